This is an optimization exercise on Yosys and OpenROAD, whose aim is small area, a short achievable clock period and few clock cycles, not a production implementation.
RTL that was checked went through simulation tests only; none was proved equivalent to the original.
The runs stand in the order in which they began. Some may have run side by side, so a run need not build on the results above it, and the first need not be the original design.
Some runs may be left out. An edit can pass the tests and still lose a function that they never use.
For runs 3 to 12, 15 to 17, 20, 21, 27 and 28, only the layout was checked, not whether the RTL still works.
Power figures rest on the tool's default switching activity, not on a simulated workload.

$ cat run.sh
#!/bin/bash
# synth_recipe.tcl (not shown) runs the flow's synth.tcl, then flattens the netlist and writes it again
# the make line also repeats each setting of config.mk as NAME=value (left out here)
make -C /OpenROAD-flow-scripts/flow DESIGN_CONFIG=/design/flow/config.mk WORK_HOME=/design/flow/orfs CLKGATE_MAP_FILE= SYNTH_SCRIPT=/design/flow/synth_recipe.tcl finish
$ cat config.mk
export PLATFORM = sky130hd
export DESIGN_NAME = ssb_seqgen
export DESIGN_NICKNAME = ssb_seqgen
export VERILOG_FILES = /design/flow/design.v
export SDC_FILE = /design/flow/constraint.sdc
export NUM_CORES = 4
export LEC_CHECK = 0
export CAP_MARGIN = 20
export CORE_MARGIN = 2
export CORE_UTILIZATION = 40
export SLEW_MARGIN = 20
$ cat constraint.sdc
create_clock -name core_clock -period 10.0 [get_ports {clk}]
set_input_delay 2.0000 -clock core_clock [delete_from_list [all_inputs] [get_ports {clk}]]
set_output_delay 2.0000 -clock core_clock [all_outputs]
set_load 0.01 [all_outputs]
$ cat design.v
module ssb_seqgen (
    input  wire        clk,
    input  wire        rst,           
    input  wire        start,
    input  wire [1:0]  op,
    input  wire [11:0] len,           
    input  wire [30:0] cinit,         
    input  wire [8:0]  nid1,          
    input  wire [1:0]  nid2,          
    input  wire [9:0]  ncell,         
    input  wire [5:0]  issb,          
    input  wire [6:0]  lmax,          
    input  wire        nhf,           
    output wire        ready,
    output wire        out_valid,
    output wire [31:0] out_data,
    input  wire        out_ready
);
    localparam [1:0] OP_PRSG = 2'd0, OP_PSS = 2'd1, OP_SSS = 2'd2, OP_DMRS = 2'd3;
    localparam [126:0] XP  = 127'h098bad833539ed0abe946e3f87796481;  
    localparam [126:0] XS0 = 127'h44c5d6c19a9cf6855f4a371fc3bcb240;  
    localparam [126:0] XS1 = 127'h7f54cee9637b5b2470be57344f143040;  
    localparam [15:0] P_ONE  = 16'h4000;   
    localparam [15:0] M_ONE  = 16'hC000;   
    localparam [15:0] P_QPSK = 16'h2D41;   
    localparam [15:0] M_QPSK = 16'hD2BF;   
    localparam [2:0] S_IDLE = 3'd0,
                     S_WARM = 3'd1,       
                     S_GEN  = 3'd2,       
                     S_OUT  = 3'd3,       
                     S_SEQ  = 3'd4;       
    reg  [2:0]  state;
    reg  [1:0]  cmd_op;
    reg  [6:0]  m0, m1;                   
    reg  [30:0] x1, x2;
    reg  [10:0] warm_cnt;
    reg  [12:0] bits_left;                
    reg  [4:0]  bit_pos;                  
    reg  [31:0] word;
    reg  [6:0]  n;                        
    wire [2:0]  ip     = (lmax == 7'd4) ? {nhf, issb[1:0]} : issb[2:0];
    wire [3:0]  ip1    = ip + 4'd1;
    wire [7:0]  q1     = ncell[9:2] + 8'd1;
    wire [11:0] prod   = ip1 * q1;
    wire [30:0] dmrs_c = {8'd0, prod[10:0], 11'd0} + {21'd0, ip1, 6'd0} + {29'd0, ncell[1:0]};
    wire        x1_new = x1[3] ^ x1[0];
    wire        x2_new = x2[3] ^ x2[2] ^ x2[1] ^ x2[0];
    wire        c_bit  = x1[0] ^ x2[0];
    wire [7:0]  sa = n + m0;
    wire [7:0]  sb = n + m1;
    wire [6:0]  ia = (sa >= 8'd127) ? sa - 8'd127 : sa[6:0];
    wire [6:0]  ib = (sb >= 8'd127) ? sb - 8'd127 : sb[6:0];
    wire        seq_neg = (cmd_op == OP_PSS) ? XP[ia] : (XS0[ia] ^ XS1[ib]);
    wire [31:0] seq_word = {16'd0, seq_neg ? M_ONE : P_ONE};
    wire [1:0]  grp   = (nid1 >= 9'd224) ? 2'd2 : (nid1 >= 9'd112) ? 2'd1 : 2'd0;
    wire [8:0]  nid1m = nid1 - 9'd112 * grp;
    assign ready     = (state == S_IDLE);
    assign out_valid = (state == S_OUT) || (state == S_SEQ);
    assign out_data  = (state == S_SEQ) ? seq_word : word;
    always @(posedge clk) begin
        if (rst) begin
            state <= S_IDLE;
        end else begin
            case (state)
                S_IDLE: begin
                    if (start) begin
                        cmd_op   <= op;
                        x1       <= 31'd1;
                        x2       <= (op == OP_DMRS) ? dmrs_c : cinit;
                        warm_cnt <= 11'd0;
                        bits_left <= (op == OP_DMRS) ? 13'd288 : {1'b0, len};
                        bit_pos  <= 5'd0;
                        word     <= 32'd0;
                        n        <= 7'd0;
                        if (op == OP_PSS) begin
                            m0 <= (nid2 == 2'd0) ? 7'd0 : (nid2 == 2'd1) ? 7'd43 : 7'd86;
                            m1 <= 7'd0;
                        end else begin
                            m0 <= 7'd15 * grp + 7'd5 * nid2;
                            m1 <= nid1m[6:0];
                        end
                        case (op)
                            OP_PSS, OP_SSS: state <= S_SEQ;
                            OP_PRSG:        state <= (len == 12'd0) ? S_IDLE : S_WARM;
                            default:        state <= S_WARM;
                        endcase
                    end
                end
                S_WARM: begin
                    x1 <= {x1_new, x1[30:1]};
                    x2 <= {x2_new, x2[30:1]};
                    warm_cnt <= warm_cnt + 11'd1;
                    if (warm_cnt == 11'd1599)
                        state <= S_GEN;
                end
                S_GEN: begin
                    x1 <= {x1_new, x1[30:1]};
                    x2 <= {x2_new, x2[30:1]};
                    bits_left <= bits_left - 13'd1;
                    bit_pos   <= bit_pos + 5'd1;
                    if (cmd_op == OP_DMRS) begin
                        if (bit_pos[0] == 1'b0) begin
                            word[15:0] <= c_bit ? M_QPSK : P_QPSK;
                        end else begin
                            word[31:16] <= c_bit ? M_QPSK : P_QPSK;
                            state <= S_OUT;
                        end
                    end else begin
                        word[bit_pos] <= c_bit;
                        if (bit_pos == 5'd31 || bits_left == 13'd1)
                            state <= S_OUT;
                    end
                end
                S_OUT: begin
                    if (out_ready) begin
                        word    <= 32'd0;
                        bit_pos <= 5'd0;
                        if (bits_left == 13'd0)
                            state <= S_IDLE;
                        else
                            state <= S_GEN;
                    end
                end
                S_SEQ: begin
                    if (out_ready) begin
                        if (n == 7'd126)
                            state <= S_IDLE;
                        else
                            n <= n + 7'd1;
                    end
                end
                default: state <= S_IDLE;
            endcase
        end
    end
endmodule
==> results of run 1 <==
[metrics by stage]
step | utilization, % | hold slack (ns) | instances
floorplan | - | 0.4773 | 1221
global placement | 46.06 | 0.4861 | 1659
detailed placement | 46.06 | 0.4948 | 1659
CTS | 48.19 | 0.5149 | 1691
global route | 48.23 | 0.5234 | 1691
finish | 48.23 | 0.5094 | 1691
[where the power goes]
| part | switching (uW) | internal, uW |
|---|---|---|
| clock | 258 | 395 |
| sequential | 125 | 986 |
| combinational | 1290 | 868 |
| total | 1670 | 2250 |
[logic make-up (layout without fill, tap and decap cells)]
| family | Yosys count | count (layout) | share of synthesized area (%) |
|---|---|---|---|
| AO/OA/AOI/OAI | 261 | 261 | 15.52 |
| XOR/XNOR | 63 | 63 | 4.900 |
| adder cells (fa/ha/maj) | 88 | 88 | 10.83 |
| buffers and inverters | 130 | 222 | 4.582 |
| flip-flops | 149 | 149 | 38.94 |
| multiplexers | 44 | 44 | 4.067 |
| AND/OR/NAND/NOR | 486 | 486 | 21.16 |
[worst max-delay path, cell delays in order, from the launching register on]
cell and delay (ns):
edfxtp_1 0.49, ha_1 0.27, fa_1 0.45, a211oi_1 0.36, nor2_1 0.13, o211ai_1 0.81
a31oi_4 0.18, mux2_2 0.44, inv_1 0.19, ha_1 0.32, nor2_1 0.15, a31oi_1 0.18
o21ai_0 0.09, a311oi_1 0.27, a21oi_1 0.10, o32a_1 0.30, nand4b_1 0.14, nor4b_1 0.06
or3_1 0.36, clkdlybuf4s50_1 0.50
[placed cells by master (no fill, tap or decap), drive strengths merged, types with 10 or more instances in the layout]
master	netlist	final
fa	18	18
xnor2	34	34
a211oi	11	11
and2	74	74
mux2	10	10
inv	62	64
nand2b	13	13
clkdlybuf4s50	0	114
nor4	12	12
o211ai	10	10
nand3	35	35
nand2	121	121
nor2b	25	25
clkbuf	45	21
edfxtp	146	146
buf	22	13
nor2	128	128
or2	11	11
xor2	29	29
and3	10	10
o21ai	69	69
nor3	20	20
a21oi	66	66
ha	70	70
mux2i	34	34
a221oi	19	19
[final cells by class]
| type | count | area [um^2] |
|---|---|---|
| well taps | 378 | 473.0 |
| flip-flops and latches | 149 | 4444 |
| multi-input cells | 942 | 6484 |
| clock inverters | 11 | 153.9 |
| fillers | 2663 | 14460 |
| inverters | 63 | 237.7 |
| clock buffers | 21 | 440.4 |
| repair buffers | 127 | 1239 |
[state kept, by name, indices dropped and copies added, names as in the netlist, 5 cells and up]
name	count
bit_pos	5
bits_left	13
m0	7
m1	7
n	7
warm_cnt	11
word	32
x1	31
x2	31
[how the worst min path moves through the flow]
stage | cells past startpoint | slack (ns) | end
finish | 1 | 0.51 | x1[0]
global route | 1 | 0.52 | x1[0]
CTS | 1 | 0.51 | x1[0]
detailed placement | 1 | 0.49 | x1[0]
global placement | 1 | 0.49 | x1[0]
floorplan | 1 | 0.48 | x1[0]
[per-layer routing]
metal  up-vias  wire [um]  track usage [%]  share of wire, %
met5         -          0                0                 0
met4         0        312            4.449               1.2
met3        26       1067            2.748               4.1
met2       217      12070            28.57                46
met1      4242      12550            24.19                48
li1       4546          -                -                 -
==> run notes, run 1 <==
drt drc 0; Syn Nets 1393; Distinct cells, synth 86; R2R cell count 11; CTS H-tree lvls 4; CP Launch Type flop; clk_skew 0.009335 ns; Syn Inst Count 1221; Starting Density 40.86%; CP endpoint out_data[15]; Routed WL 26.00 mm; Hold Fails Final Rpt 0; CP endpoint kind output pin; DR vias/cell 5.341; CTS tree done; vias 9031; drt pass-1 iters 5; Num CTS Buffers 17; Mapped Area 11410 um^2; Area contributors post-synth edfxtp_1 (38%), ha_1 (7.7%), nor2_1 (4.1%); CTS Hold Bufs 0; most frequent cells after synthesis edfxtp_1 (146), nor2_1 (125), nand2_1 (121); Worst R2R End word[6]; Leak Pwr 0.005120 uW; Ys Warns 1; Global Route Usage Sum 17.46%; I/O pins 118; first-pass GRT wire length 43.35 mm; Req. time, crit path 8.00 ns; ys flop type edfxtp_1; post-layout min period 8.239 ns; routability cong. 0.8475; largest net degree at the start of global routing 93; remaining global-route overflow 0; die area 29900 um^2; post-route setup slack 1.761 ns; Final Power 3921 uW; FF-to-FF setup slack 7.01 ns; vias in the first global route 8767; worst setup path class flop to output pin; # diodes 0; power density cells 291.1 nW/um^2; WL/cell 15.37 um; f_max 0.1214 GHz; asr flop ratio synth 0%; Avg Synthesized Cell Area 9.348 um^2; outcome no timing/DRC/antenna violations; Peak VDD IR 0.1074 mV; crit share post-route 82.39%; Worst-Margin Slew 0.9833 ns; RSZ-0062 raised after global routing false; top-area cell type share of the netlist area 38.41%; Worst-Skew Late Latency 0.42 ns; placed cell areas 12870 um^2; relative slew slack 34.16%; post-CTS sizing 0; Hold Startpoint x1[1]; Worst Path Max Fanout 12; crit path DAT 6.24 ns; ratio of cells with drive above 1 in the final layout 6.931%; most common cell in the netlist edfxtp_1; initial antenna violation count 0; crit path from n[0]; max-cap viol count 0; final setup violation count 0; number of synthesized flops with an enable pin 146; DIE WIDTH 172.9 um; CTS clk-pin slew, worst paths 0.06 ns; final instance area 13470 um^2; Iteration-0 DRC Markers 778; Rows 61; Area Overhead vs Synth 18.03%; dpl ws 2.207 ns; Reg-to-Reg Start bit_pos[0]; Post-CTS Setup Repair Bufs 0; setup_tns 0 ns; area leader, netlist edfxtp_1; register bit total from synthesis 149; Die Ht 172.9 um; I/O Buffers 114; core area 27930 um^2; DP HPWL 19.06 mm; Slew Limit Fails 0; sequential area share after synthesis 38.94%; worst-case clock buffer depth 2; clk sink count 149; root buf cell clkbuf_16; worst hold path type flop to flop; DRT antenna net count 0; Final #Nets 1472
Testbench counts, summed over its fixed seeds: cycles 220,594.
==> inputs of run 2 (changes only) <==
==> design.v (replaced) <==
module ssb_seqgen (
    input  wire        clk,
    input  wire        rst,           
    input  wire        start,
    input  wire [1:0]  op,
    input  wire [11:0] len,           
    input  wire [30:0] cinit,         
    input  wire [8:0]  nid1,          
    input  wire [1:0]  nid2,          
    input  wire [9:0]  ncell,         
    input  wire [5:0]  issb,          
    input  wire [6:0]  lmax,          
    input  wire        nhf,           
    output wire        ready,
    output wire        out_valid,
    output wire [31:0] out_data,
    input  wire        out_ready
);
    localparam [1:0] OP_PRSG = 2'd0, OP_PSS = 2'd1, OP_SSS = 2'd2, OP_DMRS = 2'd3;
    localparam [126:0] XS1 = 127'h7f54cee9637b5b2470be57344f143040;
    localparam [30:0] X1_S0    = 31'h00000001;
    localparam [30:0] X1_S32   = 31'h48000000;
    localparam [30:0] X1_S1536 = 31'h58406080;
    localparam [15:0] P_QPSK = 16'h2D41;   
    localparam [15:0] M_QPSK = 16'hD2BF;   
    localparam [2:0] G_FREE  = 3'd0,      
                     G_START = 3'd1,      
                     G_SPEND = 3'd2,      
                     G_WARM  = 3'd3,      
                     G_EMIT  = 3'd4;      
    function [63:0] ext1(input [30:0] s);
        integer j;
        reg [63:0] e;
        begin
            e = 64'd0;
            e[30:0] = s;
            for (j = 31; j < 64; j = j + 1)
                e[j] = e[j-31] ^ e[j-28];
            ext1 = e;
        end
    endfunction
    function [63:0] ext2(input [30:0] s);
        integer j;
        reg [63:0] e;
        begin
            e = 64'd0;
            e[30:0] = s;
            for (j = 31; j < 64; j = j + 1)
                e[j] = e[j-31] ^ e[j-30] ^ e[j-29] ^ e[j-28];
            ext2 = e;
        end
    endfunction
    reg  [2:0]  gst;
    reg         gfree;
    reg  [1:0]  gop;
    reg  [30:0] x1, x2;
    reg  [11:0] rem;                      
    reg         seq_act, sss;
    reg  [6:0]  a0;                       
    reg  [6:0]  idx1;                     
    reg  [6:0]  scnt;
    reg         ovalid;
    reg  [31:0] odata;
    assign ready     = gfree;
    assign out_valid = ovalid;
    assign out_data  = odata;
    wire [63:0] e1 = ext1(x1);
    wire [63:0] e2 = ext2(x2);
    wire [30:0] x1_step = e1[62:32];
    wire [30:0] x2_step = e2[62:32];
    wire [31:0] cw = e1[63:32] ^ e2[63:32];      
    wire        dmrs  = gop[0];
    wire        short = (rem[11:5] == 7'd0);
    reg  [31:0] prsg_word;
    integer k;
    always @* begin
        for (k = 0; k < 32; k = k + 1)
            prsg_word[k] = cw[k] & (!short || (rem[4:0] > k));
    end
    reg         qi, qq;
    integer p;
    always @* begin
        qi = 1'b0;
        qq = 1'b0;
        for (p = 0; p < 16; p = p + 1)
            if (rem[4:1] == ((16 - p) & 15)) begin
                qi = cw[2*p];
                qq = cw[2*p+1];
            end
    end
    wire [31:0] dmrs_word = {qq ? M_QPSK : P_QPSK, qi ? M_QPSK : P_QPSK};
    wire [31:0] gold_word = dmrs ? dmrs_word : prsg_word;
    wire        g_last    = dmrs ? (rem == 12'd2) : (short || rem == 12'd32);
    wire        g_adv     = !dmrs || (rem[4:0] == 5'd2);
    wire [9:0]  f_ncell = x1[20:11];
    wire [2:0]  f_issb  = x1[23:21];
    wire        f_nhf   = x1[24];
    wire        f_l4    = x1[25];
    wire [2:0]  ip      = f_l4 ? {f_nhf, f_issb[1:0]} : f_issb;
    wire [3:0]  ip1     = ip + 4'd1;
    wire [7:0]  q1      = f_ncell[9:2] + 8'd1;
    wire [11:0] prod    = ip1 * q1;
    wire [30:0] dmrs_c  = {9'd0, prod[10:0], 1'b0, ip1, 4'd0, f_ncell[1:0]};
    wire [8:0]  f_nid1 = x1[8:0];
    wire [1:0]  f_nid2 = x1[10:9];
    wire [1:0]  grp    = (f_nid1 >= 9'd224) ? 2'd2 : (f_nid1 >= 9'd112) ? 2'd1 : 2'd0;
    wire [8:0]  nid1m  = f_nid1 - 9'd112 * grp;
    reg  [6:0]  a0_init;
    always @* begin
        if (gop == OP_PSS) begin
            case (f_nid2)
                2'd0:    a0_init = 7'b0000001;
                2'd1:    a0_init = 7'b0001101;
                default: a0_init = 7'b1010100;
            endcase
        end else begin
            case ({grp, f_nid2})
                4'b0000: a0_init = 7'b1000000;
                4'b0001: a0_init = 7'b0010010;
                4'b0010: a0_init = 7'b0101100;
                4'b0100: a0_init = 7'b1111001;
                4'b0101: a0_init = 7'b0111011;
                4'b0110: a0_init = 7'b1100001;
                4'b1000: a0_init = 7'b1111111;
                4'b1001: a0_init = 7'b1100011;
                default: a0_init = 7'b0110111;
            endcase
        end
    end
    wire        slot     = !ovalid || out_ready;
    wire        seq_last = (scnt == 7'd126);
    wire        seq_emit = seq_act && slot;
    wire        seq_free = !seq_act || (seq_emit && seq_last);
    wire        gold_emit = (gst == G_EMIT) && !seq_act && slot;
    wire        seq_load = ((gst == G_START) || (gst == G_SPEND)) && gop[0] != gop[1] && seq_free;
    wire        seq_neg  = a0[0] ^ (sss & XS1[idx1]);
    wire [31:0] seq_word = {16'd0, seq_neg, 15'h4000};
    always @(posedge clk) begin
        if (rst) begin
            seq_act <= 1'b0;
        end else if (seq_load) begin
            seq_act <= 1'b1;
            sss     <= (gop == OP_SSS);
            a0      <= a0_init;
            idx1    <= nid1m[6:0];
            scnt    <= 7'd0;
        end else if (seq_emit) begin
            if (seq_last)
                seq_act <= 1'b0;
            a0   <= {a0[4] ^ a0[0], a0[6:1]};
            idx1 <= (idx1 == 7'd126) ? 7'd0 : idx1 + 7'd1;
            scnt <= scnt + 7'd1;
        end
    end
    always @(posedge clk) begin
        if (rst) begin
            gst   <= G_FREE;
            gfree <= 1'b1;
        end else begin
            case (gst)
                G_FREE: begin
                    if (start) begin
                        gst   <= G_START;
                        gfree <= 1'b0;
                    end
                end
                G_START: begin
                    if (gop == OP_PRSG) begin
                        if (rem == 12'd0) begin
                            gst   <= G_FREE;
                            gfree <= 1'b1;
                        end else begin
                            gst <= G_WARM;
                        end
                    end else if (gop == OP_DMRS) begin
                        gst <= G_WARM;
                    end else if (seq_free) begin
                        gst   <= G_FREE;
                        gfree <= 1'b1;
                    end else begin
                        gst <= G_SPEND;
                    end
                end
                G_SPEND: begin
                    if (seq_free) begin
                        gst   <= G_FREE;
                        gfree <= 1'b1;
                    end
                end
                G_WARM: begin
                    if (x1 == X1_S1536)
                        gst <= G_EMIT;
                end
                G_EMIT: begin
                    if (gold_emit && g_last) begin
                        gst   <= G_FREE;
                        gfree <= 1'b1;
                    end
                end
                default: begin
                    gst   <= G_FREE;
                    gfree <= 1'b1;
                end
            endcase
        end
    end
    always @(posedge clk) begin
        case (gst)
            G_FREE: begin
                x1  <= {5'd0, lmax == 7'd4, nhf, issb[2:0], ncell, nid2, nid1};
                x2  <= cinit;
                rem <= len;
                gop <= op;
            end
            G_START: begin
                if (gop == OP_DMRS) begin
                    x1  <= X1_S0;
                    x2  <= dmrs_c;
                    rem <= 12'd288;
                end else if (gop == OP_PRSG) begin
                    x1  <= X1_S32;
                    x2  <= x2_step;
                end
            end
            G_WARM: begin
                x1 <= x1_step;
                x2 <= x2_step;
            end
            G_EMIT: begin
                if (gold_emit) begin
                    rem <= rem - (dmrs ? 12'd2 : 12'd32);
                    if (g_adv) begin
                        x1 <= x1_step;
                        x2 <= x2_step;
                    end
                end
            end
            default: ;
        endcase
    end
    always @(posedge clk) begin
        if (rst)
            ovalid <= 1'b0;
        else
            ovalid <= seq_emit || gold_emit || (ovalid && !out_ready);
        if (seq_emit || gold_emit)
            odata <= seq_act ? seq_word : gold_word;
    end
endmodule
==> run notes, run 2 <==
Worst Hold Path EP a0[1]; asr flop ratio synth 0% (unchanged); sequential area share after synthesis 38.70% (-0.24 points); die area 27300 um^2 (-8.7%); switching pwr 1684 uW (+0.70%); clk_skew 0.01096 ns (+0.001621 ns); crit share post-route 49.79% (-33 points); Mapped Area 10400 um^2 (-8.9%); most frequent cells after synthesis edfxtp_1 (130), nor2_1 (102), a21oi_1 (100); largest stage delay on the critical path 0.70 ns (-0.11 ns); Final Power 3861 uW (-1.5%); final setup violation count 0 (unchanged); Slew Limit Fails 0 (unchanged); vias 8395 (-7.0%); Peak VDD IR 0.1341 mV (+25%); setup_tns 0 ns (unchanged); largest net degree at the start of global routing 63 (-32%); top-area cell type share of the netlist area 37.55% (-0.87 points); root buf cell clkbuf_16; register bit total from synthesis 136 (-8.7%); Biggest register odata; Reg-to-Reg Start x1[21]; remaining global-route overflow 0 (unchanged); R2R cell count 16 (+5); commonest non-fill, non-tap cell in the layout edfxtp_1; drt pass-1 iters 5 (unchanged); worst setup path class flop to flop; worst-case clock buffer depth 2 (unchanged); CP endpoint kind flop; critical path's slowest cell xnor2_1; CTS tree done; Post-CTS Setup Repair Bufs 0 (unchanged); crit path from x1[21]; DR vias/cell 5.657 (+5.9%); I/O Buffers 114 (unchanged); ys flop type edfxtp_1; Area contributors post-synth edfxtp_1 (38%), xnor2_1 (8.3%), a21oi_1 (4.8%); CTS H-tree lvls 4 (unchanged); Worst-Skew Late Latency 0.43 ns (about the same); initial antenna violation count 0 (unchanged); final instance area 12330 um^2 (-8.5%); Syn Inst Count 1063 (-13%); Avg Synthesized Cell Area 9.781 um^2 (+4.6%); power density cells 313.2 nW/um^2 (+7.6%); Routed WL 30.20 mm (+16%); most common cell in the netlist edfxtp_1; core area 25760 um^2 (-7.8%); Ys Warns 1 (unchanged); Worst R2R End x2[21]; CP Launch Type flop; fillers 2399 (-9.9%); ratio of cells with drive above 1 in the final layout 6.527% (-0.40 points); Syn Nets 1193 (-14%); number of synthesized flops with an enable pin 130 (-11%); CTS Hold Bufs 0 (unchanged); # diodes 0 (unchanged); DRT antenna net count 0 (unchanged); P_int 2176 uW (-3.2%); Worst-Margin Slew 1.055 ns (+0.07150 ns); worst hold path type flop to flop; max-cap viol count 0 (unchanged); max FFs per register 32 (unchanged); Leak Pwr 0.004635 uW (-9.5%); routability cong. 0.9401 (+11%); top flop regs odata x32, x1 x31, x2 x31; placed cell areas 11780 um^2 (-8.5%); Rows 59 (-3.3%); DP HPWL 22.39 mm (+17%); outcome no timing/DRC/antenna violations; clk sink count 136 (-8.7%); vias in the first global route 8080 (-7.8%); Cells on Worst Hold Path 2 (+1); area leader, netlist edfxtp_1; Req. time, crit path 10.17 ns (+2.17 ns); Global Route Usage Sum 22.70% (+5.2 points); Reg power frac 26.4% (-2.0 points); Area Overhead vs Synth 18.54%; crit path DAT 5.15 ns (-1.09 ns); Worst Path Max Fanout 14 (+2); f_max 0.2008 GHz (+65%); fin util 47.84% (-0.39 points); Hold Fails Final Rpt 0 (unchanged); Iteration-0 DRC Markers 739 (-5.0%); Distinct cells, synth 77 (-10%); Final #Nets 1266 (-14%); Clk network pwr share 14.7% (-2.0 points); Num CTS Buffers 17 (unchanged); post-layout min period 4.979 ns (-3.260 ns); Sw Ratio 43.63% (+0.97 points); Hold WS 0.5110 ns (+0.001529 ns); FF-to-FF setup slack 5.02 ns (-1.99 ns); Die Ht 165.2 um (-4.5%); CTS clk-pin slew, worst paths 0.06 ns (about the same); drt drc 0 (unchanged); first-pass GRT wire length 46.38 mm (+7.0%); most frequent cells in the layout edfxtp_1 (130), clkdlybuf4s50_1 (114), nor2_1 (101); Starting Density 40.36% (-0.50 points); WL/cell 20.35 um (+32%); CP cell instances ha_1, xnor2_1, nor2_1, fa_1, inv_1, fa_1, inv_1, ha_1, nor2b_1, o21ai_0, a21boi_0, o21ai_0, a21oi_1, xnor2_1, a211oi_1, a221o_1; RSZ-0062 raised after global routing false; DIE WIDTH 165.2 um (-4.5%); Hold Startpoint a0[2]; relative slew slack 29.14% (-5.0 points); Comb pwr share 58.9% (+3.9 points); post-CTS sizing 0 (unchanged); I/O pins 118 (unchanged)
[run 2: cell types whose count changed in the layout (fill, tap and decap cells not counted), moves of 18 or more]
cell	delta
nand2_1	-29
mux2i_1	-23
a221oi_1	-18
xnor3_1	+18
ha_1	-37
a21oi_1	+32
inv_1	-20
and2_1	-68
nor2_1	-24
xnor2_1	+65
[run 2: metrics by stage]
| stage | instances | setup slack (ns) |
|---|---|---|
| after global routing | 1484 | 4.632 |
| after detailed placement | 1451 | 4.836 |
| final | 1484 | 5.021 |
| after CTS | 1483 | 5.033 |
| after global placement | 1451 | 4.851 |
| after floorplan | 1063 | 3.928 |
[run 2: worst max path at each step]
stage / to / slack [ns]
final: x2[21] / 5.02
after global routing: x2[21] / 4.63
after CTS: x2[21] / 5.03
after detailed placement: idx1[0] / 4.84
after global placement: idx1[0] / 4.85
after floorplan: x1[0] / 3.93
[run 2: cell families after synthesis]
| family | count (synthesis) | synth area share, % |
|---|---|---|
| AND/OR/NAND/NOR | 299 | 13.36 |
| AO/OA/AOI/OAI | 285 | 16.82 |
| XOR/XNOR | 169 | 18.36 |
| flip-flops | 136 | 38.70 |
| buffers and inverters | 110 | 4.128 |
| adder cells (fa/ha/maj) | 46 | 6.474 |
| multiplexers | 18 | 2.154 |
[run 2: final cells by class]
cell class	count	area (um^2)	share of cell area, %
multi-input cells	817	5995	48.63
flip-flops and latches	136	4024	32.65
repair buffers	121	1214	9.847
clock buffers	22	454.2	3.685
well taps	335	419.2	3.401
inverters	43	161.4	1.310
clock inverters	10	58.81	0.4771
[run 2: worst max-delay path, delay by kind of cell (launching register included)]
family | cells | cell delay, ns
adders and majority gates | 4 | 1.71
AOI/OAI and AO/OA | 6 | 1.05
xor gates and xnor gates | 2 | 0.92
DFF | 1 | 0.63
and+or+nand+nor | 2 | 0.30
buffers and inverters | 2 | 0.10
[run 2: per-layer routing]
layer	track usage [%]	vias up	share of wire, %
met5	0	-	0
met4	9.565	0	3.5
met3	3.846	61	7.5
met2	35.51	376	46
met1	31.20	4001	43
li1	-	3957	-
[run 2: power by group through the flow]
stage | combinational, uW | clock, uW | sequential [uW]
floorplan | 1640 | 0 | 948
global placement | 2240 | 0 | 1020
detailed placement | 2250 | 0 | 1030
CTS | 2270 | 571 | 1020
global route | 2440 | 594 | 1040
finish | 2270 | 567 | 1020
Testbench counts for the RTL of run 2, summed over its fixed seeds: cycles 18,354.
==> inputs of run 3 (changes only) <==
--- a/design.v
+++ b/design.v
@@ -23,11 +23,6 @@
     localparam [30:0] X1_S1536 = 31'h58406080;
     localparam [15:0] P_QPSK = 16'h2D41;   
     localparam [15:0] M_QPSK = 16'hD2BF;   
-    localparam [2:0] G_FREE  = 3'd0,      
-                     G_START = 3'd1,      
-                     G_SPEND = 3'd2,      
-                     G_WARM  = 3'd3,      
-                     G_EMIT  = 3'd4;      
     function [63:0] ext1(input [30:0] s);
         integer j;
         reg [63:0] e;
@@ -50,8 +45,12 @@
             ext2 = e;
         end
     endfunction
-    reg  [2:0]  gst;
-    reg         gfree;
+    reg         st_free;                  
+    reg         st_start;                 
+    reg         st_spend;                 
+    reg         st_fb, st_fc;             
+    reg         st_warm;                  
+    reg         st_emit;                  
     reg  [1:0]  gop;
     reg  [30:0] x1, x2;
     reg  [11:0] rem;                      
@@ -61,9 +60,12 @@
     reg  [6:0]  scnt;
     reg         ovalid;
     reg  [31:0] odata;
-    assign ready     = gfree;
+    assign ready     = st_free;
     assign out_valid = ovalid;
     assign out_data  = odata;
+    wire        op_prsg = (gop == OP_PRSG);
+    wire        op_dmrs = (gop == OP_DMRS);
+    wire        op_seq  = gop[0] ^ gop[1];
     wire [63:0] e1 = ext1(x1);
     wire [63:0] e2 = ext2(x2);
     wire [30:0] x1_step = e1[62:32];
@@ -97,10 +99,16 @@
     wire        f_nhf   = x1[24];
     wire        f_l4    = x1[25];
     wire [2:0]  ip      = f_l4 ? {f_nhf, f_issb[1:0]} : f_issb;
-    wire [3:0]  ip1     = ip + 4'd1;
+    wire [3:0]  ip1     = {1'b0, ip} + 4'd1;
     wire [7:0]  q1      = f_ncell[9:2] + 8'd1;
-    wire [11:0] prod    = ip1 * q1;
-    wire [30:0] dmrs_c  = {9'd0, prod[10:0], 1'b0, ip1, 4'd0, f_ncell[1:0]};
+    wire [30:0] dmrs_a  = {9'd0, q1, 4'd0, ip1, 4'd0, f_ncell[1:0]};
+    wire [3:0]  b_ip1   = x2[9:6];
+    wire [7:0]  b_q1    = x2[21:14];
+    wire [9:0]  b_t     = (b_ip1[0] ? {2'd0, b_q1} : 10'd0) + (b_ip1[1] ? {1'b0, b_q1, 1'b0} : 10'd0);
+    wire [10:0] b_u     = (b_ip1[2] ? {1'b0, b_q1, 2'd0} : 11'd0) | (b_ip1[3] ? {b_q1, 3'd0} : 11'd0);
+    wire [30:0] dmrs_b  = {b_t, b_u, x2[9:0]};
+    wire [10:0] c_prod  = {1'b0, x2[30:21]} + x2[20:10];
+    wire [30:0] dmrs_c  = {9'd0, c_prod, 1'b0, x2[9:6], 4'd0, x2[1:0]};
     wire [8:0]  f_nid1 = x1[8:0];
     wire [1:0]  f_nid2 = x1[10:9];
     wire [1:0]  grp    = (f_nid1 >= 9'd224) ? 2'd2 : (f_nid1 >= 9'd112) ? 2'd1 : 2'd0;
@@ -127,12 +135,13 @@
             endcase
         end
     end
-    wire        slot     = !ovalid || out_ready;
-    wire        seq_last = (scnt == 7'd126);
-    wire        seq_emit = seq_act && slot;
-    wire        seq_free = !seq_act || (seq_emit && seq_last);
-    wire        gold_emit = (gst == G_EMIT) && !seq_act && slot;
-    wire        seq_load = ((gst == G_START) || (gst == G_SPEND)) && gop[0] != gop[1] && seq_free;
+    wire        slot      = !ovalid || out_ready;
+    wire        seq_last  = (scnt == 7'd126);
+    wire        seq_emit  = seq_act && slot;
+    wire        seq_free  = !seq_act || (seq_emit && seq_last);
+    wire        gold_emit = st_emit && !seq_act && slot;
+    wire        gold_done = gold_emit && g_last;
+    wire        seq_load  = (st_start || st_spend) && op_seq && seq_free;
     wire        seq_neg  = a0[0] ^ (sss & XS1[idx1]);
     wire [31:0] seq_word = {16'd0, seq_neg, 15'h4000};
     always @(posedge clk) begin
@@ -152,91 +161,54 @@
             scnt <= scnt + 7'd1;
         end
     end
+    wire        prsg_empty = (rem == 12'd0);
     always @(posedge clk) begin
         if (rst) begin
-            gst   <= G_FREE;
-            gfree <= 1'b1;
+            st_free  <= 1'b1;
+            st_start <= 1'b0;
+            st_spend <= 1'b0;
+            st_fb    <= 1'b0;
+            st_fc    <= 1'b0;
+            st_warm  <= 1'b0;
+            st_emit  <= 1'b0;
         end else begin
-            case (gst)
-                G_FREE: begin
-                    if (start) begin
-                        gst   <= G_START;
-                        gfree <= 1'b0;
-                    end
-                end
-                G_START: begin
-                    if (gop == OP_PRSG) begin
-                        if (rem == 12'd0) begin
-                            gst   <= G_FREE;
-                            gfree <= 1'b1;
-                        end else begin
-                            gst <= G_WARM;
-                        end
-                    end else if (gop == OP_DMRS) begin
-                        gst <= G_WARM;
-                    end else if (seq_free) begin
-                        gst   <= G_FREE;
-                        gfree <= 1'b1;
-                    end else begin
-                        gst <= G_SPEND;
-                    end
-                end
-                G_SPEND: begin
-                    if (seq_free) begin
-                        gst   <= G_FREE;
-                        gfree <= 1'b1;
-                    end
-                end
-                G_WARM: begin
-                    if (x1 == X1_S1536)
-                        gst <= G_EMIT;
-                end
-                G_EMIT: begin
-                    if (gold_emit && g_last) begin
-                        gst   <= G_FREE;
-                        gfree <= 1'b1;
-                    end
-                end
-                default: begin
-                    gst   <= G_FREE;
-                    gfree <= 1'b1;
-                end
-            endcase
-        end
-    end
-    always @(posedge clk) begin
-        case (gst)
-            G_FREE: begin
-                x1  <= {5'd0, lmax == 7'd4, nhf, issb[2:0], ncell, nid2, nid1};
-                x2  <= cinit;
-                rem <= len;
-                gop <= op;
+            st_free  <= (st_free && !start) || (st_start && op_prsg && prsg_empty) ||
+                        ((st_start || st_spend) && op_seq && seq_free) || gold_done;
+            st_start <= st_free && start;
+            st_spend <= (st_start || st_spend) && op_seq && !seq_free;
+            st_fb    <= st_start && op_dmrs;
+            st_fc    <= st_fb;
+            st_warm  <= (st_start && op_prsg && !prsg_empty) || st_fc ||
+                        (st_warm && x1 != X1_S1536);
+            st_emit  <= (st_warm && x1 == X1_S1536) || (st_emit && !gold_done);
+        end
+    end
+    wire        g_step = st_warm || (gold_emit && g_adv);
+    always @(posedge clk) begin
+        if (st_free) begin
+            x1  <= {5'd0, lmax == 7'd4, nhf, issb[2:0], ncell, nid2, nid1};
+            x2  <= cinit;
+            rem <= len;
+            gop <= op;
+        end else if (st_start) begin
+            if (op_dmrs) begin
+                x2  <= dmrs_a;
+                rem <= 12'd288;
+            end else if (op_prsg) begin
+                x1  <= X1_S32;
+                x2  <= x2_step;
             end
-            G_START: begin
-                if (gop == OP_DMRS) begin
-                    x1  <= X1_S0;
-                    x2  <= dmrs_c;
-                    rem <= 12'd288;
-                end else if (gop == OP_PRSG) begin
-                    x1  <= X1_S32;
-                    x2  <= x2_step;
-                end
-            end
-            G_WARM: begin
-                x1 <= x1_step;
-                x2 <= x2_step;
-            end
-            G_EMIT: begin
-                if (gold_emit) begin
-                    rem <= rem - (dmrs ? 12'd2 : 12'd32);
-                    if (g_adv) begin
-                        x1 <= x1_step;
-                        x2 <= x2_step;
-                    end
-                end
-            end
-            default: ;
-        endcase
+        end else if (st_fb) begin
+            x2 <= dmrs_b;
+        end else if (st_fc) begin
+            x1 <= X1_S0;
+            x2 <= dmrs_c;
+        end else if (g_step) begin
+            x1 <= x1_step;
+            x2 <= x2_step;
+        end
+        if (gold_emit)
+            rem <= rem - (dmrs ? 12'd2 : 12'd32);
     end
     always @(posedge clk) begin
         if (rst)
==> run notes, run 3 <==
Worst-Margin Slew 1.045 ns (-0.01022 ns); setup_tns 0 ns (unchanged); first-pass GRT wire length 49.13 mm (+5.9%); I/O Buffers 114 (unchanged); remaining global-route overflow 0 (unchanged); commonest non-fill, non-tap cell in the layout edfxtp_1; final setup violation count 0 (unchanged); crit share post-route 48.12% (-1.7 points); Adder-Cell Fraction of Synth Area 4.939% (-1.5 points); FF-to-FF setup slack 6.51 ns (+1.49 ns); CP Launch Type primary input; Slew Limit Fails 0 (unchanged); post-route setup slack 5.188 ns (+0.1676 ns); Post-CTS Setup Repair Bufs 0 (unchanged); CTS Hold Bufs 0 (unchanged); worst-case clock buffer depth 2 (unchanged); Hold Fails Final Rpt 0 (unchanged); final instance area 12380 um^2 (+0.41%); Peak VDD IR 0.1073 mV (-20%); max FFs per register 32 (unchanged); Avg Synthesized Cell Area 9.833 um^2 (+0.53%); critical path's slowest cell clkdlybuf4s50_1; drt drc 0 (unchanged); CP endpoint kind flop; compound-cell area share of the yosys netlist 18.67% (+1.8 points); Worst R2R End odata[18]; Rows 58 (-1.7%); Worst Path Max Fanout 21 (+7); Ys Warns 1 (unchanged); die area 27140 um^2 (-0.59%); Req. time, crit path 10.11 ns (-0.06 ns); Final Power 3326 uW (-14%); drt pass-1 iters 5 (unchanged); most common cell in the netlist edfxtp_1; simple-gate share of the synthesized area 13.40% (+0.045 points); Cells on Worst Hold Path 1 (-1); DP HPWL 24.76 mm (+11%); most frequent cells in the layout edfxtp_1 (125), clkdlybuf4s50_1 (114), nand2_1 (107); number of synthesized flops with an enable pin 125 (-3.8%); core area 25250 um^2 (-2.0%); CTS H-tree lvls 4 (unchanged); post-synthesis mux area share 1.453% (-0.70 points); CTS tree done; Leak Pwr 0.004642 uW (+0.16%); Hold Startpoint a0[1]; Syn Nets 1174 (-1.6%); relative slew slack 30.20% (+1.1 points); # diodes 0 (unchanged); Die Ht 164.7 um (-0.29%); DR vias/cell 5.807 (+2.6%); routability cong. 0.9565 (+1.7%); most frequent CP cell nand2b_1; CP Buf/Inv Count 2 (unchanged); worst hold path type flop to flop; family with the most delay on the worst path simple AND/OR/NAND/NOR gates; Starting Density 40.92% (+0.57 points); ys flop type edfxtp_1; Reg-to-Reg Start rem[1]; Mapped Area 10330 um^2 (-0.60%); clk_skew 0.01167 ns (+0.0007138 ns); worst setup path class primary input to flop; DRT antenna net count 0 (unchanged); CP cell instances clkdlybuf4s50_1, nand2b_1, and3b_1, a21oi_1, a211o_1, o21ai_1, nand2b_1, buf_4; ratio of cells with drive above 1 in the final layout 6.387% (-0.14 points); Global Route Usage Sum 24.49% (+1.8 points); R2R cell count 8 (-8); CTS clk-pin slew, worst paths 0.06 ns (about the same); Area contributors post-synth edfxtp_1 (36%), xnor2_1 (7.5%), o21ai_0 (5.0%); max-cap viol count 0 (unchanged); Final #Nets 1253 (-1.0%); Distinct cells, synth 71 (-7.8%); WL/cell 22.43 um (+10%); placed cell areas 11710 um^2 (-0.54%); root buf cell clkbuf_16; register bit total from synthesis 139 (+2.2%); vias 8553 (+1.9%); sequential area share after synthesis 39.03% (+0.33 points); dpl ws 4.824 ns (-0.01211 ns); crit path DAT 4.92 ns (-0.23 ns); initial antenna violation count 1 (+1); RSZ-0062 raised after global routing false; top flop regs odata x32, x1 x31, x2 x31; Worst Hold Path EP a0[0]; most frequent cells after synthesis edfxtp_1 (125), nand2_1 (107), o21ai_0 (104); Iteration-0 DRC Markers 932 (+26%); power density cells 268.7 nW/um^2 (-14%); Routed WL 33.05 mm (+9.4%); f_max 0.2078 GHz (+3.5%); Area Overhead vs Synth 19.75%; fin util 49.00% (+1.2 points); area leader, netlist edfxtp_1; vias in the first global route 8284 (+2.5%); xor/xnor share of the synthesized area 18.87% (+0.51 points); largest stage delay on the critical path 0.45 ns (-0.25 ns); Worst-Skew Late Latency 0.43 ns (about the same); largest net degree at the start of global routing 47 (-25%); post-CTS sizing 0 (unchanged); clk sink count 139 (+2.2%); main combinational cell family by area after synthesis XOR/XNOR gates; fillers 2401 (+0.083%); post-layout min period 4.812 ns (-0.1676 ns); I/O pins 118 (unchanged); top-area cell type share of the netlist area 36.32% (-1.2 points); Num CTS Buffers 17 (unchanged); outcome no timing/DRC/antenna violations; Biggest register odata; DIE WIDTH 164.7 um (-0.29%); asr flop ratio synth 0% (unchanged); Syn Inst Count 1051 (-1.1%)
[run 3: where the power goes]
group          internal, uW  switching, uW  leakage (uW)
clock                   444            267      0.000314
sequential              779            154       0.00135
combinational           738            943       0.00298
[run 3: worst max-delay path by stage]
stage               startpoint      to  slack, ns  cells after the start
floorplan            out_ready   a0[0]       5.58                      6
global placement     out_ready  x1[13]       4.86                      8
detailed placement   out_ready  x1[14]       4.82                      8
CTS                  out_ready   x1[5]       5.26                      8
global route         out_ready   x1[4]       5.10                      8
finish               out_ready   x1[8]       5.19                      8
[run 3: cell families (layout without fill, tap and decap cells)]
logic type	count (synthesis)	count (layout)
fa+ha+maj	39	39
buf+inv	97	189
xor+xnor	171	171
flops	139	139
simple gates	291	291
mux	12	12
compound gates	302	302
[run 3: cell type report]
type | instances | area [um^2] | area share [%]
multi-input cells | 815 | 5944 | 48.03
flip-flops and latches | 139 | 4035 | 32.61
repair buffers | 123 | 1209 | 9.766
clock buffers | 18 | 429.2 | 3.468
well taps | 330 | 412.9 | 3.336
clock inverters | 14 | 217.7 | 1.759
inverters | 34 | 127.6 | 1.031
[run 3: metrics by stage]
stage                     cells  hold slack (ns)
after floorplan            1051           0.4806
after global placement     1441           0.5153
after detailed placement   1441           0.5088
after CTS                  1473           0.5198
after global routing       1473           0.5350
final                      1473           0.5188
[run 3: routing by layer]
metal	track usage, %	part of all wire [%]
met3	5.073	8.4
met4	8.063	2.6
met1	34.15	44
met5	0	0
met2	38.13	45
==> inputs of run 4 (changes only) <==
--- a/config.mk
+++ b/config.mk
@@ -8,4 +8,5 @@
 export CAP_MARGIN = 20
 export CORE_MARGIN = 2
 export CORE_UTILIZATION = 40
+export SETUP_SLACK_MARGIN = 5
 export SLEW_MARGIN = 20
==> run notes, run 4 <==
worst setup path class primary input to flop; P_int 1961 uW (unchanged); max-cap viol count 0 (unchanged); top-area cell type share of the netlist area 36.32% (unchanged); Mapped Area 10330 um^2 (unchanged); post-synthesis mux area share 1.453% (unchanged); CP cell instances clkdlybuf4s50_1, nand2b_1, and3b_1, a21oi_1, a211o_1, o21ai_1, nand2b_1, buf_4; RSZ-0062 raised after global routing false; worst-case clock buffer depth 2 (unchanged); worst hold path type flop to flop; Syn Nets 1174 (unchanged); post-route setup slack 5.188 ns (unchanged); crit path DAT 4.92 ns (about the same); drt pass-1 iters 5 (unchanged); largest net degree at the start of global routing 47 (unchanged); ratio of cells with drive above 1 in the final layout 6.387% (unchanged); Peak VDD IR 0.1073 mV (unchanged); CTS Hold Bufs 0 (unchanged); Hold Fails Final Rpt 0 (unchanged); simple-gate share of the synthesized area 13.40% (unchanged); ys flop type edfxtp_1; vias 8553 (unchanged); most frequent cells after synthesis edfxtp_1 (125), nand2_1 (107), o21ai_0 (104); vias in the first global route 8284 (unchanged); first-pass GRT wire length 49.13 mm (unchanged); routability cong. 0.9565 (unchanged); setup_tns 0 ns (unchanged); DR vias/cell 5.807 (unchanged); sequential area share after synthesis 39.03% (unchanged); crit share post-route 48.12% (unchanged); core area 25250 um^2 (unchanged); CP endpoint kind flop; Die Ht 164.7 um (unchanged); initial antenna violation count 1 (unchanged); Slew Limit Fails 0 (unchanged); compound-cell area share of the yosys netlist 18.67% (unchanged); Final #Nets 1253 (unchanged); max FFs per register 32 (unchanged); xor/xnor share of the synthesized area 18.87% (unchanged); register bit total from synthesis 139 (unchanged); area leader, netlist edfxtp_1; Reg power frac 28.0% (about the same); most frequent cells in the layout edfxtp_1 (125), clkdlybuf4s50_1 (114), nand2_1 (107); CTS H-tree lvls 4 (unchanged); CP Launch Type primary input; I/O pins 118 (unchanged); Sw Ratio 41.02% (unchanged); f_max 0.2078 GHz (unchanged); main combinational cell family by area after synthesis XOR/XNOR gates; Global Route Usage Sum 24.49% (unchanged); asr flop ratio synth 0% (unchanged); largest stage delay on the critical path 0.45 ns (about the same); Area Overhead vs Synth 19.75% (unchanged); Ys Warns 1 (unchanged); Distinct cells, synth 71 (unchanged); Worst-Skew Late Latency 0.43 ns (about the same); number of synthesized flops with an enable pin 125 (unchanged); outcome no timing/DRC/antenna violations; final setup violation count 0 (unchanged); Iteration-0 DRC Markers 932 (unchanged); # diodes 0 (unchanged); top flop regs odata x32, x1 x31, x2 x31; remaining global-route overflow 0 (unchanged); Clk network pwr share 21.4% (about the same); I/O Buffers 114 (unchanged); Comb pwr share 50.6% (about the same); Routed WL 33.05 mm (unchanged); Worst Path Max Fanout 21 (unchanged); Biggest register odata; die area 27140 um^2 (unchanged); post-CTS sizing 0 (unchanged); clk_skew 0.01167 ns (unchanged); WL/cell 22.43 um (unchanged); most frequent CP cell nand2b_1; Area contributors post-synth edfxtp_1 (36%), xnor2_1 (7.5%), o21ai_0 (5.0%); DP HPWL 24.76 mm (unchanged); Leak Pwr 0.004642 uW (unchanged); Req. time, crit path 10.11 ns (about the same); dpl ws 4.824 ns (unchanged); commonest non-fill, non-tap cell in the layout edfxtp_1; Worst-Margin Slew 1.045 ns (unchanged); Num CTS Buffers 17 (unchanged); switching pwr 1364 uW (unchanged); root buf cell clkbuf_16; critical path's slowest cell clkdlybuf4s50_1; Syn Inst Count 1051 (unchanged); DRT antenna net count 0 (unchanged); CTS tree done; Post-CTS Setup Repair Bufs 0 (unchanged); drt drc 0 (unchanged); Cells on Worst Hold Path 1 (unchanged); Rows 58 (unchanged); post-layout min period 4.812 ns (unchanged); CTS clk-pin slew, worst paths 0.06 ns (about the same); Avg Synthesized Cell Area 9.833 um^2 (unchanged); relative slew slack 30.20% (unchanged); Adder-Cell Fraction of Synth Area 4.939% (unchanged); power density cells 268.7 nW/um^2 (unchanged); R2R cell count 8 (unchanged); clk sink count 139 (unchanged); Starting Density 40.92% (unchanged); most common cell in the netlist edfxtp_1; DIE WIDTH 164.7 um (unchanged)
run 4: cell counts after synthesis:
Identical to the previous run, type by type.
run 4: cell families after synthesis:
kind of cell,count (synthesis)
buffers and inverters,97
AND/OR/NAND/NOR,291
flip-flops,139
adder cells (fa/ha/maj),39
AO/OA/AOI/OAI,302
XOR/XNOR,171
multiplexers,12
run 4: cell type report:
cell class	instances	area (um^2)
Timing Repair Buffer	123	1209
Clock inverter	14	217.7
Multi-Input combinational cell	815	5944
Sequential cell	139	4035
Clock buffer	18	429.2
Inverter	34	127.6
Fill cell	2401	12880
Tap cell	330	412.9
run 4: routing by layer:
metal | track usage, % | vias to the layer above | share of wire (%)
li1 | - | 4006 | -
met2 | 38.13 | 402 | 45
met4 | 8.063 | 0 | 2.6
met1 | 34.15 | 4103 | 44
met3 | 5.073 | 42 | 8.4
met5 | 0 | - | 0
run 4: final timing paths:
path | startpoint | to | slack [ns]
setup reg to reg | rem[1] | odata[18] | 6.51
hold reg to reg | a0[1] | a0[0] | 0.52
setup / recovery | out_ready | x1[8] | 5.19
hold / removal | a0[1] | a0[0] | 0.52
run 4: power groups by stage:
stage          clock network, uW  logic, uW  registers (uW)
3_5_place_dp                   0       1650             939
5_1_grt                      744       1780             943
2_1_floorplan                  0       1170             865
4_1_cts                      721       1660             929
6_report                     712       1680             933
3_3_place_gp                   0       1640             939
run 4: worst max-delay path, delay by kind of cell:
family	cells	cell delay, ns
buf+inv	2	0.82
compound gates	3	0.87
simple gates	3	1.21
run 4: through the flow:
step | cells | utilization (%) | instance area, um^2 | hold WS, ns | total power [uW]
final | 1473 | 49.00 | 12380 | 0.5188 | 3326
after global placement | 1441 | 46.38 | 11710 | 0.5153 | 2580
after detailed placement | 1441 | 46.38 | 11710 | 0.5088 | 2587
after CTS | 1473 | 48.94 | 12360 | 0.5198 | 3308
after floorplan | 1051 | - | 10330 | 0.4806 | 2032
after global routing | 1473 | 49.00 | 12380 | 0.5350 | 3470
==> inputs of run 5 (changes only) <==
==> flow/run.sh (new file) <==
#!/bin/bash
# Standard layout, with repair_timing asked for extra setup margin.
bash standard.sh synth > synth.log 2>&1
bash standard.sh SETUP_SLACK_MARGIN=6.5 finish > finish.log 2>&1
==> standard.sh (new file) <==
#!/bin/bash
# synth_recipe.tcl (not shown) runs the flow's synth.tcl, then flattens the netlist and writes it again
# the make line also repeats each setting of config.mk as NAME=value (left out here)
make -C /OpenROAD-flow-scripts/flow DESIGN_CONFIG=/design/flow/config.mk WORK_HOME=/design/flow/orfs CLKGATE_MAP_FILE= SYNTH_SCRIPT=/design/flow/synth_recipe.tcl "${@:-finish}"
--- a/config.mk
+++ b/config.mk
@@ -8,5 +8,4 @@
 export CAP_MARGIN = 20
 export CORE_MARGIN = 2
 export CORE_UTILIZATION = 40
-export SETUP_SLACK_MARGIN = 5
 export SLEW_MARGIN = 20
removed: run.sh
==> run notes, run 5 <==
Peak VDD IR 0.1571 mV (+46%); Ys Warns 1 (unchanged); ys flop type edfxtp_1; Worst R2R End odata[18]; Biggest register odata; Worst-Skew Late Latency 0.44 ns (about the same); CP endpoint ready; asr flop ratio synth 0% (unchanged); ratio of cells with drive above 1 in the final layout 8.073% (+1.7 points); Iteration-0 DRC Markers 960 (+3.0%); setup_tns 0 ns (unchanged); Worst path depth 1 (-7); Routed met3 length 2.679 mm (-3.8%); Distinct cells, synth 71 (unchanged); Final #Nets 1262 (+0.72%); Die Ht 164.7 um (unchanged); sequential area share after synthesis 39.03% (unchanged); DR vias/cell 5.817 (+0.18%); crit share post-route 34.18% (-14 points); Sw Ratio 41.57% (+0.54 points); Hold Startpoint a0[2]; first-pass GRT wire length 49.09 mm (about the same); Mapped Area 10330 um^2 (unchanged); clk_skew 0.009661 ns (-0.002008 ns); Leak Pwr 0.004688 uW (+0.99%); Hold Fails Final Rpt 0 (unchanged); CP Buf/Inv Count 1 (-1); core area 25250 um^2 (unchanged); die area 27140 um^2 (unchanged); drt pass-1 iters 5 (unchanged); vias 8621 (+0.80%); post-layout min period 3.418 ns (-1.394 ns); clk sink count 139 (unchanged); remaining global-route overflow 0 (unchanged); DIE WIDTH 164.7 um (unchanged); power density cells 262.9 nW/um^2 (-2.2%); CTS tree done; most common cell in the netlist edfxtp_1; initial antenna violation count 0 (-1); crit path DAT 1.42 ns (-3.50 ns); Reg-to-Reg Start x2[9]; CP cell instances clkdlybuf4s50_1; Syn Inst Count 1051 (unchanged); Final Power 3282 uW (-1.3%); CP endpoint kind output pin; Rows 58 (unchanged); area leader, netlist edfxtp_1; family with the most delay on the worst path buffers and inverters; Clk network pwr share 20.6% (-0.8 points); largest net degree at the start of global routing 75 (+60%); uppermost layer routed met4; I/O pins 118 (unchanged); worst hold path type flop to flop; WL/cell 22.26 um (-0.79%); DP HPWL 24.28 mm (-2.0%); Global Route Usage Sum 24.61% (+0.12 points); max FFs per register 32 (unchanged); CTS H-tree lvls 4 (unchanged); met2 WL 15.09 mm (+1.2%); CTS clk-pin slew, worst paths 0.06 ns (about the same); I/O Buffers 114 (unchanged); top-area cell type share of the netlist area 36.32% (unchanged); Worst-Margin Slew 1.058 ns (+0.01333 ns); register bit total from synthesis 139 (unchanged); Comb pwr share 51.0% (+0.4 points); commonest non-fill, non-tap cell in the layout edfxtp_1; max-cap viol count 0 (unchanged); Metal-1 WL 14.25 mm (-1.7%); Num CTS Buffers 17 (unchanged); FF-to-FF setup slack 6.61 ns (+0.10 ns); RSZ-0062 raised after global routing false; CP Launch Type flop; top flop regs odata x32, x1 x31, x2 x31; critical path's slowest cell clkdlybuf4s50_1; number of synthesized flops with an enable pin 125 (unchanged); Worst Path Max Fanout 6 (-71%); outcome no timing/DRC/antenna violations; vias in the first global route 8292 (+0.097%); P_int 1917 uW (-2.2%); Reg power frac 28.5% (+0.5 points); worst setup path class flop to output pin; most frequent cells in the layout edfxtp_1 (125), clkdlybuf4s50_1 (113), nand2_1 (105); largest stage delay on the critical path 0.57 ns (+0.12 ns); worst-case clock buffer depth 2 (unchanged); R2R cell count 8 (unchanged); f_max 0.2926 GHz (+41%); most frequent cells after synthesis edfxtp_1 (125), nand2_1 (107), o21ai_0 (104); relative slew slack 28.93% (-1.3 points); DRT antenna net count 0 (unchanged); fillers 2422 (+0.87%); # diodes 0 (unchanged); Routed WL 32.98 mm (-0.18%); Req. time, crit path 8.00 ns (-2.11 ns); Area contributors post-synth edfxtp_1 (36%), xnor2_1 (7.5%), o21ai_0 (5.0%); final setup violation count 0 (unchanged); Slew Limit Fails 0 (unchanged); Area Overhead vs Synth 20.78%; Syn Nets 1174 (unchanged); root buf cell clkbuf_16; drt drc 0 (unchanged); switching pwr 1364 uW (about the same); Avg Synthesized Cell Area 9.833 um^2 (unchanged); crit path from st_free; routability cong. 0.9434 (-1.4%); Starting Density 40.92% (unchanged)
-- run 5: logic make-up (layout without fill, tap and decap cells) --
family / count (synthesis) / after routing / share of synthesized area, %
simple gates: 291 / 295 / 13.40
fa+ha+maj: 39 / 39 / 4.939
buf+inv: 97 / 194 / 3.632
flops: 139 / 139 / 39.03
compound gates: 302 / 302 / 18.67
xor+xnor: 171 / 171 / 18.87
mux: 12 / 12 / 1.453
-- run 5: per-stage QoR --
step / std cells / cell area, um^2 / hold WS (ns) / worst slack (ns) / utilization [%]
2_1_floorplan: 1051 / 10390 / 0.4946 / 6.442 / -
3_3_place_gp: 1438 / 11740 / 0.5013 / 5.417 / 46.47
3_5_place_dp: 1438 / 11740 / 0.5156 / 5.446 / 46.47
4_1_cts: 1480 / 12460 / 0.5293 / 6.556 / 49.34
5_1_grt: 1482 / 12480 / 0.5524 / 6.502 / 49.43
6_report: 1482 / 12480 / 0.5329 / 6.582 / 49.43
-- run 5: layout make-up --
| cell class | count | area (um^2) | area share, % |
|---|---|---|---|
| Sequential cell | 139 | 4035 | 32.33 |
| Inverter | 34 | 127.6 | 1.022 |
| Clock inverter | 15 | 185.2 | 1.484 |
| Multi-Input combinational cell | 819 | 6051 | 48.48 |
| Tap cell | 330 | 412.9 | 3.308 |
| Timing Repair Buffer | 128 | 1245 | 9.974 |
| Clock buffer | 17 | 425.4 | 3.408 |
-- run 5: per-layer routing --
metal,GRT usage [%],vias to the layer above
met5,0,-
met4,8.379,0
met3,5.048,65
met2,38.95,390
met1,33.68,4128
li1,-,4038
-- run 5: timing repair --
action	in CTS	in global routing
setup buffers	7	1
endpoints found under the setup margin	125	57
pin swaps	2	1
cloned	3	1
hold buffers	0	0
gates resized for setup	10	5
-- run 5: worst min path at each step --
stage                     slack (ns)  endpoint  cells after the start
after floorplan                 0.49     a0[1]                      2
after global placement          0.50     a0[1]                      2
after detailed placement        0.52     a0[1]                      2
after CTS                       0.53     a0[1]                      2
after global routing            0.55    gop[1]                      0
final                           0.53     a0[1]                      2
-- run 5: power groups by stage --
| stage | clock network, uW | registers, uW | logic [uW] |
|---|---|---|---|
| floorplan | 0 | 865 | 1170 |
| global placement | 0 | 945 | 1630 |
| detailed placement | 0 | 943 | 1640 |
| CTS | 677 | 932 | 1660 |
| global route | 699 | 946 | 1780 |
| finish | 675 | 934 | 1670 |
==> inputs of run 6 (changes only) <==
--- a/design.v
+++ b/design.v
@@ -20,7 +20,7 @@
     localparam [126:0] XS1 = 127'h7f54cee9637b5b2470be57344f143040;
     localparam [30:0] X1_S0    = 31'h00000001;
     localparam [30:0] X1_S32   = 31'h48000000;
-    localparam [30:0] X1_S1536 = 31'h58406080;
+    localparam [30:0] X1_S1568 = 31'h29a43648;
     localparam [15:0] P_QPSK = 16'h2D41;   
     localparam [15:0] M_QPSK = 16'hD2BF;   
     function [63:0] ext1(input [30:0] s);
@@ -51,18 +51,20 @@
     reg         st_fb, st_fc;             
     reg         st_warm;                  
     reg         st_emit;                  
+    reg         st_pres;                  
     reg  [1:0]  gop;
     reg  [30:0] x1, x2;
+    reg         c31;                      
     reg  [11:0] rem;                      
     reg         seq_act, sss;
     reg  [6:0]  a0;                       
     reg  [6:0]  idx1;                     
     reg  [6:0]  scnt;
     reg         ovalid;
-    reg  [31:0] odata;
+    reg         o_dmrs;
+    reg         qi, qq;
     assign ready     = st_free;
     assign out_valid = ovalid;
-    assign out_data  = odata;
     wire        op_prsg = (gop == OP_PRSG);
     wire        op_dmrs = (gop == OP_DMRS);
     wire        op_seq  = gop[0] ^ gop[1];
@@ -70,30 +72,32 @@
     wire [63:0] e2 = ext2(x2);
     wire [30:0] x1_step = e1[62:32];
     wire [30:0] x2_step = e2[62:32];
-    wire [31:0] cw = e1[63:32] ^ e2[63:32];      
+    wire        c31_step = e1[63] ^ e2[63];
+    wire [31:0] cur = {c31, x1 ^ x2};            
     wire        dmrs  = gop[0];
-    wire        short = (rem[11:5] == 7'd0);
-    reg  [31:0] prsg_word;
+    wire [11:0] rem_n    = st_pres ? rem - 12'd32 : rem;
+    wire        short_n  = (rem_n[11:5] == 7'd0);
+    wire        plast    = (rem[11:5] == 7'd0) || (rem == 12'd32);
+    reg  [31:0] pmask;
     integer k;
     always @* begin
         for (k = 0; k < 32; k = k + 1)
-            prsg_word[k] = cw[k] & (!short || (rem[4:0] > k));
-    end
-    reg         qi, qq;
+            pmask[k] = !short_n || (rem[4:0] > k);
+    end
+    wire [30:0] x2_pstep = (x2_step & pmask[30:0]) | (x1_step & ~pmask[30:0]);
+    reg         pi, pq;
     integer p;
     always @* begin
-        qi = 1'b0;
-        qq = 1'b0;
+        pi = 1'b0;
+        pq = 1'b0;
         for (p = 0; p < 16; p = p + 1)
             if (rem[4:1] == ((16 - p) & 15)) begin
-                qi = cw[2*p];
-                qq = cw[2*p+1];
+                pi = cur[2*p];
+                pq = cur[2*p+1];
             end
     end
-    wire [31:0] dmrs_word = {qq ? M_QPSK : P_QPSK, qi ? M_QPSK : P_QPSK};
-    wire [31:0] gold_word = dmrs ? dmrs_word : prsg_word;
-    wire        g_last    = dmrs ? (rem == 12'd2) : (short || rem == 12'd32);
-    wire        g_adv     = !dmrs || (rem[4:0] == 5'd2);
+    wire        d_last = (rem == 12'd2);
+    wire        d_adv  = (rem[4:0] == 5'd2);
     wire [9:0]  f_ncell = x1[20:11];
     wire [2:0]  f_issb  = x1[23:21];
     wire        f_nhf   = x1[24];
@@ -139,11 +143,13 @@
     wire        seq_last  = (scnt == 7'd126);
     wire        seq_emit  = seq_act && slot;
     wire        seq_free  = !seq_act || (seq_emit && seq_last);
-    wire        gold_emit = st_emit && !seq_act && slot;
-    wire        gold_done = gold_emit && g_last;
+    wire        gold_emit = st_emit && !seq_act && slot;     
+    wire        warm_end  = st_warm && x1 == X1_S1568;
+    wire        p_take    = st_pres && out_ready;            
+    wire        p_next    = p_take && !plast;
+    wire        gold_done = (gold_emit && dmrs && d_last) || (p_take && plast);
     wire        seq_load  = (st_start || st_spend) && op_seq && seq_free;
     wire        seq_neg  = a0[0] ^ (sss & XS1[idx1]);
-    wire [31:0] seq_word = {16'd0, seq_neg, 15'h4000};
     always @(posedge clk) begin
         if (rst) begin
             seq_act <= 1'b0;
@@ -171,6 +177,7 @@
             st_fc    <= 1'b0;
             st_warm  <= 1'b0;
             st_emit  <= 1'b0;
+            st_pres  <= 1'b0;
         end else begin
             st_free  <= (st_free && !start) || (st_start && op_prsg && prsg_empty) ||
                         ((st_start || st_spend) && op_seq && seq_free) || gold_done;
@@ -179,11 +186,14 @@
             st_fb    <= st_start && op_dmrs;
             st_fc    <= st_fb;
             st_warm  <= (st_start && op_prsg && !prsg_empty) || st_fc ||
-                        (st_warm && x1 != X1_S1536);
-            st_emit  <= (st_warm && x1 == X1_S1536) || (st_emit && !gold_done);
-        end
-    end
-    wire        g_step = st_warm || (gold_emit && g_adv);
+                        (st_warm && !warm_end);
+            st_emit  <= warm_end ||
+                        (st_emit && !(gold_emit && (!dmrs || d_last)));
+            st_pres  <= (gold_emit && !dmrs) || (st_pres && !(p_take && plast));
+        end
+    end
+    wire        g_step  = st_warm || (gold_emit && dmrs && d_adv) || p_next;
+    wire        p_step  = warm_end || p_next;
     always @(posedge clk) begin
         if (st_free) begin
             x1  <= {5'd0, lmax == 7'd4, nhf, issb[2:0], ncell, nid2, nid1};
@@ -205,17 +215,33 @@
             x2 <= dmrs_c;
         end else if (g_step) begin
             x1 <= x1_step;
-            x2 <= x2_step;
-        end
-        if (gold_emit)
-            rem <= rem - (dmrs ? 12'd2 : 12'd32);
+            x2 <= p_step ? x2_pstep : x2_step;
+        end
+        if (g_step)
+            c31 <= c31_step & pmask[31];
+        if (gold_emit && dmrs)
+            rem <= rem - 12'd2;
+        else if (p_next)
+            rem <= rem - 12'd32;
     end
     always @(posedge clk) begin
         if (rst)
             ovalid <= 1'b0;
         else
-            ovalid <= seq_emit || gold_emit || (ovalid && !out_ready);
-        if (seq_emit || gold_emit)
-            odata <= seq_act ? seq_word : gold_word;
-    end
+            ovalid <= seq_emit || gold_emit || p_next || (ovalid && !out_ready);
+        if (seq_emit) begin
+            o_dmrs <= 1'b0;
+            qi     <= seq_neg;
+        end else if (gold_emit && dmrs) begin
+            o_dmrs <= 1'b1;
+            qi     <= pi;
+            qq     <= pq;
+        end
+    end
+    wire [31:0] pword = cur;
+    wire [15:0] wi    = qi ? M_QPSK : P_QPSK;
+    wire [15:0] wq    = qq ? M_QPSK : P_QPSK;
+    assign out_data = st_pres ? pword :
+                      o_dmrs  ? {wq, wi} :
+                                {16'd0, qi, 15'h4000};
 endmodule
==> run.sh (new file) <==
#!/bin/bash
# synth_recipe.tcl (not shown) runs the flow's synth.tcl, then flattens the netlist and writes it again
# the make line also repeats each setting of config.mk as NAME=value (left out here)
make -C /OpenROAD-flow-scripts/flow DESIGN_CONFIG=/design/flow/config.mk WORK_HOME=/design/flow/orfs CLKGATE_MAP_FILE= SYNTH_SCRIPT=/design/flow/synth_recipe.tcl finish
removed: flow/run.sh
removed: standard.sh
==> run notes, run 6 <==
fillers 2500 (+3.2%); largest net degree at the start of global routing 49 (-35%); asr flop ratio synth 0% (unchanged); RSZ-0062 raised after global routing false; vias in the first global route 8802 (+6.2%); sequential area share after synthesis 31.75% (-7.3 points); I/O pins 118 (unchanged); Ys Warns 1 (unchanged); Rows 58 (unchanged); Worst-Margin Slew 1.035 ns (-0.02310 ns); Worst Path Max Fanout 26 (+20); commonest non-fill, non-tap cell in the layout nand2_1; ratio of cells with drive above 1 in the final layout 5.134% (-2.9 points); most frequent cells after synthesis nand2_1 (119), edfxtp_1 (96), a21oi_1 (89); relative slew slack 30.85% (+1.9 points); top-area cell type share of the netlist area 28.57% (-7.7 points); Syn Nets 1306 (+11%); post-CTS sizing 0 (-10); initial antenna violation count 0 (unchanged); Worst-Skew Late Latency 0.38 ns (-0.06 ns); f_max 0.2031 GHz (-31%); CTS tree done; CTS clk-pin slew, worst paths 0.08 ns (+0.02 ns); max-cap viol count 0 (unchanged); Mapped Area 10090 um^2 (-2.4%); die area 26510 um^2 (-2.3%); ys flop type edfxtp_1; routability cong. 0.9804 (+3.9%); I/O Buffers 114 (unchanged); Leak Pwr 0.004340 uW (-7.4%); setup_tns 0 ns (unchanged); DIE WIDTH 162.8 um (-1.2%); CTS H-tree lvls 3 (-1); crit path DAT 4.92 ns (+3.50 ns); Req. time, crit path 10.00 ns (+2.00 ns); Post-CTS Setup Repair Bufs 0 (-7); Starting Density 40.41% (-0.51 points); final setup violation count 0 (unchanged); clk sink count 112 (-19%); CTS Hold Bufs 0 (unchanged); Iteration-0 DRC Markers 1040 (+8.3%); CP endpoint kind flop; most frequent cells in the layout nand2_1 (118), clkdlybuf4s50_1 (114), edfxtp_1 (96); # diodes 0 (unchanged); drt pass-1 iters 5 (unchanged); Routed WL 36.48 mm (+11%); crit share post-route 49.23% (+15 points); power density cells 200.1 nW/um^2 (-24%); first-pass GRT wire length 54.01 mm (+10%); register bit total from synthesis 112 (-19%); area leader, netlist edfxtp_1; Area Overhead vs Synth 15.80%; final instance area 11680 um^2 (-6.4%); placed cell areas 11350 um^2 (-3.2%); DR vias/cell 5.996 (+3.1%); worst hold path type flop to flop; DRT antenna net count 0 (unchanged); vias 9336 (+8.3%); Global Route Usage Sum 27.09% (+2.5 points); Final #Nets 1350 (+7.0%); Final Power 2337 uW (-29%); remaining global-route overflow 0 (unchanged); Die Ht 162.8 um (-1.2%); WL/cell 23.43 um (+5.3%); critical path's slowest cell inv_1; clk_skew 0.01605 ns (+0.006392 ns); top flop regs x1 x31, x2 x31, rem x12; Distinct cells, synth 84 (+18%); worst-case clock buffer depth 2 (unchanged); Hold Fails Final Rpt 0 (unchanged); worst setup path class primary input to flop; most common cell in the netlist nand2_1; Avg Synthesized Cell Area 8.564 um^2 (-13%); DP HPWL 27.45 mm (+13%); Syn Inst Count 1178 (+12%); root buf cell clkbuf_16; Slew Limit Fails 0 (unchanged); core area 24960 um^2 (-1.1%); CP cell instances clkdlybuf4s50_1, nand2b_1, nand4b_1, nor2_1, o41ai_4, o21ai_2, nor2_2, inv_1; Num CTS Buffers 9 (-8); largest stage delay on the critical path 0.76 ns (+0.19 ns); drt drc 0 (unchanged); CP Launch Type primary input; Peak VDD IR 0.1303 mV (-17%); Area contributors post-synth edfxtp_1 (29%), xor2_1 (7.5%), xnor2_1 (7.2%); post-layout min period 4.923 ns (+1.505 ns); number of synthesized flops with an enable pin 96 (-23%); outcome no timing/DRC/antenna violations
==> run 6: changes by cell type after synthesis, moves of 16 or more <==
cell      delta
o21ai_0     -25
clkbuf_1    +19
a22o_1      +22
edfxtp_1    -29
nor2_1      +24
xor2_1      +39
mux2i_1     +22
a21oi_1     +26
xnor3_1     -16
==> run 6: routing by layer <==
layer | up-vias | share of wire [%] | track usage [%]
met5 | - | 0 | 0
met4 | 0 | 4.4 | 11.91
met3 | 82 | 8.0 | 4.023
met2 | 478 | 45 | 42.95
met1 | 4441 | 43 | 36.69
li1 | 4335 | - | -
==> run 6: final timing paths <==
kind / depth (start not counted) / endpoint / slack (ns) / from
max reg2reg: 9 / x2[27] / 6.25 / rem[5]
min: 0 / gop[1] / 0.49 / st_free
min reg2reg: 0 / gop[1] / 0.49 / st_free
max: 8 / x1[10] / 5.08 / out_ready
==> run 6: layout make-up <==
| class | instances | area, um^2 | share of cell area, % |
|---|---|---|---|
| tap | 330 | 412.9 | 3.534 |
| clock buffer | 9 | 225.2 | 1.928 |
| clock inverter | 7 | 85.08 | 0.7283 |
| inverter | 46 | 172.7 | 1.478 |
| sequential | 112 | 3204 | 27.43 |
| timing repair buffer | 124 | 1216 | 10.41 |
| multi-input combinational | 929 | 6366 | 54.49 |
==> run 6: report_power, final <==
group,total (uW),internal [uW],switching [uW]
clock network,392,180,211
logic,1140,480,664
registers,802,607,196
==> run 6: cells by family (layout without fill, tap and decap cells) <==
family | Yosys count | count (layout) | synth area share (%)
XOR/XNOR | 169 | 169 | 14.67
AO/OA/AOI/OAI | 343 | 343 | 22.80
AND/OR/NAND/NOR | 340 | 340 | 16.14
flip-flops | 112 | 112 | 31.75
buffers and inverters | 137 | 186 | 5.407
adder cells (fa/ha/maj) | 44 | 44 | 5.680
multiplexers | 33 | 33 | 3.559
==> run 6: stage by stage <==
step	hold slack (ns)	instances	worst slack [ns]	util, %
after floorplan	0.4836	1178	5.588	-
after global placement	0.4698	1541	4.720	45.48
after detailed placement	0.4790	1541	4.651	45.48
after CTS	0.4972	1557	5.036	46.73
after global routing	0.5160	1557	4.860	46.80
final	0.4931	1557	5.077	46.80
==> run 6: critical path: cells and delay by family <==
family / cells / cell delay (ns)
AOI/OAI and AO/OA: 2 / 0.33
and+or+nand+nor: 4 / 1.27
buffers and inverters: 2 / 1.29
==> inputs of run 7 (changes only) <==
==> flow/run.sh (new file) <==
#!/bin/bash
# The standard layout (standard.sh, unchanged synthesis), with
# repair_timing asked for extra setup margin so that the layout is
# optimised for a shorter achieved period. Each step's output is logged.
bash standard.sh synth > synth.log 2>&1
bash standard.sh SETUP_SLACK_MARGIN=7.0 finish > finish.log 2>&1
==> standard.sh (new file) <==
#!/bin/bash
# synth_recipe.tcl (not shown) runs the flow's synth.tcl, then flattens the netlist and writes it again
# the make line also repeats each setting of config.mk as NAME=value (left out here)
make -C /OpenROAD-flow-scripts/flow DESIGN_CONFIG=/design/flow/config.mk WORK_HOME=/design/flow/orfs CLKGATE_MAP_FILE= SYNTH_SCRIPT=/design/flow/synth_recipe.tcl "${@:-finish}"
removed: run.sh
==> run notes, run 7 <==
DIE WIDTH 162.8 um (unchanged); largest stage delay on the critical path 0.52 ns (-0.24 ns); Syn Inst Count 1178 (unchanged); Leak Pwr 0.005676 uW (+31%); final setup violation count 0 (unchanged); outcome no timing/DRC/antenna violations; core area 24960 um^2 (unchanged); register bit total from synthesis 112 (unchanged); initial antenna violation count 0 (unchanged); setup_tns 0 ns (unchanged); critical path's slowest cell edfxtp_1; CP cell instances xor2_2, nand2_1, nand2_1, buf_6; Hold Fails Final Rpt 0 (unchanged); Routed WL 42.03 mm (+15%); worst-case clock buffer depth 2 (unchanged); Iteration-0 DRC Markers 1101 (+5.9%); die area 26510 um^2 (unchanged); RSZ-0062 raised after global routing true; DRT antenna net count 0 (unchanged); Rows 58 (unchanged); # diodes 0 (unchanged); area of the multi-input gates 7609 um^2 (+20%); remaining global-route overflow 0 (unchanged); crit path DAT 1.51 ns (-3.41 ns); Final #Nets 1515 (+12%); worst setup path class flop to output pin; fillers 2177 (-13%); Area contributors post-synth edfxtp_1 (29%), xor2_1 (7.5%), xnor2_1 (7.2%); Worst-Skew Late Latency 0.38 ns (about the same); cell count after placement 1542 (+0.065%); Num CTS Buffers 9 (unchanged); post-layout min period 3.511 ns (-1.413 ns); worst hold path type flop to flop; vias 10472 (+12%); drt drc 0 (unchanged); ys flop type edfxtp_1; WL/cell 24.41 um (+4.2%); Mapped Area 10090 um^2 (unchanged); Area Overhead vs Synth 43.59%; CTS H-tree lvls 3 (unchanged); CTS clk-pin slew, worst paths 0.09 ns (about the same); drt pass-1 iters 5 (unchanged); f_max 0.2848 GHz (+40%); Peak VDD IR 0.09312 mV (-29%); ratio of cells with drive above 1 in the final layout 29.67% (+25 points); clk_skew 0.01711 ns (+0.001055 ns); routability cong. 0.9854 (+0.51%); clk sink count 112 (unchanged); DP HPWL 27.32 mm (-0.46%); DR vias/cell 6.081 (+1.4%); Slew Limit Fails 0 (unchanged); top flop regs x1 x31, x2 x31, rem x12; sequential cell area 3221 um^2 (+0.51%); most common cell in the netlist nand2_1; root buf cell clkbuf_16; first-pass GRT wire length 61.91 mm (+15%); sequential area share after synthesis 31.75% (unchanged); area leader, netlist edfxtp_1; Ys Warns 1 (unchanged); Worst Path Max Fanout 2 (-92%); crit share post-route 35.11% (-14 points); fin util 58.03% (+11 points); top-area cell type share of the netlist area 28.57% (unchanged); relative slew slack 35.27% (+4.4 points); max-cap viol count 0 (unchanged); power density cells 183.7 nW/um^2 (-8.2%); largest net degree at the start of global routing 57 (+16%); Starting Density 40.41% (unchanged); Non-Filler Instances 1722 (+11%); Worst-Margin Slew 0.9709 ns (-0.06387 ns); Avg Synthesized Cell Area 8.564 um^2 (unchanged); Global Route Usage Sum 31.15% (+4.1 points); most frequent cells in the layout nand2_1 (102), buf_4 (102), edfxtp_1 (96); I/O Buffers 114 (unchanged); Distinct cells, synth 84 (unchanged); Die Ht 162.8 um (unchanged); CP endpoint kind output pin; crit path from x1[18]; I/O pins 118 (unchanged); Reg-to-Reg Start rem[2]; Req. time, crit path 8.00 ns (-2.00 ns); number of synthesized flops with an enable pin 96 (unchanged); Hold Startpoint a0[1]; asr flop ratio synth 0% (unchanged); CTS tree done; most frequent CP cell nand2_1; most frequent cells after synthesis nand2_1 (119), edfxtp_1 (96), a21oi_1 (89); vias in the first global route 10178 (+16%); CP Launch Type flop; Hold WS 0.5306 ns (+0.03748 ns); Syn Nets 1306 (unchanged)
==> run 7: changes by cell type in the layout (fill, tap and decap cells not counted), sizes merged <==
cell           change
clkinv             -1
clkinvlp           +3
clkbuf             +3
inv                -1
nand2              +3
a21oi              +1
nand2b             +1
buf              +189
clkdlybuf4s50     -36
dlygate4sd2        +2
clkdlybuf4s15      +1
==> run 7: metrics by stage <==
step | total power [uW] | instance area (um^2) | setup slack (ns)
3_3_place_gp | 1912 | 11510 | 4.950
6_report | 2661 | 14490 | 6.489
5_1_grt | 2789 | 14490 | 6.453
3_5_place_dp | 1919 | 11510 | 4.965
4_1_cts | 2555 | 13870 | 6.512
2_1_floorplan | 1577 | 10300 | 6.179
==> run 7: timing repair <==
item                       in CTS  in global routing
pin swaps                     105                 44
hold buffers                    0                  0
cloned                          8                  1
gates resized for setup       336                 97
setup buffers                 134                 21
setup endpoints to repair     201                190
==> run 7: routing by layer <==
metal / track usage (%) / vias up / share of wire (%)
li1: - / 4670 / -
met1: 39.33 / 5025 / 38
met2: 50.77 / 619 / 47
met3: 5.679 / 158 / 9.0
met4: 16.41 / 0 / 6.2
met5: 0 / - / 0
==> run 7: critical path: cells and delay by family (launching register included) <==
kind                      cells  cell delay (ns)
DFF                           1             0.52
and+or+nand+nor               2             0.20
buffers and inverters         1             0.10
xor gates and xnor gates      1             0.32
==> run 7: report_power, final <==
group          switching, uW  internal [uW]
clock network            213            181
registers                108            605
logic                    891            662
==> run 7: logic make-up after synthesis <==
logic type	count (synthesis)	share of synthesized area, %
multiplexers	33	3.559
adder cells (fa/ha/maj)	44	5.680
AO/OA/AOI/OAI	343	22.80
XOR/XNOR	169	14.67
flip-flops	112	31.75
buffers and inverters	137	5.407
AND/OR/NAND/NOR	340	16.14
==> run 7: layout make-up <==
class	instances	area share (%)
multi-input combinational	934	52.52
sequential	112	22.23
timing repair buffer	283	18.91
tap	330	2.850
clock buffer	9	1.555
inverter	46	1.330
clock inverter	7	0.5528
timing repair inverter	1	0.05182
==> run 7: path summary, 6_finish.rpt <==
| path | end | slack (ns) | cells after the start |
|---|---|---|---|
| worst max-delay path | out_data[18] | 6.49 | 4 |
| worst min-delay path | a0[0] | 0.53 | 2 |
| worst max register to register | x2[17] | 6.81 | 8 |
| worst min register to register | a0[0] | 0.53 | 2 |
==> inputs of run 8 (changes only) <==
==> design.v (replaced) <==
module ssb_seqgen (
    input  wire        clk,
    input  wire        rst,           
    input  wire        start,
    input  wire [1:0]  op,
    input  wire [11:0] len,           
    input  wire [30:0] cinit,         
    input  wire [8:0]  nid1,          
    input  wire [1:0]  nid2,          
    input  wire [9:0]  ncell,         
    input  wire [5:0]  issb,          
    input  wire [6:0]  lmax,          
    input  wire        nhf,           
    output wire        ready,
    output wire        out_valid,
    output wire [31:0] out_data,
    input  wire        out_ready
);
    localparam [1:0] OP_PRSG = 2'd0, OP_PSS = 2'd1, OP_SSS = 2'd2, OP_DMRS = 2'd3;
    localparam [126:0] XS1 = 127'h7f54cee9637b5b2470be57344f143040;
    localparam [30:0] X1_S0    = 31'h00000001;
    localparam [30:0] X1_S32   = 31'h48000000;
    localparam [30:0] X1_S96   = 31'h12480000;
    localparam [30:0] X1_S352  = 31'h0812c800;
    localparam [30:0] X1_S1600 = 31'h5e485840;
    localparam [15:0] P_QPSK = 16'h2D41;   
    localparam [15:0] M_QPSK = 16'hD2BF;   
    reg         st_free;                  
    reg         st_start;                 
    reg         st_spend;                 
    reg         st_fb;                    
    reg         st_warm;                  
    reg         st_wa;                    
    reg         st_emit;                  
    reg  [1:0]  gop;
    reg  [30:0] x1, x2;
    reg  [11:0] rem;                      
    reg         seq_act, sss;
    reg  [6:0]  a0;                       
    reg  [6:0]  idx1;                     
    reg  [6:0]  scnt;
    reg         ovalid;
    reg  [31:0] odata;
    assign ready     = st_free;
    assign out_valid = ovalid;
    assign out_data  = odata;
    wire        op_prsg = (gop == OP_PRSG);
    wire        op_dmrs = (gop == OP_DMRS);
    wire        op_seq  = gop[0] ^ gop[1];
    wire p1_t0 = x1[1] ^ x1[4];
    wire p1_t1 = x1[2] ^ x1[5];
    wire x1_s0 = p1_t0;
    wire x1_s1 = p1_t1;
    wire x1_s2 = x1[3] ^ x1[6];
    wire x1_s3 = x1[4] ^ x1[7];
    wire x1_s4 = x1[5] ^ x1[8];
    wire x1_s5 = x1[6] ^ x1[9];
    wire x1_s6 = x1[7] ^ x1[10];
    wire x1_s7 = x1[8] ^ x1[11];
    wire x1_s8 = x1[9] ^ x1[12];
    wire x1_s9 = x1[10] ^ x1[13];
    wire x1_s10 = x1[11] ^ x1[14];
    wire x1_s11 = x1[12] ^ x1[15];
    wire x1_s12 = x1[13] ^ x1[16];
    wire x1_s13 = x1[14] ^ x1[17];
    wire x1_s14 = x1[15] ^ x1[18];
    wire x1_s15 = x1[16] ^ x1[19];
    wire x1_s16 = x1[17] ^ x1[20];
    wire x1_s17 = x1[18] ^ x1[21];
    wire x1_s18 = x1[19] ^ x1[22];
    wire x1_s19 = x1[20] ^ x1[23];
    wire x1_s20 = x1[21] ^ x1[24];
    wire x1_s21 = x1[22] ^ x1[25];
    wire x1_s22 = x1[23] ^ x1[26];
    wire x1_s23 = x1[24] ^ x1[27];
    wire x1_s24 = x1[25] ^ x1[28];
    wire x1_s25 = x1[26] ^ x1[29];
    wire x1_s26 = x1[27] ^ x1[30];
    wire x1_s27 = x1[0] ^ x1[3] ^ x1[28];
    wire x1_s28 = x1[29] ^ p1_t0;
    wire x1_s29 = x1[30] ^ p1_t1;
    wire x1_s30 = x1[0] ^ x1[6];
    wire x1_b63 = x1[1] ^ x1[7];
    wire p2_t0 = x2[1] ^ x2[2];
    wire p2_t1 = x2[3] ^ x2[5];
    wire p2_t2 = x2[26] ^ x2[27];
    wire p2_t3 = x2[28] ^ x2[29];
    wire p2_t4 = x2[0] ^ x2[30];
    wire p2_t5 = x2[4] ^ x2[6];
    wire p2_t6 = x2[7] ^ x2[8];
    wire p2_t7 = x2[9] ^ x2[10];
    wire p2_t8 = x2[11] ^ x2[12];
    wire p2_t9 = x2[13] ^ x2[14];
    wire p2_t10 = x2[15] ^ x2[16];
    wire p2_t11 = x2[17] ^ x2[18];
    wire p2_t12 = x2[19] ^ x2[20];
    wire p2_t13 = x2[21] ^ x2[22];
    wire p2_t14 = x2[23] ^ x2[24];
    wire p2_t15 = x2[3] ^ p2_t0;
    wire p2_t16 = x2[2] ^ p2_t1;
    wire p2_t17 = x2[6] ^ p2_t6;
    wire p2_t18 = x2[25] ^ p2_t14;
    wire p2_t19 = x2[25] ^ p2_t2;
    wire p2_t20 = x2[4] ^ p2_t4;
    wire x2_s0 = x2[4] ^ p2_t15;
    wire x2_s1 = x2[4] ^ p2_t16;
    wire x2_s2 = p2_t1 ^ p2_t5;
    wire x2_s3 = x2[5] ^ x2[7] ^ p2_t5;
    wire x2_s4 = x2[5] ^ p2_t17;
    wire x2_s5 = x2[9] ^ p2_t17;
    wire x2_s6 = p2_t6 ^ p2_t7;
    wire x2_s7 = x2[8] ^ x2[11] ^ p2_t7;
    wire x2_s8 = p2_t7 ^ p2_t8;
    wire x2_s9 = x2[10] ^ x2[13] ^ p2_t8;
    wire x2_s10 = p2_t8 ^ p2_t9;
    wire x2_s11 = x2[12] ^ x2[15] ^ p2_t9;
    wire x2_s12 = p2_t9 ^ p2_t10;
    wire x2_s13 = x2[14] ^ x2[17] ^ p2_t10;
    wire x2_s14 = p2_t10 ^ p2_t11;
    wire x2_s15 = x2[16] ^ x2[19] ^ p2_t11;
    wire x2_s16 = p2_t11 ^ p2_t12;
    wire x2_s17 = x2[18] ^ x2[21] ^ p2_t12;
    wire x2_s18 = p2_t12 ^ p2_t13;
    wire x2_s19 = x2[20] ^ x2[23] ^ p2_t13;
    wire x2_s20 = p2_t13 ^ p2_t14;
    wire x2_s21 = x2[22] ^ p2_t18;
    wire x2_s22 = x2[26] ^ p2_t18;
    wire x2_s23 = x2[24] ^ p2_t19;
    wire x2_s24 = x2[28] ^ p2_t19;
    wire x2_s25 = p2_t2 ^ p2_t3;
    wire x2_s26 = x2[27] ^ x2[30] ^ p2_t3;
    wire x2_s27 = p2_t3 ^ p2_t4 ^ p2_t15;
    wire x2_s28 = x2[29] ^ p2_t20;
    wire x2_s29 = p2_t4 ^ p2_t16;
    wire x2_s30 = x2[0] ^ x2[2] ^ p2_t5;
    wire x2_b63 = x2[1] ^ x2[7] ^ p2_t1;
    wire x2_j0 = x2[30] ^ p2_t0 ^ p2_t2;
    wire x2_j1 = x2[0] ^ x2[1] ^ x2[27] ^ x2[28];
    wire x2_j2 = p2_t0 ^ p2_t3;
    wire x2_j3 = x2[2] ^ x2[3] ^ x2[29] ^ x2[30];
    wire x2_j4 = p2_t0 ^ p2_t20;
    wire x2_j5 = x2[0] ^ x2[5];
    wire x2_j6 = x2[1] ^ x2[6];
    wire x2_j7 = x2[2] ^ x2[7];
    wire x2_j8 = x2[3] ^ x2[8];
    wire x2_j9 = x2[4] ^ x2[9];
    wire x2_j10 = x2[5] ^ x2[10];
    wire x2_j11 = x2[6] ^ x2[11];
    wire x2_j12 = x2[7] ^ x2[12];
    wire x2_j13 = x2[8] ^ x2[13];
    wire x2_j14 = x2[9] ^ x2[14];
    wire x2_j15 = x2[10] ^ x2[15];
    wire x2_j16 = x2[11] ^ x2[16];
    wire x2_j17 = x2[12] ^ x2[17];
    wire x2_j18 = x2[13] ^ x2[18];
    wire x2_j19 = x2[14] ^ x2[19];
    wire x2_j20 = x2[15] ^ x2[20];
    wire x2_j21 = x2[16] ^ x2[21];
    wire x2_j22 = x2[17] ^ x2[22];
    wire x2_j23 = x2[18] ^ x2[23];
    wire x2_j24 = x2[19] ^ x2[24];
    wire x2_j25 = x2[20] ^ x2[25];
    wire x2_j26 = x2[21] ^ x2[26];
    wire x2_j27 = x2[22] ^ x2[27];
    wire x2_j28 = x2[23] ^ x2[28];
    wire x2_j29 = x2[24] ^ x2[29];
    wire x2_j30 = x2[25] ^ x2[30];
    wire [30:0] x1_step = {x1_s30, x1_s29, x1_s28, x1_s27, x1_s26, x1_s25, x1_s24, x1_s23, x1_s22, x1_s21, x1_s20, x1_s19, x1_s18, x1_s17, x1_s16, x1_s15, x1_s14, x1_s13, x1_s12, x1_s11, x1_s10, x1_s9, x1_s8, x1_s7, x1_s6, x1_s5, x1_s4, x1_s3, x1_s2, x1_s1, x1_s0};
    wire [30:0] x2_step = {x2_s30, x2_s29, x2_s28, x2_s27, x2_s26, x2_s25, x2_s24, x2_s23, x2_s22, x2_s21, x2_s20, x2_s19, x2_s18, x2_s17, x2_s16, x2_s15, x2_s14, x2_s13, x2_s12, x2_s11, x2_s10, x2_s9, x2_s8, x2_s7, x2_s6, x2_s5, x2_s4, x2_s3, x2_s2, x2_s1, x2_s0};
    wire [30:0] x2_jump = {x2_j30, x2_j29, x2_j28, x2_j27, x2_j26, x2_j25, x2_j24, x2_j23, x2_j22, x2_j21, x2_j20, x2_j19, x2_j18, x2_j17, x2_j16, x2_j15, x2_j14, x2_j13, x2_j12, x2_j11, x2_j10, x2_j9, x2_j8, x2_j7, x2_j6, x2_j5, x2_j4, x2_j3, x2_j2, x2_j1, x2_j0};
    wire [31:0] cur = {x1[3] ^ x1[0] ^ x2[3] ^ x2[2] ^ x2[1] ^ x2[0], x1 ^ x2};
    wire        dmrs  = gop[0];
    wire        short = (rem[11:5] == 7'd0);
    reg  [31:0] prsg_word;
    integer k;
    always @* begin
        for (k = 0; k < 32; k = k + 1)
            prsg_word[k] = cur[k] & (!short || (rem[4:0] > k));
    end
    reg         qi, qq;
    integer p;
    always @* begin
        qi = 1'b0;
        qq = 1'b0;
        for (p = 0; p < 16; p = p + 1)
            if (rem[4:1] == ((16 - p) & 15)) begin
                qi = cur[2*p];
                qq = cur[2*p+1];
            end
    end
    wire [31:0] dmrs_word = {qq ? M_QPSK : P_QPSK, qi ? M_QPSK : P_QPSK};
    wire [31:0] gold_word = dmrs ? dmrs_word : prsg_word;
    wire        g_last    = dmrs ? (rem == 12'd2) : (short || rem == 12'd32);
    wire        g_adv     = !dmrs || (rem[4:0] == 5'd2);
    wire [9:0]  f_ncell = x1[20:11];
    wire [2:0]  f_issb  = x1[23:21];
    wire        f_nhf   = x1[24];
    wire        f_l4    = x1[25];
    wire [2:0]  ip      = f_l4 ? {f_nhf, f_issb[1:0]} : f_issb;
    wire [3:0]  ip1     = {1'b0, ip} + 4'd1;
    wire [7:0]  q1      = f_ncell[9:2] + 8'd1;
    wire [30:0] dmrs_a  = {9'd0, q1, 4'd0, ip1, 4'd0, f_ncell[1:0]};
    wire [3:0]  b_ip1   = x2[9:6];
    wire [7:0]  b_q1    = x2[21:14];
    wire [10:0] b_prod  = (b_ip1[0] ? {3'd0, b_q1} : 11'd0) +
                          (b_ip1[1] ? {2'd0, b_q1, 1'b0} : 11'd0) +
                          ((b_ip1[2] ? {1'b0, b_q1, 2'd0} : 11'd0) | (b_ip1[3] ? {b_q1, 3'd0} : 11'd0));
    wire [30:0] dmrs_b  = {9'd0, b_prod, 1'b0, x2[9:6], 4'd0, x2[1:0]};
    wire [8:0]  f_nid1 = x1[8:0];
    wire [1:0]  f_nid2 = x1[10:9];
    wire [1:0]  grp    = (f_nid1 >= 9'd224) ? 2'd2 : (f_nid1 >= 9'd112) ? 2'd1 : 2'd0;
    wire [8:0]  nid1m  = f_nid1 - 9'd112 * grp;
    reg  [6:0]  a0_init;
    always @* begin
        if (gop == OP_PSS) begin
            case (f_nid2)
                2'd0:    a0_init = 7'b0000001;
                2'd1:    a0_init = 7'b0001101;
                default: a0_init = 7'b1010100;
            endcase
        end else begin
            case ({grp, f_nid2})
                4'b0000: a0_init = 7'b1000000;
                4'b0001: a0_init = 7'b0010010;
                4'b0010: a0_init = 7'b0101100;
                4'b0100: a0_init = 7'b1111001;
                4'b0101: a0_init = 7'b0111011;
                4'b0110: a0_init = 7'b1100001;
                4'b1000: a0_init = 7'b1111111;
                4'b1001: a0_init = 7'b1100011;
                default: a0_init = 7'b0110111;
            endcase
        end
    end
    wire        slot      = !ovalid || out_ready;
    wire        seq_last  = (scnt == 7'd126);
    wire        seq_emit  = seq_act && slot;
    wire        seq_free  = !seq_act || (seq_emit && seq_last);
    wire        gold_emit = st_emit && !seq_act && slot;
    wire        gold_done = gold_emit && g_last;
    wire        seq_load  = (st_start || st_spend) && op_seq && seq_free;
    wire        warm_end  = st_warm && !st_wa && x1 == X1_S352;
    wire        seq_neg  = a0[0] ^ (sss & XS1[idx1]);
    wire [31:0] seq_word = {16'd0, seq_neg, 15'h4000};
    always @(posedge clk) begin
        if (rst) begin
            seq_act <= 1'b0;
        end else if (seq_load) begin
            seq_act <= 1'b1;
            sss     <= (gop == OP_SSS);
            a0      <= a0_init;
            idx1    <= nid1m[6:0];
            scnt    <= 7'd0;
        end else if (seq_emit) begin
            if (seq_last)
                seq_act <= 1'b0;
            a0   <= {a0[4] ^ a0[0], a0[6:1]};
            idx1 <= (idx1 == 7'd126) ? 7'd0 : idx1 + 7'd1;
            scnt <= scnt + 7'd1;
        end
    end
    wire        prsg_empty = (rem == 12'd0);
    always @(posedge clk) begin
        if (rst) begin
            st_free  <= 1'b1;
            st_start <= 1'b0;
            st_spend <= 1'b0;
            st_fb    <= 1'b0;
            st_warm  <= 1'b0;
            st_wa    <= 1'b0;
            st_emit  <= 1'b0;
        end else begin
            st_free  <= (st_free && !start) || (st_start && op_prsg && prsg_empty) ||
                        ((st_start || st_spend) && op_seq && seq_free) || gold_done;
            st_start <= st_free && start;
            st_spend <= (st_start || st_spend) && op_seq && !seq_free;
            st_fb    <= st_start && op_dmrs;
            st_warm  <= (st_start && op_prsg && !prsg_empty) || st_fb ||
                        (st_warm && !warm_end);
            st_wa    <= (st_start && op_prsg && !prsg_empty) || st_fb ||
                        (st_wa && x1 != X1_S96);
            st_emit  <= warm_end || (st_emit && !gold_done);
        end
    end
    wire        g_step = st_warm || (gold_emit && g_adv);
    always @(posedge clk) begin
        if (st_free) begin
            x1  <= {5'd0, lmax == 7'd4, nhf, issb[2:0], ncell, nid2, nid1};
            x2  <= cinit;
            rem <= len;
            gop <= op;
        end else if (st_start) begin
            if (op_dmrs) begin
                x2  <= dmrs_a;
                rem <= 12'd288;
            end else if (op_prsg) begin
                x1  <= X1_S32;
                x2  <= x2_jump;
            end
        end else if (st_fb) begin
            x1 <= X1_S0;
            x2 <= dmrs_b;
        end else if (g_step) begin
            x1 <= warm_end ? X1_S1600 : x1_step;
            x2 <= st_wa ? x2_jump : x2_step;
        end
        if (gold_emit)
            rem <= rem - (dmrs ? 12'd2 : 12'd32);
    end
    always @(posedge clk) begin
        if (rst)
            ovalid <= 1'b0;
        else
            ovalid <= seq_emit || gold_emit || (ovalid && !out_ready);
        if (seq_emit || gold_emit)
            odata <= seq_act ? seq_word : gold_word;
    end
endmodule
==> run notes, run 8 <==
outcome no timing/DRC/antenna violations; number of synthesized flops with an enable pin 125 (+30%); sequential area share after synthesis 37.48% (+5.7 points); drt drc 0 (unchanged); CTS Hold Bufs 0 (unchanged); Worst R2R End x2[20]; Routed WL 33.98 mm (-19%); R2R cell count 13 (+5); Final #Nets 1417 (-6.5%); worst-case clock buffer depth 2 (unchanged); dpl ws 5.315 ns (+0.3495 ns); core area 26650 um^2 (+6.8%); Cells on Worst Hold Path 2 (unchanged); ratio of cells with drive above 1 in the final layout 19.04% (-11 points); drt pass-1 iters 5 (unchanged); Worst Path Max Fanout 6 (+4); Hold WS 0.5268 ns (-0.003736 ns); Final Power 2941 uW (+11%); root buf cell clkbuf_16; placed cell areas 12000 um^2 (+4.2%); DIE WIDTH 168.0 um (+3.2%); Peak VDD IR 0.1815 mV (+95%); Syn Nets 1312 (+0.46%); setup_tns 0 ns (unchanged); critical path's slowest cell and3b_2; WL/cell 20.60 um (-16%); Distinct cells, synth 84 (unchanged); CTS tree done; CTS H-tree lvls 4 (+1); I/O Buffers 114 (unchanged); commonest non-fill, non-tap cell in the layout xnor2_1; Ys Warns 1 (unchanged); Comb pwr share 46.7% (-12 points); Die Ht 168.0 um (+3.2%); DRT antenna net count 0 (unchanged); final instance area 13400 um^2 (-7.5%); most frequent cells in the layout xnor2_1 (132), edfxtp_1 (125), nand2_1 (111); Rows 60 (+3.4%); Hold Fails Final Rpt 0 (unchanged); first-pass GRT wire length 51.69 mm (-17%); switching pwr 1168 uW (-3.6%); top flop regs odata x32, x1 x31, x2 x31; Num CTS Buffers 17 (+8); worst setup path class primary input to flop; CP Launch Type primary input; top-area cell type share of the netlist area 34.88% (+6.3 points); Avg Synthesized Cell Area 9.043 um^2 (+5.6%); die area 28230 um^2 (+6.5%); Hold Startpoint st_warm; max-cap viol count 0 (unchanged); largest net degree at the start of global routing 70 (+23%); fillers 2490 (+14%); clk_skew 0.01580 ns (-0.001309 ns); Worst-Skew Late Latency 0.43 ns (+0.05 ns); Reg power frac 31.2% (+4.4 points); Reg-to-Reg Start x2[6]; crit path DAT 3.48 ns (+1.97 ns); Area Overhead vs Synth 24.52%; f_max 0.3047 GHz (+7.0%); ys flop type edfxtp_1; Global Route Usage Sum 23.72% (-7.4 points); Sw Ratio 39.72% (-5.8 points); DP HPWL 22.87 mm (-16%); most common cell in the netlist xnor2_1; register bit total from synthesis 139 (+24%); most frequent cells after synthesis xnor2_1 (133), edfxtp_1 (125), nand2_1 (119); RSZ-0062 raised after global routing true; DR vias/cell 5.716 (-6.0%); asr flop ratio synth 0% (unchanged); relative slew slack 38.77% (+3.5 points); vias 9425 (-10%); crit path from out_ready; CTS clk-pin slew, worst paths 0.06 ns (-0.03 ns); routability cong. 0.9070 (-8.0%); Mapped Area 10760 um^2 (+6.7%); Leak Pwr 0.004965 uW (-13%); FF-to-FF setup slack 6.89 ns (+0.08 ns); Slew Limit Fails 0 (unchanged); Syn Inst Count 1190 (+1.0%); Clk network pwr share 22.1% (+7.3 points); vias in the first global route 9013 (-11%); Req. time, crit path 10.19 ns (+2.19 ns); post-route setup slack 6.718 ns (+0.2293 ns); clk sink count 139 (+24%); remaining global-route overflow 0 (unchanged); Area contributors post-synth edfxtp_1 (35%), xnor2_1 (11%), xor2_1 (5.0%); max FFs per register 32; Starting Density 40.38% (about the same); final setup violation count 0 (unchanged); initial antenna violation count 0 (unchanged); largest stage delay on the critical path 0.23 ns (-0.29 ns); crit share post-route 32.82% (-2.3 points); most frequent CP cell buf_6; Biggest register odata; P_int 1773 uW (+22%); worst hold path type flop to flop; Worst Hold Path EP st_warm; post-layout min period 3.282 ns (-0.2293 ns); Worst-Margin Slew 0.9172 ns (-0.05367 ns); # diodes 0 (unchanged); area leader, netlist edfxtp_1; CP endpoint kind flop; power density cells 219.5 nW/um^2 (+20%); I/O pins 118 (unchanged); Iteration-0 DRC Markers 945 (-14%); CP cell instances buf_6, nand2b_4, and3b_2, a21oi_4, nor2b_4, o22ai_4, nor2_4, clkinvlp_4, buf_6, buf_16
-- run 8: per-stage QoR --
stage / std cells / util, %
2_1_floorplan: 1190 / -
3_3_place_gp: 1537 / 45.01
3_5_place_dp: 1537 / 45.01
4_1_cts: 1631 / 49.10
5_1_grt: 1649 / 50.28
6_report: 1649 / 50.28
-- run 8: what timing repair did --
action | in CTS | in global routing
gates resized for setup | 177 | 32
endpoints found under the setup margin | 178 | 122
hold endpoints to repair | 0 | 0
pin swaps | 18 | 14
setup buffers | 58 | 17
cloned | 4 | 1
-- run 8: area by class of cell --
type                    count  area (um^2)  area share [%]
clock inverters            14        157.7           1.176
well taps                 341        426.7           3.184
repair inverters            1        7.507         0.05602
multi-input cells         897         6381           47.62
inverters                  38        146.4           1.092
clock buffers              18        439.2           3.277
repair buffers            201         1803           13.45
flip-flops and latches    139         4039           30.14
-- run 8: how the worst max path moves through the flow --
stage,to,depth (start not counted)
after floorplan,x1[0],7
after global placement,idx1[2],6
after detailed placement,idx1[2],6
after CTS,x1[0],10
after global routing,x1[13],10
final,x1[9],10
-- run 8: power groups by stage --
stage | clock network [uW] | registers [uW] | logic [uW]
after floorplan | 0 | 792 | 1030
after global placement | 0 | 962 | 1140
after detailed placement | 0 | 964 | 1160
after CTS | 654 | 918 | 1290
after global routing | 680 | 926 | 1500
final | 649 | 917 | 1380
-- run 8: worst max-delay path, delay by kind of cell --
family                 cells  cell delay [ns]
AND/OR/NAND/NOR            4             0.73
buffers and inverters      4             0.50
AO/OA/AOI/OAI              2             0.24
-- run 8: logic make-up (layout without fill, tap and decap cells) --
logic type	Yosys count	in the layout	synth area share, %
fa+ha+maj	38	38	4.976
simple gates	331	332	14.52
mux	15	15	1.581
xor+xnor	195	195	16.00
compound gates	316	317	19.02
buf+inv	156	272	6.418
flops	139	139	37.48
-- run 8: metal layers --
| layer | vias to the layer above | track usage [%] | share of wire, % |
|---|---|---|---|
| met3 | 51 | 4.866 | 7.4 |
| li1 | 4433 | - | - |
| met5 | - | 0 | 0 |
| met1 | 4550 | 31.85 | 43 |
| met2 | 391 | 38.36 | 47 |
| met4 | 0 | 7.864 | 2.2 |
==> inputs of run 9 (changes only) <==
==> flow/run.sh (replaced) <==
#!/bin/bash
# The standard layout (standard.sh, unchanged synthesis), with
# repair_timing asked for extra setup margin so that the layout is
# optimised for a shorter achieved period. Each step's output is logged.
bash standard.sh synth > synth.log 2>&1
bash standard.sh SETUP_SLACK_MARGIN=6.5 finish > finish.log 2>&1
==> run notes, run 9 <==
max-cap viol count 0 (unchanged); family with the most delay on the worst path buffers and inverters; Peak VDD IR 0.1140 mV (-37%); critical path's slowest cell clkdlybuf4s50_1; Final #Nets 1377 (-2.8%); DRT antenna net count 0 (unchanged); Starting Density 40.38% (unchanged); I/O pins 118 (unchanged); die area 28230 um^2 (unchanged); largest net degree at the start of global routing 53 (-24%); CP Buf/Inv Count 1 (-3); f_max 0.2901 GHz (-4.8%); Die Ht 168.0 um (unchanged); final setup violation count 0 (unchanged); CP cell instances clkdlybuf4s50_1; core area 26650 um^2 (unchanged); Distinct cells, synth 84 (unchanged); I/O Buffers 114 (unchanged); CP Launch Type flop; commonest non-fill, non-tap cell in the layout xnor2_1; CTS H-tree lvls 4 (unchanged); max FFs per register 32 (unchanged); Avg Synthesized Cell Area 9.043 um^2 (unchanged); Iteration-0 DRC Markers 924 (-2.2%); first-pass GRT wire length 50.32 mm (-2.6%); Cells on Worst Hold Path 2 (unchanged); CTS clk-pin slew, worst paths 0.06 ns (about the same); Mapped Area 10760 um^2 (unchanged); DR vias/cell 5.746 (+0.53%); asr flop ratio synth 0% (unchanged); Area Overhead vs Synth 19.77%; most frequent cells in the layout xnor2_1 (133), edfxtp_1 (125), nand2_1 (118); Biggest register odata; Slew Limit Fails 0 (unchanged); ys flop type edfxtp_1; R2R cell count 12 (-1); Syn Inst Count 1190 (unchanged); Reg-to-Reg Start x2[9]; CTS tree done; vias in the first global route 8789 (-2.5%); worst-case clock buffer depth 2 (unchanged); Hold Startpoint st_warm; outcome no timing/DRC/antenna violations; most common cell in the netlist xnor2_1; crit path DAT 1.45 ns (-2.03 ns); Global Route Usage Sum 23.20% (-0.52 points); CTS Hold Bufs 0 (unchanged); Worst-Margin Slew 0.9986 ns (+0.08132 ns); DIE WIDTH 168.0 um (unchanged); routability cong. 0.9038 (-0.35%); RSZ-0062 raised after global routing true; CP endpoint kind output pin; Hold Fails Final Rpt 0 (unchanged); DP HPWL 22.76 mm (-0.48%); crit share post-route 34.47% (+1.7 points); Worst Hold Path EP st_warm; sequential area share after synthesis 37.48% (unchanged); root buf cell clkbuf_16; relative slew slack 33.34% (-5.4 points); FF-to-FF setup slack 6.67 ns (-0.22 ns); Worst Path Max Fanout 14 (+8); worst hold path type flop to flop; Ys Warns 1 (unchanged); clk sink count 139 (unchanged); clk_skew 0.01150 ns (-0.004295 ns); most frequent cells after synthesis xnor2_1 (133), edfxtp_1 (125), nand2_1 (119); top flop regs odata x32, x1 x31, x2 x31; register bit total from synthesis 139 (unchanged); Routed WL 32.73 mm (-3.7%); Num CTS Buffers 17 (unchanged); drt pass-1 iters 5 (unchanged); initial antenna violation count 0 (unchanged); largest stage delay on the critical path 0.56 ns (+0.33 ns); vias 9245 (-1.9%); area leader, netlist edfxtp_1; # diodes 0 (unchanged); Leak Pwr 0.004671 uW (-5.9%); Non-Filler Instances 1609 (-2.4%); Worst-Skew Late Latency 0.44 ns (about the same); WL/cell 20.34 um (-1.3%); top-area cell type share of the netlist area 34.88% (unchanged); Syn Nets 1312 (unchanged); number of synthesized flops with an enable pin 125 (unchanged); setup_tns 0 ns (unchanged); ratio of cells with drive above 1 in the final layout 10.41% (-8.6 points); cell count after placement 1538 (+0.065%); Req. time, crit path 8.00 ns (-2.19 ns); worst setup path class flop to output pin; Area contributors post-synth edfxtp_1 (35%), xnor2_1 (11%), xor2_1 (5.0%); post-layout min period 3.447 ns (+0.1654 ns); drt drc 0 (unchanged); Worst R2R End x2[20]; power density cells 217.0 nW/um^2 (-1.1%); remaining global-route overflow 0 (unchanged); Rows 60 (unchanged)
==> run 9: cell counts after synthesis <==
Identical to the previous run, type by type.
==> run 9: cells by family (layout without fill, tap and decap cells) <==
| kind of cell | after synthesis | after routing | synth area share (%) |
|---|---|---|---|
| and+or+nand+nor | 331 | 332 | 14.52 |
| AOI/OAI and AO/OA | 316 | 317 | 19.02 |
| xor gates and xnor gates | 195 | 195 | 16.00 |
| buffers and inverters | 156 | 232 | 6.418 |
| DFF | 139 | 139 | 37.48 |
| adders and majority gates | 38 | 38 | 4.976 |
| muxes | 15 | 15 | 1.581 |
==> run 9: power breakdown <==
part           switching, uW  internal [uW]
sequential               183            752
combinational            658            575
clock                    256            373
total                   1100           1700
==> run 9: metrics by stage <==
stage | hold WS, ns | total power, uW | utilization (%) | instance area, um^2 | setup WS (ns)
2_1_floorplan | 0.4774 | 1796 | - | 10840 | 6.237
3_3_place_gp | 0.5054 | 2091 | 44.78 | 11930 | 5.452
3_5_place_dp | 0.5133 | 2101 | 44.78 | 11930 | 5.435
4_1_cts | 0.5268 | 2773 | 48.16 | 12830 | 6.537
5_1_grt | 0.5517 | 2955 | 48.36 | 12890 | 6.472
6_report | 0.5351 | 2797 | 48.36 | 12890 | 6.553
==> run 9: layout make-up <==
type | instances | area [um^2]
Clock buffer | 21 | 450.4
Timing Repair inverter | 1 | 7.507
Inverter | 38 | 146.4
Clock inverter | 11 | 121.4
Fill cell | 2540 | 13760
Timing Repair Buffer | 161 | 1545
Multi-Input combinational cell | 897 | 6153
Sequential cell | 139 | 4038
Tap cell | 341 | 426.7
==> run 9: worst max-delay path by stage <==
stage | from | endpoint | cells past startpoint
CTS | x2[18] | x2[21] | 11
global route | x2[9] | x2[21] | 11
detailed placement | out_ready | x1[3] | 8
finish | st_free | ready | 1
global placement | out_ready | x1[14] | 8
floorplan | out_ready | x1[0] | 7
==> run 9: timing repair <==
item,CTS,global route
resized for setup,11,2
pin swaps,5,0
setup endpoints to repair,107,2
gates cloned,4,0
setup buffers,29,6
==> run 9: per-layer routing <==
layer	vias to the layer above	routed length [um]	GRT usage, %
li1	4350	-	-
met2	378	14980	36.53
met1	4440	14440	31.39
met3	77	2186	4.372
met4	0	1122	9.792
met5	-	0	0
==> inputs of run 10 (changes only) <==
--- a/design.v
+++ b/design.v
@@ -32,6 +32,7 @@
     reg         st_warm;                  
     reg         st_wa;                    
     reg         st_emit;                  
+    reg         st_clr;                   
     reg  [1:0]  gop;
     reg  [30:0] x1, x2;
     reg  [11:0] rem;                      
@@ -171,23 +172,18 @@
     wire [31:0] cur = {x1[3] ^ x1[0] ^ x2[3] ^ x2[2] ^ x2[1] ^ x2[0], x1 ^ x2};
     wire        dmrs  = gop[0];
     wire        short = (rem[11:5] == 7'd0);
-    reg  [31:0] prsg_word;
-    integer k;
-    always @* begin
-        for (k = 0; k < 32; k = k + 1)
-            prsg_word[k] = cur[k] & (!short || (rem[4:0] > k));
-    end
-    reg         qi, qq;
+    wire [31:0] prsg_word = cur;
+    wire [3:0]  psel = 4'd0 - rem[4:1];
+    reg  [15:0] cur_i, cur_q;
     integer p;
     always @* begin
-        qi = 1'b0;
-        qq = 1'b0;
-        for (p = 0; p < 16; p = p + 1)
-            if (rem[4:1] == ((16 - p) & 15)) begin
-                qi = cur[2*p];
-                qq = cur[2*p+1];
-            end
+        for (p = 0; p < 16; p = p + 1) begin
+            cur_i[p] = cur[2*p];
+            cur_q[p] = cur[2*p+1];
+        end
     end
+    wire        qi = cur_i[psel];
+    wire        qq = cur_q[psel];
     wire [31:0] dmrs_word = {qq ? M_QPSK : P_QPSK, qi ? M_QPSK : P_QPSK};
     wire [31:0] gold_word = dmrs ? dmrs_word : prsg_word;
     wire        g_last    = dmrs ? (rem == 12'd2) : (short || rem == 12'd32);
@@ -238,6 +234,8 @@
     wire        seq_free  = !seq_act || (seq_emit && seq_last);
     wire        gold_emit = st_emit && !seq_act && slot;
     wire        gold_done = gold_emit && g_last;
+    wire        clr_go    = gold_done && !dmrs && short;     
+    wire        clr_done  = st_clr && scnt[4:0] == 5'd31;
     wire        seq_load  = (st_start || st_spend) && op_seq && seq_free;
     wire        warm_end  = st_warm && !st_wa && x1 == X1_S352;
     wire        seq_neg  = a0[0] ^ (sss & XS1[idx1]);
@@ -257,6 +255,10 @@
             a0   <= {a0[4] ^ a0[0], a0[6:1]};
             idx1 <= (idx1 == 7'd126) ? 7'd0 : idx1 + 7'd1;
             scnt <= scnt + 7'd1;
+        end else if (clr_go) begin
+            scnt <= 7'd0;
+        end else if (st_clr) begin
+            scnt <= scnt + 7'd1;
         end
     end
     wire        prsg_empty = (rem == 12'd0);
@@ -269,9 +271,11 @@
             st_warm  <= 1'b0;
             st_wa    <= 1'b0;
             st_emit  <= 1'b0;
+            st_clr   <= 1'b0;
         end else begin
             st_free  <= (st_free && !start) || (st_start && op_prsg && prsg_empty) ||
-                        ((st_start || st_spend) && op_seq && seq_free) || gold_done;
+                        ((st_start || st_spend) && op_seq && seq_free) ||
+                        (gold_done && !clr_go) || clr_done;
             st_start <= st_free && start;
             st_spend <= (st_start || st_spend) && op_seq && !seq_free;
             st_fb    <= st_start && op_dmrs;
@@ -280,6 +284,7 @@
             st_wa    <= (st_start && op_prsg && !prsg_empty) || st_fb ||
                         (st_wa && x1 != X1_S96);
             st_emit  <= warm_end || (st_emit && !gold_done);
+            st_clr   <= clr_go || (st_clr && !clr_done);
         end
     end
     wire        g_step = st_warm || (gold_emit && g_adv);
@@ -311,8 +316,10 @@
         if (rst)
             ovalid <= 1'b0;
         else
-            ovalid <= seq_emit || gold_emit || (ovalid && !out_ready);
+            ovalid <= seq_emit || (gold_emit && !clr_go) || clr_done || (ovalid && !out_ready);
         if (seq_emit || gold_emit)
             odata <= seq_act ? seq_word : gold_word;
+        else if (st_clr)
+            odata <= {odata[0] & (scnt[4:0] < rem[4:0]), odata[31:1]};
     end
 endmodule
==> flow/run.sh (replaced) <==
#!/bin/bash
# The standard layout (standard.sh, unchanged synthesis), with
# repair_timing asked for extra setup margin so that the layout is
# optimised for a shorter achieved period. Each step's output is logged.
bash standard.sh synth > synth.log 2>&1
bash standard.sh SETUP_SLACK_MARGIN=7.0 finish > finish.log 2>&1
--- a/config.mk
+++ b/config.mk
@@ -5,6 +5,7 @@
 export SDC_FILE = /design/flow/constraint.sdc
 export NUM_CORES = 4
 export LEC_CHECK = 0
+export ABC_CLOCK_PERIOD_IN_PS = 3000
 export CAP_MARGIN = 20
 export CORE_MARGIN = 2
 export CORE_UTILIZATION = 40
==> run notes, run 10 <==
setup_tns 0 ns (unchanged); critical path's slowest cell edfxtp_1; most frequent cells after synthesis nand2_1 (138), edfxtp_1 (125), xnor2_1 (122); Mapped Area 10530 um^2 (-2.1%); cell count after placement 1498 (-2.6%); largest stage delay on the critical path 0.51 ns (-0.05 ns); R2R cell count 11 (-1); outcome no timing/DRC/antenna violations; Leak Pwr 0.005129 uW (+9.8%); I/O pins 118 (unchanged); Hold Fails Final Rpt 0 (unchanged); WL/cell 20.07 um (-1.3%); met2 Use GR 37.09% (+0.57 points); Req. time, crit path 10.19 ns (+2.19 ns); M1 GR Usage 32.04% (+0.65 points); Routed WL 32.45 mm (-0.84%); Worst path depth 11 (+10); max-cap viol count 0 (unchanged); Starting Density 40.53% (+0.15 points); f_max 0.3022 GHz (+4.2%); power density cells 218.0 nW/um^2 (+0.44%); Slew Limit Fails 0 (unchanged); Die Ht 166.3 um (-1.0%); dpl ws 5.307 ns (-0.1277 ns); post-layout min period 3.309 ns (-0.1380 ns); top-area cell type share of the netlist area 35.64% (+0.76 points); CP cell instances and2_4, fa_1, ha_2, fa_2, a21o_1, a21oi_2, o21bai_2, a2111oi_2, nor3_1, xnor2_1, a221o_1; asr flop ratio synth 0% (unchanged); Non-Filler Instances 1617 (+0.50%); GRT Max-Usage Layer met2; Sw Ratio 38.46% (-0.77 points); CP Buf/Inv Count 0 (-1); DP HPWL 21.79 mm (-4.2%); first-pass GRT wire length 49.65 mm (-1.3%); crit path DAT 3.50 ns (+2.05 ns); worst hold path type flop to flop; largest net degree at the start of global routing 54 (+1.9%); Syn Inst Count 1144 (-3.9%); Distinct cells, synth 70 (-17%); Cells on Worst Hold Path 2 (unchanged); die area 27650 um^2 (-2.1%); Final #Nets 1398 (+1.5%); Final Power 2880 uW (+2.9%); routability cong. 0.9016 (-0.24%); initial antenna violation count 0 (unchanged); CTS H-tree lvls 4 (unchanged); final setup violation count 0 (unchanged); worst setup path class flop to flop; Ys Warns 1 (unchanged); ys flop type edfxtp_1; P_int 1772 uW (+4.3%); most frequent cells in the layout nand2_1 (136), edfxtp_1 (125), xnor2_1 (121); relative slew slack 47.25% (+14 points); CTS clk-pin slew, worst paths 0.07 ns (about the same); top flop regs odata x32, x1 x31, x2 x31; drt pass-1 iters 5 (unchanged); Worst-Margin Slew 0.7902 ns (-0.2084 ns); Syn Nets 1272 (-3.0%); core area 25980 um^2 (-2.5%); root buf cell clkbuf_16; Comb pwr share 46.5% (+2.4 points); RSZ-0062 raised after global routing true; Global Route Usage Sum 22.98% (-0.22 points); Avg Synthesized Cell Area 9.207 um^2 (+1.8%); fillers 2416 (-4.9%); clk_skew 0.01134 ns (-0.0001626 ns); vias in the first global route 8538 (-2.9%); Area Overhead vs Synth 25.42%; Biggest register odata; CTS tree done; post-route setup slack 6.691 ns (+0.1380 ns); Peak VDD IR 0.1548 mV (+36%); Hold WS 0.5115 ns (-0.02357 ns); drt drc 0 (unchanged); remaining global-route overflow 0 (unchanged); Worst-Skew Late Latency 0.43 ns (about the same); Worst Path Max Fanout 4 (-10); max FFs per register 32 (unchanged); ratio of cells with drive above 1 in the final layout 18.33% (+7.9 points); Iteration-0 DRC Markers 780 (-16%); CP Launch Type flop; sequential area share after synthesis 38.49% (+1.0 points); DIE WIDTH 166.3 um (-1.0%); clk sink count 140 (+0.72%); Area contributors post-synth edfxtp_1 (36%), xnor2_1 (10%), xor2_1 (5.7%); commonest non-fill, non-tap cell in the layout nand2_1; most common cell in the netlist nand2_1; crit share post-route 33.09% (-1.4 points); vias 9079 (-1.8%); area leader, netlist edfxtp_1; worst-case clock buffer depth 2 (unchanged); CP endpoint kind flop; switching pwr 1107 uW (+0.93%); register bit total from synthesis 140 (+0.72%); family with the most delay on the worst path compound AO/OA/AOI/OAI gates; Reg power frac 32.1% (-1.3 points); Clk network pwr share 21.4% (-1.1 points); # diodes 0 (unchanged); DR vias/cell 5.615 (-2.3%); M3 GR Usage 3.980% (-0.39 points); number of synthesized flops with an enable pin 125 (unchanged); Num CTS Buffers 17 (unchanged); Rows 59 (-1.7%); DRT antenna net count 0 (unchanged); I/O Buffers 114 (unchanged)
==> run 10: cell count changes after synthesis, moves of 8 or more <==
| cell | before | now |
|---|---|---|
| a211oi_1 | 11 | 3 |
| a21oi_1 | 80 | 54 |
| buf_2 | 25 | 5 |
| clkbuf_1 | 73 | 91 |
| nand2_1 | 119 | 138 |
| nand3_1 | 36 | 27 |
| o21a_1 | 15 | 1 |
| o21ai_2 | 11 | 0 |
| o221ai_1 | 14 | 1 |
| xnor2_1 | 133 | 122 |
| xor2_1 | 61 | 69 |
==> run 10: cell families (layout without fill, tap and decap cells) <==
family	after synthesis	after routing	synth area share, %
AO/OA/AOI/OAI	252	252	14.85
XOR/XNOR	194	194	16.62
adder cells (fa/ha/maj)	44	44	5.797
buffers and inverters	143	273	5.156
flip-flops	140	140	38.49
multiplexers	29	29	4.122
AND/OR/NAND/NOR	342	350	14.97
==> run 10: area by class of cell <==
| cell class | instances | area, um^2 | area share, % |
|---|---|---|---|
| Multi-Input combinational cell | 869 | 6296 | 47.66 |
| Inverter | 39 | 147.6 | 1.118 |
| Tap cell | 335 | 419.2 | 3.173 |
| Timing Repair Buffer | 203 | 1730 | 13.10 |
| Clock inverter | 13 | 126.4 | 0.9566 |
| Clock buffer | 18 | 429.2 | 3.249 |
| Sequential cell | 140 | 4061 | 30.74 |
==> run 10: path summary, 6_finish.rpt <==
kind	startpoint	slack (ns)	endpoint
setup / recovery	x2[8]	6.69	x2[21]
hold / removal	a0[1]	0.51	a0[0]
setup reg to reg	x2[8]	6.69	x2[21]
hold reg to reg	a0[1]	0.51	a0[0]
==> run 10: through the flow <==
step	util, %	instance area (um^2)
2_1_floorplan	-	10720
3_3_place_gp	45.80	11900
3_5_place_dp	45.82	11910
4_1_cts	49.75	12930
5_1_grt	50.84	13210
6_report	50.84	13210
==> run 10: routing by layer <==
layer / share of wire, % / wire (um) / vias up
met5: 0 / 0 / -
met4: 1.9 / 621 / 0
met3: 7.0 / 2282 / 42
met2: 47 / 15180 / 377
met1: 44 / 14360 / 4392
li1: - / - / 4268
==> run 10: timing repair <==
item | 4_1_cts | 5_1_grt
setup endpoints to repair | 245 | 133
pin swaps | 11 | 18
gates cloned | 7 | 2
setup buffers | 59 | 20
gates resized for setup | 171 | 21
hold buffers | 0 | 0
==> run 10: worst reg2reg max path, cell delays in order (launching register included) <==
cell and delay (ns):
edfxtp_1 0.51, and2_4 0.22, fa_1 0.48, ha_2 0.21
fa_2 0.34, a21o_1 0.20, a21oi_2 0.16, o21bai_2 0.09
a2111oi_2 0.30, nor3_1 0.11, xnor2_1 0.14, a221o_1 0.31
==> run 10: power by group through the flow <==
stage	Combinational, uW	Sequential [uW]	Clock [uW]
floorplan	1050	787	0
global placement	1150	967	0
detailed placement	1160	968	0
CTS	1270	921	621
global route	1470	936	645
finish	1340	926	616
==> inputs of run 11 (changes only) <==
--- a/config.mk
+++ b/config.mk
@@ -5,7 +5,6 @@
 export SDC_FILE = /design/flow/constraint.sdc
 export NUM_CORES = 4
 export LEC_CHECK = 0
-export ABC_CLOCK_PERIOD_IN_PS = 3000
 export CAP_MARGIN = 20
 export CORE_MARGIN = 2
 export CORE_UTILIZATION = 40
==> run notes, run 11 <==
root buf cell clkbuf_16; number of synthesized flops with an enable pin 125 (unchanged); Syn Inst Count 1144 (unchanged); die area 27650 um^2 (unchanged); most common cell in the netlist nand2_1; commonest non-fill, non-tap cell in the layout nand2_1; Die Ht 166.3 um (unchanged); Worst-Skew Late Latency 0.43 ns (about the same); crit path DAT 3.50 ns (about the same); Distinct cells, synth 70 (unchanged); top flop regs odata x32, x1 x31, x2 x31; most frequent cells after synthesis nand2_1 (138), edfxtp_1 (125), xnor2_1 (122); Hold Startpoint a0[1]; worst-case clock buffer depth 2 (unchanged); final setup violation count 0 (unchanged); CTS clk-pin slew, worst paths 0.07 ns (about the same); Hold Fails Final Rpt 0 (unchanged); register bit total from synthesis 140 (unchanged); remaining global-route overflow 0 (unchanged); core area 25980 um^2 (unchanged); Routed WL 32.45 mm (unchanged); DRT antenna net count 0 (unchanged); power density cells 218.0 nW/um^2 (unchanged); Worst Hold Path EP a0[0]; top-area cell type share of the netlist area 35.64% (unchanged); crit share post-route 33.09% (unchanged); Starting Density 40.53% (unchanged); Global Route Usage Sum 22.98% (unchanged); fillers 2416 (unchanged); Peak VDD IR 0.1548 mV (unchanged); Mapped Area 10530 um^2 (unchanged); fin util 50.84% (unchanged); RSZ-0062 raised after global routing true; Avg Synthesized Cell Area 9.207 um^2 (unchanged); R2R cell count 11 (unchanged); clk_skew 0.01134 ns (unchanged); vias in the first global route 8538 (unchanged); Hold WS 0.5115 ns (unchanged); Worst R2R End x2[21]; I/O pins 118 (unchanged); Iteration-0 DRC Markers 780 (unchanged); Num CTS Buffers 17 (unchanged); CTS H-tree lvls 4 (unchanged); Ys Warns 1 (unchanged); DP HPWL 21.79 mm (unchanged); Syn Nets 1272 (unchanged); ratio of cells with drive above 1 in the final layout 18.33% (unchanged); post-layout min period 3.309 ns (unchanged); CTS tree done; area leader, netlist edfxtp_1; Rows 59 (unchanged); worst hold path type flop to flop; Reg-to-Reg Start x2[8]; outcome no timing/DRC/antenna violations; most frequent cells in the layout nand2_1 (136), edfxtp_1 (125), xnor2_1 (121); DIE WIDTH 166.3 um (unchanged); Cells on Worst Hold Path 2 (unchanged); Slew Limit Fails 0 (unchanged); max-cap viol count 0 (unchanged); worst setup path class flop to flop; Req. time, crit path 10.19 ns (about the same); initial antenna violation count 0 (unchanged); Final #Nets 1398 (unchanged); CP endpoint kind flop; WL/cell 20.07 um (unchanged); sequential area share after synthesis 38.49% (unchanged); drt pass-1 iters 5 (unchanged); DR vias/cell 5.615 (unchanged); routability cong. 0.9016 (unchanged); max FFs per register 32 (unchanged); f_max 0.3022 GHz (unchanged); clk sink count 140 (unchanged); FF-to-FF setup slack 6.69 ns (about the same); asr flop ratio synth 0% (unchanged); setup_tns 0 ns (unchanged); relative slew slack 47.25% (unchanged); largest net degree at the start of global routing 54 (unchanged); Leak Pwr 0.005129 uW (unchanged); Area Overhead vs Synth 25.42% (unchanged); Area contributors post-synth edfxtp_1 (36%), xnor2_1 (10%), xor2_1 (5.7%); Worst-Margin Slew 0.7902 ns (unchanged); CP Launch Type flop; vias 9079 (unchanged); first-pass GRT wire length 49.65 mm (unchanged); # diodes 0 (unchanged); Worst Path Max Fanout 4 (unchanged); drt drc 0 (unchanged); I/O Buffers 114 (unchanged); Biggest register odata; ys flop type edfxtp_1
==> run 11: cell counts after synthesis <==
Identical to the previous run, type by type.
==> run 11: logic make-up after synthesis <==
group	Yosys count	synth area share (%)
AND/OR/NAND/NOR	342	14.97
AO/OA/AOI/OAI	252	14.85
XOR/XNOR	194	16.62
buffers and inverters	143	5.156
flip-flops	140	38.49
adder cells (fa/ha/maj)	44	5.797
multiplexers	29	4.122
==> run 11: final cells by class <==
type / count / area (um^2) / area share, %
Sequential cell: 140 / 4061 / 30.74
Clock buffer: 18 / 429.2 / 3.249
Tap cell: 335 / 419.2 / 3.173
Timing Repair Buffer: 203 / 1730 / 13.10
Inverter: 39 / 147.6 / 1.118
Clock inverter: 13 / 126.4 / 0.9566
Multi-Input combinational cell: 869 / 6296 / 47.66
==> run 11: worst max-delay path by stage <==
| stage | startpoint | end | slack, ns | cells after the start |
|---|---|---|---|---|
| after floorplan | out_ready | a0[0] | 6.64 | 6 |
| after global placement | out_ready | scnt[2] | 5.32 | 5 |
| after detailed placement | out_ready | scnt[2] | 5.31 | 5 |
| after CTS | x2[9] | x2[21] | 6.70 | 12 |
| after global routing | x2[8] | x2[21] | 6.56 | 11 |
| final | x2[8] | x2[21] | 6.69 | 11 |
==> run 11: timing repair <==
action,in CTS,in global routing
cloned,7,2
hold buffers,0,0
setup buffers,59,20
setup endpoints to repair,245,133
pin swaps,11,18
gates resized for setup,171,21
==> run 11: layer usage <==
layer / wire, um / global-route usage, % / vias to the layer above / share of wire (%)
li1: - / - / 4268 / -
met1: 14360 / 32.04 / 4392 / 44
met2: 15180 / 37.09 / 377 / 47
met3: 2282 / 3.980 / 42 / 7.0
met4: 621 / 6.147 / 0 / 1.9
met5: 0 / 0 / - / 0
==> run 11: critical path, stage by stage, from the launching register on <==
cell       delay (ns)
edfxtp_1         0.51
and2_4           0.22
fa_1             0.48
ha_2             0.21
fa_2             0.34
a21o_1           0.20
a21oi_2          0.16
o21bai_2         0.09
a2111oi_2        0.30
nor3_1           0.11
xnor2_1          0.14
a221o_1          0.31
==> run 11: report_power, final <==
group | internal [uW] | leakage (uW) | switching (uW)
registers | 745 | 0.00135 | 181
clock network | 362 | 0.000264 | 254
logic | 665 | 0.00351 | 672
==> run 11: through the flow <==
stage               power, uW  setup slack, ns  cells  cell area, um^2
floorplan                1841            6.638   1144            10720
global placement         2112            5.319   1498            11900
detailed placement       2123            5.307   1498            11910
CTS                      2814            6.702   1595            12930
global route             3049            6.561   1617            13210
finish                   2880            6.691   1617            13210
==> inputs of run 12 (changes only) <==
==> flow/run.sh (replaced) <==
#!/bin/bash
# The standard layout (standard.sh, unchanged synthesis), with
# repair_timing asked for extra setup margin so that the layout is
# optimised for a shorter achieved period, and ports buffered with a
# small buffer cell. Each step's output is logged.
bash standard.sh synth > synth.log 2>&1
bash standard.sh SETUP_SLACK_MARGIN=7.0 "BUFFER_PORTS_ARGS=-buffer_cell sky130_fd_sc_hd__buf_2" finish > finish.log 2>&1
==> run notes, run 12 <==
outcome no timing/DRC/antenna violations; crit path DAT 3.43 ns (-0.07 ns); max-cap viol count 0 (unchanged); Routed met3 length 2.340 mm (+2.5%); register bit total from synthesis 140 (unchanged); Routed WL 32.48 mm (about the same); Biggest register odata; Worst Hold Path EP a0[0]; ratio of cells with drive above 1 in the final layout 24.39% (+6.1 points); Syn Nets 1272 (unchanged); Worst-Skew Late Latency 0.44 ns (about the same); largest net degree at the start of global routing 82 (+52%); number of synthesized flops with an enable pin 125 (unchanged); uppermost layer routed met4; CTS H-tree lvls 4 (unchanged); Starting Density 40.53% (unchanged); most frequent cells in the layout nand2_1 (136), edfxtp_1 (125), xnor2_1 (121); setup_tns 0 ns (unchanged); worst setup path class flop to flop; Req. time, crit path 10.19 ns (about the same); Reg-to-Reg Start x2[9]; Iteration-0 DRC Markers 750 (-3.8%); DRT antenna net count 0 (unchanged); RSZ-0062 raised after global routing true; power density cells 227.1 nW/um^2 (+4.2%); CP endpoint kind flop; commonest non-fill, non-tap cell in the layout nand2_1; worst-case clock buffer depth 2 (unchanged); top-area cell type share of the netlist area 35.64% (unchanged); DP HPWL 21.86 mm (+0.34%); Distinct cells, synth 70 (unchanged); met2 WL 14.88 mm (-2.0%); Hold Startpoint a0[1]; dpl ws 5.751 ns (+0.4436 ns); clk sink count 140 (unchanged); final setup violation count 0 (unchanged); I/O Buffers 114 (unchanged); relative slew slack 40.85% (-6.4 points); f_max 0.3085 GHz (+2.1%); Syn Inst Count 1144 (unchanged); fin util 49.16% (-1.7 points); DIE WIDTH 166.3 um (unchanged); Rows 59 (unchanged); FF-to-FF setup slack 6.76 ns (+0.07 ns); Final #Nets 1394 (-0.29%); vias in the first global route 8822 (+3.3%); Peak VDD IR 0.1499 mV (-3.2%); Metal-1 WL 14.26 mm (-0.70%); R2R cell count 12 (+1); sequential area share after synthesis 38.49% (unchanged); routability cong. 0.9499 (+5.4%); area leader, netlist edfxtp_1; Worst-Margin Slew 0.8873 ns (+0.09714 ns); Worst R2R End x2[21]; root buf cell clkbuf_16; CTS clk-pin slew, worst paths 0.07 ns (about the same); Leak Pwr 0.005093 uW (-0.71%); die area 27650 um^2 (unchanged); Die Ht 166.3 um (unchanged); CTS tree done; WL/cell 20.12 um (+0.28%); Cells on Worst Hold Path 2 (unchanged); post-route setup slack 6.759 ns (+0.06792 ns); # diodes 0 (unchanged); remaining global-route overflow 0 (unchanged); top flop regs odata x32, x1 x31, x2 x31; Slew Limit Fails 0 (unchanged); Worst Path Max Fanout 2 (-2); clk_skew 0.01524 ns (+0.003902 ns); Global Route Usage Sum 23.07% (+0.097 points); initial antenna violation count 0 (unchanged); most common cell in the netlist nand2_1; Avg Synthesized Cell Area 9.207 um^2 (unchanged); first-pass GRT wire length 49.94 mm (+0.58%); drt pass-1 iters 5 (unchanged); DR vias/cell 5.602 (-0.22%); most frequent cells after synthesis nand2_1 (138), edfxtp_1 (125), xnor2_1 (122); drt drc 0 (unchanged); asr flop ratio synth 0% (unchanged); core area 25980 um^2 (unchanged); Hold Fails Final Rpt 0 (unchanged); post-layout min period 3.241 ns (-0.06792 ns); CP Launch Type flop; Mapped Area 10530 um^2 (unchanged); max FFs per register 32 (unchanged); Num CTS Buffers 17 (unchanged); Ys Warns 1 (unchanged); I/O pins 118 (unchanged); Area contributors post-synth edfxtp_1 (36%), xnor2_1 (10%), xor2_1 (5.7%); worst hold path type flop to flop; Area Overhead vs Synth 21.28%; vias 9042 (-0.41%); crit share post-route 32.41% (-0.68 points); ys flop type edfxtp_1
-- run 12: cell counts after synthesis --
No cell type changed its count.
-- run 12: worst max path at each step --
stage	startpoint	slack [ns]	to	cells past startpoint
global route	x2[9]	6.59	x2[21]	12
detailed placement	out_ready	5.75	scnt[0]	5
finish	x2[9]	6.76	x2[21]	12
CTS	x2[8]	6.68	x2[21]	11
global placement	out_ready	5.78	scnt[3]	5
floorplan	out_ready	6.64	a0[0]	6
-- run 12: worst max-delay path: stages (launching register included) --
cell	delay, ns
edfxtp_1	0.44
ha_2	0.23
a21oi_2	0.05
fa_1	0.55
inv_2	0.05
fa_2	0.38
a21o_1	0.19
a21oi_2	0.17
o21bai_2	0.11
a2111oi_4	0.31
nor3_2	0.08
xnor2_1	0.13
a221o_1	0.32
-- run 12: area by class of cell --
type                    count  area [um^2]
repair buffers            200         1267
fillers                  2496        13210
clock buffers              21        470.5
multi-input cells         868         6291
inverters                  39        147.6
clock inverters            11        118.9
well taps                 335        419.2
flip-flops and latches    140         4059
-- run 12: report_power, final --
group          internal, uW  switching [uW]
sequential              745             182
combinational           643             684
clock                   385             261
total                  1770            1130
-- run 12: metal layers --
metal,global-route usage [%],up-vias
li1,-,4261
met1,32.01,4318
met2,35.85,394
met3,3.932,69
met4,9.558,0
met5,0,-
-- run 12: kinds of logic after synthesis --
family,Yosys count,share of synthesized area (%)
mux,29,4.122
xor+xnor,194,16.62
compound gates,252,14.85
simple gates,342,14.97
fa+ha+maj,44,5.797
flops,140,38.49
buf+inv,143,5.156
-- run 12: metrics by stage --
| step | instance area, um^2 | std cells | hold slack (ns) | total power, uW |
|---|---|---|---|---|
| final | 12770 | 1614 | 0.5169 | 2901 |
| after global routing | 12770 | 1614 | 0.5619 | 3068 |
| after CTS | 12390 | 1581 | 0.5188 | 2824 |
| after detailed placement | 11330 | 1498 | 0.5054 | 2103 |
| after global placement | 11330 | 1498 | 0.4918 | 2087 |
| after floorplan | 10720 | 1144 | 0.4836 | 1841 |
-- run 12: repair_timing --
action                     in CTS  in global routing
pin swaps                       9                 13
setup buffers                  45                 31
hold buffers                    0                  0
setup endpoints to repair     196                176
gates cloned                    6                  2
gates resized for setup        25                 20
==> inputs of run 13 (changes only) <==
--- a/design.v
+++ b/design.v
@@ -28,11 +28,12 @@
     reg         st_free;                  
     reg         st_start;                 
     reg         st_spend;                 
-    reg         st_fb;                    
     reg         st_warm;                  
     reg         st_wa;                    
     reg         st_emit;                  
     reg         st_clr;                   
+    reg         geq;                      
+    reg         xq;                       
     reg  [1:0]  gop;
     reg  [30:0] x1, x2;
     reg  [11:0] rem;                      
@@ -48,6 +49,20 @@
     wire        op_prsg = (gop == OP_PRSG);
     wire        op_dmrs = (gop == OP_DMRS);
     wire        op_seq  = gop[0] ^ gop[1];
+    function [10:0] ks_add(input [10:0] a, input [10:0] b);
+        reg [10:0] g, p;
+        integer i, d;
+        begin
+            g = a & b;
+            p = a ^ b;
+            for (d = 1; d < 11; d = d * 2)
+                for (i = 10; i >= d; i = i - 1) begin
+                    g[i] = g[i] | (p[i] & g[i-d]);
+                    p[i] = p[i] & p[i-d];
+                end
+            ks_add = a ^ b ^ {g[9:0], 1'b0};
+        end
+    endfunction
     wire p1_t0 = x1[1] ^ x1[4];
     wire p1_t1 = x1[2] ^ x1[5];
     wire x1_s0 = p1_t0;
@@ -188,20 +203,23 @@
     wire [31:0] gold_word = dmrs ? dmrs_word : prsg_word;
     wire        g_last    = dmrs ? (rem == 12'd2) : (short || rem == 12'd32);
     wire        g_adv     = !dmrs || (rem[4:0] == 5'd2);
-    wire [9:0]  f_ncell = x1[20:11];
-    wire [2:0]  f_issb  = x1[23:21];
-    wire        f_nhf   = x1[24];
-    wire        f_l4    = x1[25];
-    wire [2:0]  ip      = f_l4 ? {f_nhf, f_issb[1:0]} : f_issb;
+    wire [2:0]  ip      = (lmax == 7'd4) ? {nhf, issb[1:0]} : issb[2:0];
     wire [3:0]  ip1     = {1'b0, ip} + 4'd1;
-    wire [7:0]  q1      = f_ncell[9:2] + 8'd1;
-    wire [30:0] dmrs_a  = {9'd0, q1, 4'd0, ip1, 4'd0, f_ncell[1:0]};
-    wire [3:0]  b_ip1   = x2[9:6];
-    wire [7:0]  b_q1    = x2[21:14];
-    wire [10:0] b_prod  = (b_ip1[0] ? {3'd0, b_q1} : 11'd0) +
-                          (b_ip1[1] ? {2'd0, b_q1, 1'b0} : 11'd0) +
-                          ((b_ip1[2] ? {1'b0, b_q1, 2'd0} : 11'd0) | (b_ip1[3] ? {b_q1, 3'd0} : 11'd0));
-    wire [30:0] dmrs_b  = {9'd0, b_prod, 1'b0, x2[9:6], 4'd0, x2[1:0]};
+    reg  [7:0]  q1;                       
+    integer qb;
+    always @* begin
+        for (qb = 0; qb < 8; qb = qb + 1)
+            q1[qb] = ncell[2+qb] ^ (&(ncell[9:2] | ~((8'd1 << qb) - 8'd1)));
+    end
+    wire [3:0]  b_ip1   = x1[24:21];
+    wire [7:0]  b_q1    = x1[20:13];
+    wire [10:0] pp0     = b_ip1[0] ? {3'd0, b_q1} : 11'd0;
+    wire [10:0] pp1     = b_ip1[1] ? {2'd0, b_q1, 1'b0} : 11'd0;
+    wire [10:0] pp2     = (b_ip1[2] ? {1'b0, b_q1, 2'd0} : 11'd0) | (b_ip1[3] ? {b_q1, 3'd0} : 11'd0);
+    wire [10:0] csa_s   = pp0 ^ pp1 ^ pp2;
+    wire [10:0] csa_c   = {(pp0[9:0] & pp1[9:0]) | (pp0[9:0] & pp2[9:0]) | (pp1[9:0] & pp2[9:0]), 1'b0};
+    wire [10:0] b_prod  = ks_add(csa_s, csa_c);
+    wire [30:0] dmrs_b  = {9'd0, b_prod, 1'b0, b_ip1, 4'd0, x1[12:11]};
     wire [8:0]  f_nid1 = x1[8:0];
     wire [1:0]  f_nid2 = x1[10:9];
     wire [1:0]  grp    = (f_nid1 >= 9'd224) ? 2'd2 : (f_nid1 >= 9'd112) ? 2'd1 : 2'd0;
@@ -232,7 +250,7 @@
     wire        seq_last  = (scnt == 7'd126);
     wire        seq_emit  = seq_act && slot;
     wire        seq_free  = !seq_act || (seq_emit && seq_last);
-    wire        gold_emit = st_emit && !seq_act && slot;
+    wire        gold_emit = geq && slot;
     wire        gold_done = gold_emit && g_last;
     wire        clr_go    = gold_done && !dmrs && short;     
     wire        clr_done  = st_clr && scnt[4:0] == 5'd31;
@@ -267,7 +285,6 @@
             st_free  <= 1'b1;
             st_start <= 1'b0;
             st_spend <= 1'b0;
-            st_fb    <= 1'b0;
             st_warm  <= 1'b0;
             st_wa    <= 1'b0;
             st_emit  <= 1'b0;
@@ -278,33 +295,38 @@
                         (gold_done && !clr_go) || clr_done;
             st_start <= st_free && start;
             st_spend <= (st_start || st_spend) && op_seq && !seq_free;
-            st_fb    <= st_start && op_dmrs;
-            st_warm  <= (st_start && op_prsg && !prsg_empty) || st_fb ||
+            st_warm  <= (st_start && op_dmrs) || (st_start && op_prsg && !prsg_empty) ||
                         (st_warm && !warm_end);
-            st_wa    <= (st_start && op_prsg && !prsg_empty) || st_fb ||
+            st_wa    <= (st_start && op_dmrs) || (st_start && op_prsg && !prsg_empty) ||
                         (st_wa && x1 != X1_S96);
-            st_emit  <= warm_end || (st_emit && !gold_done);
+            st_emit  <= st_emit_n;
             st_clr   <= clr_go || (st_clr && !clr_done);
         end
     end
-    wire        g_step = st_warm || (gold_emit && g_adv);
+    wire        st_emit_n = warm_end || (st_emit && !gold_done);
+    wire        seq_act_n = seq_load || (seq_act && !(seq_emit && seq_last));
+    wire        geq_n     = st_emit_n && !seq_act_n;
+    wire        xq_n      = geq_n && (!gop[0] || (gold_emit ? rem[4:0] == 5'd4 : rem[4:0] == 5'd2));
+    always @(posedge clk) begin
+        geq <= !rst && geq_n;
+        xq  <= !rst && xq_n;
+    end
+    wire        g_step = st_warm || (xq && slot);
     always @(posedge clk) begin
         if (st_free) begin
-            x1  <= {5'd0, lmax == 7'd4, nhf, issb[2:0], ncell, nid2, nid1};
+            x1  <= {6'd0, ip1, q1, ncell[1:0], nid2, nid1};
             x2  <= cinit;
             rem <= len;
             gop <= op;
         end else if (st_start) begin
             if (op_dmrs) begin
-                x2  <= dmrs_a;
+                x1  <= X1_S0;
+                x2  <= dmrs_b;
                 rem <= 12'd288;
             end else if (op_prsg) begin
                 x1  <= X1_S32;
                 x2  <= x2_jump;
             end
-        end else if (st_fb) begin
-            x1 <= X1_S0;
-            x2 <= dmrs_b;
         end else if (g_step) begin
             x1 <= warm_end ? X1_S1600 : x1_step;
             x2 <= st_wa ? x2_jump : x2_step;
==> run notes, run 13 <==
outcome no timing/DRC/antenna violations; most common cell in the netlist edfxtp_1; Leak Pwr 0.004966 uW (-2.5%); Comb pwr share 40.3% (-5.5 points); Cells on Worst Hold Path 2 (unchanged); WL/cell 19.97 um (-0.75%); crit path DAT 3.41 ns (-0.02 ns); relative slew slack 35.97% (-4.9 points); R2R cell count 11 (-1); largest net degree at the start of global routing 77 (-6.1%); worst hold path type flop to flop; RSZ-0062 raised after global routing true; first-pass GRT wire length 48.93 mm (-2.0%); area leader, netlist edfxtp_1; Ys Warns 1 (unchanged); CTS tree done; Worst R2R End x2[21]; top flop regs odata x32, x1 x31, x2 x31; Global Route Usage Sum 22.55% (-0.53 points); register bit total from synthesis 141 (+0.71%); CP endpoint kind flop; Hold WS 0.5083 ns (-0.008619 ns); number of synthesized flops with an enable pin 124 (-0.80%); core area 25910 um^2 (-0.28%); CTS H-tree lvls 4 (unchanged); most frequent cells after synthesis edfxtp_1 (124), xnor2_1 (116), nand2_1 (105); Reg power frac 35.2% (+3.3 points); CTS clk-pin slew, worst paths 0.06 ns (about the same); Num CTS Buffers 17 (unchanged); Sw Ratio 37.56% (-1.3 points); drt drc 0 (unchanged); CP Launch Type primary input; Starting Density 40.61% (+0.077 points); Biggest register odata; DP HPWL 21.69 mm (-0.80%); Hold Fails Final Rpt 0 (unchanged); sequential area share after synthesis 38.62% (+0.13 points); clk_skew 0.01265 ns (-0.002588 ns); Final #Nets 1347 (-3.4%); initial antenna violation count 0 (unchanged); I/O pins 118 (unchanged); asr flop ratio synth 0% (unchanged); Hold Startpoint a0[1]; Mapped Area 10520 um^2 (about the same); setup_tns 0 ns (unchanged); Syn Inst Count 1116 (-2.4%); Worst Path Max Fanout 2 (unchanged); remaining global-route overflow 0 (unchanged); Avg Synthesized Cell Area 9.429 um^2 (+2.4%); commonest non-fill, non-tap cell in the layout edfxtp_1; I/O Buffers 114 (unchanged); Worst Hold Path EP a0[0]; Peak VDD IR 0.1170 mV (-22%); routability cong. 0.9107 (-4.1%); Reg-to-Reg Start x1[14]; ratio of cells with drive above 1 in the final layout 24.23% (-0.17 points); DRT antenna net count 0 (unchanged); DR vias/cell 5.600 (about the same); top-area cell type share of the netlist area 35.39% (-0.25 points); Slew Limit Fails 0 (unchanged); ys flop type edfxtp_1; final setup violation count 0 (unchanged); post-layout min period 3.253 ns (+0.01165 ns); Rows 59 (unchanged); CTS Hold Bufs 0 (unchanged); Area contributors post-synth edfxtp_1 (35%), xnor2_1 (9.7%), xor2_1 (6.3%); worst-case clock buffer depth 2 (unchanged); most frequent cells in the layout edfxtp_1 (124), xnor2_1 (115), buf_2 (113); Clk network pwr share 24.4% (+2.1 points); FF-to-FF setup slack 6.92 ns (+0.16 ns); vias 8742 (-3.3%); max-cap viol count 0 (unchanged); drt pass-1 iters 5 (unchanged); f_max 0.3074 GHz (-0.36%); Syn Nets 1250 (-1.7%); Distinct cells, synth 76 (+8.6%); Worst-Skew Late Latency 0.43 ns (about the same); Iteration-0 DRC Markers 708 (-5.6%); die area 27620 um^2 (about the same); Worst-Margin Slew 0.9568 ns (+0.06953 ns); Die Ht 166.2 um (about the same); Routed WL 31.18 mm (-4.0%); DIE WIDTH 166.2 um (about the same); # diodes 0 (unchanged); vias in the first global route 8634 (-2.1%); Area Overhead vs Synth 19.57%; Req. time, crit path 10.16 ns (-0.03 ns); P_int 1609 uW (-9.3%); clk sink count 141 (+0.71%); power density cells 204.7 nW/um^2 (-9.9%); switching pwr 967.4 uW (-14%); crit share post-route 32.53% (+0.12 points); root buf cell clkbuf_16; max FFs per register 32 (unchanged); worst setup path class primary input to flop
==> run 13: cell count changes after synthesis, sizes merged, moves of 7 or more <==
cell and change:
nand2 -35, o21ai -17, xor2 +8, nor3 -8, and3 +7, mux2 -9
a21o -7, a22oi -10, a22o +11, a211oi +10, and2 +12, xnor2 -8
==> run 13: area by class of cell <==
class                           count  area (um^2)
Clock buffer                       20        436.7
Clock inverter                     12        125.1
Fill cell                        2461        13330
Inverter                           39        151.4
Multi-Input combinational cell    834         6302
Sequential cell                   141         4068
Tap cell                          335        419.2
Timing Repair Buffer              180         1080
==> run 13: logic make-up after synthesis <==
group           synth area share [%]
simple gates                   13.73
compound gates                 16.30
xor+xnor                       16.58
buf+inv                        5.446
flops                          38.62
fa+ha+maj                      6.516
mux                            2.806
==> run 13: power groups by stage <==
stage | combinational [uW] | clock [uW] | sequential [uW]
2_1_floorplan | 873 | 0 | 780
3_3_place_gp | 935 | 0 | 932
3_5_place_dp | 946 | 0 | 933
4_1_cts | 1010 | 634 | 903
5_1_grt | 1150 | 659 | 917
6_report | 1040 | 629 | 908
==> run 13: what timing repair did <==
item | in CTS | in global routing
setup endpoints to repair | 187 | 146
setup buffers | 47 | 13
pin swaps | 7 | 14
cloned | 2 | 1
resized for setup | 17 | 24
==> run 13: how the worst max path moves through the flow <==
stage	startpoint	slack, ns	end	depth (start not counted)
2_1_floorplan	lmax[5]	6.54	x1[23]	5
3_3_place_gp	out_ready	6.17	a0[6]	7
3_5_place_dp	lmax[5]	6.18	x1[23]	6
4_1_cts	lmax[5]	6.72	x1[23]	6
5_1_grt	lmax[5]	6.69	x1[23]	6
6_report	lmax[5]	6.75	x1[23]	6
==> run 13: per-layer routing <==
metal | part of all wire (%) | GRT usage [%] | routed length, um | vias to the layer above
met5 | 0 | 0 | 0 | -
met4 | 1.8 | 6.314 | 559 | 0
met3 | 7.2 | 4.266 | 2231 | 34
met2 | 47 | 36.91 | 14730 | 338
met1 | 44 | 30.59 | 13650 | 4225
li1 | - | - | - | 4145
==> run 13: worst max-delay path, cell delays in order <==
cell     delay (ns)
buf_6          0.09
or4b_4         0.54
nor4_4         0.18
mux2i_2        0.31
xor2_1         0.19
o22ai_1        0.09
==> run 13: through the flow <==
stage	power (uW)	area (um^2)	utilization, %	std cells	setup WS (ns)
6_report	2576	12580	48.56	1561	6.747
5_1_grt	2723	12580	48.56	1561	6.691
4_1_cts	2551	12360	47.71	1547	6.716
3_5_place_dp	1879	11340	43.76	1466	6.179
3_3_place_gp	1866	11340	43.76	1466	6.167
2_1_floorplan	1653	10800	-	1116	6.535
Testbench counts for the RTL of run 13, summed over its fixed seeds: cycles 16,393.
==> inputs of run 14 (changes only) <==
--- a/config.mk
+++ b/config.mk
@@ -8,4 +8,5 @@
 export CAP_MARGIN = 20
 export CORE_MARGIN = 2
 export CORE_UTILIZATION = 40
+export CTS_BUF_LIST = sky130_fd_sc_hd__clkbuf_8
 export SLEW_MARGIN = 20
==> run notes, run 14 <==
vias 8709 (-0.38%); CTS H-tree lvls 4 (unchanged); DIE WIDTH 166.2 um (unchanged); # diodes 0 (unchanged); most frequent cells after synthesis edfxtp_1 (124), xnor2_1 (116), nand2_1 (105); initial antenna violation count 0 (unchanged); final instance area 12410 um^2 (-1.4%); most frequent cells in the layout edfxtp_1 (124), xnor2_1 (115), buf_2 (112); remaining global-route overflow 0 (unchanged); drt drc 0 (unchanged); die area 27620 um^2 (unchanged); Final #Nets 1352 (+0.37%); CTS tree done; CP cell instances buf_6, or4b_4, nor4_4, mux2i_2, xor2_1, o22ai_1; worst-case clock buffer depth 2 (unchanged); outcome no timing/DRC/antenna violations; sequential cell area 4069 um^2 (about the same); clk sink count 141 (unchanged); register bit total from synthesis 141 (unchanged); Distinct cells, synth 76 (unchanged); DP HPWL 21.69 mm (unchanged); power density cells 193.6 nW/um^2 (-5.5%); Req. time, crit path 10.19 ns (+0.03 ns); asr flop ratio synth 0% (unchanged); setup_tns 0 ns (unchanged); number of synthesized flops with an enable pin 124 (unchanged); top flop regs odata x32, x1 x31, x2 x31; RSZ-0062 raised after global routing true; Biggest register odata; Syn Inst Count 1116 (unchanged); WL/cell 19.98 um (about the same); crit path DAT 3.41 ns (about the same); largest stage delay on the critical path 0.54 ns (about the same); CP endpoint kind flop; core area 25910 um^2 (unchanged); max FFs per register 32 (unchanged); CP Launch Type primary input; Slew Limit Fails 0 (unchanged); Routed WL 31.29 mm (+0.37%); Area contributors post-synth edfxtp_1 (35%), xnor2_1 (9.7%), xor2_1 (6.3%); Worst-Skew Late Latency 0.46 ns (+0.03 ns); post-layout min period 3.220 ns (-0.03288 ns); commonest non-fill, non-tap cell in the layout edfxtp_1; Leak Pwr 0.004902 uW (-1.3%); top-area cell type share of the netlist area 35.39% (unchanged); Syn Nets 1250 (unchanged); worst setup path class primary input to flop; Die Ht 166.2 um (unchanged); most common cell in the netlist edfxtp_1; DRT antenna net count 0 (unchanged); root buf cell clkbuf_8; Num CTS Buffers 17 (unchanged); Mapped Area 10520 um^2 (unchanged); clk_skew 0.02083 ns (+0.008172 ns); f_max 0.3106 GHz (+1.0%); critical path's slowest cell or4b_4; crit share post-route 32.20% (-0.33 points); area leader, netlist edfxtp_1; worst hold path type flop to flop; Worst-Margin Slew 0.9451 ns (-0.01179 ns); Worst Path Max Fanout 2 (unchanged); vias in the first global route 8658 (+0.28%); max-cap viol count 0 (unchanged); sequential area share after synthesis 38.62% (unchanged); I/O pins 118 (unchanged); relative slew slack 36.76% (+0.79 points); Starting Density 40.61% (unchanged); CTS clk-pin slew, worst paths 0.08 ns (+0.02 ns); Avg Synthesized Cell Area 9.429 um^2 (unchanged); family with the most delay on the worst path simple AND/OR/NAND/NOR gates; final setup violation count 0 (unchanged); CTS Hold Bufs 0 (unchanged); DR vias/cell 5.561 (-0.70%); ratio of cells with drive above 1 in the final layout 24.53% (+0.31 points); CP Buf/Inv Count 1 (unchanged); ys flop type edfxtp_1; Hold Fails Final Rpt 0 (unchanged); largest net degree at the start of global routing 77 (unchanged); I/O Buffers 114 (unchanged); drt pass-1 iters 5 (unchanged); first-pass GRT wire length 48.94 mm (about the same); fillers 2492 (+1.3%); Rows 59 (unchanged); Ys Warns 1 (unchanged); area of the multi-input gates 6280 um^2 (-0.36%); Global Route Usage Sum 22.57% (about the same); placed cell areas 11340 um^2 (unchanged); Iteration-0 DRC Markers 771 (+8.9%); Area Overhead vs Synth 17.94%; Peak VDD IR 0.08083 mV (-31%); routability cong. 0.9107 (unchanged)
[run 14: final timing paths]
check	from	endpoint	slack, ns	cells past startpoint
worst max-delay path	lmax[5]	x1[23]	6.78	6
worst min-delay path	a0[1]	a0[0]	0.51	2
worst max register to register	x1[14]	x2[21]	6.92	11
worst min register to register	a0[1]	a0[0]	0.51	2
[run 14: routing by layer]
layer | vias up | track usage (%) | part of all wire (%)
li1 | 4150 | - | -
met1 | 4224 | 30.55 | 44
met2 | 303 | 37.13 | 48
met3 | 32 | 4.862 | 7.1
met4 | 0 | 5.180 | 1.5
met5 | - | 0 | 0
[run 14: where the power goes]
| part | internal [uW] | switching [uW] | total [uW] |
|---|---|---|---|
| clock network | 217 | 240 | 456 |
| registers | 740 | 166 | 906 |
| logic | 504 | 535 | 1040 |
| total | 1460 | 941 | 2400 |
[run 14: kinds of logic (layout without fill, tap and decap cells)]
logic type | after synthesis | after routing | synth area share (%)
and+or+nand+nor | 310 | 313 | 13.73
buffers and inverters | 144 | 256 | 5.446
xor gates and xnor gates | 195 | 195 | 16.58
adders and majority gates | 50 | 50 | 6.516
muxes | 19 | 19 | 2.806
AOI/OAI and AO/OA | 257 | 257 | 16.30
DFF | 141 | 141 | 38.62
[run 14: final cells by class]
class | instances | area share, %
clock inverters | 15 | 1.099
multi-input cells | 834 | 50.60
clock buffers | 17 | 1.885
flip-flops and latches | 141 | 32.79
inverters | 39 | 1.200
repair buffers | 185 | 9.053
well taps | 335 | 3.377
[run 14: tightest hold or removal path, stage by stage, from the launching register on]
cell,delay [ns]
edfxtp_1,0.32
nand2_1,0.05
nand2_1,0.04
[run 14: what timing repair did]
item,CTS,global route
endpoints found under the setup margin,168,120
pin swaps,6,15
gates resized for setup,17,22
cloned,2,1
setup buffers,51,14
[run 14: stage by stage]
step	std cells	setup WS [ns]	hold slack (ns)	total power, uW	util [%]
2_1_floorplan	1116	6.535	0.4624	1653	-
3_3_place_gp	1466	6.167	0.4976	1866	43.76
3_5_place_dp	1466	6.179	0.4966	1879	43.76
4_1_cts	1551	6.763	0.5174	2383	47.11
5_1_grt	1566	6.738	0.5619	2553	47.90
6_report	1566	6.780	0.5136	2402	47.90
==> inputs of run 15 (changes only) <==
--- a/design.v
+++ b/design.v
@@ -30,6 +30,7 @@
     reg         st_spend;                 
     reg         st_warm;                  
     reg         st_wa;                    
+    reg         st_fb;                    
     reg         st_emit;                  
     reg         st_clr;                   
     reg         geq;                      
@@ -203,23 +204,26 @@
     wire [31:0] gold_word = dmrs ? dmrs_word : prsg_word;
     wire        g_last    = dmrs ? (rem == 12'd2) : (short || rem == 12'd32);
     wire        g_adv     = !dmrs || (rem[4:0] == 5'd2);
-    wire [2:0]  ip      = (lmax == 7'd4) ? {nhf, issb[1:0]} : issb[2:0];
+    wire [9:0]  f_ncell = x1[20:11];
+    wire [2:0]  f_issb  = x1[23:21];
+    wire        f_nhf   = x1[24];
+    wire        f_l4    = x1[25];
+    wire [2:0]  ip      = f_l4 ? {f_nhf, f_issb[1:0]} : f_issb;
     wire [3:0]  ip1     = {1'b0, ip} + 4'd1;
     reg  [7:0]  q1;                       
     integer qb;
     always @* begin
         for (qb = 0; qb < 8; qb = qb + 1)
-            q1[qb] = ncell[2+qb] ^ (&(ncell[9:2] | ~((8'd1 << qb) - 8'd1)));
+            q1[qb] = f_ncell[2+qb] ^ (&(f_ncell[9:2] | ~((8'd1 << qb) - 8'd1)));
     end
-    wire [3:0]  b_ip1   = x1[24:21];
-    wire [7:0]  b_q1    = x1[20:13];
-    wire [10:0] pp0     = b_ip1[0] ? {3'd0, b_q1} : 11'd0;
-    wire [10:0] pp1     = b_ip1[1] ? {2'd0, b_q1, 1'b0} : 11'd0;
-    wire [10:0] pp2     = (b_ip1[2] ? {1'b0, b_q1, 2'd0} : 11'd0) | (b_ip1[3] ? {b_q1, 3'd0} : 11'd0);
+    wire [10:0] pp0     = ip1[0] ? {3'd0, q1} : 11'd0;
+    wire [10:0] pp1     = ip1[1] ? {2'd0, q1, 1'b0} : 11'd0;
+    wire [10:0] pp2     = (ip1[2] ? {1'b0, q1, 2'd0} : 11'd0) | (ip1[3] ? {q1, 3'd0} : 11'd0);
     wire [10:0] csa_s   = pp0 ^ pp1 ^ pp2;
-    wire [10:0] csa_c   = {(pp0[9:0] & pp1[9:0]) | (pp0[9:0] & pp2[9:0]) | (pp1[9:0] & pp2[9:0]), 1'b0};
-    wire [10:0] b_prod  = ks_add(csa_s, csa_c);
-    wire [30:0] dmrs_b  = {9'd0, b_prod, 1'b0, b_ip1, 4'd0, x1[12:11]};
+    wire [9:0]  csa_c   = (pp0[9:0] & pp1[9:0]) | (pp0[9:0] & pp2[9:0]) | (pp1[9:0] & pp2[9:0]);
+    wire [30:0] dmrs_a  = {csa_c, csa_s, ip1, 4'd0, f_ncell[1:0]};
+    wire [10:0] b_prod  = ks_add(x2[20:10], {x2[30:21], 1'b0});
+    wire [30:0] dmrs_b  = {9'd0, b_prod, 1'b0, x2[9:6], 4'd0, x2[1:0]};
     wire [8:0]  f_nid1 = x1[8:0];
     wire [1:0]  f_nid2 = x1[10:9];
     wire [1:0]  grp    = (f_nid1 >= 9'd224) ? 2'd2 : (f_nid1 >= 9'd112) ? 2'd1 : 2'd0;
@@ -287,6 +291,7 @@
             st_spend <= 1'b0;
             st_warm  <= 1'b0;
             st_wa    <= 1'b0;
+            st_fb    <= 1'b0;
             st_emit  <= 1'b0;
             st_clr   <= 1'b0;
         end else begin
@@ -295,9 +300,10 @@
                         (gold_done && !clr_go) || clr_done;
             st_start <= st_free && start;
             st_spend <= (st_start || st_spend) && op_seq && !seq_free;
-            st_warm  <= (st_start && op_dmrs) || (st_start && op_prsg && !prsg_empty) ||
+            st_fb    <= st_start && op_dmrs;
+            st_warm  <= st_fb || (st_start && op_prsg && !prsg_empty) ||
                         (st_warm && !warm_end);
-            st_wa    <= (st_start && op_dmrs) || (st_start && op_prsg && !prsg_empty) ||
+            st_wa    <= st_fb || (st_start && op_prsg && !prsg_empty) ||
                         (st_wa && x1 != X1_S96);
             st_emit  <= st_emit_n;
             st_clr   <= clr_go || (st_clr && !clr_done);
@@ -314,19 +320,21 @@
     wire        g_step = st_warm || (xq && slot);
     always @(posedge clk) begin
         if (st_free) begin
-            x1  <= {6'd0, ip1, q1, ncell[1:0], nid2, nid1};
+            x1  <= {5'd0, lmax == 7'd4, nhf, issb[2:0], ncell, nid2, nid1};
             x2  <= cinit;
             rem <= len;
             gop <= op;
         end else if (st_start) begin
             if (op_dmrs) begin
                 x1  <= X1_S0;
-                x2  <= dmrs_b;
+                x2  <= dmrs_a;
                 rem <= 12'd288;
             end else if (op_prsg) begin
                 x1  <= X1_S32;
                 x2  <= x2_jump;
             end
+        end else if (st_fb) begin
+            x2 <= dmrs_b;
         end else if (g_step) begin
             x1 <= warm_end ? X1_S1600 : x1_step;
             x2 <= st_wa ? x2_jump : x2_step;
==> run notes, run 15 <==
root buf cell clkbuf_8; Slew Limit Fails 0 (unchanged); Biggest register odata; Ys Warns 1 (unchanged); Worst path depth 1 (-5); Mapped Area 10900 um^2 (+3.6%); outcome no timing/DRC/antenna violations; DR vias/cell 5.639 (+1.4%); core area 26880 um^2 (+3.7%); ratio of cells with drive above 1 in the final layout 21.98% (-2.6 points); CTS tree done; CP endpoint kind output pin; family with the most delay on the worst path flip-flops; most frequent cells in the layout nand2_1 (137), edfxtp_1 (125), xnor2_1 (116); Global Route Usage Sum 22.98% (+0.41 points); RSZ-0062 raised after global routing true; remaining global-route overflow 0 (unchanged); worst-case clock buffer depth 2 (unchanged); WL/cell 20.16 um (+0.89%); Area Overhead vs Synth 15.71%; main combinational cell family by area after synthesis compound AO/OA/AOI/OAI gates; ys flop type edfxtp_1; crit path DAT 1.07 ns (-2.34 ns); asr flop ratio synth 0% (unchanged); post-synthesis mux area share 3.375% (+0.57 points); max-cap viol count 0 (unchanged); vias in the first global route 8813 (+1.8%); Num CTS Buffers 17 (unchanged); die area 28590 um^2 (+3.5%); Hold Fails Final Rpt 0 (unchanged); CTS clk-pin slew, worst paths 0.09 ns (about the same); R2R cell count 7 (-4); DIE WIDTH 169.1 um (+1.7%); drt drc 0 (unchanged); Req. time, crit path 8.00 ns (-2.19 ns); routability cong. 0.9355 (+2.7%); Starting Density 40.56% (-0.052 points); top-area cell type share of the netlist area 34.44% (-0.95 points); I/O pins 118 (unchanged); crit share post-route 30.71% (-1.5 points); compound-cell area share of the yosys netlist 16.92% (+0.62 points); Cells on Worst Hold Path 2 (unchanged); number of synthesized flops with an enable pin 125 (+0.81%); Final Power 2640 uW (+9.9%); area leader, netlist edfxtp_1; Final #Nets 1401 (+3.6%); xor/xnor share of the synthesized area 16.40% (-0.17 points); CP Launch Type flop; Die Ht 169.1 um (+1.7%); Leak Pwr 0.004942 uW (+0.82%); largest stage delay on the critical path 0.43 ns (-0.11 ns); Syn Inst Count 1180 (+5.7%); clk_skew 0.01650 ns (-0.004327 ns); Peak VDD IR 0.09352 mV (+16%); Worst-Margin Slew 1.114 ns (+0.1688 ns); f_max 0.3257 GHz (+4.9%); Iteration-0 DRC Markers 872 (+13%); Worst Path Max Fanout 2 (unchanged); vias 9158 (+5.2%); register bit total from synthesis 142 (+0.71%); largest net degree at the start of global routing 78 (+1.3%); CTS H-tree lvls 4 (unchanged); clk sink count 142 (+0.71%); Routed WL 32.74 mm (+4.6%); most common cell in the netlist nand2_1; Syn Nets 1311 (+4.9%); Avg Synthesized Cell Area 9.238 um^2 (-2.0%); Worst-Skew Late Latency 0.48 ns (+0.02 ns); CP Buf/Inv Count 1 (unchanged); critical path's slowest cell edfxtp_1; most frequent cells after synthesis nand2_1 (144), edfxtp_1 (125), xnor2_1 (117); max FFs per register 32 (unchanged); commonest non-fill, non-tap cell in the layout nand2_1; DRT antenna net count 0 (unchanged); initial antenna violation count 0 (unchanged); Adder-Cell Fraction of Synth Area 5.946% (-0.57 points); I/O Buffers 114 (unchanged); Area contributors post-synth edfxtp_1 (34%), xnor2_1 (9.4%), xor2_1 (6.3%); sequential area share after synthesis 37.56% (-1.1 points); # diodes 0 (unchanged); worst hold path type flop to flop; CP cell instances buf_2; final setup violation count 0 (unchanged); worst setup path class flop to output pin; Rows 60 (+1.7%); simple-gate share of the synthesized area 14.12% (+0.38 points); Distinct cells, synth 78 (+2.6%); setup_tns 0 ns (unchanged); power density cells 209.3 nW/um^2 (+8.1%); relative slew slack 25.47% (-11 points); DP HPWL 23.39 mm (+7.8%); drt pass-1 iters 5 (unchanged); post-layout min period 3.071 ns (-0.1492 ns); top flop regs odata x32, x1 x31, x2 x31; first-pass GRT wire length 50.35 mm (+2.9%)
==> run 15: cell types whose count changed after synthesis, sizes merged, moves of 5 or more <==
cell    before  now
a221o        9   15
clkbuf      89   98
and2        18    7
o221ai       5   10
buf         16   10
o22ai       13    8
a22o        17   12
nand2      105  144
nor3        12   21
nand3       24   18
o21ai       78  111
and3        12    6
==> run 15: cells by family after synthesis <==
logic type / Yosys count
xor+xnor: 198
flops: 142
mux: 25
simple gates: 339
buf+inv: 144
compound gates: 285
fa+ha+maj: 47
==> run 15: what timing repair did <==
item | CTS | global route
pin swaps | 0 | 4
hold buffers | 0 | 0
setup buffers | 28 | 28
gates resized for setup | 13 | 13
gates cloned | 2 | 1
setup endpoints to repair | 171 | 155
==> run 15: power breakdown <==
group	total (uW)	switching [uW]	internal (uW)
Combinational	1190	633	558
Clock	505	275	230
Sequential	944	197	747
Total	2640	1110	1530
==> run 15: path summary, 6_finish.rpt <==
kind / from / end / slack, ns
max: odata[7] / out_data[7] / 6.93
min: st_emit / st_emit / 0.51
max reg2reg: x2[2] / odata[22] / 7.19
min reg2reg: st_emit / st_emit / 0.51
==> run 15: layout make-up <==
class	count	area, um^2
fill	2615	14260
multi-input combinational	897	6482
sequential	142	4099
timing repair buffer	176	1061
tap	341	426.7
clock buffer	17	234.0
clock inverter	15	173.9
inverter	36	136.4
==> run 15: stage by stage <==
| step | setup WS (ns) | std cells | hold slack (ns) | utilization, % | area, um^2 |
|---|---|---|---|---|---|
| final | 6.929 | 1624 | 0.5082 | 46.93 | 12610 |
| after global routing | 6.883 | 1624 | 0.5409 | 46.93 | 12610 |
| after CTS | 6.877 | 1595 | 0.5057 | 45.82 | 12320 |
| after detailed placement | 5.979 | 1533 | 0.4900 | 43.18 | 11610 |
| after global placement | 5.947 | 1533 | 0.4827 | 43.18 | 11610 |
| after floorplan | 6.753 | 1180 | 0.4390 | - | 11100 |
==> run 15: metal layers <==
layer	track usage, %	wire (um)	vias to the layer above
met2	36.37	15190	351
met3	4.700	2556	62
met1	30.92	13920	4387
met5	0	0	-
met4	9.142	1074	0
li1	-	-	4358
==> inputs of run 16 (changes only) <==
--- a/design.v
+++ b/design.v
@@ -97,13 +97,12 @@
     wire x1_s28 = x1[29] ^ p1_t0;
     wire x1_s29 = x1[30] ^ p1_t1;
     wire x1_s30 = x1[0] ^ x1[6];
-    wire x1_b63 = x1[1] ^ x1[7];
     wire p2_t0 = x2[1] ^ x2[2];
-    wire p2_t1 = x2[3] ^ x2[5];
-    wire p2_t2 = x2[26] ^ x2[27];
-    wire p2_t3 = x2[28] ^ x2[29];
-    wire p2_t4 = x2[0] ^ x2[30];
-    wire p2_t5 = x2[4] ^ x2[6];
+    wire p2_t1 = x2[26] ^ x2[27];
+    wire p2_t2 = x2[28] ^ x2[29];
+    wire p2_t3 = x2[0] ^ x2[30];
+    wire p2_t4 = x2[3] ^ x2[4];
+    wire p2_t5 = x2[5] ^ x2[6];
     wire p2_t6 = x2[7] ^ x2[8];
     wire p2_t7 = x2[9] ^ x2[10];
     wire p2_t8 = x2[11] ^ x2[12];
@@ -113,18 +112,18 @@
     wire p2_t12 = x2[19] ^ x2[20];
     wire p2_t13 = x2[21] ^ x2[22];
     wire p2_t14 = x2[23] ^ x2[24];
-    wire p2_t15 = x2[3] ^ p2_t0;
-    wire p2_t16 = x2[2] ^ p2_t1;
-    wire p2_t17 = x2[6] ^ p2_t6;
-    wire p2_t18 = x2[25] ^ p2_t14;
-    wire p2_t19 = x2[25] ^ p2_t2;
-    wire p2_t20 = x2[4] ^ p2_t4;
-    wire x2_s0 = x2[4] ^ p2_t15;
-    wire x2_s1 = x2[4] ^ p2_t16;
-    wire x2_s2 = p2_t1 ^ p2_t5;
-    wire x2_s3 = x2[5] ^ x2[7] ^ p2_t5;
-    wire x2_s4 = x2[5] ^ p2_t17;
-    wire x2_s5 = x2[9] ^ p2_t17;
+    wire p2_t15 = x2[2] ^ x2[5];
+    wire p2_t16 = x2[25] ^ p2_t14;
+    wire p2_t17 = x2[25] ^ p2_t1;
+    wire p2_t18 = x2[3] ^ p2_t3;
+    wire p2_t19 = p2_t0 ^ p2_t2;
+    wire p2_t20 = x2[4] ^ p2_t3;
+    wire x2_s0 = p2_t0 ^ p2_t4;
+    wire x2_s1 = p2_t4 ^ p2_t15;
+    wire x2_s2 = p2_t4 ^ p2_t5;
+    wire x2_s3 = x2[4] ^ x2[7] ^ p2_t5;
+    wire x2_s4 = p2_t5 ^ p2_t6;
+    wire x2_s5 = x2[6] ^ x2[9] ^ p2_t6;
     wire x2_s6 = p2_t6 ^ p2_t7;
     wire x2_s7 = x2[8] ^ x2[11] ^ p2_t7;
     wire x2_s8 = p2_t7 ^ p2_t8;
@@ -140,20 +139,19 @@
     wire x2_s18 = p2_t12 ^ p2_t13;
     wire x2_s19 = x2[20] ^ x2[23] ^ p2_t13;
     wire x2_s20 = p2_t13 ^ p2_t14;
-    wire x2_s21 = x2[22] ^ p2_t18;
-    wire x2_s22 = x2[26] ^ p2_t18;
-    wire x2_s23 = x2[24] ^ p2_t19;
-    wire x2_s24 = x2[28] ^ p2_t19;
-    wire x2_s25 = p2_t2 ^ p2_t3;
-    wire x2_s26 = x2[27] ^ x2[30] ^ p2_t3;
-    wire x2_s27 = p2_t3 ^ p2_t4 ^ p2_t15;
+    wire x2_s21 = x2[22] ^ p2_t16;
+    wire x2_s22 = x2[26] ^ p2_t16;
+    wire x2_s23 = x2[24] ^ p2_t17;
+    wire x2_s24 = x2[28] ^ p2_t17;
+    wire x2_s25 = p2_t1 ^ p2_t2;
+    wire x2_s26 = x2[27] ^ x2[30] ^ p2_t2;
+    wire x2_s27 = p2_t18 ^ p2_t19;
     wire x2_s28 = x2[29] ^ p2_t20;
-    wire x2_s29 = p2_t4 ^ p2_t16;
-    wire x2_s30 = x2[0] ^ x2[2] ^ p2_t5;
-    wire x2_b63 = x2[1] ^ x2[7] ^ p2_t1;
-    wire x2_j0 = x2[30] ^ p2_t0 ^ p2_t2;
+    wire x2_s29 = p2_t15 ^ p2_t18;
+    wire x2_s30 = x2[0] ^ x2[2] ^ x2[4] ^ x2[6];
+    wire x2_j0 = x2[30] ^ p2_t0 ^ p2_t1;
     wire x2_j1 = x2[0] ^ x2[1] ^ x2[27] ^ x2[28];
-    wire x2_j2 = p2_t0 ^ p2_t3;
+    wire x2_j2 = p2_t19;
     wire x2_j3 = x2[2] ^ x2[3] ^ x2[29] ^ x2[30];
     wire x2_j4 = p2_t0 ^ p2_t20;
     wire x2_j5 = x2[0] ^ x2[5];
==> flow/run.sh (replaced) <==
#!/bin/bash
# The standard layout (standard.sh, unchanged synthesis), with
# repair_timing asked for extra setup margin so that the layout is
# optimised for a shorter achieved period, and ports buffered with a
# small buffer cell. Each step's output is logged.
bash standard.sh synth > synth.log 2>&1
bash standard.sh SETUP_SLACK_MARGIN=7.3 "BUFFER_PORTS_ARGS=-buffer_cell sky130_fd_sc_hd__buf_2" finish > finish.log 2>&1
==> run notes, run 16 <==
Sw Ratio 41.60% (-0.28 points); crit path DAT 1.06 ns (about the same); Num CTS Buffers 17 (unchanged); Hold WS 0.4785 ns (-0.02967 ns); Avg Synthesized Cell Area 9.375 um^2 (+1.5%); Hold Fails Final Rpt 0 (unchanged); most frequent cells in the layout edfxtp_1 (125), xnor2_1 (111), buf_2 (111); ys flop type edfxtp_1; CP Launch Type flop; ratio of cells with drive above 1 in the final layout 31.91% (+9.9 points); sequential area share after synthesis 37.48% (-0.073 points); critical path's slowest cell edfxtp_1; worst-case clock buffer depth 2 (unchanged); most frequent cells after synthesis nand2_1 (127), edfxtp_1 (125), xnor2_1 (114); Clk network pwr share 17.8% (-1.3 points); most common cell in the netlist nand2_1; Leak Pwr 0.005539 uW (+12%); sequential cell area 4099 um^2 (unchanged); die area 28640 um^2 (+0.19%); CP endpoint kind output pin; vias 9795 (+7.0%); Peak VDD IR 0.1355 mV (+45%); power density cells 202.3 nW/um^2 (-3.3%); Area contributors post-synth edfxtp_1 (34%), xnor2_1 (9.1%), xor2_1 (6.3%); number of synthesized flops with an enable pin 125 (unchanged); final instance area 14030 um^2 (+11%); Area Overhead vs Synth 28.43%; RSZ-0062 raised after global routing true; Syn Inst Count 1165 (-1.3%); CP Buf/Inv Count 1 (unchanged); register bit total from synthesis 142 (unchanged); worst hold path type flop to flop; area leader, netlist edfxtp_1; DRT antenna net count 0 (unchanged); commonest non-fill, non-tap cell in the layout edfxtp_1; area of the multi-input gates 6978 um^2 (+7.6%); CP cell instances buf_2; remaining global-route overflow 0 (unchanged); Req. time, crit path 8.00 ns (about the same); Die Ht 169.2 um (about the same); max-cap viol count 0 (unchanged); R2R cell count 11 (+4); Ys Warns 1 (unchanged); DP HPWL 23.98 mm (+2.5%); top-area cell type share of the netlist area 34.37% (-0.067 points); initial antenna violation count 0 (unchanged); # diodes 0 (unchanged); drt pass-1 iters 5 (unchanged); CTS clk-pin slew, worst paths 0.09 ns (about the same); Biggest register odata; WL/cell 21.38 um (+6.0%); DR vias/cell 5.779 (+2.5%); Rows 60 (unchanged); routability cong. 0.9020 (-3.6%); CTS H-tree lvls 4 (unchanged); worst setup path class flop to output pin; Worst Path Max Fanout 2 (unchanged); Mapped Area 10920 um^2 (+0.20%); Syn Nets 1296 (-1.1%); CTS tree done; asr flop ratio synth 0% (unchanged); clk_skew 0.02260 ns (+0.006100 ns); Starting Density 40.64% (+0.079 points); Non-Filler Instances 1695 (+4.4%); placed cell areas 11630 um^2 (+0.25%); post-layout min period 3.063 ns (-0.007330 ns); Worst-Skew Late Latency 0.48 ns (about the same); crit share post-route 30.63% (-0.073 points); top flop regs odata x32, x1 x31, x2 x31; Iteration-0 DRC Markers 980 (+12%); switching pwr 1181 uW (+6.8%); largest net degree at the start of global routing 82 (+5.1%); Final #Nets 1472 (+5.1%); setup_tns 0 ns (unchanged); cell count after placement 1517 (-1.0%); f_max 0.3264 GHz (+0.24%); family with the most delay on the worst path flip-flops; fillers 2407 (-8.0%); drt drc 0 (unchanged); final setup violation count 0 (unchanged); core area 26880 um^2 (unchanged); first-pass GRT wire length 54.86 mm (+8.9%); Reg power frac 33.2% (-2.5 points); I/O Buffers 114 (unchanged); clk sink count 142 (unchanged); Global Route Usage Sum 25.20% (+2.2 points); Routed WL 36.23 mm (+11%); vias in the first global route 9302 (+5.5%); Distinct cells, synth 82 (+5.1%); largest stage delay on the critical path 0.44 ns (about the same); Slew Limit Fails 0 (unchanged); Worst-Margin Slew 0.9015 ns (-0.2123 ns); DIE WIDTH 169.2 um (about the same); Final Power 2838 uW (+7.5%); Comb pwr share 49.0% (+3.9 points); Cells on Worst Hold Path 2 (unchanged); Worst path depth 1 (unchanged); root buf cell clkbuf_8; max FFs per register 32 (unchanged); outcome no timing/DRC/antenna violations; P_int 1657 uW (+8.0%); I/O pins 118 (unchanged); relative slew slack 39.82% (+14 points)
==> run 16: worst paths after layout <==
kind / slack (ns) / from / endpoint
max: 6.94 / odata[14] / out_data[14]
min reg2reg: 0.48 / st_emit / st_emit
min: 0.48 / st_emit / st_emit
max reg2reg: 7.22 / x1[6] / idx1[6]
==> run 16: metal layers <==
metal / wire length [um] / global-route usage (%) / vias up
met5: 0 / 0 / -
met4: 772 / 6.652 / 0
met3: 2814 / 6.017 / 72
met2: 17080 / 40.44 / 426
met1: 15560 / 34.21 / 4794
li1: - / - / 4503
==> run 16: final cells by class <==
cell class	count	area share, %
Multi-Input combinational cell	885	49.75
Sequential cell	142	29.22
Timing Repair Buffer	254	13.93
Tap cell	341	3.042
Clock buffer	17	1.668
Clock inverter	15	1.213
Inverter	41	1.177
==> run 16: power by group through the flow <==
stage / clock (uW) / combinational (uW) / sequential, uW
3_3_place_gp: 0 / 1170 / 980
5_1_grt: 532 / 1520 / 947
4_1_cts: 509 / 1310 / 936
2_1_floorplan: 0 / 1060 / 798
6_report: 505 / 1390 / 942
3_5_place_dp: 0 / 1180 / 980
==> run 16: kinds of logic after synthesis <==
kind of cell | synth area share (%)
adder cells (fa/ha/maj) | 5.934
AND/OR/NAND/NOR | 13.63
flip-flops | 37.48
XOR/XNOR | 16.49
buffers and inverters | 5.556
multiplexers | 3.895
AO/OA/AOI/OAI | 17.01
==> run 16: through the flow <==
step / utilization [%] / setup slack (ns)
5_1_grt: 52.19 / 6.878
6_report: 52.19 / 6.937
3_3_place_gp: 43.29 / 6.046
2_1_floorplan: - / 6.606
4_1_cts: 49.62 / 6.914
3_5_place_dp: 43.29 / 6.043
==> run 16: what timing repair did <==
action,in CTS,in global routing
setup endpoints to repair,269,264
gates cloned,15,1
setup buffers,79,51
resized for setup,110,73
pin swaps,54,24
hold buffers,0,0
==> inputs of run 17 (changes only) <==
==> flow/run.sh (replaced) <==
#!/bin/bash
# The standard layout (standard.sh, unchanged synthesis), with
# repair_timing asked for extra setup margin so that the layout is
# optimised for a shorter achieved period, and ports buffered with a
# small buffer cell. Each step's output is logged.
bash standard.sh synth > synth.log 2>&1
bash standard.sh SETUP_SLACK_MARGIN=7.0 "BUFFER_PORTS_ARGS=-buffer_cell sky130_fd_sc_hd__buf_1" finish > finish.log 2>&1
==> run notes, run 17 <==
# diodes 0 (unchanged); Peak VDD IR 0.1557 mV (+15%); core area 26880 um^2 (unchanged); most common cell in the netlist nand2_1; CTS tree done; Biggest register odata; WL/cell 20.91 um (-2.2%); routability cong. 0.9167 (+1.6%); DRT antenna net count 0 (unchanged); Syn Nets 1296 (unchanged); largest net degree at the start of global routing 86 (+4.9%); main combinational cell family by area after synthesis compound AO/OA/AOI/OAI gates; CTS clk-pin slew, worst paths 0.09 ns (about the same); Mapped Area 10920 um^2 (unchanged); DR vias/cell 5.770 (-0.15%); Iteration-0 DRC Markers 921 (-6.0%); DP HPWL 23.92 mm (-0.27%); Routed met3 length 2.854 mm (+1.4%); ratio of cells with drive above 1 in the final layout 15.46% (-16 points); Hold Startpoint st_emit; clk_skew 0.01195 ns (-0.01065 ns); cell count after placement 1517 (unchanged); I/O Buffers 114 (unchanged); CTS H-tree lvls 4 (unchanged); met2 WL 15.04 mm (-12%); final setup violation count 0 (unchanged); Num CTS Buffers 17 (unchanged); max-cap viol count 0 (unchanged); fillers 2607 (+8.3%); power density cells 218.0 nW/um^2 (+7.7%); Hold Fails Final Rpt 0 (unchanged); initial antenna violation count 0 (unchanged); CP Launch Type primary input; ys flop type edfxtp_1; crit path from out_ready; top flop regs odata x32, x1 x31, x2 x31; drt drc 0 (unchanged); vias 9244 (-5.6%); area leader, netlist edfxtp_1; Die Ht 169.2 um (unchanged); Slew Limit Fails 0 (unchanged); max FFs per register 32 (unchanged); switching pwr 1126 uW (-4.6%); Distinct cells, synth 82 (unchanged); crit path DAT 3.33 ns (+2.27 ns); Leak Pwr 0.004709 uW (-15%); Hold WS 0.4834 ns (+0.004813 ns); Reg-to-Reg Start x1[14]; outcome no timing/DRC/antenna violations; Avg Synthesized Cell Area 9.375 um^2 (unchanged); remaining global-route overflow 0 (unchanged); Routed WL 33.50 mm (-7.5%); Reg power frac 35.2% (+2.0 points); Req. time, crit path 10.24 ns (+2.24 ns); Global Route Usage Sum 23.03% (-2.2 points); CTS Hold Bufs 0 (unchanged); simple-gate share of the synthesized area 13.63% (unchanged); number of synthesized flops with an enable pin 125 (unchanged); relative slew slack 40.77% (+0.95 points); Clk network pwr share 19.1% (+1.3 points); uppermost layer routed met4; top-area cell type share of the netlist area 34.37% (unchanged); DIE WIDTH 169.2 um (unchanged); clk sink count 142 (unchanged); CP endpoint kind flop; Final #Nets 1379 (-6.3%); Rows 60 (unchanged); Area contributors post-synth edfxtp_1 (34%), xnor2_1 (9.1%), xor2_1 (6.3%); Metal-1 WL 14.78 mm (-5.0%); most frequent cells after synthesis nand2_1 (127), edfxtp_1 (125), xnor2_1 (114); register bit total from synthesis 142 (unchanged); Worst-Skew Late Latency 0.46 ns (-0.02 ns); vias in the first global route 8607 (-7.5%); Adder-Cell Fraction of Synth Area 5.934% (unchanged); RSZ-0062 raised after global routing true; root buf cell clkbuf_8; Starting Density 40.64% (unchanged); crit share post-route 30.91% (+0.28 points); Ys Warns 1 (unchanged); Area Overhead vs Synth 14.96%; Syn Inst Count 1165 (unchanged); most frequent cells in the layout edfxtp_1 (125), nand2_1 (123), xnor2_1 (113); worst-case clock buffer depth 2 (unchanged); P_int 1611 uW (-2.8%); Comb pwr share 45.8% (-3.2 points); setup_tns 0 ns (unchanged); xor/xnor share of the synthesized area 16.49% (unchanged); Final Power 2737 uW (-3.6%); first-pass GRT wire length 50.49 mm (-8.0%); Sw Ratio 41.15% (-0.46 points); asr flop ratio synth 0% (unchanged); Non-Filler Instances 1602 (-5.5%); Worst-Margin Slew 0.8885 ns (-0.01298 ns); worst hold path type flop to flop; post-synthesis mux area share 3.895% (unchanged); commonest non-fill, non-tap cell in the layout edfxtp_1; Worst Path Max Fanout 11 (+9); I/O pins 118 (unchanged); compound-cell area share of the yosys netlist 17.01% (unchanged); die area 28640 um^2 (unchanged); drt pass-1 iters 6 (+1); post-layout min period 3.091 ns (+0.02788 ns); f_max 0.3235 GHz (-0.90%); sequential area share after synthesis 37.48% (unchanged); worst setup path class primary input to flop
==> run 17: kinds of logic (layout without fill, tap and decap cells) <==
family	Yosys count	after routing
compound gates	279	280
xor+xnor	198	198
fa+ha+maj	47	47
buf+inv	150	242
flops	142	142
mux	31	31
simple gates	318	321
==> run 17: layer usage <==
| metal | vias up | global-route usage, % |
|---|---|---|
| li1 | 4309 | - |
| met1 | 4466 | 32.93 |
| met2 | 405 | 35.28 |
| met3 | 64 | 4.244 |
| met4 | 0 | 7.395 |
| met5 | - | 0 |
==> run 17: metrics by stage <==
stage               worst slack [ns]  util (%)  area (um^2)
finish                         6.909     46.72        12560
global route                   6.897     46.72        12560
CTS                            6.889     45.54        12240
detailed placement             6.065     42.70        11470
global placement               6.076     42.70        11470
floorplan                      6.606         -        11090
==> run 17: area by class of cell <==
cell class | instances | area, um^2 | share of cell area [%]
multi-input cells | 877 | 6476 | 51.58
inverters | 41 | 157.7 | 1.256
flip-flops and latches | 142 | 4099 | 32.65
clock inverters | 15 | 195.2 | 1.555
clock buffers | 17 | 234.0 | 1.863
well taps | 341 | 426.7 | 3.398
repair buffers | 169 | 967.2 | 7.703
==> run 17: power groups by stage <==
stage	clock network, uW	registers (uW)	logic (uW)
3_5_place_dp	0	977	1180
5_1_grt	550	968	1380
4_1_cts	530	956	1220
6_report	522	962	1250
2_1_floorplan	0	798	1060
3_3_place_gp	0	978	1160
==> run 17: worst paths after layout <==
kind,to,cells past startpoint,slack (ns)
worst min-delay path,st_emit,2,0.48
worst min register to register,st_emit,2,0.48
worst max-delay path,x1[13],9,6.91
worst max register to register,x2[28],9,7.13
==> run 17: critical path: stages <==
cell and delay [ns]:
buf_1 0.07, nand2b_4 0.15, buf_12 0.14, a21oi_2 0.21, nor2_2 0.09, nor2_2 0.13
a21oi_2 0.07, or2_4 0.31, buf_12 0.15
==> run 17: timing repair <==
action                                  4_1_cts  5_1_grt
resized for setup                            20       43
endpoints found under the hold margin         0        0
pin swaps                                     6        8
endpoints found under the setup margin      153      175
setup buffers                                30       18
gates cloned                                  1        4
==> inputs of run 18 (changes only) <==
--- a/design.v
+++ b/design.v
@@ -20,8 +20,8 @@
     localparam [126:0] XS1 = 127'h7f54cee9637b5b2470be57344f143040;
     localparam [30:0] X1_S0    = 31'h00000001;
     localparam [30:0] X1_S32   = 31'h48000000;
-    localparam [30:0] X1_S96   = 31'h12480000;
-    localparam [30:0] X1_S352  = 31'h0812c800;
+    localparam [30:0] X1_SWA   = 31'h48000000;
+    localparam [30:0] X1_SEND  = 31'h48800000;
     localparam [30:0] X1_S1600 = 31'h5e485840;
     localparam [15:0] P_QPSK = 16'h2D41;   
     localparam [15:0] M_QPSK = 16'hD2BF;   
@@ -97,89 +97,108 @@
     wire x1_s28 = x1[29] ^ p1_t0;
     wire x1_s29 = x1[30] ^ p1_t1;
     wire x1_s30 = x1[0] ^ x1[6];
-    wire p2_t0 = x2[1] ^ x2[2];
-    wire p2_t1 = x2[26] ^ x2[27];
-    wire p2_t2 = x2[28] ^ x2[29];
-    wire p2_t3 = x2[0] ^ x2[30];
-    wire p2_t4 = x2[3] ^ x2[4];
-    wire p2_t5 = x2[5] ^ x2[6];
-    wire p2_t6 = x2[7] ^ x2[8];
-    wire p2_t7 = x2[9] ^ x2[10];
-    wire p2_t8 = x2[11] ^ x2[12];
-    wire p2_t9 = x2[13] ^ x2[14];
-    wire p2_t10 = x2[15] ^ x2[16];
-    wire p2_t11 = x2[17] ^ x2[18];
-    wire p2_t12 = x2[19] ^ x2[20];
-    wire p2_t13 = x2[21] ^ x2[22];
-    wire p2_t14 = x2[23] ^ x2[24];
-    wire p2_t15 = x2[2] ^ x2[5];
-    wire p2_t16 = x2[25] ^ p2_t14;
-    wire p2_t17 = x2[25] ^ p2_t1;
-    wire p2_t18 = x2[3] ^ p2_t3;
-    wire p2_t19 = p2_t0 ^ p2_t2;
-    wire p2_t20 = x2[4] ^ p2_t3;
-    wire x2_s0 = p2_t0 ^ p2_t4;
-    wire x2_s1 = p2_t4 ^ p2_t15;
-    wire x2_s2 = p2_t4 ^ p2_t5;
-    wire x2_s3 = x2[4] ^ x2[7] ^ p2_t5;
-    wire x2_s4 = p2_t5 ^ p2_t6;
-    wire x2_s5 = x2[6] ^ x2[9] ^ p2_t6;
-    wire x2_s6 = p2_t6 ^ p2_t7;
-    wire x2_s7 = x2[8] ^ x2[11] ^ p2_t7;
-    wire x2_s8 = p2_t7 ^ p2_t8;
-    wire x2_s9 = x2[10] ^ x2[13] ^ p2_t8;
-    wire x2_s10 = p2_t8 ^ p2_t9;
-    wire x2_s11 = x2[12] ^ x2[15] ^ p2_t9;
-    wire x2_s12 = p2_t9 ^ p2_t10;
-    wire x2_s13 = x2[14] ^ x2[17] ^ p2_t10;
-    wire x2_s14 = p2_t10 ^ p2_t11;
-    wire x2_s15 = x2[16] ^ x2[19] ^ p2_t11;
-    wire x2_s16 = p2_t11 ^ p2_t12;
-    wire x2_s17 = x2[18] ^ x2[21] ^ p2_t12;
-    wire x2_s18 = p2_t12 ^ p2_t13;
-    wire x2_s19 = x2[20] ^ x2[23] ^ p2_t13;
-    wire x2_s20 = p2_t13 ^ p2_t14;
-    wire x2_s21 = x2[22] ^ p2_t16;
-    wire x2_s22 = x2[26] ^ p2_t16;
-    wire x2_s23 = x2[24] ^ p2_t17;
-    wire x2_s24 = x2[28] ^ p2_t17;
-    wire x2_s25 = p2_t1 ^ p2_t2;
-    wire x2_s26 = x2[27] ^ x2[30] ^ p2_t2;
-    wire x2_s27 = p2_t18 ^ p2_t19;
-    wire x2_s28 = x2[29] ^ p2_t20;
-    wire x2_s29 = p2_t15 ^ p2_t18;
-    wire x2_s30 = x2[0] ^ x2[2] ^ x2[4] ^ x2[6];
-    wire x2_j0 = x2[30] ^ p2_t0 ^ p2_t1;
-    wire x2_j1 = x2[0] ^ x2[1] ^ x2[27] ^ x2[28];
-    wire x2_j2 = p2_t19;
-    wire x2_j3 = x2[2] ^ x2[3] ^ x2[29] ^ x2[30];
-    wire x2_j4 = p2_t0 ^ p2_t20;
-    wire x2_j5 = x2[0] ^ x2[5];
-    wire x2_j6 = x2[1] ^ x2[6];
-    wire x2_j7 = x2[2] ^ x2[7];
-    wire x2_j8 = x2[3] ^ x2[8];
-    wire x2_j9 = x2[4] ^ x2[9];
-    wire x2_j10 = x2[5] ^ x2[10];
-    wire x2_j11 = x2[6] ^ x2[11];
-    wire x2_j12 = x2[7] ^ x2[12];
-    wire x2_j13 = x2[8] ^ x2[13];
-    wire x2_j14 = x2[9] ^ x2[14];
-    wire x2_j15 = x2[10] ^ x2[15];
-    wire x2_j16 = x2[11] ^ x2[16];
-    wire x2_j17 = x2[12] ^ x2[17];
-    wire x2_j18 = x2[13] ^ x2[18];
-    wire x2_j19 = x2[14] ^ x2[19];
-    wire x2_j20 = x2[15] ^ x2[20];
-    wire x2_j21 = x2[16] ^ x2[21];
-    wire x2_j22 = x2[17] ^ x2[22];
-    wire x2_j23 = x2[18] ^ x2[23];
-    wire x2_j24 = x2[19] ^ x2[24];
-    wire x2_j25 = x2[20] ^ x2[25];
-    wire x2_j26 = x2[21] ^ x2[26];
-    wire x2_j27 = x2[22] ^ x2[27];
-    wire x2_j28 = x2[23] ^ x2[28];
-    wire x2_j29 = x2[24] ^ x2[29];
-    wire x2_j30 = x2[25] ^ x2[30];
+    wire p2_t0 = x2[2] ^ x2[3];
+    wire p2_t1 = x2[4] ^ x2[5];
+    wire p2_t2 = x2[6] ^ x2[7];
+    wire p2_t3 = x2[1] ^ p2_t0;
+    wire p2_t4 = x2[8] ^ x2[9];
+    wire p2_t5 = x2[10] ^ x2[11];
+    wire p2_t6 = x2[12] ^ x2[13];
+    wire p2_t7 = x2[14] ^ x2[15];
+    wire p2_t8 = x2[16] ^ x2[17];
+    wire p2_t9 = x2[4] ^ p2_t3;
+    wire p2_t10 = p2_t0 ^ p2_t1;
+    wire p2_t11 = x2[3] ^ x2[6];
+    wire p2_t12 = p2_t1 ^ p2_t11;
+    wire p2_t13 = p2_t1 ^ p2_t2;
+    wire p2_t14 = x2[5] ^ x2[8];
+    wire p2_t15 = p2_t2 ^ p2_t14;
+    wire p2_t16 = x2[18] ^ p2_t8;
+    wire p2_t17 = x2[19] ^ x2[20];
+    wire p2_t18 = x2[21] ^ x2[22];
+    wire p2_t19 = x2[23] ^ x2[24];
+    wire p2_t20 = x2[25] ^ x2[26];
+    wire p2_t21 = x2[27] ^ x2[28];
+    wire p2_t22 = x2[29] ^ x2[30];
+    wire p2_t23 = x2[0] ^ p2_t3;
+    wire p2_t24 = p2_t2 ^ p2_t4;
+    wire p2_t25 = x2[7] ^ x2[10];
+    wire p2_t26 = p2_t4 ^ p2_t25;
+    wire p2_t27 = p2_t4 ^ p2_t5;
+    wire p2_t28 = x2[9] ^ x2[12];
+    wire p2_t29 = p2_t5 ^ p2_t28;
+    wire p2_t30 = p2_t5 ^ p2_t6;
+    wire p2_t31 = x2[11] ^ x2[14];
+    wire p2_t32 = p2_t6 ^ p2_t31;
+    wire p2_t33 = p2_t6 ^ p2_t7;
+    wire p2_t34 = x2[13] ^ x2[16];
+    wire p2_t35 = p2_t7 ^ p2_t34;
+    wire p2_t36 = p2_t7 ^ p2_t8;
+    wire p2_t37 = x2[15] ^ p2_t16;
+    wire p2_t38 = x2[18] ^ p2_t17;
+    wire p2_t39 = x2[0] ^ x2[4];
+    wire x2_s0 = p2_t9;
+    wire x2_s1 = p2_t10;
+    wire x2_s2 = p2_t12;
+    wire x2_s3 = p2_t13;
+    wire x2_s4 = p2_t15;
+    wire x2_s5 = p2_t24;
+    wire x2_s6 = p2_t26;
+    wire x2_s7 = p2_t27;
+    wire x2_s8 = p2_t29;
+    wire x2_s9 = p2_t30;
+    wire x2_s10 = p2_t32;
+    wire x2_s11 = p2_t33;
+    wire x2_s12 = p2_t35;
+    wire x2_s13 = p2_t36;
+    wire x2_s14 = p2_t37;
+    wire x2_s15 = x2[19] ^ p2_t16;
+    wire x2_s16 = x2[17] ^ p2_t38;
+    wire x2_s17 = x2[21] ^ p2_t38;
+    wire x2_s18 = p2_t17 ^ p2_t18;
+    wire x2_s19 = x2[20] ^ x2[23] ^ p2_t18;
+    wire x2_s20 = p2_t18 ^ p2_t19;
+    wire x2_s21 = x2[22] ^ x2[25] ^ p2_t19;
+    wire x2_s22 = p2_t19 ^ p2_t20;
+    wire x2_s23 = x2[24] ^ x2[27] ^ p2_t20;
+    wire x2_s24 = p2_t20 ^ p2_t21;
+    wire x2_s25 = x2[26] ^ x2[29] ^ p2_t21;
+    wire x2_s26 = p2_t21 ^ p2_t22;
+    wire x2_s27 = x2[28] ^ p2_t22 ^ p2_t23;
+    wire x2_s28 = p2_t22 ^ p2_t39;
+    wire x2_s29 = x2[0] ^ x2[5] ^ x2[30] ^ p2_t0;
+    wire x2_s30 = x2[2] ^ x2[6] ^ p2_t39;
+    wire x2_j0 = x2[6] ^ x2[16];
+    wire x2_j1 = x2[7] ^ x2[17];
+    wire x2_j2 = x2[8] ^ x2[18];
+    wire x2_j3 = x2[9] ^ x2[19];
+    wire x2_j4 = x2[10] ^ x2[20];
+    wire x2_j5 = x2[11] ^ x2[21];
+    wire x2_j6 = x2[12] ^ x2[22];
+    wire x2_j7 = x2[13] ^ x2[23];
+    wire x2_j8 = x2[14] ^ x2[24];
+    wire x2_j9 = x2[15] ^ x2[25];
+    wire x2_j10 = x2[16] ^ x2[26];
+    wire x2_j11 = x2[17] ^ x2[27];
+    wire x2_j12 = x2[18] ^ x2[28];
+    wire x2_j13 = x2[19] ^ x2[29];
+    wire x2_j14 = x2[20] ^ x2[30];
+    wire x2_j15 = x2[21] ^ p2_t23;
+    wire x2_j16 = x2[22] ^ p2_t9;
+    wire x2_j17 = x2[23] ^ p2_t10;
+    wire x2_j18 = x2[24] ^ p2_t12;
+    wire x2_j19 = x2[25] ^ p2_t13;
+    wire x2_j20 = x2[26] ^ p2_t15;
+    wire x2_j21 = x2[27] ^ p2_t24;
+    wire x2_j22 = x2[28] ^ p2_t26;
+    wire x2_j23 = x2[29] ^ p2_t27;
+    wire x2_j24 = x2[30] ^ p2_t29;
+    wire x2_j25 = p2_t23 ^ p2_t30;
+    wire x2_j26 = p2_t9 ^ p2_t32;
+    wire x2_j27 = p2_t10 ^ p2_t33;
+    wire x2_j28 = p2_t12 ^ p2_t35;
+    wire x2_j29 = p2_t13 ^ p2_t36;
+    wire x2_j30 = p2_t15 ^ p2_t37;
     wire [30:0] x1_step = {x1_s30, x1_s29, x1_s28, x1_s27, x1_s26, x1_s25, x1_s24, x1_s23, x1_s22, x1_s21, x1_s20, x1_s19, x1_s18, x1_s17, x1_s16, x1_s15, x1_s14, x1_s13, x1_s12, x1_s11, x1_s10, x1_s9, x1_s8, x1_s7, x1_s6, x1_s5, x1_s4, x1_s3, x1_s2, x1_s1, x1_s0};
     wire [30:0] x2_step = {x2_s30, x2_s29, x2_s28, x2_s27, x2_s26, x2_s25, x2_s24, x2_s23, x2_s22, x2_s21, x2_s20, x2_s19, x2_s18, x2_s17, x2_s16, x2_s15, x2_s14, x2_s13, x2_s12, x2_s11, x2_s10, x2_s9, x2_s8, x2_s7, x2_s6, x2_s5, x2_s4, x2_s3, x2_s2, x2_s1, x2_s0};
     wire [30:0] x2_jump = {x2_j30, x2_j29, x2_j28, x2_j27, x2_j26, x2_j25, x2_j24, x2_j23, x2_j22, x2_j21, x2_j20, x2_j19, x2_j18, x2_j17, x2_j16, x2_j15, x2_j14, x2_j13, x2_j12, x2_j11, x2_j10, x2_j9, x2_j8, x2_j7, x2_j6, x2_j5, x2_j4, x2_j3, x2_j2, x2_j1, x2_j0};
@@ -257,7 +276,7 @@
     wire        clr_go    = gold_done && !dmrs && short;     
     wire        clr_done  = st_clr && scnt[4:0] == 5'd31;
     wire        seq_load  = (st_start || st_spend) && op_seq && seq_free;
-    wire        warm_end  = st_warm && !st_wa && x1 == X1_S352;
+    wire        warm_end  = st_warm && !st_wa && x1 == X1_SEND;
     wire        seq_neg  = a0[0] ^ (sss & XS1[idx1]);
     wire [31:0] seq_word = {16'd0, seq_neg, 15'h4000};
     always @(posedge clk) begin
@@ -302,7 +321,7 @@
             st_warm  <= st_fb || (st_start && op_prsg && !prsg_empty) ||
                         (st_warm && !warm_end);
             st_wa    <= st_fb || (st_start && op_prsg && !prsg_empty) ||
-                        (st_wa && x1 != X1_S96);
+                        (st_wa && x1 != X1_SWA);
             st_emit  <= st_emit_n;
             st_clr   <= clr_go || (st_clr && !clr_done);
         end
==> flow/run.sh (replaced) <==
#!/bin/bash
# The standard layout (standard.sh, unchanged synthesis), with
# repair_timing asked for extra setup margin so that the layout is
# optimised for a shorter achieved period, and ports buffered with a
# small buffer cell. Each step's output is logged.
bash standard.sh synth > synth.log 2>&1
bash standard.sh SETUP_SLACK_MARGIN=6.8 "BUFFER_PORTS_ARGS=-buffer_cell sky130_fd_sc_hd__buf_2" finish > finish.log 2>&1
==> run notes, run 18 <==
compound-cell area share of the yosys netlist 16.73% (-0.28 points); fillers 2558 (-1.9%); clk sink count 142 (unchanged); Worst R2R End x2[28]; Hold Fails Final Rpt 0 (unchanged); f_max 0.3125 GHz (-3.4%); outcome no timing/DRC/antenna violations; Metal-1 WL 14.30 mm (-3.2%); Hold WS 0.4977 ns (+0.01436 ns); uppermost layer routed met4; CP Buf/Inv Count 1 (-2); FF-to-FF setup slack 7.02 ns (-0.11 ns); CP endpoint kind output pin; Routed WL 32.46 mm (-3.1%); met2 WL 14.81 mm (-1.5%); post-layout min period 3.199 ns (+0.1083 ns); routability cong. 0.9881 (+7.8%); Slew Limit Fails 0 (unchanged); critical path's slowest cell dfxtp_4; Ys Warns 1 (unchanged); Distinct cells, synth 69 (-16%); Iteration-0 DRC Markers 908 (-1.4%); root buf cell clkbuf_8; switching pwr 1140 uW (+1.3%); I/O pins 118 (unchanged); Worst Hold Path EP st_emit; top flop regs odata x32, x1 x31, x2 x31; CTS Hold Bufs 0 (unchanged); post-synthesis mux area share 3.466% (-0.43 points); Worst-Margin Slew 0.9126 ns (+0.02408 ns); max-cap viol count 0 (unchanged); final setup violation count 0 (unchanged); remaining global-route overflow 0 (unchanged); setup_tns 0 ns (unchanged); sequential area share after synthesis 39.24% (+1.8 points); CP cell instances buf_2; most frequent cells after synthesis nand2_1 (126), edfxtp_1 (125), xnor2_1 (99); Die Ht 165.5 um (-2.2%); Reg power frac 35.2% (about the same); crit path DAT 1.20 ns (-2.13 ns); Worst Path Max Fanout 14 (+3); xor/xnor share of the synthesized area 16.07% (-0.42 points); Worst-Skew Late Latency 0.48 ns (+0.02 ns); core area 25840 um^2 (-3.9%); WL/cell 21.34 um (+2.0%); DR vias/cell 5.701 (-1.2%); Leak Pwr 0.004586 uW (-2.6%); asr flop ratio synth 0% (unchanged); ratio of cells with drive above 1 in the final layout 17.12% (+1.7 points); worst setup path class flop to output pin; Cells on Worst Hold Path 2 (unchanged); power density cells 223.0 nW/um^2 (+2.3%); Sw Ratio 43.51% (+2.4 points); Syn Inst Count 1105 (-5.2%); DIE WIDTH 165.5 um (-2.2%); drt pass-1 iters 7 (+1); family with the most delay on the worst path flip-flops; vias in the first global route 8226 (-4.4%); Comb pwr share 47.2% (+1.4 points); RSZ-0062 raised after global routing true; Avg Synthesized Cell Area 9.442 um^2 (+0.72%); drt drc 0 (unchanged); Adder-Cell Fraction of Synth Area 6.212% (+0.28 points); Global Route Usage Sum 23.48% (+0.45 points); DP HPWL 23.60 mm (-1.3%); register bit total from synthesis 142 (unchanged); # diodes 0 (unchanged); Hold Startpoint st_emit; crit share post-route 31.99% (+1.1 points); Non-Filler Instances 1521 (-5.1%); CTS tree done; clk_skew 0.01768 ns (+0.005731 ns); Area Overhead vs Synth 12.64%; Biggest register odata; I/O Buffers 114 (unchanged); Num CTS Buffers 17 (unchanged); Rows 59 (-1.7%); P_int 1481 uW (-8.1%); Routed met3 length 2.462 mm (-14%); worst-case clock buffer depth 2 (unchanged); CTS H-tree lvls 4 (unchanged); commonest non-fill, non-tap cell in the layout edfxtp_1; R2R cell count 8 (-1); Mapped Area 10430 um^2 (-4.5%); max FFs per register 32 (unchanged); Clk network pwr share 17.5% (-1.6 points); most common cell in the netlist nand2_1; initial antenna violation count 0 (unchanged); Area contributors post-synth edfxtp_1 (36%), xnor2_1 (8.3%), xor2_1 (7.1%); relative slew slack 39.08% (-1.7 points); CP Launch Type flop; DRT antenna net count 0 (unchanged); largest stage delay on the critical path 0.54 ns (+0.23 ns); vias 8671 (-6.2%); die area 27390 um^2 (-4.4%); ys flop type edfxtp_1; Peak VDD IR 0.1027 mV (-34%); cell count after placement 1482 (-2.3%); most frequent cells in the layout edfxtp_1 (125), nand2_1 (123), buf_2 (114); top-area cell type share of the netlist area 35.98% (+1.6 points); Starting Density 40.38% (-0.26 points); largest net degree at the start of global routing 45 (-48%); Final #Nets 1304 (-5.4%); area leader, netlist edfxtp_1; main combinational cell family by area after synthesis compound AO/OA/AOI/OAI gates; Req. time, crit path 8.00 ns (-2.24 ns); CTS clk-pin slew, worst paths 0.09 ns (about the same); simple-gate share of the synthesized area 13.80% (+0.17 points); worst hold path type flop to flop; Syn Nets 1236 (-4.6%); number of synthesized flops with an enable pin 125 (unchanged); first-pass GRT wire length 47.86 mm (-5.2%); Reg-to-Reg Start x1[14]
run 18: metrics by stage:
stage | total power, uW | instance area (um^2) | utilization [%] | worst slack, ns
after floorplan | 1763 | 10540 | - | 6.724
after global placement | 2120 | 11250 | 43.56 | 5.892
after detailed placement | 2120 | 11250 | 43.56 | 5.855
after CTS | 2585 | 11650 | 45.08 | 6.601
after global routing | 2757 | 11750 | 45.49 | 6.751
final | 2621 | 11750 | 45.49 | 6.801
run 18: kinds of logic (layout without fill, tap and decap cells):
group	Yosys count	count (layout)
AND/OR/NAND/NOR	317	317
AO/OA/AOI/OAI	267	268
flip-flops	142	142
buffers and inverters	124	204
XOR/XNOR	186	186
multiplexers	22	22
adder cells (fa/ha/maj)	47	47
run 18: final cells by class:
class	count	area [um^2]	share of cell area, %
timing repair buffer	129	706.9	6.015
tap	335	419.2	3.566
clock buffer	17	234.0	1.991
inverter	43	161.4	1.373
clock inverter	15	136.4	1.160
sequential	142	4098	34.87
multi-input combinational	840	5997	51.03
run 18: power groups by stage:
stage / clock network (uW) / logic [uW] / registers (uW)
finish: 460 / 1240 / 924
global route: 493 / 1340 / 929
CTS: 466 / 1200 / 921
detailed placement: 0 / 1180 / 938
global placement: 0 / 1180 / 936
floorplan: 0 / 942 / 820
run 18: worst max path at each step:
stage,start,end,depth (start not counted)
after floorplan,out_ready,idx1[6],8
after global placement,out_ready,scnt[3],7
after detailed placement,out_ready,scnt[5],7
after CTS,st_free,ready,1
after global routing,out_ready,x1[30],7
final,st_free,ready,1
run 18: what timing repair did:
action                     in CTS  in global routing
cloned                          0                  1
pin swaps                       0                  0
setup endpoints to repair      49                 69
gates resized for setup         5                  5
setup buffers                   1                  5
run 18: per-layer routing:
layer,global-route usage (%),vias to the layer above
li1,-,4086
met1,32.26,4182
met2,37.27,351
met3,4.845,52
met4,7.249,0
met5,0,-
Testbench counts for the RTL of run 18, summed over its fixed seeds: cycles 16,268.
==> inputs of run 19 (changes only) <==
==> flow/run.sh (replaced) <==
#!/bin/bash
# The standard layout (standard.sh, unchanged synthesis), with
# repair_timing asked for extra setup margin so that the layout is
# optimised for a shorter achieved period, and ports buffered with a
# small buffer cell. Each step's output is logged.
bash standard.sh synth > synth.log 2>&1
bash standard.sh SETUP_SLACK_MARGIN=7.0 "BUFFER_PORTS_ARGS=-buffer_cell sky130_fd_sc_hd__buf_2" finish > finish.log 2>&1
==> run notes, run 19 <==
CP cell instances buf_2; Iteration-0 DRC Markers 1100 (+21%); placed cell areas 11270 um^2 (+0.11%); Final #Nets 1343 (+3.0%); top flop regs odata x32, x1 x31, x2 x31; Worst-Margin Slew 1.023 ns (+0.1099 ns); switching pwr 1128 uW (-1.1%); Req. time, crit path 8.00 ns (about the same); CTS H-tree lvls 4 (unchanged); outcome no timing/DRC/antenna violations; most frequent cells after synthesis nand2_1 (126), edfxtp_1 (125), xnor2_1 (99); worst hold path type flop to flop; Worst path depth 1 (unchanged); cell count after placement 1481 (-0.067%); DIE WIDTH 165.5 um (unchanged); crit path from odata[18]; initial antenna violation count 0 (unchanged); Comb pwr share 46.8% (-0.4 points); clk_skew 0.01219 ns (-0.005485 ns); worst-case clock buffer depth 2 (unchanged); R2R cell count 8 (unchanged); routability cong. 0.9650 (-2.3%); Avg Synthesized Cell Area 9.442 um^2 (unchanged); Die Ht 165.5 um (unchanged); Starting Density 40.38% (unchanged); Ys Warns 1 (unchanged); Biggest register odata; top-area cell type share of the netlist area 35.98% (unchanged); Syn Nets 1236 (unchanged); Hold Fails Final Rpt 0 (unchanged); Area contributors post-synth edfxtp_1 (36%), xnor2_1 (8.3%), xor2_1 (7.1%); drt pass-1 iters 7 (unchanged); Clk network pwr share 18.8% (+1.3 points); FF-to-FF setup slack 7.08 ns (+0.06 ns); Rows 59 (unchanged); crit share post-route 30.51% (-1.5 points); Routed WL 33.09 mm (+2.0%); drt drc 0 (unchanged); clk sink count 142 (unchanged); asr flop ratio synth 0% (unchanged); CP endpoint kind output pin; most common cell in the netlist nand2_1; Slew Limit Fails 0 (unchanged); f_max 0.3278 GHz (+4.9%); Worst Path Max Fanout 2 (-12); commonest non-fill, non-tap cell in the layout edfxtp_1; post-layout min period 3.051 ns (-0.1487 ns); relative slew slack 31.74% (-7.3 points); setup_tns 0 ns (unchanged); Area Overhead vs Synth 17.08%; root buf cell clkbuf_8; CTS tree done; Reg power frac 34.4% (-0.8 points); Num CTS Buffers 17 (unchanged); die area 27390 um^2 (unchanged); Syn Inst Count 1105 (unchanged); sequential area share after synthesis 39.24% (unchanged); core area 25840 um^2 (unchanged); RSZ-0062 raised after global routing true; # diodes 0 (unchanged); Hold WS 0.5112 ns (+0.01351 ns); ratio of cells with drive above 1 in the final layout 20.34% (+3.2 points); register bit total from synthesis 142 (unchanged); CP Launch Type flop; WL/cell 21.23 um (-0.52%); ys flop type edfxtp_1; power density cells 219.9 nW/um^2 (-1.4%); Worst R2R End x2[28]; Final Power 2686 uW (+2.5%); P_int 1558 uW (+5.2%); number of synthesized flops with an enable pin 125 (unchanged); Distinct cells, synth 69 (unchanged); worst setup path class flop to output pin; Global Route Usage Sum 24.16% (+0.68 points); vias in the first global route 8362 (+1.7%); final setup violation count 0 (unchanged); I/O Buffers 114 (unchanged); Sw Ratio 41.99% (-1.5 points); max FFs per register 32 (unchanged); most frequent cells in the layout edfxtp_1 (125), nand2_1 (122), buf_2 (112); DRT antenna net count 0 (unchanged); Non-Filler Instances 1559 (+2.5%); critical path's slowest cell edfxtp_1; family with the most delay on the worst path flip-flops; remaining global-route overflow 0 (unchanged); max-cap viol count 0 (unchanged); first-pass GRT wire length 49.34 mm (+3.1%); Worst-Skew Late Latency 0.46 ns (-0.02 ns); vias 8940 (+3.1%); Mapped Area 10430 um^2 (unchanged); largest stage delay on the critical path 0.43 ns (-0.11 ns); Reg-to-Reg Start x1[14]; crit path DAT 1.05 ns (-0.15 ns); area leader, netlist edfxtp_1; CP endpoint out_data[18]; CP Buf/Inv Count 1 (unchanged); final instance area 12220 um^2 (+3.9%); DP HPWL 23.91 mm (+1.3%); I/O pins 118 (unchanged); Leak Pwr 0.004815 uW (+5.0%); CTS clk-pin slew, worst paths 0.08 ns (about the same); Peak VDD IR 0.1070 mV (+4.2%); largest net degree at the start of global routing 60 (+33%); DR vias/cell 5.734 (+0.59%)
-- run 19: changes by cell type in the layout (fill, tap and decap cells not counted), moves of 3 or more --
cell,before,now
o21ai_4,0,3
buf_4,13,50
clkinvlp_4,1,4
inv_6,5,2
o21ai_2,4,1
clkbuf_8,17,20
clkinv_4,3,0
-- run 19: cells by family (layout without fill, tap and decap cells) --
logic type / count (synthesis) / count (layout) / synth area share (%)
AND/OR/NAND/NOR: 317 / 319 / 13.80
AO/OA/AOI/OAI: 267 / 268 / 16.73
XOR/XNOR: 186 / 186 / 16.07
flip-flops: 142 / 142 / 39.24
buffers and inverters: 124 / 240 / 4.485
adder cells (fa/ha/maj): 47 / 47 / 6.212
multiplexers: 22 / 22 / 3.466
-- run 19: power groups by stage --
stage / combinational, uW / clock (uW) / sequential (uW)
6_report: 1260 / 506 / 924
5_1_grt: 1360 / 531 / 928
4_1_cts: 1220 / 511 / 916
3_5_place_dp: 1190 / 0 / 938
3_3_place_gp: 1180 / 0 / 937
2_1_floorplan: 943 / 0 / 820
-- run 19: repair_timing --
action                     CTS  global route
pin swaps                    2             2
hold buffers                 0             0
resized for setup           14            13
cloned                       2             1
setup buffers               29            15
setup endpoints to repair  122           143
-- run 19: layer usage --
| metal | part of all wire [%] | routed length, um | GRT usage [%] |
|---|---|---|---|
| met2 | 46 | 15220 | 38.63 |
| met4 | 2.8 | 911 | 7.994 |
| met5 | 0 | 0 | 0 |
| met3 | 6.5 | 2165 | 3.172 |
| met1 | 45 | 14790 | 33.88 |
-- run 19: area by class of cell --
cell class / count / area [um^2]
fillers: 2482 / 13620
multi-input cells: 842 / 6113
flip-flops and latches: 142 / 4099
repair buffers: 166 / 998.5
well taps: 335 / 419.2
clock buffers: 20 / 275.3
inverters: 43 / 167.7
clock inverters: 11 / 142.6
-- run 19: worst min path at each step --
stage / to / cells after the start / slack (ns) / start
4_1_cts: st_emit / 2 / 0.51 / st_emit
6_report: st_warm / 2 / 0.51 / st_warm
5_1_grt: st_emit / 2 / 0.55 / st_emit
2_1_floorplan: st_emit / 2 / 0.44 / st_emit
3_5_place_dp: st_warm / 2 / 0.48 / st_warm
3_3_place_gp: st_emit / 2 / 0.47 / st_emit
-- run 19: per-stage QoR --
step           setup slack, ns  util [%]
3_5_place_dp             5.875     43.61
4_1_cts                  6.932     46.45
3_3_place_gp             5.896     43.61
5_1_grt                  6.916     47.28
6_report                 6.949     47.28
2_1_floorplan            6.724         -
==> inputs of run 20 (changes only) <==
--- a/design.v
+++ b/design.v
@@ -35,6 +35,7 @@
     reg         st_clr;                   
     reg         geq;                      
     reg         xq;                       
+    reg         x1pre, x2pre;             
     reg  [1:0]  gop;
     reg  [30:0] x1, x2;
     reg  [11:0] rem;                      
@@ -312,52 +313,54 @@
             st_emit  <= 1'b0;
             st_clr   <= 1'b0;
         end else begin
-            st_free  <= (st_free && !start) || (st_start && op_prsg && prsg_empty) ||
-                        ((st_start || st_spend) && op_seq && seq_free) ||
-                        (gold_done && !clr_go) || clr_done;
+            st_free  <= st_free_n;
             st_start <= st_free && start;
             st_spend <= (st_start || st_spend) && op_seq && !seq_free;
             st_fb    <= st_start && op_dmrs;
-            st_warm  <= st_fb || (st_start && op_prsg && !prsg_empty) ||
-                        (st_warm && !warm_end);
+            st_warm  <= st_warm_n;
             st_wa    <= st_fb || (st_start && op_prsg && !prsg_empty) ||
                         (st_wa && x1 != X1_SWA);
             st_emit  <= st_emit_n;
             st_clr   <= clr_go || (st_clr && !clr_done);
         end
     end
+    wire        st_free_n = (st_free && !start) || (st_start && op_prsg && prsg_empty) ||
+                            ((st_start || st_spend) && op_seq && seq_free) ||
+                            (gold_done && !clr_go) || clr_done;
+    wire        st_warm_n = st_fb || (st_start && op_prsg && !prsg_empty) ||
+                            (st_warm && !warm_end);
+    wire        x1pre_n   = st_free_n || (st_free && start && op[0] == op[1]) || st_warm_n;
+    wire        x2pre_n   = x1pre_n || (st_start && op_dmrs);
     wire        st_emit_n = warm_end || (st_emit && !gold_done);
     wire        seq_act_n = seq_load || (seq_act && !(seq_emit && seq_last));
     wire        geq_n     = st_emit_n && !seq_act_n;
     wire        xq_n      = geq_n && (!gop[0] || (gold_emit ? rem[4:0] == 5'd4 : rem[4:0] == 5'd2));
     always @(posedge clk) begin
         geq <= !rst && geq_n;
+        x1pre <= !rst && x1pre_n;
+        x2pre <= !rst && x2pre_n;
         xq  <= !rst && xq_n;
     end
-    wire        g_step = st_warm || (xq && slot);
+    wire        x1_en = x1pre || (xq && slot);
+    wire        x2_en = x2pre || (xq && slot);
+    wire [30:0] x1_d  = st_free  ? {5'd0, lmax == 7'd4, nhf, issb[2:0], ncell, nid2, nid1} :
+                        st_start ? (op_dmrs ? X1_S0 : X1_S32) :
+                        warm_end ? X1_S1600 : x1_step;
+    wire [30:0] x2_d  = st_free  ? cinit :
+                        st_start ? (op_dmrs ? dmrs_a : x2_jump) :
+                        st_fb    ? dmrs_b :
+                        st_wa    ? x2_jump : x2_step;
+    wire        rem_en = st_free || (st_start && op_dmrs) || gold_emit;
+    wire [11:0] rem_d  = st_free ? len : st_start ? 12'd288 : rem - (dmrs ? 12'd2 : 12'd32);
     always @(posedge clk) begin
-        if (st_free) begin
-            x1  <= {5'd0, lmax == 7'd4, nhf, issb[2:0], ncell, nid2, nid1};
-            x2  <= cinit;
-            rem <= len;
+        if (st_free)
             gop <= op;
-        end else if (st_start) begin
-            if (op_dmrs) begin
-                x1  <= X1_S0;
-                x2  <= dmrs_a;
-                rem <= 12'd288;
-            end else if (op_prsg) begin
-                x1  <= X1_S32;
-                x2  <= x2_jump;
-            end
-        end else if (st_fb) begin
-            x2 <= dmrs_b;
-        end else if (g_step) begin
-            x1 <= warm_end ? X1_S1600 : x1_step;
-            x2 <= st_wa ? x2_jump : x2_step;
-        end
-        if (gold_emit)
-            rem <= rem - (dmrs ? 12'd2 : 12'd32);
+        if (x1_en)
+            x1 <= x1_d;
+        if (x2_en)
+            x2 <= x2_d;
+        if (rem_en)
+            rem <= rem_d;
     end
     always @(posedge clk) begin
         if (rst)
==> run notes, run 20 <==
max-cap viol count 0 (unchanged); Routed WL 33.13 mm (+0.12%); # diodes 0 (unchanged); Hold Startpoint st_emit; clk sink count 144 (+1.4%); CTS Hold Bufs 0 (unchanged); vias in the first global route 8736 (+4.5%); DRT antenna net count 0 (unchanged); CP cell instances buf_6, nand2b_4, nand3_4, o21ai_4, nor2b_4, or4_4, a311oi_2, a21oi_1; worst-case clock buffer depth 2 (unchanged); Biggest register odata; crit path DAT 3.46 ns (+2.41 ns); root buf cell clkbuf_8; top-area cell type share of the netlist area 36.65% (+0.68 points); sequential area share after synthesis 39.29% (+0.048 points); crit path from out_ready; largest stage delay on the critical path 0.56 ns (+0.13 ns); ys flop type edfxtp_1; relative slew slack 45.26% (+14 points); register bit total from synthesis 144 (+1.4%); Iteration-0 DRC Markers 928 (-16%); RSZ-0062 raised after global routing true; drt pass-1 iters 16 (+9); Syn Nets 1247 (+0.89%); routability cong. 1.002 (+3.8%); outcome no timing/DRC/antenna violations; die area 27950 um^2 (+2.0%); CP Launch Type primary input; Reg-to-Reg Start x2[12]; max FFs per register 32 (unchanged); Hold Fails Final Rpt 0 (unchanged); Rows 59 (unchanged); Slew Limit Fails 0 (unchanged); clk_skew 0.02380 ns (+0.01161 ns); worst hold path type flop to flop; Global Route Usage Sum 23.31% (-0.85 points); WL/cell 20.98 um (-1.1%); Starting Density 40.75% (+0.37 points); setup_tns 0 ns (unchanged); drt drc 0 (unchanged); Peak VDD IR 0.07583 mV (-29%); worst setup path class primary input to flop; final setup violation count 0 (unchanged); CTS clk-pin slew, worst paths 0.10 ns (+0.02 ns); DP HPWL 23.86 mm (-0.19%); post-layout min period 3.101 ns (+0.05021 ns); f_max 0.3225 GHz (-1.6%); top flop regs odata x32, x1 x31, x2 x31; Distinct cells, synth 77 (+12%); CP endpoint kind flop; CTS H-tree lvls 4 (unchanged); largest net degree at the start of global routing 64 (+6.7%); most frequent cells in the layout edfxtp_1 (130), nand2_1 (118), xnor2_1 (111); ratio of cells with drive above 1 in the final layout 22.35% (+2.0 points); Req. time, crit path 10.36 ns (+2.36 ns); Die Ht 167.2 um (+1.0%); core area 26130 um^2 (+1.1%); Area contributors post-synth edfxtp_1 (37%), xnor2_1 (9.1%), xor2_1 (5.8%); Area Overhead vs Synth 16.62%; Syn Inst Count 1117 (+1.1%); initial antenna violation count 0 (unchanged); DR vias/cell 5.789 (+0.95%); area leader, netlist edfxtp_1; critical path's slowest cell or4_4; Num CTS Buffers 17 (unchanged); DIE WIDTH 167.2 um (+1.0%); first-pass GRT wire length 50.29 mm (+1.9%); commonest non-fill, non-tap cell in the layout edfxtp_1; Worst-Skew Late Latency 0.49 ns (+0.03 ns); most common cell in the netlist edfxtp_1; I/O pins 118 (unchanged); I/O Buffers 114 (unchanged); Worst-Margin Slew 0.8166 ns (-0.2059 ns); Leak Pwr 0.004791 uW (-0.49%); remaining global-route overflow 0 (unchanged); Ys Warns 1 (unchanged); crit share post-route 31.01% (+0.50 points); Final Power 2114 uW (-21%); asr flop ratio synth 0% (unchanged); vias 9141 (+2.2%); Final #Nets 1361 (+1.3%); Worst Path Max Fanout 4 (+2); Avg Synthesized Cell Area 9.535 um^2 (+0.98%); fillers 2523 (+1.7%); number of synthesized flops with an enable pin 130 (+4.0%); power density cells 170.2 nW/um^2 (-23%); most frequent cells after synthesis edfxtp_1 (130), nand2_1 (119), xnor2_1 (111); CTS tree done; Mapped Area 10650 um^2 (+2.1%)
[run 20: changes by cell type in the layout (fill, tap and decap cells not counted), moves of 10 or more]
cell     delta
xnor2_1    +13
nand3_1    -14
xor2_1     -14
a21oi_1    +18
a22o_1     -11
o21ai_2    +10
o21ai_0    -16
[run 20: metal layers]
layer / vias to the layer above / track usage (%) / share of wire [%] / wire length, um
li1: 4233 / - / - / -
met1: 4440 / 31.56 / 43 / 14110
met2: 401 / 37.81 / 47 / 15520
met3: 67 / 4.113 / 7.7 / 2547
met4: 0 / 8.129 / 2.9 / 947
met5: - / 0 / 0 / 0
[run 20: path summary, 6_finish.rpt]
path	endpoint	slack, ns	cells past startpoint
worst max register to register	x2[21]	7.11	8
worst min register to register	st_emit	0.52	2
worst min-delay path	st_emit	0.52	2
worst max-delay path	x2pre	6.90	8
[run 20: power breakdown]
part / internal [uW] / switching [uW] / total [uW]
sequential: 732 / 99.8 / 832
clock: 255 / 272 / 526
combinational: 334 / 423 / 756
[run 20: worst max-delay path, delay by kind of cell]
kind | cells | cell delay, ns
buffers and inverters | 1 | 0.09
AO/OA/AOI/OAI | 3 | 0.42
AND/OR/NAND/NOR | 4 | 0.94
[run 20: cell type report]
| class | count | area [um^2] | area share [%] |
|---|---|---|---|
| multi-input cells | 850 | 6128 | 49.34 |
| flip-flops and latches | 144 | 4192 | 33.75 |
| repair buffers | 174 | 1082 | 8.714 |
| well taps | 335 | 419.2 | 3.375 |
| clock buffers | 17 | 234.0 | 1.884 |
| clock inverters | 15 | 197.7 | 1.592 |
| inverters | 44 | 167.7 | 1.350 |
[run 20: cell families after synthesis]
family / synth area share (%)
and+or+nand+nor: 13.83
AOI/OAI and AO/OA: 17.79
xor gates and xnor gates: 15.50
DFF: 39.29
buffers and inverters: 4.734
adders and majority gates: 5.968
muxes: 2.902
[run 20: what timing repair did]
item	CTS	global route
cloned	0	2
setup endpoints to repair	99	92
setup buffers	31	20
pin swaps	4	2
gates resized for setup	20	9
[run 20: stage by stage]
stage          utilization (%)  cells  hold WS, ns  area, um^2  setup slack [ns]
4_1_cts                  46.64   1557       0.5135       12190             6.874
3_5_place_dp             43.74   1494       0.4983       11430             6.155
2_1_floorplan                -   1117       0.4390       10750             6.454
6_report                 47.53   1579       0.5176       12420             6.899
3_3_place_gp             43.72   1494       0.4910       11420             6.174
5_1_grt                  47.53   1579       0.5503       12420             6.867
==> inputs of run 21 (changes only) <==
==> flow/run.sh (replaced) <==
#!/bin/bash
# The standard layout (standard.sh, unchanged synthesis), with
# repair_timing asked for extra setup margin so that the layout is
# optimised for a shorter achieved period. Every port gets a buffer, as in
# the standard flow: the outputs a buf_2 (flow/buffer_outputs.tcl, run just
# before the standard buffer_ports), the inputs a buf_1. Each step's output
# is logged. The clock tree uses clkbuf_8, larger sink clusters and no dummy
# loads.
bash standard.sh synth > synth.log 2>&1
bash standard.sh SETUP_SLACK_MARGIN=7.0 "PRE_GLOBAL_PLACE_TCL=$PWD/flow/buffer_outputs.tcl" \
    "BUFFER_PORTS_ARGS=-inputs -buffer_cell sky130_fd_sc_hd__buf_1" \
    "CTS_ARGS=-sink_clustering_enable -repair_clock_nets -buf_list sky130_fd_sc_hd__clkbuf_8 -sink_clustering_size 30 -sink_clustering_max_diameter 100 -dont_use_dummy_load" finish > finish.log 2>&1
==> flow/buffer_outputs.tcl (new file) <==
buffer_ports -outputs -buffer_cell sky130_fd_sc_hd__buf_2
==> run notes, run 21 <==
worst hold path type flop to flop; Leak Pwr 0.004241 uW (-11%); Syn Inst Count 1117 (unchanged); Peak VDD IR 0.06942 mV (-8.5%); final setup violation count 0 (unchanged); Distinct cells, synth 77 (unchanged); Rows 59 (unchanged); register bit total from synthesis 144 (unchanged); final instance area 11770 um^2 (-5.2%); clk_skew 0.03032 ns (+0.006516 ns); commonest non-fill, non-tap cell in the layout edfxtp_1; CP endpoint kind flop; Worst Path Max Fanout 5 (+1); simple-gate share of the synthesized area 13.83% (unchanged); top-area cell type share of the netlist area 36.65% (unchanged); largest net degree at the start of global routing 70 (+9.4%); max FFs per register 32 (unchanged); xor/xnor share of the synthesized area 15.50% (unchanged); routability cong. 0.9762 (-2.6%); # diodes 0 (unchanged); Area contributors post-synth edfxtp_1 (37%), xnor2_1 (9.1%), xor2_1 (5.8%); most frequent cells after synthesis edfxtp_1 (130), nand2_1 (119), xnor2_1 (111); Starting Density 40.75% (unchanged); RSZ-0062 raised after global routing true; Req. time, crit path 10.31 ns (-0.05 ns); DR vias/cell 5.782 (-0.12%); I/O Buffers 114 (unchanged); Worst-Skew Late Latency 0.47 ns (-0.02 ns); DRT antenna net count 0 (unchanged); clk sink count 144 (unchanged); power density cells 163.9 nW/um^2 (-3.7%); Biggest register odata; vias 8696 (-4.9%); die area 27950 um^2 (unchanged); sequential area share after synthesis 39.29% (unchanged); drt pass-1 iters 25 (+9); fin util 45.04% (-2.5 points); top flop regs odata x32, x1 x31, x2 x31; placed cell areas 11150 um^2 (-2.4%); crit path DAT 3.46 ns (about the same); WL/cell 21.40 um (+2.0%); CTS tree done; main combinational cell family by area after synthesis compound AO/OA/AOI/OAI gates; relative slew slack 27.80% (-17 points); R2R cell count 9 (+1); Slew Limit Fails 0 (unchanged); max-cap viol count 0 (unchanged); DIE WIDTH 167.2 um (unchanged); f_max 0.3170 GHz (-1.7%); vias in the first global route 8302 (-5.0%); most frequent cells in the layout edfxtp_1 (130), nand2_1 (118), xnor2_1 (111); largest stage delay on the critical path 0.58 ns (+0.02 ns); post-route setup slack 6.845 ns (-0.05355 ns); crit share post-route 31.55% (+0.54 points); initial antenna violation count 0 (unchanged); critical path's slowest cell or4_4; worst-case clock buffer depth 2 (unchanged); Final #Nets 1301 (-4.4%); sequential cell area 4185 um^2 (-0.15%); Global Route Usage Sum 22.98% (-0.34 points); DP HPWL 23.65 mm (-0.91%); Mapped Area 10650 um^2 (unchanged); drt drc 0 (unchanged); Num CTS Buffers 17 (unchanged); CTS clk-pin slew, worst paths 0.07 ns (-0.03 ns); Adder-Cell Fraction of Synth Area 5.968% (unchanged); Cells on Worst Hold Path 2 (unchanged); Hold Fails Final Rpt 0 (unchanged); remaining global-route overflow 0 (unchanged); ys flop type edfxtp_1; Ys Warns 1 (unchanged); ratio of cells with drive above 1 in the final layout 10.27% (-12 points); area of the multi-input gates 6150 um^2 (+0.35%); core area 26130 um^2 (unchanged); post-layout min period 3.155 ns (+0.05355 ns); Area Overhead vs Synth 10.50%; post-synthesis mux area share 2.902% (unchanged); compound-cell area share of the yosys netlist 17.79% (unchanged); outcome no timing/DRC/antenna violations; Die Ht 167.2 um (unchanged); first-pass GRT wire length 48.81 mm (-3.0%); worst setup path class primary input to flop; area leader, netlist edfxtp_1; CP cell instances buf_6, nand2b_4, nand3_4, o21ai_4, nor2b_4, or4_4, a311oi_4, a21oi_1; root buf cell clkbuf_8; Final Power 1928 uW (-8.8%); I/O pins 118 (unchanged); setup_tns 0 ns (unchanged); CP Launch Type primary input; Syn Nets 1247 (unchanged); most common cell in the netlist edfxtp_1; dpl ws 6.148 ns (-0.007290 ns); number of synthesized flops with an enable pin 130 (unchanged); Avg Synthesized Cell Area 9.535 um^2 (unchanged); fillers 2570 (+1.9%); Routed WL 32.18 mm (-2.9%); CTS Hold Bufs 0 (unchanged); asr flop ratio synth 0% (unchanged); Iteration-0 DRC Markers 909 (-2.0%); CTS H-tree lvls 4 (unchanged); Worst-Margin Slew 1.082 ns (+0.2649 ns)
==> run 21: cell type report <==
class / count / area share (%)
Clock buffer: 17 / 1.988
Sequential cell: 144 / 35.56
Multi-Input combinational cell: 850 / 52.25
Inverter: 44 / 1.425
Timing Repair Buffer: 114 / 5.209
Tap cell: 335 / 3.562
==> run 21: cell families after synthesis <==
family / Yosys count
compound gates: 286
fa+ha+maj: 46
buf+inv: 124
simple gates: 313
mux: 19
xor+xnor: 185
flops: 144
==> run 21: path summary, 6_finish.rpt <==
kind	from	to	slack (ns)
hold / removal	st_emit	st_emit	0.50
hold reg to reg	st_emit	st_emit	0.50
setup reg to reg	x1[13]	x2[17]	7.12
setup / recovery	out_ready	x2pre	6.85
==> run 21: repair_timing <==
action	4_1_cts	5_1_grt
endpoints found under the setup margin	58	118
resized for setup	15	10
gates cloned	2	0
pin swaps	4	1
setup buffers	8	17
==> run 21: power breakdown <==
group,internal [uW],switching (uW)
logic,323,407
clock network,150,208
registers,733,108
total,1210,723
==> run 21: critical path, delay by kind of cell <==
family | cells | cell delay (ns)
simple gates | 4 | 0.97
buf+inv | 1 | 0.09
compound gates | 3 | 0.40
==> run 21: metal layers <==
| layer | vias to the layer above | part of all wire [%] | wire, um | track usage [%] |
|---|---|---|---|---|
| met5 | - | 0 | 0 | 0 |
| met4 | 0 | 3.2 | 1045 | 9.187 |
| met3 | 76 | 8.9 | 2852 | 4.585 |
| met2 | 420 | 45 | 14590 | 35.72 |
| met1 | 4114 | 43 | 13690 | 31.58 |
| li1 | 4086 | - | - | - |
==> run 21: stage by stage <==
step	cells	hold slack [ns]
after floorplan	1117	0.4390
after global placement	1460	0.4835
after detailed placement	1460	0.4773
after CTS	1487	0.4938
after global routing	1504	0.5422
final	1504	0.4957
==> inputs of run 22 (changes only) <==
==> design.v: back to that of run 18 <==
==> run notes, run 22 <==
outcome no timing/DRC/antenna violations; die area 27390 um^2 (-2.0%); CTS clk-pin slew, worst paths 0.08 ns (about the same); Worst-Margin Slew 0.9587 ns (-0.1228 ns); dpl ws 5.885 ns (-0.2633 ns); Biggest register odata; top flop regs odata x32, x1 x31, x2 x31; ys flop type edfxtp_1; Req. time, crit path 10.22 ns (-0.09 ns); clk sink count 142 (-1.4%); relative slew slack 36.00% (+8.2 points); Syn Nets 1236 (-0.88%); Avg Synthesized Cell Area 9.442 um^2 (-0.97%); routability cong. 0.9542 (-2.3%); top-area cell type share of the netlist area 35.98% (-0.68 points); sequential area share after synthesis 39.24% (-0.048 points); largest net degree at the start of global routing 35 (-50%); DR vias/cell 5.797 (+0.26%); Distinct cells, synth 69 (-10%); DP HPWL 23.69 mm (+0.17%); clk_skew 0.04424 ns (+0.01392 ns); post-route setup slack 6.981 ns (+0.1354 ns); Hold Fails Final Rpt 0 (unchanged); drt drc 0 (unchanged); most frequent cells after synthesis nand2_1 (126), edfxtp_1 (125), xnor2_1 (99); power density cells 217.1 nW/um^2 (+33%); Slew Limit Fails 0 (unchanged); Reg-to-Reg Start x1[14]; first-pass GRT wire length 49.38 mm (+1.2%); commonest non-fill, non-tap cell in the layout edfxtp_1; Leak Pwr 0.004317 uW (+1.8%); worst hold path type flop to flop; worst-case clock buffer depth 2 (unchanged); setup_tns 0 ns (unchanged); Num CTS Buffers 17 (unchanged); Ys Warns 1 (unchanged); Iteration-0 DRC Markers 1071 (+18%); Worst Path Max Fanout 7 (+2); final setup violation count 0 (unchanged); FF-to-FF setup slack 7.12 ns (about the same); Hold Startpoint st_emit; crit share post-route 30.19% (-1.4 points); Global Route Usage Sum 24.33% (+1.4 points); Final #Nets 1288 (-1.0%); number of synthesized flops with an enable pin 125 (-3.8%); Peak VDD IR 0.1182 mV (+70%); f_max 0.3312 GHz (+4.5%); vias in the first global route 8288 (-0.17%); CP endpoint kind flop; DIE WIDTH 165.5 um (-1.0%); Area Overhead vs Synth 11.91%; drt pass-1 iters 7 (-72%); I/O Buffers 114 (unchanged); CP Launch Type primary input; Area contributors post-synth edfxtp_1 (36%), xnor2_1 (8.3%), xor2_1 (7.1%); register bit total from synthesis 142 (-1.4%); asr flop ratio synth 0% (unchanged); CTS tree done; most frequent cells in the layout edfxtp_1 (125), nand2_1 (121), xnor2_1 (98); Routed WL 33.22 mm (+3.2%); RSZ-0062 raised after global routing true; vias 8643 (-0.61%); crit path from out_ready; most common cell in the netlist nand2_1; DRT antenna net count 0 (unchanged); Mapped Area 10430 um^2 (-2.0%); crit path DAT 3.24 ns (-0.22 ns); CTS H-tree lvls 4 (unchanged); initial antenna violation count 0 (unchanged); ratio of cells with drive above 1 in the final layout 9.351% (-0.91 points); worst setup path class primary input to flop; WL/cell 22.28 um (+4.1%); Worst-Skew Late Latency 0.48 ns (about the same); core area 25840 um^2 (-1.1%); remaining global-route overflow 0 (unchanged); Syn Inst Count 1105 (-1.1%); root buf cell clkbuf_8; Die Ht 165.5 um (-1.0%); post-layout min period 3.019 ns (-0.1354 ns); Rows 59 (unchanged); I/O pins 118 (unchanged); area leader, netlist edfxtp_1; Starting Density 40.38% (-0.37 points); max-cap viol count 0 (unchanged); max FFs per register 32 (unchanged); CTS Hold Bufs 0 (unchanged)
run 22: cell count changes in the layout (fill, tap and decap cells not counted), sizes merged, moves of 7 or more:
cell / previous run / this run
nand3: 12 / 25
a21o: 10 / 2
xnor2: 113 / 99
a22o: 7 / 18
nor2: 73 / 84
a21oi: 60 / 43
nand2: 119 / 127
xor2: 72 / 85
buf: 113 / 106
nor3: 19 / 11
run 22: timing repair:
item / in CTS / in global routing
gates resized for setup: 14 / 17
cloned: 5 / 3
pin swaps: 3 / 9
setup buffers: 8 / 9
setup endpoints to repair: 93 / 124
run 22: routing by layer:
metal	GRT usage [%]	vias to the layer above	part of all wire, %
met5	0	-	0
met4	7.014	0	2.3
met3	5.519	52	8.2
met2	38.78	341	46
met1	33.15	4205	44
li1	-	4045	-
run 22: cell families (layout without fill, tap and decap cells):
kind of cell             Yosys count  after routing  share of synthesized area [%]
AND/OR/NAND/NOR                  317            321                          13.80
AO/OA/AOI/OAI                    267            268                          16.73
XOR/XNOR                         186            186                          16.07
flip-flops                       142            142                          39.24
buffers and inverters            124            169                          4.485
adder cells (fa/ha/maj)           47             47                          6.212
multiplexers                      22             22                          3.466
other                              0              1                              0
run 22: final timing paths:
kind | endpoint | depth (start not counted)
setup / recovery | a0[0] | 6
hold / removal | st_emit | 2
setup reg to reg | x2[27] | 7
hold reg to reg | st_emit | 2
run 22: worst max-delay path, stage by stage:
cell	delay (ns)
buf_6	0.07
nand2b_4	0.17
nand4_1	0.16
o21ai_4	0.33
nand2b_4	0.17
mux2_4	0.32
run 22: final cells by class:
type,count,area (um^2)
diodes,1,2.502
clock buffers,17,234.0
fillers,2571,14160
inverters,43,163.9
multi-input cells,844,6133
flip-flops and latches,142,4098
well taps,335,419.2
repair buffers,109,625.6
run 22: where the power goes:
| part | internal, uW | switching (uW) |
|---|---|---|
| clock network | 150 | 208 |
| registers | 746 | 177 |
| logic | 543 | 712 |
run 22: per-stage QoR:
step / total power (uW) / hold slack (ns) / util [%] / cell area, um^2 / instances
6_report: 2535 / 0.4847 / 45.19 / 11680 / 1491
5_1_grt: 2662 / 0.5162 / 45.18 / 11670 / 1490
4_1_cts: 2499 / 0.4810 / 44.43 / 11480 / 1478
3_5_place_dp: 2118 / 0.4700 / 42.59 / 11000 / 1448
3_3_place_gp: 2114 / 0.4640 / 42.59 / 11000 / 1448
2_1_floorplan: 1764 / 0.4375 / - / 10570 / 1105
Testbench counts for the RTL of run 22, summed over its fixed seeds: cycles 16,268.
==> inputs of run 23 (changes only) <==
--- a/config.mk
+++ b/config.mk
@@ -7,6 +7,7 @@
 export LEC_CHECK = 0
 export CAP_MARGIN = 20
 export CORE_MARGIN = 2
-export CORE_UTILIZATION = 40
+export CORE_UTILIZATION = 55
 export CTS_BUF_LIST = sky130_fd_sc_hd__clkbuf_8
+export PLACE_DENSITY = 0.7
 export SLEW_MARGIN = 20
==> run notes, run 23 <==
outcome no timing/DRC/antenna violations; DR vias/cell 6.304 (+8.7%); RSZ-0062 raised after global routing true; max FFs per register 32 (unchanged); critical path's slowest cell nor3_4; CP Launch Type primary input; most common cell in the netlist nand2_1; vias 8693 (+0.58%); area leader, netlist edfxtp_1; first-pass GRT wire length 47.26 mm (-4.3%); Die Ht 141.7 um (-14%); Area contributors post-synth edfxtp_1 (36%), xnor2_1 (8.3%), xor2_1 (7.1%); remaining global-route overflow 0 (unchanged); family with the most delay on the worst path simple AND/OR/NAND/NOR gates; vias in the first global route 8141 (-1.8%); Worst Path Max Fanout 9 (+2); Leak Pwr 0.004264 uW (-1.2%); Hold Fails Final Rpt 0 (unchanged); post-layout min period 3.003 ns (-0.01582 ns); Ys Warns 1 (unchanged); power density cells 219.9 nW/um^2 (+1.3%); CTS tree done; Worst-Margin Slew 0.9620 ns (+0.003381 ns); commonest non-fill, non-tap cell in the layout edfxtp_1; clk sink count 142 (unchanged); Slew Limit Fails 0 (unchanged); Syn Nets 1236 (unchanged); Global Route Usage Sum 31.33% (+7.0 points); CP Buf/Inv Count 1 (unchanged); DIE WIDTH 141.7 um (-14%); worst setup path class primary input to flop; routability cong. 0.9997 (+4.8%); CTS clk-pin slew, worst paths 0.08 ns (about the same); DP HPWL 22.32 mm (-5.8%); crit path DAT 3.35 ns (+0.11 ns); area of the multi-input gates 6080 um^2 (-0.88%); Peak VDD IR 0.1136 mV (-4.0%); top-area cell type share of the netlist area 35.98% (unchanged); Final #Nets 1278 (-0.78%); largest stage delay on the critical path 0.37 ns (+0.04 ns); Avg Synthesized Cell Area 9.442 um^2 (unchanged); Rows 50 (-15%); Syn Inst Count 1105 (unchanged); # diodes 0 (-1); root buf cell clkbuf_8; die area 20090 um^2 (-27%); sequential cell area 4098 um^2 (unchanged); Worst-Skew Late Latency 0.47 ns (about the same); Distinct cells, synth 69 (unchanged); DRT antenna net count 0 (unchanged); final instance area 11470 um^2 (-1.8%); ys flop type edfxtp_1; largest net degree at the start of global routing 42 (+20%); WL/cell 22.91 um (+2.8%); most frequent cells in the layout edfxtp_1 (125), nand2_1 (121), xnor2_1 (99); worst-case clock buffer depth 2 (unchanged); Hold Startpoint st_emit; drt drc 0 (unchanged); register bit total from synthesis 142 (unchanged); Reg-to-Reg Start x1[25]; Biggest register odata; fillers 1614 (-37%); clk_skew 0.02807 ns (-0.01618 ns); cell count after placement 1345 (-7.1%); asr flop ratio synth 0% (unchanged); Non-Filler Instances 1379 (-7.5%); crit share post-route 30.03% (-0.16 points); Area Overhead vs Synth 9.941%; ratio of cells with drive above 1 in the final layout 7.948% (-1.4 points); Num CTS Buffers 17 (unchanged); I/O pins 118 (unchanged); I/O Buffers 114 (unchanged); CP cell instances buf_1, nand2b_4, a21oi_2, nor3_4, nor2b_1, and2_1, a22o_1; CP endpoint kind flop; relative slew slack 35.51% (-0.49 points); sequential area share after synthesis 39.24% (unchanged); drt pass-1 iters 6 (-1); crit path from out_ready; final setup violation count 0 (unchanged); number of synthesized flops with an enable pin 125 (unchanged); Mapped Area 10430 um^2 (unchanged); placed cell areas 10860 um^2 (-1.3%); core area 18640 um^2 (-28%); CTS H-tree lvls 4 (unchanged); f_max 0.3330 GHz (+0.53%); Starting Density 55.97% (+16 points); setup_tns 0 ns (unchanged); most frequent cells after synthesis nand2_1 (126), edfxtp_1 (125), xnor2_1 (99); initial antenna violation count 0 (unchanged); Req. time, crit path 10.35 ns (+0.13 ns); max-cap viol count 0 (unchanged); Iteration-0 DRC Markers 885 (-17%); worst hold path type flop to flop; top flop regs odata x32, x1 x31, x2 x31; Routed WL 31.59 mm (-4.9%)
==> run 23: changes by cell type in the layout (fill, tap and decap cells not counted), moves of 2 or more <==
| cell | change |
|---|---|
| o31ai_1 | +2 |
| buf_4 | -9 |
| nand2b_2 | -3 |
| o31ai_2 | -2 |
| o22ai_2 | -3 |
| o22ai_1 | +3 |
==> run 23: worst reg2reg max path, stage by stage (launching register included) <==
cell,delay [ns]
edfxtp_1,0.54
mux2_2,0.45
and3_1,0.30
a22o_1,0.29
fa_1,0.53
a21oi_1,0.19
a21oi_1,0.09
a22o_1,0.21
==> run 23: worst paths after layout <==
| kind | end | depth (start not counted) | slack, ns |
|---|---|---|---|
| max | x1[30] | 7 | 7.00 |
| min | st_emit | 2 | 0.49 |
| max reg2reg | x2[15] | 7 | 7.16 |
| min reg2reg | st_emit | 2 | 0.49 |
==> run 23: area by class of cell <==
type,count,area share [%]
Timing Repair Buffer,102,5.257
Tap cell,234,2.552
Multi-Input combinational cell,841,53.00
Inverter,43,1.429
Clock buffer,17,2.040
Sequential cell,142,35.72
==> run 23: cell families after synthesis <==
group | after synthesis | synth area share, %
AO/OA/AOI/OAI | 267 | 16.73
XOR/XNOR | 186 | 16.07
AND/OR/NAND/NOR | 317 | 13.80
adder cells (fa/ha/maj) | 47 | 6.212
buffers and inverters | 124 | 4.485
multiplexers | 22 | 3.466
flip-flops | 142 | 39.24
==> run 23: repair_timing <==
action                     in CTS  in global routing
setup buffers                   5                  6
gates resized for setup        16                  8
setup endpoints to repair      89                 38
pin swaps                       2                  0
cloned                          5                  1
hold buffers                    0                  0
==> run 23: layer usage <==
metal / wire, um / up-vias / part of all wire, % / track usage, %
met5: 0 / - / 0 / 0
met4: 1304 / 0 / 4.1 / 15.00
met3: 2294 / 68 / 7.3 / 5.771
met2: 14660 / 407 / 46 / 48.85
met1: 13340 / 4189 / 42 / 42.46
li1: - / 4029 / - / -
==> run 23: through the flow <==
stage / setup slack (ns) / hold slack [ns] / utilization (%) / power [uW]
floorplan: 6.724 / 0.4375 / - / 1764
global placement: 5.924 / 0.4756 / 58.27 / 2103
detailed placement: 5.848 / 0.4791 / 58.27 / 2109
CTS: 7.009 / 0.4898 / 60.90 / 2485
global route: 6.922 / 0.5276 / 61.53 / 2640
finish: 6.997 / 0.4946 / 61.53 / 2522
==> run 23: power by group <==
group / switching, uW / internal, uW
combinational: 706 / 545
clock: 201 / 150
sequential: 174 / 746
==> inputs of run 24 (changes only) <==
--- a/config.mk
+++ b/config.mk
@@ -7,7 +7,7 @@
 export LEC_CHECK = 0
 export CAP_MARGIN = 20
 export CORE_MARGIN = 2
-export CORE_UTILIZATION = 55
+export CORE_UTILIZATION = 65
 export CTS_BUF_LIST = sky130_fd_sc_hd__clkbuf_8
-export PLACE_DENSITY = 0.7
+export PLACE_DENSITY = 0.8
 export SLEW_MARGIN = 20
==> run notes, run 24 <==
ys flop type edfxtp_1; most frequent cells after synthesis nand2_1 (126), edfxtp_1 (125), xnor2_1 (99); RSZ-0062 raised after global routing true; clk sink count 142 (unchanged); DP HPWL 21.33 mm (-4.4%); Ys Warns 1 (unchanged); die area 17080 um^2 (-15%); setup_tns 0 ns (unchanged); drt drc 0 (unchanged); root buf cell clkbuf_8; Worst-Skew Late Latency 0.47 ns (about the same); Syn Inst Count 1105 (unchanged); relative slew slack 38.13% (+2.6 points); Worst Path Max Fanout 16 (+7); Starting Density 66.16% (+10 points); worst setup path class primary input to flop; Syn Nets 1236 (unchanged); ratio of cells with drive above 1 in the final layout 7.206% (-0.74 points); Distinct cells, synth 69 (unchanged); commonest non-fill, non-tap cell in the layout edfxtp_1; clk_skew 0.02134 ns (-0.006731 ns); Num CTS Buffers 17 (unchanged); I/O pins 118 (unchanged); register bit total from synthesis 142 (unchanged); Iteration-0 DRC Markers 1104 (+25%); Routed WL 29.70 mm (-6.0%); outcome no timing/DRC/antenna violations; Global Route Usage Sum 35.23% (+3.9 points); largest net degree at the start of global routing 65 (+55%); DR vias/cell 6.488 (+2.9%); Mapped Area 10430 um^2 (unchanged); remaining global-route overflow 0 (unchanged); most frequent cells in the layout edfxtp_1 (125), nand2_1 (122), xnor2_1 (99); Area contributors post-synth edfxtp_1 (36%), xnor2_1 (8.3%), xor2_1 (7.1%); drt pass-1 iters 5 (-1); most common cell in the netlist nand2_1; Slew Limit Fails 0 (unchanged); area leader, netlist edfxtp_1; sequential area share after synthesis 39.24% (unchanged); top-area cell type share of the netlist area 35.98% (unchanged); initial antenna violation count 0 (unchanged); crit path DAT 3.23 ns (-0.12 ns); asr flop ratio synth 0% (unchanged); post-layout min period 3.053 ns (+0.04941 ns); first-pass GRT wire length 44.96 mm (-4.9%); power density cells 219.7 nW/um^2 (about the same); Rows 46 (-8.0%); Avg Synthesized Cell Area 9.442 um^2 (unchanged); vias in the first global route 8117 (-0.29%); CP Launch Type primary input; I/O Buffers 114 (unchanged); Die Ht 130.7 um (-7.8%); Peak VDD IR 0.1568 mV (+38%); Hold WS 0.5123 ns (+0.01778 ns); worst hold path type flop to flop; DIE WIDTH 130.7 um (-7.8%); CTS H-tree lvls 4 (unchanged); Area Overhead vs Synth 8.346%; CP endpoint kind flop; Hold Fails Final Rpt 0 (unchanged); Req. time, crit path 10.18 ns (-0.17 ns); DRT antenna net count 0 (unchanged); # diodes 0 (unchanged); top flop regs odata x32, x1 x31, x2 x31; max FFs per register 32 (unchanged); worst-case clock buffer depth 2 (unchanged); CTS tree done; routability cong. 1.070 (+7.1%); Final #Nets 1271 (-0.55%); number of synthesized flops with an enable pin 125 (unchanged); final setup violation count 0 (unchanged); vias 8785 (+1.1%); Leak Pwr 0.004180 uW (-2.0%); CTS clk-pin slew, worst paths 0.07 ns (about the same); Worst-Margin Slew 0.9268 ns (-0.03523 ns); f_max 0.3276 GHz (-1.6%); crit share post-route 30.53% (+0.49 points); max-cap viol count 0 (unchanged); core area 15770 um^2 (-15%); Biggest register odata; WL/cell 21.93 um (-4.3%)
==> run 24: cell counts after synthesis <==
No cell type changed its count.
==> run 24: final cells by class <==
type	instances	area, um^2
clock buffer	17	234.0
fill	1211	4466
inverter	43	163.9
multi-input combinational	842	6096
sequential	142	4098
tap	216	270.3
timing repair buffer	94	442.9
==> run 24: path summary, 6_finish.rpt <==
| kind | slack, ns | end | start | cells after the start |
|---|---|---|---|---|
| setup / recovery | 6.95 | x1[1] | out_ready | 6 |
| hold / removal | 0.51 | st_emit | st_emit | 2 |
| setup reg to reg | 7.07 | x2[15] | x1[25] | 7 |
| hold reg to reg | 0.51 | st_emit | st_emit | 2 |
==> run 24: logic make-up after synthesis <==
group | synth area share, %
buffers and inverters | 4.485
AOI/OAI and AO/OA | 16.73
and+or+nand+nor | 13.80
xor gates and xnor gates | 16.07
muxes | 3.466
adders and majority gates | 6.212
DFF | 39.24
==> run 24: worst max-delay path: stages <==
cell and delay [ns]:
buf_1 0.07, nand2b_4 0.20, a21oi_4 0.23, nor3_4 0.06, buf_12 0.18, a211o_2 0.47
==> run 24: routing by layer <==
metal	GRT usage, %	vias up	part of all wire [%]
li1	-	3995	-
met1	47.75	4173	39
met2	55.36	539	47
met3	7.492	78	11
met4	14.83	0	4.1
met5	0	-	0
==> run 24: through the flow <==
stage	setup slack (ns)	std cells	total power, uW	utilization (%)	instance area (um^2)
2_1_floorplan	6.724	1105	1764	-	10570
3_3_place_gp	5.973	1328	2065	68.76	10840
3_5_place_dp	5.899	1328	2082	68.76	10840
4_1_cts	7.010	1349	2433	70.86	11170
5_1_grt	6.910	1354	2601	71.68	11300
6_report	6.947	1354	2484	71.68	11300
==> run 24: timing repair <==
action	in CTS	in global routing
setup buffers	2	4
setup endpoints to repair	79	64
hold buffers	0	0
gates cloned	2	1
resized for setup	10	11
pin swaps	2	2
==> run 24: report_power, final <==
part / switching [uW] / internal (uW)
logic: 682 / 530
clock network: 198 / 149
registers: 178 / 746
total: 1060 / 1430
==> inputs of run 25 (changes only) <==
==> flow/run.sh (replaced) <==
#!/bin/bash
# The standard layout (standard.sh, unchanged synthesis), with
# repair_timing asked for extra setup margin so that the layout is
# optimised for a shorter achieved period. Every port gets a buffer: the
# inputs a buf_1 from the standard buffer_ports (after global placement's
# remove_buffers), the outputs a buf_2 from flow/buffer_outputs.tcl at the
# start of the resize step. The clock tree uses clkbuf_8, sink clusters of
# up to 30 and no dummy loads. Each step's output is logged.
bash standard.sh synth > synth.log 2>&1
bash standard.sh SETUP_SLACK_MARGIN=7.0 \
    "BUFFER_PORTS_ARGS=-inputs -buffer_cell sky130_fd_sc_hd__buf_1" \
    "PRE_RESIZE_TCL=$PWD/flow/buffer_outputs.tcl" \
    "CTS_ARGS=-sink_clustering_enable -repair_clock_nets -buf_list sky130_fd_sc_hd__clkbuf_8 -sink_clustering_size 30 -sink_clustering_max_diameter 100 -dont_use_dummy_load" \
    finish > finish.log 2>&1
--- a/config.mk
+++ b/config.mk
@@ -7,7 +7,7 @@
 export LEC_CHECK = 0
 export CAP_MARGIN = 20
 export CORE_MARGIN = 2
-export CORE_UTILIZATION = 65
+export CORE_UTILIZATION = 55
 export CTS_BUF_LIST = sky130_fd_sc_hd__clkbuf_8
-export PLACE_DENSITY = 0.8
+export PLACE_DENSITY = 0.7
 export SLEW_MARGIN = 20
==> run notes, run 25 <==
Global Route Usage Sum 31.55% (-3.7 points); CP Launch Type flop; area of the multi-input gates 6137 um^2 (+0.68%); commonest non-fill, non-tap cell in the layout edfxtp_1; fillers 1563 (+29%); core area 18640 um^2 (+18%); CTS Hold Bufs 0 (unchanged); Sw Ratio 42.64% (+0.059 points); largest stage delay on the critical path 0.44 ns (-0.03 ns); worst-case clock buffer depth 2 (unchanged); power density cells 209.8 nW/um^2 (-4.5%); number of synthesized flops with an enable pin 125 (unchanged); Num CTS Buffers 17 (unchanged); vias 9092 (+3.5%); CTS clk-pin slew, worst paths 0.08 ns (about the same); Routed WL 31.94 mm (+7.6%); Non-Filler Instances 1463 (+8.1%); cell count after placement 1381 (+4.0%); DIE WIDTH 141.7 um (+8.4%); die area 20090 um^2 (+18%); max FFs per register 32 (unchanged); Avg Synthesized Cell Area 9.442 um^2 (unchanged); worst setup path class flop to output pin; root buf cell clkbuf_8; initial antenna violation count 0 (unchanged); I/O pins 118 (unchanged); Comb pwr share 50.0% (+1.2 points); crit share post-route 30.62% (+0.091 points); Final Power 2531 uW (+1.9%); sequential cell area 4101 um^2 (about the same); top-area cell type share of the netlist area 35.98% (unchanged); Syn Inst Count 1105 (unchanged); most common cell in the netlist nand2_1; WL/cell 21.83 um (-0.46%); ys flop type edfxtp_1; Reg power frac 36.2% (-1.0 points); final setup violation count 0 (unchanged); drt pass-1 iters 7 (+2); CP Buf/Inv Count 1 (-1); RSZ-0062 raised after global routing true; routability cong. 1.035 (-3.3%); relative slew slack 39.38% (+1.3 points); post-layout min period 3.062 ns (+0.009100 ns); CP endpoint kind output pin; crit path DAT 1.06 ns (-2.17 ns); clk sink count 142 (unchanged); register bit total from synthesis 142 (unchanged); clk_skew 0.02451 ns (+0.003173 ns); ratio of cells with drive above 1 in the final layout 14.32% (+7.1 points); worst hold path type flop to flop; switching pwr 1079 uW (+2.0%); Worst Path Max Fanout 2 (-14); top flop regs odata x32, x1 x31, x2 x31; Starting Density 55.97% (-10 points); drt drc 0 (unchanged); CP cell instances buf_2; max-cap viol count 0 (unchanged); Area contributors post-synth edfxtp_1 (36%), xnor2_1 (8.3%), xor2_1 (7.1%); area leader, netlist edfxtp_1; Slew Limit Fails 0 (unchanged); CTS H-tree lvls 4 (unchanged); f_max 0.3266 GHz (-0.30%); setup_tns 0 ns (unchanged); P_int 1451 uW (+1.8%); placed cell areas 11040 um^2 (+1.8%); I/O Buffers 80 (-30%); Worst-Margin Slew 0.9080 ns (-0.01878 ns); CTS tree done; DR vias/cell 6.215 (-4.2%); DRT antenna net count 0 (unchanged); Peak VDD IR 0.1283 mV (-18%); Rows 50 (+8.7%); vias in the first global route 8443 (+4.0%); Clk network pwr share 13.7% (-0.3 points); Die Ht 141.7 um (+8.4%); final instance area 12060 um^2 (+6.7%); Req. time, crit path 8.00 ns (-2.18 ns); first-pass GRT wire length 47.82 mm (+6.4%); DP HPWL 21.94 mm (+2.9%); Area Overhead vs Synth 15.59%; Ys Warns 1 (unchanged); Hold Fails Final Rpt 0 (unchanged); family with the most delay on the worst path flip-flops; Leak Pwr 0.004662 uW (+12%); asr flop ratio synth 0% (unchanged); most frequent cells in the layout edfxtp_1 (125), nand2_1 (122), xnor2_1 (99); most frequent cells after synthesis nand2_1 (126), edfxtp_1 (125), xnor2_1 (99); outcome no timing/DRC/antenna violations; # diodes 0 (unchanged); Mapped Area 10430 um^2 (unchanged); Syn Nets 1236 (unchanged); critical path's slowest cell edfxtp_1; Distinct cells, synth 69 (unchanged); Iteration-0 DRC Markers 926 (-16%); sequential area share after synthesis 39.24% (unchanged); Worst-Skew Late Latency 0.46 ns (about the same); remaining global-route overflow 0 (unchanged); Final #Nets 1362 (+7.2%); Biggest register odata; largest net degree at the start of global routing 41 (-37%); Hold WS 0.4824 ns (-0.02990 ns)
run 25: power groups by stage:
stage	clock, uW	sequential, uW	combinational (uW)
final	347	917	1270
after global routing	367	921	1370
after CTS	349	909	1210
after detailed placement	0	927	1170
after global placement	0	929	1150
after floorplan	0	820	943
run 25: per-layer routing:
layer	global-route usage (%)	vias up	share of wire [%]
li1	-	4190	-
met1	41.70	4330	40
met2	49.59	479	46
met3	6.615	93	8.7
met4	15.53	0	4.6
met5	0	-	0
run 25: final timing paths:
| kind | cells past startpoint | to | slack (ns) | startpoint |
|---|---|---|---|---|
| max | 1 | out_data[19] | 6.94 | odata[19] |
| min | 2 | st_emit | 0.48 | st_emit |
| max reg2reg | 8 | odata[31] | 7.18 | rem[1] |
| min reg2reg | 2 | st_emit | 0.48 | st_emit |
run 25: repair_timing:
item / CTS / global route
resized for setup: 12 / 22
pin swaps: 2 / 8
setup buffers: 24 / 33
cloned: 5 / 3
endpoints found under the setup margin: 114 / 138
run 25: final cells by class:
type	count	area share, %
multi-input combinational	844	50.89
timing repair buffer	183	9.379
clock buffer	17	1.940
inverter	43	1.359
tap	234	2.428
sequential	142	34.01
run 25: metrics by stage:
stage	util, %	setup slack (ns)
3_5_place_dp	59.23	5.933
5_1_grt	64.69	6.916
2_1_floorplan	-	6.724
6_report	64.69	6.938
3_3_place_gp	58.32	5.922
4_1_cts	62.40	6.903
run 25: kinds of logic (layout without fill, tap and decap cells):
family	after synthesis	count (layout)	synth area share, %
AOI/OAI and AO/OA	267	269	16.73
xor gates and xnor gates	186	186	16.07
adders and majority gates	47	47	6.212
buffers and inverters	124	243	4.485
DFF	142	142	39.24
muxes	22	22	3.466
and+or+nand+nor	317	320	13.80
run 25: worst reg2reg max path, stage by stage, from the launching register on:
cell      delay (ns)
edfxtp_1        0.56
inv_4           0.23
ha_1            0.32
xor2_4          0.28
mux4_2          0.52
or2_2           0.29
o211a_4         0.16
nand2_4         0.13
o21ai_1         0.08
==> inputs of run 26 (changes only) <==
==> flow/run.sh (replaced) <==
#!/bin/bash
# The standard layout (standard.sh, unchanged synthesis), with
# repair_timing asked for extra setup margin so that the layout is
# optimised for a shorter achieved period. Every port gets a buf_2 from the
# standard buffer_ports. The clock tree uses clkbuf_8, sink clusters of up
# to 30 and no dummy loads. Each step's output is logged.
bash standard.sh synth > synth.log 2>&1
bash standard.sh SETUP_SLACK_MARGIN=7.0 \
    "BUFFER_PORTS_ARGS=-buffer_cell sky130_fd_sc_hd__buf_2" \
    "CTS_ARGS=-sink_clustering_enable -repair_clock_nets -buf_list sky130_fd_sc_hd__clkbuf_8 -sink_clustering_size 30 -sink_clustering_max_diameter 100 -dont_use_dummy_load" \
    finish > finish.log 2>&1
removed: flow/buffer_outputs.tcl
==> run notes, run 26 <==
I/O Buffers 114 (+43%); CTS tree done; max-cap viol count 0 (unchanged); switching pwr 1082 uW (+0.24%); drt pass-1 iters 7 (unchanged); Mapped Area 10430 um^2 (unchanged); I/O pins 118 (unchanged); max FFs per register 32 (unchanged); DR vias/cell 6.189 (-0.41%); clk sink count 142 (unchanged); power density cells 212.7 nW/um^2 (+1.4%); Syn Nets 1236 (unchanged); family with the most delay on the worst path flip-flops; dpl ws 5.873 ns (-0.06058 ns); CP cell instances buf_2; RSZ-0062 raised after global routing true; worst-case clock buffer depth 2 (unchanged); clk_skew 0.03421 ns (+0.009697 ns); vias 8943 (-1.6%); relative slew slack 36.76% (-2.6 points); post-layout min period 3.068 ns (+0.005800 ns); drt drc 0 (unchanged); top-area cell type share of the netlist area 35.98% (unchanged); first-pass GRT wire length 47.24 mm (-1.2%); remaining global-route overflow 0 (unchanged); number of synthesized flops with an enable pin 125 (unchanged); setup_tns 0 ns (unchanged); post-route setup slack 6.932 ns (-0.005800 ns); WL/cell 21.44 um (-1.8%); vias in the first global route 8391 (-0.62%); routability cong. 1.042 (+0.72%); register bit total from synthesis 142 (unchanged); P_int 1446 uW (-0.41%); DP HPWL 22.10 mm (+0.71%); largest stage delay on the critical path 0.43 ns (about the same); most frequent cells after synthesis nand2_1 (126), edfxtp_1 (125), xnor2_1 (99); Global Route Usage Sum 31.06% (-0.49 points); die area 20090 um^2 (unchanged); CTS H-tree lvls 4 (unchanged); most frequent cells in the layout edfxtp_1 (125), nand2_1 (121), buf_2 (113); Ys Warns 1 (unchanged); Area contributors post-synth edfxtp_1 (36%), xnor2_1 (8.3%), xor2_1 (7.1%); Syn Inst Count 1105 (unchanged); Worst Path Max Fanout 2 (unchanged); # diodes 0 (unchanged); final instance area 11880 um^2 (-1.5%); Hold Fails Final Rpt 0 (unchanged); DIE WIDTH 141.7 um (unchanged); ys flop type edfxtp_1; largest net degree at the start of global routing 81 (+98%); Reg-to-Reg Start rem[1]; DRT antenna net count 0 (unchanged); Rows 50 (unchanged); critical path's slowest cell edfxtp_1; commonest non-fill, non-tap cell in the layout edfxtp_1; Slew Limit Fails 0 (unchanged); f_max 0.3260 GHz (-0.19%); crit path from odata[20]; final setup violation count 0 (unchanged); Distinct cells, synth 69 (unchanged); CP Buf/Inv Count 1 (unchanged); Iteration-0 DRC Markers 969 (+4.6%); Starting Density 55.97% (unchanged); outcome no timing/DRC/antenna violations; Leak Pwr 0.004725 uW (+1.3%); Area Overhead vs Synth 13.86%; worst setup path class flop to output pin; Biggest register odata; Worst-Skew Late Latency 0.48 ns (+0.02 ns); core area 18640 um^2 (unchanged); Routed WL 30.98 mm (-3.0%); Num CTS Buffers 17 (unchanged); placed cell areas 11140 um^2 (+0.88%); Final Power 2527 uW (-0.13%); CTS Hold Bufs 0 (unchanged); Sw Ratio 42.80% (+0.16 points); CTS clk-pin slew, worst paths 0.08 ns (about the same); root buf cell clkbuf_8; Worst path depth 1 (unchanged); FF-to-FF setup slack 7.12 ns (-0.06 ns); Peak VDD IR 0.1457 mV (+14%); CP Launch Type flop; CP endpoint out_data[20]; Reg power frac 36.2% (about the same); Final #Nets 1344 (-1.3%); initial antenna violation count 0 (unchanged); crit path DAT 1.07 ns (about the same); asr flop ratio synth 0% (unchanged); R2R cell count 8 (unchanged); worst hold path type flop to flop; CP endpoint kind output pin; Hold WS 0.4892 ns (+0.006724 ns); ratio of cells with drive above 1 in the final layout 19.57% (+5.3 points); Worst R2R End odata[19]; sequential area share after synthesis 39.24% (unchanged); top flop regs odata x32, x1 x31, x2 x31; Comb pwr share 49.8% (-0.2 points); most common cell in the netlist nand2_1; crit share post-route 30.68% (+0.058 points); Worst-Margin Slew 0.9473 ns (+0.03929 ns); Die Ht 141.7 um (unchanged); area leader, netlist edfxtp_1; Clk network pwr share 14.0% (+0.3 points); Req. time, crit path 8.00 ns (about the same); Avg Synthesized Cell Area 9.442 um^2 (unchanged)
-- run 26: through the flow --
stage,util [%],cells
3_5_place_dp,59.76,1380
4_1_cts,62.33,1420
5_1_grt,63.72,1445
2_1_floorplan,-,1105
6_report,63.72,1445
3_3_place_gp,59.76,1380
-- run 26: cell families after synthesis --
group | Yosys count | share of synthesized area [%]
simple gates | 317 | 13.80
compound gates | 267 | 16.73
xor+xnor | 186 | 16.07
flops | 142 | 39.24
buf+inv | 124 | 4.485
fa+ha+maj | 47 | 6.212
mux | 22 | 3.466
-- run 26: how the worst min path moves through the flow --
stage | startpoint | end | cells past startpoint
detailed placement | st_emit | st_emit | 2
global placement | st_emit | st_emit | 2
finish | st_emit | st_emit | 2
CTS | st_emit | st_emit | 2
global route | st_emit | st_emit | 2
floorplan | st_emit | st_emit | 2
-- run 26: timing repair --
item	CTS	global route
gates resized for setup	12	11
setup buffers	21	24
pin swaps	2	8
gates cloned	2	1
endpoints found under the setup margin	120	91
-- run 26: per-layer routing --
metal	routed length (um)	track usage [%]	vias to the layer above
met5	0	0	-
met4	1163	12.89	0
met3	2400	6.412	72
met2	14330	48.88	429
met1	13090	42.07	4295
li1	-	-	4147
-- run 26: layout make-up --
type,count,area (um^2)
well taps,234,292.8
fillers,1594,6763
flip-flops and latches,142,4096
inverters,43,163.9
clock buffers,17,234.0
repair buffers,167,987.2
multi-input cells,842,6106
-- run 26: power groups by stage --
| stage | registers [uW] | clock network (uW) | logic, uW |
|---|---|---|---|
| final | 916 | 354 | 1260 |
| after global routing | 919 | 378 | 1360 |
| after CTS | 909 | 355 | 1210 |
| after detailed placement | 928 | 0 | 1180 |
| after global placement | 927 | 0 | 1180 |
| after floorplan | 820 | 0 | 943 |
==> inputs of run 27 (changes only) <==
--- a/design.v
+++ b/design.v
@@ -27,14 +27,11 @@
     localparam [15:0] M_QPSK = 16'hD2BF;   
     reg         st_free;                  
     reg         st_start;                 
-    reg         st_spend;                 
     reg         st_warm;                  
     reg         st_wa;                    
     reg         st_fb;                    
     reg         st_emit;                  
     reg         st_clr;                   
-    reg         geq;                      
-    reg         xq;                       
     reg  [1:0]  gop;
     reg  [30:0] x1, x2;
     reg  [11:0] rem;                      
@@ -271,11 +268,11 @@
     wire        seq_last  = (scnt == 7'd126);
     wire        seq_emit  = seq_act && slot;
     wire        seq_free  = !seq_act || (seq_emit && seq_last);
-    wire        gold_emit = geq && slot;
+    wire        gold_emit = st_emit && !seq_act && slot;
     wire        gold_done = gold_emit && g_last;
     wire        clr_go    = gold_done && !dmrs && short;     
     wire        clr_done  = st_clr && scnt[4:0] == 5'd31;
-    wire        seq_load  = (st_start || st_spend) && op_seq && seq_free;
+    wire        seq_load  = st_start && op_seq && seq_free;
     wire        warm_end  = st_warm && !st_wa && x1 == X1_SEND;
     wire        seq_neg  = a0[0] ^ (sss & XS1[idx1]);
     wire [31:0] seq_word = {16'd0, seq_neg, 15'h4000};
@@ -305,7 +302,6 @@
         if (rst) begin
             st_free  <= 1'b1;
             st_start <= 1'b0;
-            st_spend <= 1'b0;
             st_warm  <= 1'b0;
             st_wa    <= 1'b0;
             st_fb    <= 1'b0;
@@ -313,10 +309,9 @@
             st_clr   <= 1'b0;
         end else begin
             st_free  <= (st_free && !start) || (st_start && op_prsg && prsg_empty) ||
-                        ((st_start || st_spend) && op_seq && seq_free) ||
+                        (st_start && op_seq && seq_free) ||
                         (gold_done && !clr_go) || clr_done;
-            st_start <= st_free && start;
-            st_spend <= (st_start || st_spend) && op_seq && !seq_free;
+            st_start <= (st_free && start) || (st_start && op_seq && !seq_free);
             st_fb    <= st_start && op_dmrs;
             st_warm  <= st_fb || (st_start && op_prsg && !prsg_empty) ||
                         (st_warm && !warm_end);
@@ -327,14 +322,7 @@
         end
     end
     wire        st_emit_n = warm_end || (st_emit && !gold_done);
-    wire        seq_act_n = seq_load || (seq_act && !(seq_emit && seq_last));
-    wire        geq_n     = st_emit_n && !seq_act_n;
-    wire        xq_n      = geq_n && (!gop[0] || (gold_emit ? rem[4:0] == 5'd4 : rem[4:0] == 5'd2));
-    always @(posedge clk) begin
-        geq <= !rst && geq_n;
-        xq  <= !rst && xq_n;
-    end
-    wire        g_step = st_warm || (xq && slot);
+    wire        g_step = st_warm || (gold_emit && g_adv);
     always @(posedge clk) begin
         if (st_free) begin
             x1  <= {5'd0, lmax == 7'd4, nhf, issb[2:0], ncell, nid2, nid1};
==> run notes, run 27 <==
fillers 1504 (-5.6%); clk_skew 0.03281 ns (-0.001399 ns); core area 18150 um^2 (-2.7%); Area Overhead vs Synth 16.80%; most common cell in the netlist nand2_1; crit share post-route 31.31% (+0.63 points); CTS H-tree lvls 4 (unchanged); CTS clk-pin slew, worst paths 0.07 ns (about the same); Hold WS 0.4860 ns (-0.003183 ns); Leak Pwr 0.004780 uW (+1.2%); routability cong. 1.010 (-3.0%); Req. time, crit path 10.19 ns (+2.19 ns); Syn Inst Count 1084 (-1.9%); setup_tns 0 ns (unchanged); Routed WL 32.97 mm (+6.4%); vias 8998 (+0.62%); asr flop ratio synth 0% (unchanged); Iteration-0 DRC Markers 859 (-11%); Non-Filler Instances 1441 (-0.28%); Clk network pwr share 13.7% (-0.3 points); Final #Nets 1345 (+0.074%); # diodes 0 (unchanged); area leader, netlist edfxtp_1; FF-to-FF setup slack 7.07 ns (-0.05 ns); DP HPWL 23.64 mm (+7.0%); P_int 1442 uW (-0.26%); initial antenna violation count 0 (unchanged); max-cap viol count 0 (unchanged); Die Ht 140.7 um (-0.75%); Distinct cells, synth 70 (+1.4%); die area 19790 um^2 (-1.5%); DR vias/cell 6.244 (+0.89%); Biggest register odata; CTS Hold Bufs 0 (unchanged); Area contributors post-synth edfxtp_1 (37%), xnor2_1 (8.9%), xor2_1 (6.5%); relative slew slack 25.50% (-11 points); Sw Ratio 43.36% (+0.56 points); ratio of cells with drive above 1 in the final layout 21.53% (+2.0 points); I/O Buffers 114 (unchanged); first-pass GRT wire length 49.34 mm (+4.5%); DRT antenna net count 0 (unchanged); area of the multi-input gates 6165 um^2 (+0.96%); cell count after placement 1362 (-1.3%); top-area cell type share of the netlist area 36.54% (+0.57 points); Comb pwr share 50.6% (+0.8 points); Worst-Margin Slew 1.111 ns (+0.1633 ns); Num CTS Buffers 17 (unchanged); worst-case clock buffer depth 2 (unchanged); crit path DAT 3.32 ns (+2.25 ns); most frequent cells in the layout edfxtp_1 (125), nand2_1 (123), buf_2 (112); post-route setup slack 6.869 ns (-0.06344 ns); top flop regs odata x32, x1 x31, x2 x31; vias in the first global route 8460 (+0.82%); worst hold path type flop to flop; clk sink count 139 (-2.1%); most frequent cells after synthesis nand2_1 (128), edfxtp_1 (125), xnor2_1 (104); Avg Synthesized Cell Area 9.476 um^2 (+0.36%); Hold Fails Final Rpt 0 (unchanged); CP Launch Type primary input; sequential area share after synthesis 39.27% (about the same); remaining global-route overflow 0 (unchanged); largest net degree at the start of global routing 57 (-30%); WL/cell 22.88 um (+6.7%); Worst Path Max Fanout 8 (+6); max FFs per register 32 (unchanged); Final Power 2546 uW (+0.74%); switching pwr 1104 uW (+2.1%); drt pass-1 iters 5 (-2); Starting Density 56.61% (+0.64 points); Slew Limit Fails 0 (unchanged); sequential cell area 4040 um^2 (-1.4%); RSZ-0062 raised after global routing true; commonest non-fill, non-tap cell in the layout edfxtp_1; Worst-Skew Late Latency 0.48 ns (about the same); final setup violation count 0 (unchanged); Mapped Area 10270 um^2 (-1.5%); outcome no timing/DRC/antenna violations; ys flop type edfxtp_1; register bit total from synthesis 139 (-2.1%); Global Route Usage Sum 33.15% (+2.1 points); worst setup path class primary input to flop; post-layout min period 3.131 ns (+0.06344 ns); f_max 0.3194 GHz (-2.0%); CTS tree done; root buf cell clkbuf_8; Reg power frac 35.8% (-0.4 points); DIE WIDTH 140.7 um (-0.75%); dpl ws 5.779 ns (-0.09395 ns); power density cells 212.2 nW/um^2 (-0.25%); Rows 49 (-2.0%); Syn Nets 1215 (-1.7%); drt drc 0 (unchanged); Peak VDD IR 0.1194 mV (-18%); I/O pins 118 (unchanged); Ys Warns 1 (unchanged); CP endpoint kind flop; number of synthesized flops with an enable pin 125 (unchanged)
[run 27: cell types whose count changed after synthesis, sizes merged, moves of 5 or more]
cell / previous run / this run
clkbuf: 74 / 67
nor2: 84 / 74
xnor2: 99 / 105
xor2: 85 / 77
nand3: 25 / 30
a31oi: 7 / 12
o21a: 3 / 9
inv: 41 / 36
a211oi: 17 / 12
[run 27: power groups by stage]
stage               Sequential (uW)  Combinational (uW)  Clock (uW)
floorplan                       814                 940           0
global placement                918                1180           0
detailed placement              920                1180           0
CTS                             905                1220         351
global route                    914                1380         374
finish                          910                1290         348
[run 27: repair_timing]
item                                    CTS  global route
endpoints found under the setup margin  169           194
gates resized for setup                  24            10
setup buffers                            31            26
cloned                                    4             1
pin swaps                                 8             3
[run 27: kinds of logic after synthesis]
logic type               count (synthesis)  share of synthesized area, %
buffers and inverters                  113                         4.226
XOR/XNOR                               182                         15.66
AO/OA/AOI/OAI                          271                         17.41
AND/OR/NAND/NOR                        313                         13.92
flip-flops                             139                         39.27
multiplexers                            19                         3.203
adder cells (fa/ha/maj)                 47                         6.309
[run 27: layout make-up]
type                    count  area share (%)
multi-input cells         837           51.38
clock buffers              17           1.950
repair buffers            180           9.365
well taps                 229           2.388
inverters                  39           1.241
flip-flops and latches    139           33.67
[run 27: path summary, 6_finish.rpt]
kind	start	endpoint	cells past startpoint
worst max-delay path	out_ready	x1[2]	9
worst min-delay path	st_emit	st_emit	2
worst max register to register	rem[1]	odata[30]	8
worst min register to register	st_emit	st_emit	2
[run 27: metal layers]
metal / vias up / global-route usage (%) / wire length, um
li1: 4136 / - / -
met1: 4319 / 46.95 / 14360
met2: 472 / 50.45 / 14630
met3: 71 / 8.050 / 3060
met4: 0 / 10.68 / 918
met5: - / 0 / 0
[run 27: stage by stage]
step           area (um^2)  util [%]
4_1_cts              11730     64.66
2_1_floorplan        10480         -
3_3_place_gp         11060     60.92
6_report             12000     66.11
5_1_grt              12000     66.11
3_5_place_dp         11060     60.92
[run 27: worst max-delay path: stages]
cell and delay [ns]:
buf_6 0.09, nand2b_4 0.15, nand3b_1 0.17, buf_4 0.15, nor2_4 0.04, o21a_1 0.23
o21ai_4 0.24, buf_12 0.17, nand2_8 0.08
==> inputs of run 28 (changes only) <==
==> flow/run.sh (replaced) <==
#!/bin/bash
# The standard layout (standard.sh, unchanged synthesis), with
# repair_timing asked for extra setup margin so that the layout is
# optimised for a shorter achieved period. Every port gets a buffer: the
# inputs a buf_1 from the standard buffer_ports (after global placement's
# remove_buffers), the outputs a buf_2 from flow/buffer_outputs.tcl at the
# start of the resize step. The clock tree uses clkbuf_8, sink clusters of
# up to 30 and no dummy loads. Each step's output is logged.
bash standard.sh synth > synth.log 2>&1
bash standard.sh SETUP_SLACK_MARGIN=7.0 \
    "BUFFER_PORTS_ARGS=-inputs -buffer_cell sky130_fd_sc_hd__buf_1" \
    "PRE_RESIZE_TCL=$PWD/flow/buffer_outputs.tcl" \
    "CTS_ARGS=-sink_clustering_enable -repair_clock_nets -buf_list sky130_fd_sc_hd__clkbuf_8 -sink_clustering_size 30 -sink_clustering_max_diameter 100 -dont_use_dummy_load" \
    finish > finish.log 2>&1
==> flow/buffer_outputs.tcl (new file) <==
buffer_ports -outputs -buffer_cell sky130_fd_sc_hd__buf_2
==> run notes, run 28 <==
Area contributors post-synth edfxtp_1 (37%), xnor2_1 (8.9%), xor2_1 (6.5%); DIE WIDTH 140.7 um (unchanged); Iteration-0 DRC Markers 1218 (+42%); drt drc 0 (unchanged); CP endpoint kind output pin; Hold Fails Final Rpt 0 (unchanged); DP HPWL 23.71 mm (+0.28%); register bit total from synthesis 139 (unchanged); worst hold path type flop to flop; Starting Density 56.61% (unchanged); power density cells 215.1 nW/um^2 (+1.4%); most frequent cells after synthesis nand2_1 (128), edfxtp_1 (125), xnor2_1 (104); crit path DAT 1.06 ns (-2.26 ns); Syn Nets 1215 (unchanged); largest stage delay on the critical path 0.43 ns (+0.19 ns); relative slew slack 42.41% (+17 points); clk sink count 139 (unchanged); Peak VDD IR 0.1056 mV (-12%); most frequent cells in the layout edfxtp_1 (125), nand2_1 (123), xnor2_1 (103); CTS clk-pin slew, worst paths 0.09 ns (+0.02 ns); root buf cell clkbuf_8; top flop regs odata x32, x1 x31, x2 x31; Routed WL 33.70 mm (+2.2%); largest net degree at the start of global routing 77 (+35%); Worst-Skew Late Latency 0.47 ns (about the same); R2R cell count 8 (unchanged); die area 19790 um^2 (unchanged); Distinct cells, synth 70 (unchanged); ys flop type edfxtp_1; Final #Nets 1342 (-0.22%); post-layout min period 3.061 ns (-0.06966 ns); CP Buf/Inv Count 1 (-2); Avg Synthesized Cell Area 9.476 um^2 (unchanged); vias in the first global route 8565 (+1.2%); Worst Path Max Fanout 2 (-6); WL/cell 23.43 um (+2.4%); Final Power 2561 uW (+0.61%); critical path's slowest cell edfxtp_1; final setup violation count 0 (unchanged); Leak Pwr 0.004573 uW (-4.3%); top-area cell type share of the netlist area 36.54% (unchanged); CTS H-tree lvls 4 (unchanged); CP endpoint out_data[14]; remaining global-route overflow 0 (unchanged); Reg-to-Reg Start rem[1]; asr flop ratio synth 0% (unchanged); worst setup path class flop to output pin; CP cell instances buf_2; DR vias/cell 6.305 (+0.97%); ratio of cells with drive above 1 in the final layout 14.56% (-7.0 points); Rows 49 (unchanged); crit share post-route 30.61% (-0.70 points); area leader, netlist edfxtp_1; routability cong. 1.023 (+1.3%); sequential area share after synthesis 39.27% (unchanged); FF-to-FF setup slack 7.10 ns (+0.03 ns); f_max 0.3266 GHz (+2.3%); Mapped Area 10270 um^2 (unchanged); family with the most delay on the worst path flip-flops; I/O Buffers 80 (-30%); # diodes 0 (unchanged); worst-case clock buffer depth 2 (unchanged); Biggest register odata; commonest non-fill, non-tap cell in the layout edfxtp_1; RSZ-0062 raised after global routing true; fillers 1500 (-0.27%); Die Ht 140.7 um (unchanged); first-pass GRT wire length 51.03 mm (+3.4%); Slew Limit Fails 0 (unchanged); Worst R2R End odata[31]; max-cap viol count 0 (unchanged); Syn Inst Count 1084 (unchanged); most common cell in the netlist nand2_1; Worst-Margin Slew 0.8627 ns (-0.2479 ns); initial antenna violation count 0 (unchanged); Area Overhead vs Synth 15.90%; Worst path depth 1 (-8); CP Launch Type flop; Num CTS Buffers 17 (unchanged); max FFs per register 32 (unchanged); setup_tns 0 ns (unchanged); number of synthesized flops with an enable pin 125 (unchanged); I/O pins 118 (unchanged); vias 9066 (+0.76%); crit path from odata[14]; DRT antenna net count 0 (unchanged); core area 18150 um^2 (unchanged); outcome no timing/DRC/antenna violations; Global Route Usage Sum 34.23% (+1.1 points); clk_skew 0.02753 ns (-0.005279 ns); Ys Warns 1 (unchanged); Req. time, crit path 8.00 ns (-2.19 ns); drt pass-1 iters 6 (+1); CTS tree done
-- run 28: final cells by class --
type / instances / area (um^2) / area share [%]
well taps: 229 / 286.5 / 2.407
inverters: 39 / 148.9 / 1.251
clock buffers: 17 / 234.0 / 1.965
flip-flops and latches: 139 / 4035 / 33.89
multi-input cells: 839 / 6191 / 52.00
repair buffers: 175 / 1010 / 8.481
-- run 28: where the power goes --
part	internal [uW]	total (uW)	switching, uW
Sequential	736	907	172
Combinational	549	1300	750
Clock	150	355	205
-- run 28: timing repair --
action / in CTS / in global routing
pin swaps: 7 / 4
hold buffers: 0 / 0
endpoints found under the setup margin: 164 / 179
gates resized for setup: 27 / 8
setup buffers: 38 / 13
cloned: 6 / 2
-- run 28: per-stage QoR --
step	std cells	setup WS, ns	instance area, um^2	hold slack [ns]	util [%]
global placement	1328	6.095	10790	0.4685	59.43
floorplan	1084	6.459	10480	0.4528	-
CTS	1423	6.917	11750	0.4835	64.75
detailed placement	1362	6.075	10960	0.4734	60.37
global route	1438	6.889	11910	0.5015	65.60
finish	1438	6.939	11910	0.4851	65.60
-- run 28: kinds of logic (layout without fill, tap and decap cells) --
group / count (synthesis) / in the layout / synth area share (%)
AOI/OAI and AO/OA: 271 / 271 / 17.41
xor gates and xnor gates: 182 / 182 / 15.66
adders and majority gates: 47 / 47 / 6.309
buffers and inverters: 113 / 231 / 4.226
DFF: 139 / 139 / 39.27
muxes: 19 / 19 / 3.203
and+or+nand+nor: 313 / 320 / 13.92
-- run 28: worst min-delay path by stage --
stage	slack, ns	startpoint	cells after the start	end
floorplan	0.45	st_emit	2	st_emit
global placement	0.47	st_emit	2	st_emit
detailed placement	0.47	st_emit	2	st_emit
CTS	0.48	st_emit	2	st_emit
global route	0.50	st_emit	2	st_emit
finish	0.49	st_emit	2	st_emit
-- run 28: metal layers --
layer	track usage, %	wire, um	vias up
met4	9.789	966	0
met5	0	0	-
li1	-	-	4143
met1	49.73	14300	4293
met3	8.356	3844	82
met2	51.19	14590	548

## re-timing with driven ports
The results above use ideal ports. As a check the final layouts listed here were re-extracted and re-timed, cells and wires unchanged. Step 1 assumes that a clkbuf_16 drives the clock port and a buf_2 every other input. Step 2 moves the port delays by t, midway between the first and last clock arrival at a register: inputs arrive t later, outputs are due t later. That takes back most of the time a late clock gives input paths. a / b / c = ideal / step 1 / step 2; a / b = the first two.
run	shift t [ns]	setup WS [ns]	latest minus earliest clock arrival (ns)	slew at the worst register clock pin (ns)	worst data-port slew with drivers (ns)
run 1	0.462	1.761 / 1.714 / 2.175	0.013 / 0.013	0.07 / 0.07	0.08
run 2	0.473	5.021 / 5.021 / 5.021	0.012 / 0.012	0.06 / 0.06	0.04
run 3	0.475	5.188 / 5.213 / 4.738	0.012 / 0.012	0.07 / 0.07	0.04
run 4	0.475	5.188 / 5.213 / 4.738	0.012 / 0.012	0.07 / 0.07	0.04
run 5	0.486	6.582 / 6.535 / 6.137	0.010 / 0.010	0.07 / 0.07	0.05
run 6	0.416	5.077 / 5.097 / 4.681	0.016 / 0.016	0.09 / 0.09	0.04
run 7	0.420	6.489 / 6.438 / 6.187	0.018 / 0.017	0.09 / 0.09	0.05
run 8	0.471	6.718 / 6.732 / 6.261	0.016 / 0.016	0.07 / 0.07	0.04
run 9	0.479	6.553 / 6.503 / 6.110	0.012 / 0.012	0.06 / 0.06	0.04
run 10	0.470	6.691 / 6.691 / 6.536	0.013 / 0.013	0.07 / 0.07	0.05
run 11	0.470	6.691 / 6.691 / 6.536	0.013 / 0.013	0.07 / 0.07	0.05
run 12	0.482	6.759 / 6.759 / 6.488	0.016 / 0.015	0.07 / 0.07	0.05
run 13	0.475	6.747 / 6.761 / 6.286	0.013 / 0.013	0.07 / 0.07	0.05
run 14	0.498	6.780 / 6.790 / 6.292	0.021 / 0.021	0.09 / 0.09	0.05
run 15	0.514	6.929 / 6.885 / 6.492	0.017 / 0.017	0.10 / 0.10	0.05
run 16	0.510	6.937 / 6.893 / 6.473	0.023 / 0.023	0.10 / 0.10	0.04
run 17	0.502	6.909 / 6.902 / 6.430	0.012 / 0.012	0.09 / 0.09	0.04
run 18	0.514	6.800 / 6.754 / 6.332	0.017 / 0.018	0.10 / 0.10	0.03
run 19	0.497	6.949 / 6.903 / 6.510	0.012 / 0.012	0.09 / 0.09	0.05
run 20	0.524	6.899 / 6.890 / 6.385	0.024 / 0.024	0.10 / 0.10	0.04
run 21	0.502	6.845 / 6.852 / 6.351	0.030 / 0.031	0.09 / 0.09	0.05
run 22	0.504	6.981 / 6.960 / 6.482	0.044 / 0.044	0.11 / 0.11	0.08
run 23	0.495	6.997 / 7.004 / 6.521	0.030 / 0.030	0.09 / 0.09	0.05
run 24	0.503	6.947 / 6.968 / 6.465	0.021 / 0.022	0.08 / 0.08	0.04
run 25	0.494	6.938 / 6.897 / 6.513	0.025 / 0.024	0.09 / 0.09	0.06
run 26	0.502	6.932 / 6.891 / 6.444	0.034 / 0.035	0.09 / 0.09	0.05
run 27	0.502	6.869 / 6.882 / 6.379	0.033 / 0.033	0.09 / 0.09	0.04
run 28	0.493	6.939 / 6.896 / 6.464	0.027 / 0.027	0.09 / 0.09	0.05
After both steps setup and hold are still met in every run listed. For run 20, which loses most, drivers alone change the setup slack by -0.009 ns; drivers and shift together by -0.514 ns.
